Context: an optimization exercise on an open-source flow, tuned for small area, a short achievable clock period and few clock cycles per item. The choices shown serve that exercise and are no tape-out recipe. RTL that was checked went through simulation tests only; none was proved equivalent to the original. Order is by start time. A run may have started before the one above it ended, and the first run may already hold edits. Some runs may be left out. An edit can pass the tests and still lose a function that they never use. Only the layout flow was run in runs 3, 5, 6 and 9; the RTL was not checked for function there. Power and IR drop assume default switching activity.

===== flow/config.mk =====
export PLATFORM = sky130hd
export DESIGN_NAME = twr_ranging
export DESIGN_NICKNAME = twr_ranging
export VERILOG_FILES = /design/flow/design.v
export SDC_FILE = /design/flow/constraint.sdc
export NUM_CORES = 4
export LEC_CHECK = 0
export CAP_MARGIN = 20
export CORE_MARGIN = 2
export CORE_UTILIZATION = 40
export PLACE_DENSITY = 0.6
export SLEW_MARGIN = 20

===== flow/constraint.sdc =====
create_clock -name core_clock -period 13.0 [get_ports {clk}]
set_input_delay 2.6000 -clock core_clock [delete_from_list [all_inputs] [get_ports {clk}]]
set_output_delay 2.6000 -clock core_clock [all_outputs]
set_load 0.01 [all_outputs]

===== flow/design.v =====
module twr_ranging (
    input  wire        clk,
    input  wire        rst,
    input  wire        in_valid,
    output wire        in_ready,
    input  wire [31:0] pt,     
    input  wire [31:0] rr,     
    input  wire [31:0] ft,     
    input  wire [31:0] prx,    
    input  wire [31:0] rtx,    
    input  wire [31:0] frx,    
    output wire        out_valid,
    input  wire        out_ready,
    output wire [31:0] tof,    
    output wire        degen,
    output wire [31:0] ra,
    output wire [31:0] rb,
    output wire [31:0] da,
    output wire [31:0] db
);
    localparam [1:0] S_IDLE = 2'd0,
                     S_MUL  = 2'd1,
                     S_DIV  = 2'd2,
                     S_DONE = 2'd3;
    reg  [1:0]  state;
    reg  [5:0]  cnt;
    reg  [31:0] ra_q, rb_q, da_q, db_q;
    reg  [33:0] den_q;
    reg         neg_q;
    reg         degen_q;
    reg  [63:0] quo_q;    
    reg  [33:0] rem_q;
    wire [63:0] prod_r  = ra_q * rb_q;
    wire [63:0] prod_d  = da_q * db_q;
    wire [64:0] num     = {1'b0, prod_r} - {1'b0, prod_d};
    wire        num_neg = num[64];
    wire [64:0] num_neg_val = -num;
    wire [63:0] num_mag = num_neg ? num_neg_val[63:0] : num[63:0];
    wire [33:0] den     = {2'b00, ra_q} + {2'b00, rb_q} + {2'b00, da_q} + {2'b00, db_q};
    wire [34:0] rem_sh  = {rem_q, quo_q[63]};
    wire [35:0] diff    = {1'b0, rem_sh} - {2'b00, den_q};
    wire        fits    = ~diff[35];
    always @(posedge clk) begin
        if (rst) begin
            state <= S_IDLE;
        end else begin
            case (state)
                S_IDLE: begin
                    if (in_valid) begin
                        ra_q  <= rr  - pt;
                        rb_q  <= frx - rtx;
                        da_q  <= ft  - rr;
                        db_q  <= rtx - prx;
                        state <= S_MUL;
                    end
                end
                S_MUL: begin
                    den_q <= den;
                    neg_q <= num_neg;
                    quo_q <= num_mag;
                    rem_q <= 34'd0;
                    cnt   <= 6'd0;
                    if (den == 34'd0) begin
                        degen_q <= 1'b1;
                        quo_q   <= 64'd0;
                        state   <= S_DONE;
                    end else begin
                        degen_q <= 1'b0;
                        state   <= S_DIV;
                    end
                end
                S_DIV: begin
                    rem_q <= fits ? diff[33:0] : rem_sh[33:0];
                    quo_q <= {quo_q[62:0], fits};
                    cnt   <= cnt + 6'd1;
                    if (cnt == 6'd63)
                        state <= S_DONE;
                end
                S_DONE: begin
                    if (out_ready)
                        state <= S_IDLE;
                end
            endcase
        end
    end
    assign in_ready  = (state == S_IDLE);
    assign out_valid = (state == S_DONE);
    assign tof       = neg_q ? (32'd0 - quo_q[31:0]) : quo_q[31:0];
    assign degen     = degen_q;
    assign ra        = ra_q;
    assign rb        = rb_q;
    assign da        = da_q;
    assign db        = db_q;
endmodule

===== flow/run.sh =====
#!/bin/bash
# synth_recipe.tcl (not shown) runs the flow's synth.tcl, then flattens the netlist and writes it again
# the make line also repeats each setting of config.mk as NAME=value (left out here)
make -C /OpenROAD-flow-scripts/flow DESIGN_CONFIG=/design/flow/config.mk WORK_HOME=/design/flow/orfs CLKGATE_MAP_FILE= SYNTH_SCRIPT=/design/flow/synth_recipe.tcl finish

==> results of run 1 <==
-- layout by cell type, fill, tap and decap left out, drive strengths merged, types with 70 or more instances in the layout --
cell type	instances
a21o	79
a21oi	213
and2	888
buf	214
clkdlybuf4s50	358
edfxtp	268
fa	1996
ha	755
inv	2248
nand2	1401
nand3	70
nor2	207
o21ai	190
o31ai	75
xnor2	194
xor2	101
-- metrics by stage --
stage          std cells  instance area [µm²]  utilization  hold slack [ps]  setup WS [ps]
6_report           12997                99200        0.441              525           1380
2_1_floorplan       9820                90700            -              498           3250
5_1_grt            12992                99200        0.441              548            966
4_1_cts            12991                99200        0.441              527           1430
3_3_place_gp       12911                97800        0.434              510           1660
3_5_place_dp       12915                97800        0.435              511           1400
-- routing by layer --
metal | vias to the layer above | GRT usage | share of wire
met4 | 22 | 0.168 | 0.072
met2 | 2805 | 0.458 | 0.45
met5 | - | 0 | 0.0010
li1 | 29835 | - | -
met1 | 35957 | 0.359 | 0.39
met3 | 715 | 0.0660 | 0.086
-- critical path: cells and delay by family, from the launching register on --
family | cells | cell delay (ps)
AO/OA/AOI/OAI | 6 | 2040
XOR/XNOR | 1 | 130
buffers and inverters | 5 | 600
AND/OR/NAND/NOR | 6 | 1990
flip-flops | 1 | 1080
adder cells (fa/ha/maj) | 11 | 5480
-- cell type report --
class | instances | share of cell area
repair buffers | 572 | 0.0534
multi-input cells | 6839 | 0.729
flip-flops and latches | 270 | 0.0815
well taps | 2992 | 0.0377
clock buffers | 47 | 0.0108
diodes | 6 | 0.000151
inverters | 2242 | 0.0848
clock inverters | 29 | 0.00314
-- registers in the layout, indices dropped and copies added, names as in the netlist --
signal	cells
quo_q	64
state	2
neg_q	1
da_q	32
db_q	32
den_q	34
rb_q	32
degen_q	1
rem_q	34
ra_q	32
cnt	6
-- cell families (layout without fill, tap and decap cells) --
group / after synthesis / in the layout / share of synthesized area
xor gates and xnor gates: 295 / 295 / 0.0285
buffers and inverters: 2711 / 2890 / 0.114
DFF: 270 / 270 / 0.0892
AOI/OAI and AO/OA: 851 / 851 / 0.0630
other: 0 / 6 / 0
adders and majority gates: 2751 / 2751 / 0.545
muxes: 29 / 29 / 0.00324
and+or+nand+nor: 2913 / 2913 / 0.157
-- worst paths after layout --
path	start	end	slack (ps)	cells after the start
worst max register to register	ra_q[14]$_DFFE_PP_	quo_q[63]$_DFFE_PP_	1380	29
worst max-delay path	ra_q[14]$_DFFE_PP_	quo_q[63]$_DFFE_PP_	1380	29
worst min register to register	quo_q[42]$_DFFE_PP_	quo_q[43]$_DFFE_PP_	520	2
worst min-delay path	quo_q[42]$_DFFE_PP_	quo_q[43]$_DFFE_PP_	520	2
==> summary.txt, run 1 <==
Io pins = 359
Area leader, netlist = fa_1
Grt ovf = 0
Hold WC Path Type = reg -> reg
Layout cell share with drive strength beyond 1 = 0.0379
Max frequency = 86.0 MHz
Worst-path fanout max = 13
Net Count, Synth = 12,767
Largest cells by area after synthesis = fa_1, ha_1, inv_1
Final net count = 12,914
Cells after synthesis = 9,820
Total of max-cap violations = 0
Flops & latches, synth = 270
Avg Inst Size Synth = 9.23 µm²
Fillers = 22,028
Final Cycle Share = 0.894
Worst skew pair latency = 710 ps
Die W = 480 µm
Largest net degree at the start of global routing = 106
Global-route wire length before repair = 488 mm
Hold Vio Cnt, Final = 0
Clock root buffer = clkbuf_16
1st-iter DRT viols = 5,771
RSZ-0062 raised after global routing = false
H-tree Lvls = 2
Post-CTS Resized = 0
WP data arrival = 12,060 ps
Vias per inst = 5.33
Top-area cell type share of the netlist area = 0.441
Rows = 174
Post-DP HPWL = 280 mm
Seq/Total Area, Yosys = 0.0892
Multi-input logic area = 72,300 µm²
First-pass iteration count of the detailed router = 6
Routed wire length = 327 mm
CP Capture Type = flop
Die area = 230,000 µm²
Post-Route Setup TNS = 0 ps
Gr usage total = 0.288
CP Class = reg -> reg
CTS buffer count = 42
Post-CTS setup buffer count = 0
Initial Util = 0.403
CP startpoint kind = flop
Yosys cell types = 116
Hold-fix buffers, CTS = 0
Netlist area before placement = 90,700 µm²
Initial antenna violation count = 31
Slew Limit Fails = 0
CTS sink count = 270
Number of synthesized flops with an enable pin = 268
Relative slew slack = 0.220
Vias in the first global route = 74,719
Core box area = 225,000 µm²
Most instantiated cells after synthesis = inv_1, fa_1, nand2_1
Area Growth Syn to Fin = 9.47%
Worst Skew = 33.7 ps
Drt wl/cell = 25.2 µm
DRC Markers = 0
I/O Buffers = 358
Seq. cell area = 8090 µm²
Ys async rst share = 0
Remaining antenna violation count after routing = 0
Clock tree buffer depth = 3
Post-synth top flop = edfxtp_1
CTS tree = done
Die Y = 480 µm
Clock-pin slew on the worst setup and hold paths = 60 ps
Critical Path RT = 13,440 ps
Most frequent cell after synthesis = inv_1
Gpl congestion = 1.01
Most used cell, CP = fa_1
Min Tclk post-route = 11,620 ps
Synth warn = 1
Vias = 69,334
Critical-path cell with the highest stage delay = edfxtp_1
Delay of the slowest critical-path stage = 1080 ps
Setup violators final = 0
Least-Margin Pin Slew = 1160 ps
Status = timing/DRC/antenna clean
Testbench counts, summed over its fixed seeds: cycles 21,440, items 320.
Power of run 1 is left out: the tool's default activity adds up to more than one toggle a clock period on the data nets, which glitch-free logic cannot reach.
==> run 2, diff against run 1 <==
==> flow/design.v (replaced) <==
module twr_ranging (
    input  wire        clk,
    input  wire        rst,
    input  wire        in_valid,
    output wire        in_ready,
    input  wire [31:0] pt,
    input  wire [31:0] rr,
    input  wire [31:0] ft,
    input  wire [31:0] prx,
    input  wire [31:0] rtx,
    input  wire [31:0] frx,
    output wire        out_valid,
    input  wire        out_ready,
    output wire [31:0] tof,
    output wire        degen,
    output wire [31:0] ra,
    output wire [31:0] rb,
    output wire [31:0] da,
    output wire [31:0] db
);
    localparam integer K  = 4;           
    localparam integer R  = 2;           
    localparam integer NM = 32 / K;      
    localparam integer J1 = 16;          
    localparam [2:0] S_IDLE = 3'd0,
                     S_MUL  = 3'd1,
                     S_PREP = 3'd2,
                     S_DIV  = 3'd3,
                     S_FIN  = 3'd4,
                     S_DONE = 3'd5;
    reg  [2:0]  state;
    reg  [3:0]  cnt;
    reg  [31:0] ra_q, rb_q, da_q, db_q;
    reg  [33:0] den_q;
    reg  [33:0] h_q;      
    reg  [31:0] l_q;      
    reg         neg_q;
    wire in_fire = in_valid & in_ready;
    wire [33:0] den = {2'b00, ra_q} + {2'b00, rb_q} + {2'b00, da_q} + {2'b00, db_q};
    assign degen = (den_q == 34'd0);
    wire [K-1:0] dr = rb_q[cnt[2:0]*K +: K];
    wire [K-1:0] dd = db_q[cnt[2:0]*K +: K];
    wire [31+K:0] pr = ra_q * dr;
    wire [31+K:0] pd = da_q * dd;
    wire [33+K:0] macc = {{(K+1){h_q[32]}}, h_q[32:0]} + {2'b00, pr} - {2'b00, pd};
    wire        sgn  = h_q[32];
    wire [63:0] dvd  = {h_q[31:0], l_q} ^ {64{sgn}};
    wire        shrt = (dvd[63:50] == 14'd0) && (dvd[49:16] < den_q);
    reg  [33:0] rem_n;
    reg  [31:0] quo_n;
    reg  [34:0] rsh;
    reg  [35:0] dif;
    integer i;
    always @* begin
        rem_n = h_q;
        quo_n = l_q;
        for (i = 0; i < R; i = i + 1) begin
            rsh   = {rem_n, quo_n[31]};
            dif   = {1'b0, rsh} - {2'b00, den_q};
            rem_n = dif[35] ? rsh[33:0] : dif[33:0];
            quo_n = {quo_n[30:0], ~dif[35]};
        end
    end
    wire c_fix = neg_q & (h_q + 34'd1 == den_q);
    wire [31:0] tof_n = (l_q ^ {32{neg_q}}) + {31'd0, neg_q & ~c_fix};
    always @(posedge clk) begin
        den_q <= den;
        if (rst) begin
            state <= S_IDLE;
        end else begin
            case (state)
                S_MUL: begin
                    h_q <= {macc[33+K], macc[32+K:K]};
                    l_q <= {macc[K-1:0], l_q[31:K]};
                    cnt <= cnt + 4'd1;
                    if (cnt == NM - 1)
                        state <= S_PREP;
                end
                S_PREP: begin
                    neg_q <= sgn;
                    cnt   <= 4'd0;
                    if (shrt) begin
                        h_q <= dvd[49:16];
                        l_q <= {dvd[15:0], 16'd0};
                        cnt <= 16 - J1 / R;
                    end else begin
                        h_q <= {2'b00, dvd[63:32]};
                        l_q <= dvd[31:0];
                        cnt <= 4'd0;
                    end
                    state <= S_DIV;
                end
                S_DIV: begin
                    h_q <= rem_n;
                    l_q <= quo_n;
                    cnt <= cnt + 4'd1;
                    if (cnt == 4'd15)
                        state <= S_FIN;
                end
                S_FIN: begin
                    l_q   <= degen ? 32'd0 : tof_n;
                    state <= S_DONE;
                end
                default: ;
            endcase
            if (in_fire) begin
                ra_q  <= rr  - pt;
                rb_q  <= frx - rtx;
                da_q  <= ft  - rr;
                db_q  <= rtx - prx;
                h_q   <= 34'd0;
                l_q   <= 32'd0;
                cnt   <= 4'd0;
                state <= S_MUL;
            end else if (state == S_DONE && out_ready) begin
                state <= S_IDLE;
            end
        end
    end
    assign in_ready  = (state == S_IDLE) | ((state == S_DONE) & out_ready);
    assign out_valid = (state == S_DONE);
    assign tof       = l_q;
    assign ra        = ra_q;
    assign rb        = rb_q;
    assign da        = da_q;
    assign db        = db_q;
endmodule
==> run 2 against run 1 <==
Effect of this change: wire length fell by 63%; global-route usage fell by 2.7 points; synthesized area fell by 61%; clock skew rose by 17 ps; sequential cell count fell by 34; synthesized cell count fell by 58%; die area fell by 60%; via count fell by 55%; still clean; first-iteration DRC count fell by 63%; clock-buffer cell count fell by 5; worst hold slack improved by 180 ps; critical endpoint is now h_q[33]$_SDFFCE_PP0P_.
==> summary.txt, run 2 <==
Status = timing/DRC/antenna clean
Flops & latches, synth = 236
Multi-input logic area = 26,700 µm²
CP Capture Type = flop
Final Cycle Share = 0.803
First-pass iteration count of the detailed router = 30
Most instantiated cells after synthesis = inv_1, ha_1, a21oi_1
Initial Util = 0.404
Hold path cells = 3
Post-synth top flop = edfxtp_1
Max frequency = 95.7 MHz
Top-area cell type share of the netlist area = 0.167
Area leader, netlist = edfxtp_1
Io pins = 359
CTS tree = done
Die Y = 303 µm
Worst-path fanout max = 32
RSZ-0062 raised after global routing = false
Seq/Total Area, Yosys = 0.188
Gr usage total = 0.261
Yosys cell types = 91
Worst reg2reg path endpoint = h_q[33]$_SDFFCE_PP0P_
Avg Inst Size Synth = 8.69 µm²
Seq. cell area = 6720 µm²
H-tree Lvls = 2
CTS buffer count = 34
WP data arrival = 10,720 ps
Setup violators final = 0
Relative slew slack = 0.324
Netlist area before placement = 35,800 µm²
Worst Slack Setup Final = 2550 ps
CP Class = reg -> reg
Hold-fix buffers, CTS = 0
Least-Margin Pin Slew = 1010 ps
1st-iter DRT viols = 2,145
Routed wire length = 121 mm
Pre-CTS setup slack = 2330 ps
Initial antenna violation count = 3
Final net count = 5,200
Hold path start = state[0]$_SDFFE_PP0P_
Synth warn = 1
Post-DP HPWL = 100 mm
Critical Path RT = 13,270 ps
Net Count, Synth = 4,920
Clock root buffer = clkbuf_16
R2R cell count = 35
R2r setup slk = 2550 ps
Clock tree buffer depth = 3
Rows = 109
Worst Skew = 50.7 ps
Die area = 91,800 µm²
Hold WC Path Type = reg -> reg
RR Startpoint = cnt[0]$_SDFFCE_PP0P_
Number of synthesized flops with an enable pin = 199
Leading cell type in the layout, fill and taps excluded = inv_1
CP startpoint kind = flop
Grt ovf = 0
Post-CTS setup buffer count = 0
Largest regs = den_q x34, h_q x34
Hold Vio Cnt, Final = 0
Fin util = 0.471
Global-route wire length before repair = 184 mm
Total of max-cap violations = 0
Largest cells by area after synthesis = edfxtp_1, fa_1, ha_1
Drt wl/cell = 21.7 µm
Gpl congestion = 0.970
Slew Limit Fails = 0
Most used cell, CP = fa_1
Most frequent cells in the layout = inv_1, clkdlybuf4s50_1, ha_1
Cells after synthesis = 4,115
Hold Crit Endpoint = state[0]$_SDFFE_PP0P_
Vias in the first global route = 31,290
Vias = 31,286
Ys async rst share = 0
Post-CTS Resized = 0
I/O Buffers = 358
Largest net degree at the start of global routing = 69
Critical-path cell with the highest stage delay = edfxtp_1
DRC Markers = 0
CTS sink count = 236
Layout cell share with drive strength beyond 1 = 0.0391
Most frequent cell after synthesis = inv_1
Delay of the slowest critical-path stage = 660 ps
Clock-pin slew on the worst setup and hold paths = 50 ps
Area Growth Syn to Fin = 16.6%
Worst skew pair latency = 580 ps
Vias per inst = 5.60
Remaining antenna violation count after routing = 0
Fillers = 8,622
Die W = 303 µm
Post-Route Setup TNS = 0 ps
Min Tclk post-route = 10,450 ps
Core box area = 88,500 µm²
==> run 2: stage by stage <==
step	instances	instance area, µm²	hold WS (ps)
floorplan	4115	35800	562
global placement	5522	40500	704
detailed placement	5522	40500	710
CTS	5584	41700	716
global route	5586	41700	750
finish	5587	41700	710
==> run 2: area by class of cell <==
| class | count | share of cell area |
|---|---|---|
| antenna | 1 | 0.0000600 |
| sequential | 236 | 0.161 |
| clock buffer | 42 | 0.0216 |
| multi-input combinational | 3249 | 0.641 |
| inverter | 484 | 0.0436 |
| timing repair buffer | 390 | 0.0923 |
| tap | 1165 | 0.0350 |
| clock inverter | 20 | 0.00519 |
==> run 2: cells by family (layout without fill, tap and decap cells) <==
family	count (synthesis)	count (layout)	share of synthesized area
other	0	1	0
flip-flops	236	236	0.188
XOR/XNOR	398	398	0.0975
adder cells (fa/ha/maj)	609	609	0.267
AO/OA/AOI/OAI	1035	1035	0.189
multiplexers	112	112	0.0377
AND/OR/NAND/NOR	1095	1095	0.153
buffers and inverters	630	936	0.0671
==> run 2: critical path: cells and delay by family, from the launching register on <==
| kind | cells | cell delay (ps) |
|---|---|---|
| AOI/OAI and AO/OA | 12 | 2930 |
| xor gates and xnor gates | 1 | 130 |
| adders and majority gates | 7 | 3160 |
| buffers and inverters | 5 | 430 |
| DFF | 1 | 660 |
| muxes | 2 | 1030 |
| and+or+nand+nor | 8 | 1790 |
==> run 2: worst max-delay path by stage <==
stage / from / end / slack (ps) / cells past startpoint
floorplan: out_ready / da_q[0]$_DFFE_PP_ / 3570 / 6
CTS: cnt[0]$_SDFFCE_PP0P_ / h_q[33]$_SDFFCE_PP0P_ / 2290 / 34
global route: cnt[0]$_SDFFCE_PP0P_ / h_q[33]$_SDFFCE_PP0P_ / 1740 / 35
global placement: cnt[0]$_SDFFCE_PP0P_ / h_q[33]$_SDFFCE_PP0P_ / 2550 / 34
detailed placement: cnt[0]$_SDFFCE_PP0P_ / h_q[33]$_SDFFCE_PP0P_ / 2330 / 34
finish: cnt[0]$_SDFFCE_PP0P_ / h_q[33]$_SDFFCE_PP0P_ / 2550 / 35
==> run 2: per-layer routing <==
layer  wire, µm  vias up  part of all wire  global-route usage
met3       8430      204             0.069              0.0437
met4       4760        4             0.039              0.0984
met2      57700     1107              0.48               0.446
li1           -    14939                 -                   -
met1      50500    15032              0.42               0.330
met5         25        -           0.00021                   0
Testbench counts for the RTL of run 2, summed over its fixed seeds: cycles 6,088, items 320.
Power of run 2 is left out for the same reason.
==> run 3, diff against run 2 <==
--- a/flow/design.v
+++ b/flow/design.v
@@ -31,15 +31,22 @@
     reg  [2:0]  state;
     reg  [3:0]  cnt;
     reg  [31:0] ra_q, rb_q, da_q, db_q;
-    reg  [33:0] den_q;
+    reg  [31:0] x_q;      
+    reg  [1:0]  dch_q;    
+    reg         brb_q, bdb_q;    
     reg  [33:0] h_q;      
     reg  [31:0] l_q;      
     reg         neg_q;
     wire in_fire = in_valid & in_ready;
-    wire [33:0] den = {2'b00, ra_q} + {2'b00, rb_q} + {2'b00, da_q} + {2'b00, db_q};
+    wire [K:0]   rbs = {1'b0, rb_q[K-1:0]} - {1'b0, x_q[K-1:0]} - {{K{1'b0}}, brb_q};
+    wire [K:0]   dbs = {1'b0, x_q[K-1:0]} - {1'b0, db_q[K-1:0]} - {{K{1'b0}}, bdb_q};
+    wire [K-1:0] dr  = rbs[K-1:0];
+    wire [K-1:0] dd  = dbs[K-1:0];
+    wire [K-1:0] rad = ra_q[cnt[2:0]*K +: K];
+    wire [K-1:0] dad = da_q[cnt[2:0]*K +: K];
+    wire [K+1:0] dsum = {2'b00, rad} + {2'b00, dad} + {2'b00, dr} + {2'b00, dd} + {{K{1'b0}}, dch_q};
+    wire [33:0]  den_q = {dch_q, x_q};
     assign degen = (den_q == 34'd0);
-    wire [K-1:0] dr = rb_q[cnt[2:0]*K +: K];
-    wire [K-1:0] dd = db_q[cnt[2:0]*K +: K];
     wire [31+K:0] pr = ra_q * dr;
     wire [31+K:0] pd = da_q * dd;
     wire [33+K:0] macc = {{(K+1){h_q[32]}}, h_q[32:0]} + {2'b00, pr} - {2'b00, pd};
@@ -64,12 +71,17 @@
     wire c_fix = neg_q & (h_q + 34'd1 == den_q);
     wire [31:0] tof_n = (l_q ^ {32{neg_q}}) + {31'd0, neg_q & ~c_fix};
     always @(posedge clk) begin
-        den_q <= den;
         if (rst) begin
             state <= S_IDLE;
         end else begin
             case (state)
                 S_MUL: begin
+                    rb_q  <= {dr, rb_q[31:K]};
+                    db_q  <= {dd, db_q[31:K]};
+                    x_q   <= {dsum[K-1:0], x_q[31:K]};
+                    dch_q <= dsum[K+1:K];
+                    brb_q <= rbs[K];
+                    bdb_q <= dbs[K];
                     h_q <= {macc[33+K], macc[32+K:K]};
                     l_q <= {macc[K-1:0], l_q[31:K]};
                     cnt <= cnt + 4'd1;
@@ -105,11 +117,14 @@
             endcase
             if (in_fire) begin
                 ra_q  <= rr  - pt;
-                rb_q  <= frx - rtx;
+                rb_q  <= frx;
                 da_q  <= ft  - rr;
-                db_q  <= rtx - prx;
+                db_q  <= prx;
+                x_q   <= rtx;
+                dch_q <= 2'd0;
+                brb_q <= 1'b0;
+                bdb_q <= 1'b0;
                 h_q   <= 34'd0;
-                l_q   <= 32'd0;
                 cnt   <= 4'd0;
                 state <= S_MUL;
             end else if (state == S_DONE && out_ready) begin
--- a/flow/config.mk
+++ b/flow/config.mk
@@ -5,8 +5,10 @@
 export SDC_FILE = /design/flow/constraint.sdc
 export NUM_CORES = 4
 export LEC_CHECK = 0
+export ABC_CLOCK_PERIOD_IN_PS = 5000
 export CAP_MARGIN = 20
 export CORE_MARGIN = 2
-export CORE_UTILIZATION = 40
-export PLACE_DENSITY = 0.6
+export CORE_UTILIZATION = 60
+export PLACE_DENSITY = 0.7
+export SETUP_SLACK_MARGIN = 5
 export SLEW_MARGIN = 20
==> run 3 against run 2 <==
Effect of this change: still clean; non-clock buffer count grew 69; clock-buffer cell count shrank 2; sequential cell count grew 2.
==> summary.txt, run 3 <==
Status = timing/DRC/antenna clean
Post-Route Setup TNS = 0 ps
Ys async rst share = 0
CTS buffer count = 29
Io pins = 359
Clock-pin slew on the worst setup and hold paths = 60 ps
Post-synthesis adder-cell area fraction = 0.232
Area leader, netlist = edfxtp_1
Netlist area before placement = 32,200 µm²
Synth warn = 1
Relative slew slack = 0.198
Delay of the slowest critical-path stage = 570 ps
Most frequent cell after synthesis = nand2_1
Grt ovf = 0
Min Tclk post-route = 9220 ps
Gpl congestion = 1.02
I/O Buffers = 358
Core box area = 52,900 µm²
Most used cell, CP = fa_1
Max frequency = 108 MHz
Yosys cell types = 94
Net Count, Synth = 4,460
Fillers = 3,624
DRC Markers = 0
Vias in the first global route = 31,630
CTS sink count = 238
Top-area cell type share of the netlist area = 0.219
Clock root buffer = clkbuf_16
H-tree Lvls = 1
Largest net degree at the start of global routing = 75
Most flops, register = h_q
Final net count = 4,778
Flops & latches, synth = 238
Hold-fix buffers, CTS = 0
CP Class = reg -> reg
Worst Skew = 35.9 ps
Die area = 55,600 µm²
Hold Vio Cnt, Final = 0
Critical-path cell with the highest stage delay = fa_1
Hold WC Path Type = reg -> reg
Metal3 WL = 13.4 mm
Area Growth Syn to Fin = 22.5%
Gr usage total = 0.421
Post-DP HPWL = 88.2 mm
Setup violators final = 0
Layout cell share with drive strength beyond 1 = 0.105
CP Capture Type = flop
Vias per inst = 6.59
Global-route wire length before repair = 182 mm
Post-synthesis compound-gate area fraction = 0.173
Routed wire length = 123 mm
First-pass iteration count of the detailed router = 8
Worst-path fanout max = 7
1st-iter DRT viols = 3,521
Slew Limit Fails = 0
Leading cell type in the layout, fill and taps excluded = nand2_1
Met1 Wirelength = 42.9 mm
Total of max-cap violations = 0
CTS tree = done
WP data arrival = 9560 ps
Critical Path RT = 13,330 ps
Xor/xnor share of the synthesized area = 0.0914
Diodes inserted = 0
Multiplexer share of the synthesized area = 0.0339
Initial Util = 0.609
Die W = 236 µm
Number of synthesized flops with an enable pin = 235
Avg Inst Size Synth = 8.50 µm²
WL met2 = 56.6 mm
CP startpoint kind = flop
Top Metal Used = met5
Most frequent cells in the layout = nand2_1, inv_1, clkdlybuf4s50_1
Rows = 84
Drt wl/cell = 25.5 µm
Worst skew pair latency = 620 ps
Seq/Total Area, Yosys = 0.221
Clock tree buffer depth = 3
RSZ-0062 raised after global routing = true
Largest family of logic cells by synthesized area = adder cells
Initial antenna violation count = 2
Vias = 31,746
Cells after synthesis = 3,790
Largest cells by area after synthesis = edfxtp_1, fa_1, ha_1
Least-Margin Pin Slew = 1190 ps
Post-synth top flop = edfxtp_1
Remaining antenna violation count after routing = 0
Die Y = 236 µm
Most instantiated cells after synthesis = nand2_1, inv_1, ha_1
Final Cycle Share = 0.710
Simple-Gate Fraction of Synth Area = 0.178
Max reg flops = 34
Fin util = 0.746
-- run 3: through the flow --
stage | hold WS (ps) | cells | instance area, µm² | setup WS (ps)
after floorplan | 476 | 3790 | 32500 | 4740
after global placement | 523 | 4695 | 36500 | 3540
after detailed placement | 533 | 4695 | 36500 | 3690
after CTS | 548 | 4797 | 38800 | 4470
after global routing | 576 | 4819 | 39500 | 3680
final | 542 | 4819 | 39500 | 3780
-- run 3: cell type report --
type / instances / area [µm²] / share of cell area
clock buffers: 40 / 817 / 0.0207
clock inverters: 14 / 188 / 0.00476
inverters: 416 / 1570 / 0.0397
multi-input cells: 2964 / 24400 / 0.619
flip-flops and latches: 238 / 7120 / 0.180
well taps: 688 / 861 / 0.0218
repair buffers: 459 / 4490 / 0.114
-- run 3: timing repair --
item                       4_1_cts  5_1_grt
setup endpoints to repair       35       35
setup buffers                   42       21
pin swaps                       92       65
resized for setup              150       96
gates cloned                     6        0
-- run 3: final timing paths --
path | from | endpoint | slack [ps] | depth (start not counted)
setup / recovery | x_q[0]$_DFFE_PP_ | h_q[32]$_SDFFCE_PP0P_ | 3780 | 37
hold reg to reg | db_q[18]$_DFFE_PP_ | db_q[14]$_DFFE_PP_ | 540 | 2
hold / removal | db_q[18]$_DFFE_PP_ | db_q[14]$_DFFE_PP_ | 540 | 2
setup reg to reg | x_q[0]$_DFFE_PP_ | h_q[32]$_SDFFCE_PP0P_ | 3780 | 37
-- run 3: worst max-delay path: cells and delay by family, from the launching register on --
family,cells,cell delay (ps)
flip-flops,1,380
buffers and inverters,8,930
adder cells (fa/ha/maj),9,3640
XOR/XNOR,2,390
AO/OA/AOI/OAI,17,3350
AND/OR/NAND/NOR,1,220
-- run 3: kinds of logic after synthesis --
group / Yosys count
flops: 238
fa+ha+maj: 474
buf+inv: 592
mux: 87
simple gates: 1204
xor+xnor: 336
compound gates: 859
-- run 3: per-layer routing --
layer | up-vias | track usage
met4 | 4 | 0.264
met3 | 599 | 0.0879
met1 | 15126 | 0.503
met2 | 2277 | 0.695
met5 | - | 0
li1 | 13740 | -
Power of run 3 is left out for the same reason.
==> run 4, diff against run 3 <==
--- a/flow/design.v
+++ b/flow/design.v
@@ -22,12 +22,15 @@
     localparam integer R  = 2;           
     localparam integer NM = 32 / K;      
     localparam integer J1 = 16;          
+    localparam integer W  = 34 + K;      
+    localparam integer NR = 2 * K + 3;   
     localparam [2:0] S_IDLE = 3'd0,
                      S_MUL  = 3'd1,
-                     S_PREP = 3'd2,
-                     S_DIV  = 3'd3,
-                     S_FIN  = 3'd4,
-                     S_DONE = 3'd5;
+                     S_FIX  = 3'd2,
+                     S_PREP = 3'd3,
+                     S_DIV  = 3'd4,
+                     S_FIN  = 3'd5,
+                     S_DONE = 3'd6;
     reg  [2:0]  state;
     reg  [3:0]  cnt;
     reg  [31:0] ra_q, rb_q, da_q, db_q;
@@ -35,6 +38,8 @@
     reg  [1:0]  dch_q;    
     reg         brb_q, bdb_q;    
     reg  [33:0] h_q;      
+    reg  [33:0] c_q;      
+    reg         cl_q;     
     reg  [31:0] l_q;      
     reg         neg_q;
     wire in_fire = in_valid & in_ready;
@@ -47,9 +52,31 @@
     wire [K+1:0] dsum = {2'b00, rad} + {2'b00, dad} + {2'b00, dr} + {2'b00, dd} + {{K{1'b0}}, dch_q};
     wire [33:0]  den_q = {dch_q, x_q};
     assign degen = (den_q == 34'd0);
-    wire [31+K:0] pr = ra_q * dr;
-    wire [31+K:0] pd = da_q * dd;
-    wire [33+K:0] macc = {{(K+1){h_q[32]}}, h_q[32:0]} + {2'b00, pr} - {2'b00, pd};
+    reg  [W-1:0] rq [0:3*NR];
+    reg  [W-1:0] ms, mc;
+    integer hd, tl, j;
+    always @* begin
+        rq[0] = {{(W-34){1'b0}}, h_q};
+        rq[1] = {{(W-34){1'b0}}, c_q};
+        rq[2] = {{(W-K){1'b0}}, dd};
+        for (j = 0; j < K; j = j + 1) begin
+            rq[3 + 2*j] = {{(W-32){1'b0}}, ra_q & {32{dr[j]}}} << j;
+            rq[4 + 2*j] = {{(W-32){1'b0}}, ~da_q & {32{dd[j]}}} << j;
+        end
+        for (j = NR; j <= 3*NR; j = j + 1) rq[j] = {W{1'b0}};
+        hd = 0;
+        tl = NR;
+        for (j = 0; j < NR - 2; j = j + 1) begin
+            rq[tl]     = rq[hd] ^ rq[hd+1] ^ rq[hd+2];
+            rq[tl + 1] = ((rq[hd] & rq[hd+1]) | (rq[hd] & rq[hd+2]) | (rq[hd+1] & rq[hd+2])) << 1;
+            hd = hd + 3;
+            tl = tl + 2;
+        end
+        ms = rq[hd];
+        mc = rq[hd+1];
+    end
+    wire [K:0] mlo = {1'b0, ms[K-1:0]} + {1'b0, mc[K-1:0]} + {{K{1'b0}}, cl_q};
+    wire [34:0] hsum = {1'b0, h_q} + {1'b0, c_q} + {34'd0, cl_q} - {3'd0, db_q};
     wire        sgn  = h_q[32];
     wire [63:0] dvd  = {h_q[31:0], l_q} ^ {64{sgn}};
     wire        shrt = (dvd[63:50] == 14'd0) && (dvd[49:16] < den_q);
@@ -82,15 +109,20 @@
                     dch_q <= dsum[K+1:K];
                     brb_q <= rbs[K];
                     bdb_q <= dbs[K];
-                    h_q <= {macc[33+K], macc[32+K:K]};
-                    l_q <= {macc[K-1:0], l_q[31:K]};
-                    cnt <= cnt + 4'd1;
+                    h_q   <= ms[W-1:K];
+                    c_q   <= mc[W-1:K];
+                    cl_q  <= mlo[K];
+                    l_q   <= {mlo[K-1:0], l_q[31:K]};
+                    cnt   <= cnt + 4'd1;
                     if (cnt == NM - 1)
-                        state <= S_PREP;
+                        state <= S_FIX;
+                end
+                S_FIX: begin
+                    h_q   <= hsum[33:0];
+                    state <= S_PREP;
                 end
                 S_PREP: begin
                     neg_q <= sgn;
-                    cnt   <= 4'd0;
                     if (shrt) begin
                         h_q <= dvd[49:16];
                         l_q <= {dvd[15:0], 16'd0};
@@ -125,6 +157,8 @@
                 brb_q <= 1'b0;
                 bdb_q <= 1'b0;
                 h_q   <= 34'd0;
+                c_q   <= 34'd0;
+                cl_q  <= 1'b0;
                 cnt   <= 4'd0;
                 state <= S_MUL;
             end else if (state == S_DONE && out_ready) begin
==> run 4 against run 3 <==
Effect of this change: global-route usage down 3.1 points; largest cell class unchanged; core utilization down 4.4 points; via count down 4.1%; synthesized area up 8.3%; final area up 2.4%; sequential share of layout area up 2.1 points; wire length down 4.2%; clock-buffer cell count unchanged; clock skew down 18 ps; fmax up 25%; sequential cell count up 34.
==> summary.txt, run 4 <==
Clock root buffer = clkbuf_16
Hold path cells = 2
Leading cell type in the layout, fill and taps excluded = inv_1
Vias per inst = 6.12
Initial Util = 0.606
Largest net degree at the start of global routing = 70
Most frequent cells in the layout = inv_1, nand2_1, clkdlybuf4s50_1
Status = timing/DRC/antenna clean
Initial antenna violation count = 4
Delay of the slowest critical-path stage = 550 ps
Most instantiated cells after synthesis = inv_1, nand2_1, nor2_1
Drt wl/cell = 23.6 µm
Area Growth Syn to Fin = 15.9%
Die Y = 245 µm
Ys async rst share = 0
DRC Markers = 0
Top-area cell type share of the netlist area = 0.232
R2R cell count = 24
Met2 usage = 0.613
Net Count, Synth = 4,678
Grt peak-use layer = met2
Largest regs = h_q x34, c_q x33
Flops & latches, synth = 272
H-tree Lvls = 2
CTS sink count = 272
Least-Margin Pin Slew = 1020 ps
Post-CTS setup buffer count = 0
CP startpoint kind = flop
Placed insts = 4,910
Worst Skew = 18.0 ps
Most frequent cell after synthesis = inv_1
Seq/Total Area, Yosys = 0.233
Met3 usage = 0.0848
Worst-path fanout max = 25
Area leader, netlist = edfxtp_1
Pre-CTS setup slack = 5390 ps
Post-DP HPWL = 92.5 mm
Critical-path cell with the highest stage delay = edfxtp_1
Slew Limit Fails = 0
WP data arrival = 7680 ps
Cells after synthesis = 3,910
CP Class = reg -> reg
I/O Buffers = 358
Hold Vio Cnt, Final = 0
Layout Cells excl Fill = 4,974
Remaining antenna violation count after routing = 0
Min Tclk post-route = 7380 ps
Most flops, register = h_q
Vias in the first global route = 29,953
RSZ-0062 raised after global routing = false
Global-route wire length before repair = 177 mm
Worst skew pair latency = 570 ps
Grt ovf = 0
Hold WC Path Type = reg -> reg
Number of synthesized flops with an enable pin = 269
Largest cells by area after synthesis = edfxtp_1, fa_1, ha_1
Yosys cell types = 90
Rows = 88
Gr usage total = 0.390
Critical Path RT = 13,300 ps
CTS buffer count = 35
Netlist area before placement = 34,900 µm²
Worst Slack Setup Final = 5620 ps
Fillers = 4,592
Clock-pin slew on the worst setup and hold paths = 60 ps
Post-Route Setup TNS = 0 ps
Die area = 60,100 µm²
GR Util met1 = 0.513
Max frequency = 135 MHz
Io pins = 359
1st-iter DRT viols = 3,232
Relative slew slack = 0.321
Final net count = 4,951
Synth warn = 2
Die W = 245 µm
Final Cycle Share = 0.568
Placed cell area = 39,200 µm²
Gpl congestion = 1.02
Layout cell share with drive strength beyond 1 = 0.0444
Routed wire length = 118 mm
CP Capture Type = flop
Post-synth top flop = edfxtp_1
Vias = 30,448
Design area = 40,400 µm²
Total of max-cap violations = 0
Clock tree buffer depth = 3
CTS tree = done
Max reg flops = 34
First-pass iteration count of the detailed router = 8
Setup violators final = 0
Core box area = 57,600 µm²
Avg Inst Size Synth = 8.92 µm²
Sequence of cells on the critical path = inv_1, ha_1, nor2b_1, o31ai_1, a21oi_1, o31ai_2, nor3b_2, o21ai_2, and2_0, buf_4, o31ai_1, ha_1, a21o_1, or3_1, o2111ai_2, o211ai_1, o311ai_2, a31oi_1, a311oi_1, o21ai_2, buf_4, and2_2, a221oi_1, nor2_1
run 4: changes by cell type after synthesis, moves of 34 or more:
| cell | change |
|---|---|
| inv_1 | +139 |
| nand2_1 | -131 |
| a21oi_1 | -53 |
| and2_1 | -38 |
| fa_1 | +100 |
| nor2_1 | +111 |
| edfxtp_1 | +34 |
run 4: worst paths after layout:
path	slack (ps)	from	endpoint
worst max-delay path	5620	x_q[1]$_DFFE_PP_	h_q[27]$_SDFFCE_PP0P_
worst min-delay path	550	rb_q[19]$_DFFE_PP_	rb_q[15]$_DFFE_PP_
worst max register to register	5620	x_q[1]$_DFFE_PP_	h_q[27]$_SDFFCE_PP0P_
worst min register to register	550	rb_q[19]$_DFFE_PP_	rb_q[15]$_DFFE_PP_
run 4: worst max-delay path, delay by kind of cell (launching register included):
family / cells / cell delay, ps
AOI/OAI and AO/OA: 13 / 3510
adders and majority gates: 2 / 540
buffers and inverters: 3 / 950
DFF: 1 / 550
and+or+nand+nor: 6 / 1490
run 4: cell families (layout without fill, tap and decap cells):
logic type	Yosys count	count (layout)	synth area share
AO/OA/AOI/OAI	779	779	0.146
AND/OR/NAND/NOR	1163	1163	0.159
multiplexers	94	94	0.0339
adder cells (fa/ha/maj)	572	572	0.271
other	0	1	0
buffers and inverters	721	1019	0.0790
XOR/XNOR	309	309	0.0776
flip-flops	272	272	0.233
run 4: cell type report:
type | instances | area [µm²] | area share
diodes | 1 | 2.50 | 0.0000619
flip-flops and latches | 272 | 8140 | 0.201
clock inverters | 22 | 260 | 0.00644
repair buffers | 400 | 3910 | 0.0967
clock buffers | 40 | 937 | 0.0232
multi-input cells | 2917 | 24100 | 0.597
inverters | 557 | 2090 | 0.0517
well taps | 765 | 957 | 0.0237
run 4: what timing repair did:
item,4_1_cts,5_1_grt
endpoints found under the setup margin,0,13
resized for setup,0,2
hold buffers,0,0
run 4: routing by layer:
metal  wire, µm  vias to the layer above
li1           -                    13784
met1      45400                    14710
met2      53200                     1660
met3      12900                      292
met4       6140                        2
met5         12                        -
run 4: metrics by stage:
stage | hold WS, ps | utilization
after global placement | 523 | 0.681
after global routing | 563 | 0.702
after floorplan | 558 | -
after detailed placement | 530 | 0.681
final | 547 | 0.702
after CTS | 539 | 0.701
Testbench counts for the RTL of run 4, summed over its fixed seeds: cycles 6,408, items 320.
Power of run 4 is not shown: the default activity estimate is doubtful for this run.
==> run 5, diff against run 4 <==
==> flow/design.v (replaced) <==
module twr_ranging (
    input  wire        clk,
    input  wire        rst,
    input  wire        in_valid,
    output wire        in_ready,
    input  wire [31:0] pt,
    input  wire [31:0] rr,
    input  wire [31:0] ft,
    input  wire [31:0] prx,
    input  wire [31:0] rtx,
    input  wire [31:0] frx,
    output wire        out_valid,
    input  wire        out_ready,
    output wire [31:0] tof,
    output wire        degen,
    output wire [31:0] ra,
    output wire [31:0] rb,
    output wire [31:0] da,
    output wire [31:0] db
);
    localparam integer K  = 4;           
    localparam integer NM = 32 / K;      
    localparam integer J1 = 16;          
    localparam integer W  = 34 + K;      
    localparam integer NR = 2 * K + 3;   
    localparam [1:0] S1_IDLE = 2'd0,
                     S1_MUL  = 2'd1,
                     S1_FIX  = 2'd2;
    localparam [2:0] S2_IDLE = 3'd0,
                     S2_PREP = 3'd1,
                     S2_DIV  = 3'd2,
                     S2_FIN  = 3'd3,
                     S2_DONE = 3'd4;
    reg  [1:0]  s1;
    reg  [2:0]  cnt1;
    reg  [31:0] ra_q, rb_q, da_q, db_q;
    reg  [31:0] x_q;      
    reg  [1:0]  dch_q;    
    reg         brb_q, bdb_q;    
    reg  [K-1:0] dr_q, dd_q;     
    reg  [33:0] h_q;      
    reg  [33:0] c_q;      
    reg         cl_q;     
    reg  [31:0] l_q;      
    reg  [2:0]  s2;
    reg  [3:0]  cnt2;
    reg  [31:0] ra_o, rb_o, da_o, db_o;
    reg  [33:0] den2;
    reg  [33:0] rem_q;    
    reg  [31:0] quo_q;    
    reg         neg_q;
    reg         degen_q;
    assign in_ready  = (s1 == S1_IDLE);
    wire   in_fire   = in_valid & in_ready;
    assign out_valid = (s2 == S2_DONE);
    wire   s2_free   = (s2 == S2_IDLE) | ((s2 == S2_DONE) & out_ready);
    wire   hand      = (s1 == S1_FIX) & s2_free;
    wire [K:0]   rbs = {1'b0, rb_q[2*K-1:K]} - {1'b0, x_q[2*K-1:K]} - {{K{1'b0}}, brb_q};
    wire [K:0]   dbs = {1'b0, x_q[2*K-1:K]} - {1'b0, db_q[2*K-1:K]} - {{K{1'b0}}, bdb_q};
    wire [K:0]   rb0 = {1'b0, frx[K-1:0]} - {1'b0, rtx[K-1:0]};
    wire [K:0]   db0 = {1'b0, rtx[K-1:0]} - {1'b0, prx[K-1:0]};
    wire [K-1:0] dr  = dr_q;
    wire [K-1:0] dd  = dd_q;
    wire [K-1:0] rad = ra_q[cnt1*K +: K];
    wire [K-1:0] dad = da_q[cnt1*K +: K];
    wire [K+1:0] dsum = {2'b00, rad} + {2'b00, dad} + {2'b00, dr} + {2'b00, dd} + {{K{1'b0}}, dch_q};
    reg  [W-1:0] rq [0:3*NR];
    reg  [W-1:0] ms, mc;
    integer hd, tl, j;
    always @* begin
        rq[0] = {{(W-34){1'b0}}, h_q};
        rq[1] = {{(W-34){1'b0}}, c_q};
        rq[2] = {{(W-K){1'b0}}, dd};
        for (j = 0; j < K; j = j + 1) begin
            rq[3 + 2*j] = {{(W-32){1'b0}}, ra_q & {32{dr[j]}}} << j;
            rq[4 + 2*j] = {{(W-32){1'b0}}, ~da_q & {32{dd[j]}}} << j;
        end
        for (j = NR; j <= 3*NR; j = j + 1) rq[j] = {W{1'b0}};
        hd = 0;
        tl = NR;
        for (j = 0; j < NR - 2; j = j + 1) begin
            rq[tl]     = rq[hd] ^ rq[hd+1] ^ rq[hd+2];
            rq[tl + 1] = ((rq[hd] & rq[hd+1]) | (rq[hd] & rq[hd+2]) | (rq[hd+1] & rq[hd+2])) << 1;
            hd = hd + 3;
            tl = tl + 2;
        end
        ms = rq[hd];
        mc = rq[hd+1];
    end
    wire [K:0] mlo = {1'b0, ms[K-1:0]} + {1'b0, mc[K-1:0]} + {{K{1'b0}}, cl_q};
    wire [34:0] hsum = {1'b0, h_q} + {1'b0, c_q} + {34'd0, cl_q} - {3'd0, db_q};
    wire        sgn  = rem_q[32];
    wire [63:0] dvd  = {rem_q[31:0], quo_q} ^ {64{sgn}};
    wire        shrt = (dvd[63:50] == 14'd0) && (dvd[49:16] < den2);
    wire [35:0] dx  = {rem_q, quo_q[31:30]};
    wire [36:0] dq1 = {1'b0, dx} - {3'b000, den2};
    wire [36:0] dq2 = {1'b0, dx} - {2'b00, den2, 1'b0};
    wire [36:0] dq3 = {1'b0, dx} - {3'b000, den2} - {2'b00, den2, 1'b0};
    wire [33:0] rem_n = ~dq3[36] ? dq3[33:0] : ~dq2[36] ? dq2[33:0] :
                        ~dq1[36] ? dq1[33:0] : dx[33:0];
    wire [31:0] quo_n = {quo_q[29:0], ~dq2[36], ~dq3[36] | (dq1[36] ^ dq2[36])};
    wire c_fix = neg_q & (rem_q + 34'd1 == den2);
    wire [31:0] tof_n = (quo_q ^ {32{neg_q}}) + {31'd0, neg_q & ~c_fix};
    always @(posedge clk) begin
        c_q  <= 34'd0;
        cl_q <= 1'b0;
        if (rst) begin
            s1 <= S1_IDLE;
        end else begin
            case (s1)
                S1_MUL: begin
                    rb_q  <= {dr, rb_q[31:K]};
                    db_q  <= {dd, db_q[31:K]};
                    x_q   <= {dsum[K-1:0], x_q[31:K]};
                    dch_q <= dsum[K+1:K];
                    brb_q <= rbs[K];
                    bdb_q <= dbs[K];
                    dr_q  <= rbs[K-1:0];
                    dd_q  <= dbs[K-1:0];
                    h_q   <= ms[W-1:K];
                    c_q   <= mc[W-1:K];
                    cl_q  <= mlo[K];
                    l_q   <= {mlo[K-1:0], l_q[31:K]};
                    cnt1  <= cnt1 + 3'd1;
                    if (cnt1 == NM - 1)
                        s1 <= S1_FIX;
                end
                S1_FIX: begin
                    c_q  <= c_q;
                    cl_q <= cl_q;
                    if (hand)
                        s1 <= S1_IDLE;
                end
                default: ;
            endcase
            if (in_fire) begin
                ra_q  <= rr  - pt;
                rb_q  <= frx;
                da_q  <= ft  - rr;
                db_q  <= prx;
                x_q   <= rtx;
                dch_q <= 2'd0;
                brb_q <= rb0[K];
                bdb_q <= db0[K];
                dr_q  <= rb0[K-1:0];
                dd_q  <= db0[K-1:0];
                h_q   <= 34'd0;
                cnt1  <= 3'd0;
                s1    <= S1_MUL;
            end
        end
    end
    always @(posedge clk) begin
        if (rst) begin
            s2 <= S2_IDLE;
        end else begin
            case (s2)
                S2_PREP: begin
                    neg_q   <= sgn;
                    degen_q <= (den2 == 34'd0);
                    if (shrt) begin
                        rem_q <= dvd[49:16];
                        quo_q <= {dvd[15:0], 16'd0};
                        cnt2  <= 16 - J1 / 2;
                    end else begin
                        rem_q <= {2'b00, dvd[63:32]};
                        quo_q <= dvd[31:0];
                        cnt2  <= 4'd0;
                    end
                    s2 <= S2_DIV;
                end
                S2_DIV: begin
                    rem_q <= rem_n;
                    quo_q <= quo_n;
                    cnt2  <= cnt2 + 4'd1;
                    if (cnt2 == 4'd15)
                        s2 <= S2_FIN;
                end
                S2_FIN: begin
                    quo_q <= degen_q ? 32'd0 : tof_n;
                    s2    <= S2_DONE;
                end
                S2_DONE: begin
                    if (out_ready)
                        s2 <= S2_IDLE;
                end
                default: ;
            endcase
            if (hand) begin
                ra_o  <= ra_q;
                rb_o  <= rb_q;
                da_o  <= da_q;
                db_o  <= db_q;
                den2  <= {dch_q, x_q};
                rem_q <= hsum[33:0];
                quo_q <= l_q;
                s2    <= S2_PREP;
            end
        end
    end
    assign tof   = quo_q;
    assign degen = degen_q;
    assign ra    = ra_o;
    assign rb    = rb_o;
    assign da    = da_o;
    assign db    = db_o;
endmodule
==> flow/flow/run.sh (new file) <==
#!/bin/bash
set -euo pipefail
bash standard.sh SETUP_SLACK_MARGIN=8 finish > make_finish.log 2>&1
==> flow/standard.sh (new file) <==
#!/bin/bash
# synth_recipe.tcl (not shown) runs the flow's synth.tcl, then flattens the netlist and writes it again
# the make line also repeats each setting of config.mk as NAME=value (left out here)
make -C /OpenROAD-flow-scripts/flow DESIGN_CONFIG=/design/flow/config.mk WORK_HOME=/design/flow/orfs CLKGATE_MAP_FILE= SYNTH_SCRIPT=/design/flow/synth_recipe.tcl "${@:-finish}"
--- a/flow/config.mk
+++ b/flow/config.mk
@@ -5,7 +5,7 @@
 export SDC_FILE = /design/flow/constraint.sdc
 export NUM_CORES = 4
 export LEC_CHECK = 0
-export ABC_CLOCK_PERIOD_IN_PS = 5000
+export ABC_CLOCK_PERIOD_IN_PS = 4000
 export CAP_MARGIN = 20
 export CORE_MARGIN = 2
 export CORE_UTILIZATION = 60
removed: flow/run.sh
==> run 5 against run 4 <==
Effect of this change: clock-buffer cell count grew 27; synthesized area grew 28%; highest routed layer unchanged; clock skew grew 9.3 ps; critical endpoint is now rem_q[16]$_DFFE_PP_; still clean.
==> summary.txt, run 5 <==
Gpl congestion = 1.05
GR Util met1 = 0.484
Vias = 36,634
Setup violators final = 0
Design area = 53,900 µm²
Final net count = 5,708
Die W = 277 µm
Sequence of cells on the critical path = inv_1, ha_4, o211a_1, o41ai_4, buf_4, a21oi_4, o211ai_1, buf_4, a211oi_4, o22ai_4, xnor2_4, ha_4, a21o_1, a21o_1, a21o_1, a21o_1, a21oi_2, nor2b_1, a211o_4, a211o_4, nand2_8, mux2i_1, o221ai_1
CP top delay family = compound AO/OA/AOI/OAI gates
Flops & latches, synth = 513
Largest cells by area after synthesis = edfxtp_1, fa_1, ha_1
RR Startpoint = den2[8]$_DFFE_PP_
Drt wl/cell = 25.2 µm
LEAKAGE = 0.0228 µW
Maximum VDD drop = 137 µV
Slew Limit Fails = 0
Clock-pin slew on the worst setup and hold paths = 70 ps
Clock tree buffer depth = 3
Seq. cell area = 15,000 µm²
Post-Route Setup TNS = 0 ps
Initial antenna violation count = 12
Hold path start = rb_q[3]$_DFFE_PP_
Top-area cell type share of the netlist area = 0.319
Met3 usage = 0.0745
RSZ-0062 raised after global routing = true
CTS buffer count = 58
Met2 usage = 0.623
I/O Buffers = 358
Max frequency = 182 MHz
Worst-path fanout max = 6
Layout cell share with drive strength beyond 1 = 0.118
Worst Skew = 27.3 ps
Routed wire length = 149 mm
Critical-path cell with the highest stage delay = edfxtp_1
WP buf/inv = 3
Die area = 76,600 µm²
Io pins = 359
Global-route wire length before repair = 223 mm
Hold WC Path Type = reg -> reg
Remaining antenna violation count after routing = 0
Area Growth Syn to Fin = 20.7%
Least-Margin Pin Slew = 1170 ps
Total of max-cap violations = 0
First-pass iteration count of the detailed router = 8
DRC Markers = 0
CP Launch Point = den2[8]$_DFFE_PP_
Layout Cells excl Fill = 5,908
Core box area = 73,300 µm²
Final Cycle Share = 0.423
Pre-CTS setup slack = 6550 ps
Most used cell, CP = a21o_1
Post-DP HPWL = 108 mm
Rows = 99
Ys async rst share = 0
Initial Util = 0.608
CTS sink count = 513
Grt ovf = 0
Largest regs = den2 x34, rem_q x34
Fillers = 5,333
WP data arrival = 5840 ps
Leading cell type in the layout, fill and taps excluded = inv_1
Yosys cell types = 107
PD cells = 165 nW/µm²
Delay of the slowest critical-path stage = 530 ps
Seq/Total Area, Yosys = 0.337
Worst Slack Setup Final = 7500 ps
Post-synth top flop = edfxtp_1
Hold-fix buffers, CTS = 0
Vias in the first global route = 36,507
Net Count, Synth = 5,287
Multi-input logic area = 28,500 µm²
Area leader, netlist = edfxtp_1
Most instantiated cells after synthesis = inv_1, edfxtp_1, nand2_1
Vias per inst = 6.20
CTS tree = done
1st-iter DRT viols = 3,507
Synth warn = 2
Status = timing/DRC/antenna clean
Number of synthesized flops with an enable pin = 474
Min Tclk post-route = 5500 ps
Die Y = 277 µm
CP startpoint kind = flop
Hold Vio Cnt, Final = 0
Cells after synthesis = 4,472
Largest net degree at the start of global routing = 163
Grt peak-use layer = met2
Placed cell area = 49,100 µm²
Avg Inst Size Synth = 9.98 µm²
H-tree Lvls = 2
Relative slew slack = 0.210
Worst skew pair latency = 660 ps
CP Class = reg -> reg
CP Capture Type = flop
Gr usage total = 0.383
Most frequent cells in the layout = inv_1, edfxtp_1, nand2_1
Clock root buffer = clkbuf_16
Most frequent cell after synthesis = inv_1
Netlist area before placement = 44,600 µm²
Critical Path RT = 13,340 ps
Placed insts = 5,636
run 5: changes by cell type in the layout (fill, tap and decap cells not counted), moves of 31 or more:
cell	change
edfxtp_1	+205
buf_4	+125
inv_1	-73
o21ai_0	-47
nor2_1	-37
and2_1	+36
dfxtp_1	+36
a21o_1	+35
a22o_1	+33
mux2i_1	+33
nand2_1	+33
ha_4	+31
run 5: cell families after synthesis:
family | Yosys count | share of synthesized area
AOI/OAI and AO/OA | 903 | 0.137
DFF | 513 | 0.337
adders and majority gates | 619 | 0.226
muxes | 116 | 0.0309
and+or+nand+nor | 1293 | 0.143
xor gates and xnor gates | 335 | 0.0658
buffers and inverters | 693 | 0.0605
run 5: repair_timing:
| item | in CTS | in global routing |
|---|---|---|
| gates resized for setup | 135 | 163 |
| cloned | 8 | 0 |
| setup endpoints to repair | 93 | 135 |
| setup buffers | 87 | 60 |
| pin swaps | 91 | 118 |
run 5: worst register-to-register path, stage by stage, from the launching register on:
cell and delay (ps):
edfxtp_1 530, inv_1 190, ha_4 380, o211a_1 200, o41ai_4 80, buf_4 170, a21oi_4 200, o211ai_1 140
buf_4 190, a211oi_4 310, o22ai_4 140, xnor2_4 260, ha_4 270, a21o_1 150, a21o_1 170, a21o_1 170
a21o_1 190, a21oi_2 110, nor2b_1 60, a211o_4 300, a211o_4 460, nand2_8 160, mux2i_1 250, o221ai_1 130
run 5: final cells by class:
type / instances / share of cell area
clock buffer: 67 / 0.0283
tap: 959 / 0.0223
clock inverter: 43 / 0.00966
antenna: 6 / 0.000279
multi-input combinational: 3274 / 0.530
timing repair buffer: 542 / 0.0948
inverter: 504 / 0.0359
sequential: 513 / 0.279
run 5: per-stage QoR:
step	util	total power [µW]	hold slack (ps)
global placement	0.670	6810	402
detailed placement	0.670	6990	408
floorplan	-	5560	400
CTS	0.717	8820	421
global route	0.735	9610	425
finish	0.735	8900	419
run 5: final timing paths:
| kind | cells past startpoint | slack [ps] | end |
|---|---|---|---|
| max | 23 | 7500 | rem_q[16]$_DFFE_PP_ |
| min | 0 | 420 | rb_o[3]$_DFFE_PP_ |
| max reg2reg | 23 | 7500 | rem_q[16]$_DFFE_PP_ |
| min reg2reg | 0 | 420 | rb_o[3]$_DFFE_PP_ |
run 5: report_power, final:
part,leakage [µW],switching (µW),total [µW],internal [µW]
Clock,0.000948,758,1790,1030
Combinational,0.0172,2800,4780,1980
Sequential,0.00469,187,2330,2150
run 5: metal layers:
metal  part of all wire  up-vias  wire [µm]
met5            0.00040        -         60
met1               0.38    17820      55900
met4              0.067        8       9970
li1                   -    16434          -
met3              0.091      510      13600
met2               0.47     1862      69500
==> run 6, diff against run 5 <==
--- a/flow/design.v
+++ b/flow/design.v
@@ -26,11 +26,10 @@
     localparam [1:0] S1_IDLE = 2'd0,
                      S1_MUL  = 2'd1,
                      S1_FIX  = 2'd2;
-    localparam [2:0] S2_IDLE = 3'd0,
-                     S2_PREP = 3'd1,
-                     S2_DIV  = 3'd2,
-                     S2_FIN  = 3'd3,
-                     S2_DONE = 3'd4;
+    localparam [1:0] S2_IDLE = 2'd0,
+                     S2_DIV  = 2'd1,
+                     S2_FIN  = 2'd2,
+                     S2_DONE = 2'd3;
     reg  [1:0]  s1;
     reg  [2:0]  cnt1;
     reg  [31:0] ra_q, rb_q, da_q, db_q;
@@ -42,8 +41,10 @@
     reg  [33:0] c_q;      
     reg         cl_q;     
     reg  [31:0] l_q;      
-    reg  [2:0]  s2;
+    reg  [1:0]  s2;
     reg  [3:0]  cnt2;
+    reg         spec_q;   
+    reg  [13:0] dhi_q;    
     reg  [31:0] ra_o, rb_o, da_o, db_o;
     reg  [33:0] den2;
     reg  [33:0] rem_q;    
@@ -89,9 +90,10 @@
     end
     wire [K:0] mlo = {1'b0, ms[K-1:0]} + {1'b0, mc[K-1:0]} + {{K{1'b0}}, cl_q};
     wire [34:0] hsum = {1'b0, h_q} + {1'b0, c_q} + {34'd0, cl_q} - {3'd0, db_q};
-    wire        sgn  = rem_q[32];
-    wire [63:0] dvd  = {rem_q[31:0], quo_q} ^ {64{sgn}};
-    wire        shrt = (dvd[63:50] == 14'd0) && (dvd[49:16] < den2);
+    wire        sgn  = hsum[32];
+    wire [63:0] dvd  = {hsum[31:0], l_q} ^ {64{sgn}};
+    wire [33:0] den1 = {dch_q, x_q};
+    wire        shrt = (dhi_q == 14'd0) && (rem_q < den2);
     wire [35:0] dx  = {rem_q, quo_q[31:30]};
     wire [36:0] dq1 = {1'b0, dx} - {3'b000, den2};
     wire [36:0] dq2 = {1'b0, dx} - {2'b00, den2, 1'b0};
@@ -155,26 +157,19 @@
             s2 <= S2_IDLE;
         end else begin
             case (s2)
-                S2_PREP: begin
-                    neg_q   <= sgn;
-                    degen_q <= (den2 == 34'd0);
-                    if (shrt) begin
-                        rem_q <= dvd[49:16];
-                        quo_q <= {dvd[15:0], 16'd0};
-                        cnt2  <= 16 - J1 / 2;
+                S2_DIV: begin
+                    spec_q <= 1'b0;
+                    if (spec_q & ~shrt) begin
+                        rem_q <= {2'b00, dhi_q, rem_q[33:16]};
+                        quo_q <= {rem_q[15:0], quo_q[31:16]};
+                        cnt2  <= 4'd0;
                     end else begin
-                        rem_q <= {2'b00, dvd[63:32]};
-                        quo_q <= dvd[31:0];
-                        cnt2  <= 4'd0;
+                        rem_q <= rem_n;
+                        quo_q <= quo_n;
+                        cnt2  <= cnt2 + 4'd1;
+                        if (cnt2 == 4'd15)
+                            s2 <= S2_FIN;
                     end
-                    s2 <= S2_DIV;
-                end
-                S2_DIV: begin
-                    rem_q <= rem_n;
-                    quo_q <= quo_n;
-                    cnt2  <= cnt2 + 4'd1;
-                    if (cnt2 == 4'd15)
-                        s2 <= S2_FIN;
                 end
                 S2_FIN: begin
                     quo_q <= degen_q ? 32'd0 : tof_n;
@@ -191,10 +186,15 @@
                 rb_o  <= rb_q;
                 da_o  <= da_q;
                 db_o  <= db_q;
-                den2  <= {dch_q, x_q};
-                rem_q <= hsum[33:0];
-                quo_q <= l_q;
-                s2    <= S2_PREP;
+                den2    <= den1;
+                degen_q <= (den1 == 34'd0);
+                neg_q   <= sgn;
+                dhi_q   <= dvd[63:50];
+                rem_q   <= dvd[49:16];
+                quo_q   <= {dvd[15:0], 16'd0};
+                spec_q  <= 1'b1;
+                cnt2    <= 16 - J1 / 2;
+                s2      <= S2_DIV;
             end
         end
     end
==> run 6 against run 5 <==
Effect of this change: still clean; worst hold slack lost 11 ps; core utilization shrank 0.17 points; non-clock buffer count shrank 8; critical path type unchanged; critical endpoint is now rem_q[13]$_DFFE_PP_; largest cell class unchanged.
==> summary.txt, run 6 <==
Status = timing/DRC/antenna clean
RSZ-0062 raised after global routing = true
Critical Path RT = 13,350 ps
Post-Route Setup TNS = 0 ps
Leading cell type in the layout, fill and taps excluded = edfxtp_1
Io pins = 359
Netlist area before placement = 43,800 µm²
Post-synth top flop = edfxtp_1
Routed wire length = 135 mm
Net Sw Power = 4430 µW
Avg Inst Size Synth = 10.1 µm²
Seq/Total Area, Yosys = 0.353
Multiplexer share of the synthesized area = 0.0257
Synth warn = 2
Gr usage total = 0.356
Remaining antenna violation count after routing = 0
H-tree Lvls = 2
Worst-path fanout max = 8
First-pass iteration count of the detailed router = 6
Gpl congestion = 1.01
Largest regs = den2 x34, rem_q x34
Slew Limit Fails = 0
LEAKAGE = 0.0224 µW
Clock-pin slew on the worst setup and hold paths = 70 ps
Worst Skew = 39.2 ps
Int Power = 6000 µW
Hold Vio Cnt, Final = 0
CP startpoint kind = flop
Initial Util = 0.603
Hold WC Path Type = reg -> reg
Most frequent cell after synthesis = inv_1
Number of synthesized flops with an enable pin = 489
Clock tree buffer depth = 3
Pre-CTS setup slack = 6550 ps
Final Cycle Share = 0.441
Fin util = 0.733
Layout cell share with drive strength beyond 1 = 0.111
Initial antenna violation count = 5
Largest family of logic cells by synthesized area = adder cells
WP data arrival = 6080 ps
Most instantiated cells after synthesis = inv_1, edfxtp_1, nand2_1
1st-iter DRT viols = 3,193
Xor/xnor share of the synthesized area = 0.0652
Combinational Power Share = 0.581
CTS sink count = 527
Largest net degree at the start of global routing = 130
PD cells = 196 nW/µm²
Least-Margin Pin Slew = 1120 ps
Vias per inst = 6.03
Sequential share of power = 0.247
Min Tclk post-route = 5730 ps
Simple-Gate Fraction of Synth Area = 0.142
Layout Cells excl Fill = 5,810
Clock root buffer = clkbuf_16
Net Sw Frac = 0.425
Drt wl/cell = 23.3 µm
Global-route wire length before repair = 204 mm
Core box area = 72,600 µm²
CTS tree = done
Area Growth Syn to Fin = 21.4%
Area leader, netlist = edfxtp_1
Cells after synthesis = 4,346
Most frequent cells in the layout = edfxtp_1, inv_1, nand2_1
Net Count, Synth = 5,165
Post-synthesis adder-cell area fraction = 0.231
Vias in the first global route = 34,983
CTS buffer count = 58
Flops & latches, synth = 527
DRC Markers = 0
Placed insts = 5,550
Relative slew slack = 0.255
Max frequency = 174 MHz
Final net count = 5,619
Post-synthesis compound-gate area fraction = 0.128
Worst Slack Setup Final = 7270 ps
Hold-fix buffers, CTS = 0
Yosys cell types = 88
Top-area cell type share of the netlist area = 0.335
Largest cells by area after synthesis = edfxtp_1, fa_1, ha_1
Die W = 274 µm
Die area = 75,200 µm²
Total of max-cap violations = 0
Vias = 35,060
Die Y = 274 µm
Maximum VDD drop = 181 µV
Hold Worst Slack = 409 ps
I/O Buffers = 358
Worst skew pair latency = 650 ps
Post-DP HPWL = 98.3 mm
CP Capture Type = flop
Rows = 99
Ys async rst share = 0
Grt ovf = 0
Setup violators final = 0
Clk pwr share = 0.171
CP Class = reg -> reg
-- run 6: changes by cell type in the layout (fill, tap and decap cells not counted), moves of 25 or more --
| cell | previous run | this run |
|---|---|---|
| a22o_1 | 35 | 3 |
| a222oi_1 | 27 | 1 |
| xnor2_1 | 184 | 209 |
| xor2_1 | 144 | 113 |
| a22oi_1 | 2 | 38 |
| buf_4 | 166 | 141 |
| o211ai_1 | 23 | 52 |
| a21oi_1 | 215 | 187 |
| a21o_1 | 109 | 83 |
-- run 6: stage by stage --
| stage | power, µW | instance area [µm²] |
|---|---|---|
| floorplan | 6760 | 44200 |
| global placement | 8220 | 48600 |
| detailed placement | 8340 | 48600 |
| CTS | 10300 | 52300 |
| global route | 11300 | 53200 |
| finish | 10400 | 53200 |
-- run 6: critical path, cell delays in order (launching register included) --
cell and delay [ps]:
edfxtp_1 500, inv_2 100, ha_4 280, and2_4 140
nand4_1 140, a311oi_4 310, o31ai_4 140, a21oi_2 200
o21ai_2 100, o311a_1 330, xnor2_2 230, ha_4 240
a21o_1 170, a21o_1 160, a211o_1 260, o2111ai_2 90
and3_1 200, o31ai_2 80, a31o_1 220, a2111o_2 530
buf_6 150, mux2i_4 200, buf_12 180, buf_6 140
a22oi_1 180, o211ai_1 150
-- run 6: cells by family after synthesis --
group | count (synthesis)
buf+inv | 642
compound gates | 859
xor+xnor | 326
fa+ha+maj | 623
simple gates | 1278
flops | 527
mux | 91
-- run 6: layout make-up --
| cell class | count | area (µm²) |
|---|---|---|
| inverter | 497 | 1880 |
| clock inverter | 41 | 534 |
| timing repair buffer | 534 | 5130 |
| multi-input combinational | 3182 | 27500 |
| tap | 959 | 1200 |
| clock buffer | 69 | 1510 |
| fill | 5285 | 19400 |
| sequential | 527 | 15400 |
| antenna | 1 | 2.50 |
-- run 6: path summary, 6_finish.rpt --
| path | slack [ps] | cells after the start | from | endpoint |
|---|---|---|---|---|
| worst min register to register | 410 | 0 | rb_q[2]$_DFFE_PP_ | rb_o[2]$_DFFE_PP_ |
| worst max register to register | 7270 | 25 | den2[8]$_DFFE_PP_ | rem_q[13]$_DFFE_PP_ |
| worst max-delay path | 7270 | 25 | den2[8]$_DFFE_PP_ | rem_q[13]$_DFFE_PP_ |
| worst min-delay path | 410 | 0 | rb_q[2]$_DFFE_PP_ | rb_o[2]$_DFFE_PP_ |
-- run 6: power groups by stage --
stage | registers, µW | logic (µW) | clock network (µW)
global route | 2600 | 6810 | 1870
CTS | 2570 | 5920 | 1800
finish | 2580 | 6070 | 1790
floorplan | 2490 | 4270 | 0
detailed placement | 2630 | 5720 | 0
global placement | 2620 | 5590 | 0
-- run 6: what timing repair did --
action | 4_1_cts | 5_1_grt
pin swaps | 82 | 81
gates resized for setup | 173 | 144
setup endpoints to repair | 223 | 199
cloned | 5 | 2
setup buffers | 108 | 34
-- run 6: layer usage --
| metal | vias to the layer above | global-route usage | wire length, µm |
|---|---|---|---|
| li1 | 15988 | - | - |
| met1 | 17094 | 0.454 | 52400 |
| met2 | 1584 | 0.583 | 63700 |
| met3 | 386 | 0.0672 | 10800 |
| met4 | 8 | 0.181 | 8270 |
| met5 | - | 0 | 46 |
==> run 7, diff against run 6 <==
--- a/flow/design.v
+++ b/flow/design.v
@@ -97,12 +97,20 @@
     wire [35:0] dx  = {rem_q, quo_q[31:30]};
     wire [36:0] dq1 = {1'b0, dx} - {3'b000, den2};
     wire [36:0] dq2 = {1'b0, dx} - {2'b00, den2, 1'b0};
-    wire [36:0] dq3 = {1'b0, dx} - {3'b000, den2} - {2'b00, den2, 1'b0};
+    wire [36:0] t3a = {1'b0, dx};
+    wire [36:0] t3b = ~{3'b000, den2};
+    wire [36:0] t3c = ~{2'b00, den2, 1'b0};
+    wire [36:0] t3s = t3a ^ t3b ^ t3c;
+    wire [36:0] t3k = {(t3a[35:0] & t3b[35:0]) | (t3a[35:0] & t3c[35:0]) | (t3b[35:0] & t3c[35:0]), 1'b0};
+    wire [36:0] dq3 = t3s + t3k + 37'd2;
     wire [33:0] rem_n = ~dq3[36] ? dq3[33:0] : ~dq2[36] ? dq2[33:0] :
                         ~dq1[36] ? dq1[33:0] : dx[33:0];
     wire [31:0] quo_n = {quo_q[29:0], ~dq2[36], ~dq3[36] | (dq1[36] ^ dq2[36])};
-    wire c_fix = neg_q & (rem_q + 34'd1 == den2);
-    wire [31:0] tof_n = (quo_q ^ {32{neg_q}}) + {31'd0, neg_q & ~c_fix};
+    wire [33:0] fx   = rem_q ^ den2;
+    wire [32:0] fc   = rem_q[32:0] & ~den2[32:0];
+    wire        c_fix = fx[0] & ~|(fx[33:1] ^ fc);
+    wire [31:0] nquo  = ~quo_q + 32'd1;
+    wire [31:0] tof_n = ~neg_q ? quo_q : c_fix ? ~quo_q : nquo;
     always @(posedge clk) begin
         c_q  <= 34'd0;
         cl_q <= 1'b0;
==> run 7 against run 6 <==
Effect of this change: power grew 1.8%; clock power shrank 6%; clock skew shrank 4.1 ps; worst hold slack gained 13 ps; first-iteration DRC count shrank 7.3%; critical endpoint is now ra_q[30]$_DFFE_PP_; clock-buffer cell count grew 5; sequential share of layout area grew 0.92 points; still clean on timing, DRC and antenna; die area grew 0.47%; combinational power grew 4.3%; final cell count shrank 2.4%; synthesized cell count shrank 1.0%; via count shrank 5.3%.
==> summary.txt, run 7 <==
Io pins = 359
Clock root buffer = clkbuf_16
Synth warn = 2
Most frequent cells in the layout = inv_1, edfxtp_1, nand2_1
Seq/Total Area, Yosys = 0.351
Rows = 99
Routed wire length = 128 mm
Placed cell area = 48,700 µm²
Clock-pin slew on the worst setup and hold paths = 60 ps
Die area = 75,500 µm²
Status = timing/DRC/antenna clean
Initial Util = 0.604
Number of synthesized flops with an enable pin = 489
Vias per inst = 5.85
Layout cell share with drive strength beyond 1 = 0.0726
CTS buffer count = 59
Post-DP HPWL = 97.7 mm
CP Capture Type = flop
Setup violators final = 0
CP startpoint kind = input port
Hold Vio Cnt, Final = 0
Design area = 51,600 µm²
Largest cells by area after synthesis = edfxtp_1, fa_1, ha_1
LEAKAGE = 0.0222 µW
Remaining antenna violation count after routing = 0
Largest net degree at the start of global routing = 145
Hold WC Path Type = reg -> reg
DRC Markers = 0
Hold path cells = 0
CTS tree = done
Clock tree buffer depth = 3
Netlist area before placement = 44,000 µm²
R2R cell count = 20
Slew Limit Fails = 0
First-pass iteration count of the detailed router = 7
CP Class = in -> reg
Maximum VDD drop = 153 µV
Worst skew pair latency = 640 ps
RR Startpoint = den2[1]$_DFFE_PP_
PD cells = 206 nW/µm²
Seq. cell area = 15,400 µm²
Drt wl/cell = 22.6 µm
Worst Skew = 35.1 ps
Area leader, netlist = edfxtp_1
Initial antenna violation count = 4
Max frequency = 195 MHz
Final net count = 5,568
Post-Route Setup TNS = 0 ps
Least-Margin Pin Slew = 1050 ps
Leading cell type in the layout, fill and taps excluded = inv_1
Die W = 275 µm
Hold path start = rb_q[1]$_DFFE_PP_
Gr usage total = 0.340
R2r setup slk = 8100 ps
Largest regs = den2 x34, rem_q x34
Area Growth Syn to Fin = 17.2%
Final Cycle Share = 0.394
H-tree Lvls = 2
Ys async rst share = 0
Multi-input logic area = 26,600 µm²
I/O Buffers = 358
WP data arrival = 5570 ps
Cells after synthesis = 4,302
Global-route wire length before repair = 195 mm
Hold Crit Endpoint = rb_o[1]$_DFFE_PP_
Die Y = 275 µm
Worst-path fanout max = 7
Worst reg2reg path endpoint = rem_q[12]$_DFFE_PP_
Net Count, Synth = 5,206
Most frequent cell after synthesis = inv_1
Vias = 33,195
Most instantiated cells after synthesis = inv_1, edfxtp_1, nand2_1
1st-iter DRT viols = 2,959
Fillers = 5,546
Flops & latches, synth = 527
Gpl congestion = 1.00
Post-synth top flop = edfxtp_1
Vias in the first global route = 33,302
Critical Path RT = 13,450 ps
CTS sink count = 527
Min Tclk post-route = 5120 ps
Total of max-cap violations = 0
Top-area cell type share of the netlist area = 0.334
RSZ-0062 raised after global routing = true
Relative slew slack = 0.299
Grt ovf = 0
Core box area = 72,800 µm²
Avg Inst Size Synth = 10.2 µm²
Yosys cell types = 89
[run 7: cell count changes after synthesis, sizes merged, moves of 24 or more]
cell,change
inv,+97
fa,+49
a22oi,-42
nor2b,-37
ha,+36
o211ai,-30
mux2i,-28
a21oi,+27
o21ai,+27
xnor2,-24
[run 7: metrics by stage]
step / hold WS (ps) / utilization / power [µW] / cells / setup WS, ps
after floorplan: 400 / - / 7060 / 4302 / 6690
after global placement: 401 / 0.669 / 8630 / 5518 / 6610
after detailed placement: 406 / 0.669 / 8770 / 5518 / 6500
after CTS: 421 / 0.703 / 10500 / 5651 / 7870
after global routing: 434 / 0.708 / 11500 / 5672 / 7790
final: 421 / 0.708 / 10600 / 5673 / 7880
[run 7: repair_timing]
item	in CTS	in global routing
hold endpoints to repair	0	0
setup endpoints to repair	198	148
pin swaps	41	36
resized for setup	144	40
setup buffers	22	19
cloned	1	2
hold buffers	0	0
[run 7: how the worst max path moves through the flow]
stage	startpoint	to	slack, ps	depth (start not counted)
final	pt[11]	ra_q[30]$_DFFE_PP_	7880	13
after detailed placement	rr[0]	ra_q[30]$_DFFE_PP_	6500	15
after floorplan	rst	da_o[0]$_DFFE_PP_	6690	5
after global routing	rr[0]	ra_q[30]$_DFFE_PP_	7790	15
after CTS	pt[11]	ra_q[30]$_DFFE_PP_	7870	13
after global placement	rr[0]	ra_q[30]$_DFFE_PP_	6610	15
[run 7: kinds of logic after synthesis]
group | count (synthesis) | share of synthesized area
AO/OA/AOI/OAI | 807 | 0.116
XOR/XNOR | 295 | 0.0591
adder cells (fa/ha/maj) | 708 | 0.262
buffers and inverters | 725 | 0.0645
flip-flops | 527 | 0.351
multiplexers | 60 | 0.0183
AND/OR/NAND/NOR | 1180 | 0.129
[run 7: area by class of cell]
class                   count  share of cell area
well taps                 959              0.0233
clock inverters            36             0.00633
flip-flops and latches    527               0.299
clock buffers              74              0.0309
inverters                 596              0.0437
repair buffers            427              0.0806
multi-input cells        3053               0.516
diodes                      1           0.0000485
[run 7: where the power goes]
part / internal (µW) / leakage [µW] / total, µW / switching [µW]
Clock: 967 / 0.000925 / 1680 / 716
Sequential: 2340 / 0.00483 / 2610 / 273
Combinational: 2720 / 0.0165 / 6330 / 3610
[run 7: critical path: stages]
cell and delay, ps:
clkdlybuf4s50_1 450, inv_1 60, ha_4 240, a21o_1 180
a21o_1 180, a21oi_2 150, o21ai_2 90, o311a_1 380
or2_4 270, a21o_1 180, o221ai_2 190, or4b_4 500
o311ai_4 100
[run 7: routing by layer]
| metal | routed length (µm) | track usage | part of all wire |
|---|---|---|---|
| met4 | 6650 | 0.152 | 0.052 |
| met3 | 10000 | 0.0560 | 0.078 |
| met5 | 39 | 0 | 0.00030 |
| met2 | 60400 | 0.559 | 0.47 |
| met1 | 51000 | 0.446 | 0.40 |
Testbench counts for the RTL of run 7, summed over its fixed seeds: cycles 3,280, items 320.
==> run 8, diff against run 7 <==
--- a/flow/config.mk
+++ b/flow/config.mk
@@ -12,3 +12,4 @@
 export PLACE_DENSITY = 0.7
 export SETUP_SLACK_MARGIN = 5
 export SLEW_MARGIN = 20
+export TNS_END_PERCENT = 0
==> run 8 against run 7 <==
Effect of this change: critical path depth stayed put; core utilization is 0.27 points lower; combinational power hardly changed; fmax is 0.80% lower; via count is 0.11% lower; worst setup slack worse by 41 ps; highest routed layer unchanged.
==> summary.txt, run 8 <==
LEAKAGE = 0.0222 µW
Hold Crit Endpoint = rb_o[2]$_DFFE_PP_
Largest cells by area after synthesis = edfxtp_1, fa_1, ha_1
Top-area cell type share of the netlist area = 0.334
Seq/Total Area, Yosys = 0.351
Avg Inst Size Synth = 10.2 µm²
Largest regs = den2 x34, rem_q x34
Area Growth Syn to Fin = 16.7%
Netlist area before placement = 44,000 µm²
Placed insts = 5,522
RSZ-0062 raised after global routing = true
Total of max-cap violations = 0
Most instantiated cells after synthesis = inv_1, edfxtp_1, nand2_1
Final net count = 5,556
Worst reg2reg path endpoint = rem_q[14]$_DFFE_PP_
Largest net degree at the start of global routing = 73
Remaining antenna violation count after routing = 0
CTS sink count = 527
Hold WC Path Type = reg -> reg
H-tree Lvls = 2
Min Tclk post-route = 5170 ps
Hold path start = rb_q[2]$_DFFE_PP_
Slew Limit Fails = 0
R2r setup slk = 7940 ps
Post-Route Setup TNS = 0 ps
Vias = 33,158
Maximum VDD drop = 183 µV
Core box area = 72,800 µm²
Most frequent cells in the layout = inv_1, edfxtp_1, nand2_1
Synth warn = 2
Rows = 99
Post-DP HPWL = 99.2 mm
Io pins = 359
Fillers = 5,588
WP data arrival = 5620 ps
Cells after synthesis = 4,302
Vias in the first global route = 33,402
Initial antenna violation count = 7
First-pass iteration count of the detailed router = 8
CP Capture Type = flop
RR Startpoint = rem_q[0]$_DFFE_PP_
Grt ovf = 0
CTS buffer count = 57
Number of synthesized flops with an enable pin = 489
Post-synth top flop = edfxtp_1
Net Count, Synth = 5,206
Yosys cell types = 89
Fin util = 0.705
DRC Markers = 0
Area leader, netlist = edfxtp_1
PD cells = 208 nW/µm²
Worst Skew = 46.1 ps
Die area = 75,500 µm²
Leading cell type in the layout, fill and taps excluded = inv_1
1st-iter DRT viols = 2,830
Final Cycle Share = 0.397
Initial Util = 0.604
Clock tree buffer depth = 3
Layout Cells excl Fill = 5,663
Worst skew pair latency = 650 ps
Ys async rst share = 0
Hold Vio Cnt, Final = 0
Hold path cells = 0
Critical Path RT = 13,460 ps
Gr usage total = 0.340
Setup violators final = 0
Relative slew slack = 0.330
Routed wire length = 129 mm
Clock root buffer = clkbuf_16
Flops & latches, synth = 527
CP startpoint kind = input port
Max frequency = 194 MHz
Global-route wire length before repair = 194 mm
Drt wl/cell = 22.7 µm
Least-Margin Pin Slew = 1000 ps
CTS tree = done
Vias per inst = 5.86
Most frequent cell after synthesis = inv_1
R2R cell count = 19
Worst-path fanout max = 4
Die W = 275 µm
Gpl congestion = 0.983
Layout cell share with drive strength beyond 1 = 0.0653
I/O Buffers = 358
Die Y = 275 µm
Status = timing/DRC/antenna clean
CP Class = in -> reg
Clock-pin slew on the worst setup and hold paths = 70 ps
run 8: metrics by stage:
step / cell area [µm²] / hold slack (ps) / power (µW) / setup WS [ps]
after floorplan: 44100 / 400 / 7060 / 6690
after global placement: 48600 / 401 / 8670 / 6500
after detailed placement: 48600 / 406 / 8790 / 6380
after CTS: 51100 / 403 / 10600 / 7820
after global routing: 51400 / 420 / 11600 / 7790
final: 51400 / 409 / 10700 / 7830
run 8: critical path, stage by stage:
cell	delay, ps
clkdlybuf4s50_1	450
inv_1	60
ha_4	230
and3_4	150
nor2b_4	130
a21oi_4	180
and4b_2	290
o311a_1	380
or2_4	260
a21o_1	200
o221ai_2	160
or4b_1	450
o311ai_1	100
run 8: worst max-delay path by stage:
stage                start            endpoint  slack, ps  cells past startpoint
floorplan              rst   da_o[0]$_DFFE_PP_       6690                      5
global placement     rr[1]  da_q[31]$_DFFE_PP_       6500                     14
detailed placement   rr[1]  da_q[31]$_DFFE_PP_       6380                     14
CTS                  ft[1]  da_q[31]$_DFFE_PP_       7820                     13
global route         pt[5]  ra_q[30]$_DFFE_PP_       7790                     13
finish              pt[10]  ra_q[30]$_DFFE_PP_       7830                     13
run 8: layer usage:
| layer | global-route usage | up-vias | wire length (µm) |
|---|---|---|---|
| met3 | 0.0626 | 311 | 8930 |
| li1 | - | 15345 | - |
| met5 | 0 | - | 23 |
| met1 | 0.418 | 16276 | 49500 |
| met2 | 0.581 | 1222 | 63400 |
| met4 | 0.159 | 4 | 6700 |
run 8: report_power, final:
group          leakage, µW  switching (µW)  internal, µW
registers          0.00483             274          2340
logic               0.0164            3630          2690
clock network     0.000988             712          1050
total               0.0222            4620          6080
run 8: kinds of logic (layout without fill, tap and decap cells):
family | after synthesis | after routing | synth area share
buffers and inverters | 725 | 1122 | 0.0645
XOR/XNOR | 295 | 295 | 0.0591
flip-flops | 527 | 527 | 0.351
multiplexers | 60 | 60 | 0.0183
AO/OA/AOI/OAI | 807 | 807 | 0.116
adder cells (fa/ha/maj) | 708 | 708 | 0.262
AND/OR/NAND/NOR | 1180 | 1181 | 0.129
other | 0 | 4 | 0
run 8: timing repair:
item                                   in CTS  in global routing
setup buffers                              14                 14
resized for setup                         115                 34
pin swaps                                  40                 19
gates cloned                                1                  1
endpoints found under the hold margin       0                  0
hold buffers                                0                  0
setup endpoints to repair                 242                270
run 8: layout make-up:
class / count / area (µm²) / area share
Clock inverter: 37 / 537 / 0.0104
Clock buffer: 70 / 1500 / 0.0291
Sequential cell: 527 / 15400 / 0.301
Multi-Input combinational cell: 3051 / 26400 / 0.513
Tap cell: 959 / 1200 / 0.0234
Timing Repair Buffer: 419 / 4070 / 0.0793
Inverter: 596 / 2240 / 0.0436
Antenna cell: 4 / 10.0 / 0.000195
==> run 9, diff against run 8 <==
--- a/flow/design.v
+++ b/flow/design.v
@@ -18,8 +18,9 @@
     output wire [31:0] da,
     output wire [31:0] db
 );
-    localparam integer K  = 4;           
-    localparam integer NM = 32 / K;      
+    localparam integer K  = 5;           
+    localparam integer NM = 7;           
+    localparam integer WL = K * NM;      
     localparam integer J1 = 16;          
     localparam integer W  = 34 + K;      
     localparam integer NR = 2 * K + 3;   
@@ -32,15 +33,16 @@
                      S2_DONE = 2'd3;
     reg  [1:0]  s1;
     reg  [2:0]  cnt1;
-    reg  [31:0] ra_q, rb_q, da_q, db_q;
-    reg  [31:0] x_q;      
-    reg  [1:0]  dch_q;    
+    reg  [31:0] ra_q, da_q;
+    reg  [WL-1:0] rb_q, db_q;    
+    reg  [WL-1:0] x_q;    
+    reg  [2:0]  dch_q;    
     reg         brb_q, bdb_q;    
     reg  [K-1:0] dr_q, dd_q;     
     reg  [33:0] h_q;      
     reg  [33:0] c_q;      
     reg         cl_q;     
-    reg  [31:0] l_q;      
+    reg  [WL-1:0] l_q;    
     reg  [1:0]  s2;
     reg  [3:0]  cnt2;
     reg         spec_q;   
@@ -53,18 +55,22 @@
     reg         degen_q;
     assign in_ready  = (s1 == S1_IDLE);
     wire   in_fire   = in_valid & in_ready;
-    assign out_valid = (s2 == S2_DONE);
-    wire   s2_free   = (s2 == S2_IDLE) | ((s2 == S2_DONE) & out_ready);
+    assign out_valid = (s2 == S2_FIN) | (s2 == S2_DONE);
+    wire   s2_free   = (s2 == S2_IDLE) | (out_valid & out_ready);
     wire   hand      = (s1 == S1_FIX) & s2_free;
     wire [K:0]   rbs = {1'b0, rb_q[2*K-1:K]} - {1'b0, x_q[2*K-1:K]} - {{K{1'b0}}, brb_q};
     wire [K:0]   dbs = {1'b0, x_q[2*K-1:K]} - {1'b0, db_q[2*K-1:K]} - {{K{1'b0}}, bdb_q};
     wire [K:0]   rb0 = {1'b0, frx[K-1:0]} - {1'b0, rtx[K-1:0]};
     wire [K:0]   db0 = {1'b0, rtx[K-1:0]} - {1'b0, prx[K-1:0]};
-    wire [K-1:0] dr  = dr_q;
-    wire [K-1:0] dd  = dd_q;
-    wire [K-1:0] rad = ra_q[cnt1*K +: K];
-    wire [K-1:0] dad = da_q[cnt1*K +: K];
-    wire [K+1:0] dsum = {2'b00, rad} + {2'b00, dad} + {2'b00, dr} + {2'b00, dd} + {{K{1'b0}}, dch_q};
+    wire         lastd = (cnt1 == NM - 1);
+    wire [K-1:0] dmask = lastd ? {{(K-2){1'b0}}, 2'b11} : {K{1'b1}};
+    wire [K-1:0] dr  = dr_q & dmask;
+    wire [K-1:0] dd  = dd_q & dmask;
+    wire [WL-1:0] rax = {{(WL-32){1'b0}}, ra_q};
+    wire [WL-1:0] dax = {{(WL-32){1'b0}}, da_q};
+    wire [K-1:0] rad = rax[cnt1*K +: K];
+    wire [K-1:0] dad = dax[cnt1*K +: K];
+    wire [K+2:0] dsum = {3'b000, rad} + {3'b000, dad} + {3'b000, dr} + {3'b000, dd} + {{K{1'b0}}, dch_q};
     reg  [W-1:0] rq [0:3*NR];
     reg  [W-1:0] ms, mc;
     integer hd, tl, j;
@@ -89,10 +95,11 @@
         mc = rq[hd+1];
     end
     wire [K:0] mlo = {1'b0, ms[K-1:0]} + {1'b0, mc[K-1:0]} + {{K{1'b0}}, cl_q};
-    wire [34:0] hsum = {1'b0, h_q} + {1'b0, c_q} + {34'd0, cl_q} - {3'd0, db_q};
+    wire [37:0] hsum = {1'b0, h_q, l_q[WL-1:32]} + {1'b0, c_q, 3'b000} + {34'd0, cl_q, 3'b000}
+                     - {6'd0, db_q[31:0]};
     wire        sgn  = hsum[32];
-    wire [63:0] dvd  = {hsum[31:0], l_q} ^ {64{sgn}};
-    wire [33:0] den1 = {dch_q, x_q};
+    wire [63:0] dvd  = {hsum[31:0], l_q[31:0]} ^ {64{sgn}};
+    wire [33:0] den1 = x_q[33:0];
     wire        shrt = (dhi_q == 14'd0) && (rem_q < den2);
     wire [35:0] dx  = {rem_q, quo_q[31:30]};
     wire [36:0] dq1 = {1'b0, dx} - {3'b000, den2};
@@ -110,7 +117,7 @@
     wire [32:0] fc   = rem_q[32:0] & ~den2[32:0];
     wire        c_fix = fx[0] & ~|(fx[33:1] ^ fc);
     wire [31:0] nquo  = ~quo_q + 32'd1;
-    wire [31:0] tof_n = ~neg_q ? quo_q : c_fix ? ~quo_q : nquo;
+    wire [31:0] tof_n = degen_q ? 32'd0 : ~neg_q ? quo_q : c_fix ? ~quo_q : nquo;
     always @(posedge clk) begin
         c_q  <= 34'd0;
         cl_q <= 1'b0;
@@ -119,10 +126,10 @@
         end else begin
             case (s1)
                 S1_MUL: begin
-                    rb_q  <= {dr, rb_q[31:K]};
-                    db_q  <= {dd, db_q[31:K]};
-                    x_q   <= {dsum[K-1:0], x_q[31:K]};
-                    dch_q <= dsum[K+1:K];
+                    rb_q  <= {dr, rb_q[WL-1:K]};
+                    db_q  <= {dd, db_q[WL-1:K]};
+                    x_q   <= {dsum[K-1:0], x_q[WL-1:K]};
+                    dch_q <= dsum[K+2:K];
                     brb_q <= rbs[K];
                     bdb_q <= dbs[K];
                     dr_q  <= rbs[K-1:0];
@@ -130,7 +137,7 @@
                     h_q   <= ms[W-1:K];
                     c_q   <= mc[W-1:K];
                     cl_q  <= mlo[K];
-                    l_q   <= {mlo[K-1:0], l_q[31:K]};
+                    l_q   <= {mlo[K-1:0], l_q[WL-1:K]};
                     cnt1  <= cnt1 + 3'd1;
                     if (cnt1 == NM - 1)
                         s1 <= S1_FIX;
@@ -145,11 +152,11 @@
             endcase
             if (in_fire) begin
                 ra_q  <= rr  - pt;
-                rb_q  <= frx;
+                rb_q  <= {{(WL-32){1'b0}}, frx};
                 da_q  <= ft  - rr;
-                db_q  <= prx;
-                x_q   <= rtx;
-                dch_q <= 2'd0;
+                db_q  <= {{(WL-32){1'b0}}, prx};
+                x_q   <= {{(WL-32){1'b0}}, rtx};
+                dch_q <= 3'd0;
                 brb_q <= rb0[K];
                 bdb_q <= db0[K];
                 dr_q  <= rb0[K-1:0];
@@ -180,8 +187,8 @@
                     end
                 end
                 S2_FIN: begin
-                    quo_q <= degen_q ? 32'd0 : tof_n;
-                    s2    <= S2_DONE;
+                    quo_q <= tof_n;
+                    s2    <= out_ready ? S2_IDLE : S2_DONE;
                 end
                 S2_DONE: begin
                     if (out_ready)
@@ -191,9 +198,9 @@
             endcase
             if (hand) begin
                 ra_o  <= ra_q;
-                rb_o  <= rb_q;
+                rb_o  <= rb_q[31:0];
                 da_o  <= da_q;
-                db_o  <= db_q;
+                db_o  <= db_q[31:0];
                 den2    <= den1;
                 degen_q <= (den1 == 34'd0);
                 neg_q   <= sgn;
@@ -206,7 +213,7 @@
             end
         end
     end
-    assign tof   = quo_q;
+    assign tof   = (s2 == S2_FIN) ? tof_n : quo_q;
     assign degen = degen_q;
     assign ra    = ra_o;
     assign rb    = rb_o;
==> run 9 against run 8 <==
Effect of this change: die area grew 10%; combinational power grew 9.6%; fmax shrank 21%; core utilization shrank 1.4 points; final cell count grew 13%; clock skew shrank 25 ps; critical path depth is the same; highest routed layer unchanged; power grew 5.6%.
==> summary.txt, run 9 <==
Status = timing/DRC/antenna clean
RR Startpoint = db_q[3]$_DFFE_PP_
Design area = 55,600 µm²
Total of max-cap violations = 0
1st-iter DRT viols = 3,012
Rows = 104
Remaining antenna violation count after routing = 0
Largest family of logic cells by synthesized area = adder cells
Clk pwr share = 0.154
Area Growth Syn to Fin = 14.2%
Simple-Gate Fraction of Synth Area = 0.129
Vias per inst = 5.89
CTS tree = done
Drt wl/cell = 23.0 µm
Post-DP HPWL = 113 mm
Combinational Power Share = 0.615
Die W = 289 µm
Multiplexer share of the synthesized area = 0.00987
Placed cell area = 53,400 µm²
Leading cell type in the layout, fill and taps excluded = inv_1
Cells after synthesis = 4,960
Global-route wire length before repair = 223 mm
Core box area = 80,400 µm²
Min Tclk post-route = 6550 ps
Worst Skew = 21.4 ps
Net Sw Frac = 0.430
Grt peak-use layer = met2
Net Count, Synth = 5,969
Clock tree buffer depth = 3
Io pins = 359
LEAKAGE = 0.0245 µW
Initial Util = 0.606
CP Launch Point = den2[30]$_DFFE_PP_
Layout Cells excl Fill = 6,413
Die Y = 289 µm
DRC Markers = 0
Routed wire length = 148 mm
Hold Vio Cnt, Final = 0
Synth warn = 2
Area leader, netlist = edfxtp_1
Xor/xnor share of the synthesized area = 0.0536
Slew Limit Fails = 0
Gpl congestion = 0.984
Vias in the first global route = 37,687
Setup violators final = 0
Net Sw Power = 4860 µW
Die area = 83,400 µm²
Avg Inst Size Synth = 9.82 µm²
Design Power = 11,300 µW
Worst-path fanout max = 7
Ys async rst share = 0
Layout cell share with drive strength beyond 1 = 0.0621
Largest net degree at the start of global routing = 100
Clock-pin slew on the worst setup and hold paths = 70 ps
Top-area cell type share of the netlist area = 0.310
Most frequent cells in the layout = inv_1, edfxtp_1, nand2_1
Most instantiated cells after synthesis = inv_1, edfxtp_1, nand2_1
Number of synthesized flops with an enable pin = 503
I/O Buffers = 358
PD cells = 203 nW/µm²
Flops & latches, synth = 541
Int Power = 6440 µW
CP Class = reg -> out
Netlist area before placement = 48,700 µm²
Clock root buffer = clkbuf_16
First-pass iteration count of the detailed router = 6
Worst skew pair latency = 650 ps
Final Cycle Share = 0.504
Met3 usage = 0.0543
Final net count = 6,306
CP startpoint kind = flop
Placed insts = 6,262
Relative slew slack = 0.224
Least-Margin Pin Slew = 1160 ps
Yosys cell types = 95
Post-synthesis adder-cell area fraction = 0.274
Post-synth top flop = edfxtp_1
GR Util met1 = 0.445
Vias = 37,777
RSZ-0062 raised after global routing = true
Hold path start = rb_q[1]$_DFFE_PP_
Gr usage total = 0.354
Max frequency = 153 MHz
Fillers = 6,375
CP Capture Type = output pin
Grt ovf = 0
Multi-input logic area = 29,200 µm²
Hold-fix buffers, CTS = 0
Hold WC Path Type = reg -> reg
Met2 usage = 0.591
Maximum VDD drop = 346 µV
Seq/Total Area, Yosys = 0.326
Post-synthesis compound-gate area fraction = 0.130
Critical Path RT = 10,400 ps
Largest cells by area after synthesis = edfxtp_1, fa_1, ha_1
WP data arrival = 3950 ps
Hold Worst Slack = 421 ps
Initial antenna violation count = 11
Seq. cell area = 15,900 µm²
H-tree Lvls = 2
Most frequent cell after synthesis = inv_1
CTS buffer count = 59
CTS sink count = 541
Sequential share of power = 0.231
Post-Route Setup TNS = 0 ps
==> run 9: cell types whose count changed after synthesis, sizes merged, moves of 24 or more <==
| cell | previous run | this run |
|---|---|---|
| a21oi | 233 | 290 |
| and2 | 174 | 73 |
| and3 | 14 | 122 |
| fa | 358 | 422 |
| ha | 350 | 391 |
| inv | 594 | 813 |
| nand2 | 420 | 453 |
| nor2 | 278 | 335 |
| nor2b | 62 | 86 |
| o21ai | 202 | 229 |
| or2 | 11 | 36 |
| xnor2 | 189 | 216 |
| xor2 | 106 | 82 |
==> run 9: timing repair <==
item	4_1_cts	5_1_grt
hold endpoints to repair	0	0
pin swaps	12	14
resized for setup	113	28
setup endpoints to repair	316	341
setup buffers	16	16
==> run 9: layer usage <==
| layer | vias to the layer above | part of all wire |
|---|---|---|
| li1 | 17402 | - |
| met1 | 18404 | 0.38 |
| met2 | 1603 | 0.49 |
| met3 | 360 | 0.071 |
| met4 | 8 | 0.060 |
| met5 | - | 0.00027 |
==> run 9: worst max-delay path, cell delays in order, from the launching register on <==
cell      delay (ps)
edfxtp_1         380
inv_2             70
ha_2             180
fa_1             500
or3b_4           420
nor4_4           200
nand4_1          240
o211ai_1         220
buf_4            160
or3_4            210
o31ai_4           90
o31a_2           320
o22ai_2          130
buf_2            170
==> run 9: kinds of logic after synthesis <==
kind of cell,count (synthesis)
AND/OR/NAND/NOR,1324
AO/OA/AOI/OAI,967
flip-flops,541
multiplexers,35
buffers and inverters,982
XOR/XNOR,298
adder cells (fa/ha/maj),813
==> run 9: final timing paths <==
path	end	slack [ps]	depth (start not counted)
setup reg to reg	rem_q[25]$_DFFE_PP_	6740	16
hold / removal	rb_o[1]$_DFFE_PP_	420	0
hold reg to reg	rb_o[1]$_DFFE_PP_	420	0
setup / recovery	tof[23]	6450	13
==> run 9: stage by stage <==
| step | utilization | setup slack [ps] |
|---|---|---|
| floorplan | - | 6790 |
| global placement | 0.664 | 5380 |
| detailed placement | 0.664 | 5390 |
| CTS | 0.690 | 6380 |
| global route | 0.691 | 6370 |
| finish | 0.691 | 6450 |
==> run 9: layout make-up <==
class | count | share of cell area
well taps | 1060 | 0.0239
clock buffers | 77 | 0.0287
repair buffers | 443 | 0.0745
flip-flops and latches | 541 | 0.285
clock inverters | 33 | 0.00695
inverters | 815 | 0.0550
multi-input cells | 3437 | 0.525
diodes | 7 | 0.000315
==> run 9: power by group through the flow <==
| stage | clock network, µW | registers [µW] | logic (µW) |
|---|---|---|---|
| after detailed placement | 0 | 2640 | 6890 |
| final | 1740 | 2610 | 6940 |
| after global placement | 0 | 2640 | 6730 |
| after CTS | 1760 | 2610 | 6960 |
| after global routing | 1820 | 2630 | 7910 |
| after floorplan | 0 | 2540 | 5210 |
==> run 10, diff against run 9 <==
==> flow/design.v (replaced) <==
module twr_ranging (
    input  wire        clk,
    input  wire        rst,
    input  wire        in_valid,
    output wire        in_ready,
    input  wire [31:0] pt,
    input  wire [31:0] rr,
    input  wire [31:0] ft,
    input  wire [31:0] prx,
    input  wire [31:0] rtx,
    input  wire [31:0] frx,
    output wire        out_valid,
    input  wire        out_ready,
    output wire [31:0] tof,
    output wire        degen,
    output wire [31:0] ra,
    output wire [31:0] rb,
    output wire [31:0] da,
    output wire [31:0] db
);
    localparam integer K  = 4;           
    localparam integer NM = 32 / K;      
    localparam integer J1 = 16;          
    localparam integer W  = 34 + K;      
    localparam integer NR = 2 * K + 3;   
    localparam [1:0] S1_IDLE = 2'd0,
                     S1_MUL  = 2'd1,
                     S1_FIX  = 2'd2;
    localparam [1:0] S2_IDLE = 2'd0,
                     S2_DIV  = 2'd1,
                     S2_FIN  = 2'd2,
                     S2_DONE = 2'd3;
    reg  [1:0]  s1;
    reg  [2:0]  cnt1;
    reg  [31:0] ra_q, rb_q, da_q, db_q;
    reg  [31:0] x_q;      
    reg  [1:0]  dch_q;    
    reg         brb_q, bdb_q;    
    reg  [K-1:0] dr_q, dd_q;     
    reg  [33:0] h_q;      
    reg  [33:0] c_q;      
    reg         cl_q;     
    reg  [31:0] l_q;      
    reg  [1:0]  s2;
    reg  [3:0]  cnt2;
    reg         spec_q;   
    reg  [13:0] dhi_q;    
    reg  [31:0] ra_o, rb_o, da_o, db_o;
    reg  [33:0] den2;
    reg  [33:0] rem_q;    
    reg  [31:0] quo_q;    
    reg         neg_q;
    reg         degen_q;
    assign in_ready  = (s1 == S1_IDLE);
    wire   in_fire   = in_valid & in_ready;
    assign out_valid = (s2 == S2_DONE);
    wire   s2_free   = (s2 == S2_IDLE) | ((s2 == S2_DONE) & out_ready);
    wire   hand      = (s1 == S1_FIX) & s2_free;
    wire [31:0] ra_in, da_in;
    twr_sub32 u_ra (.a(rr), .b(pt), .y(ra_in));
    twr_sub32 u_da (.a(ft), .b(rr), .y(da_in));
    wire [K:0]   rbs = {1'b0, rb_q[2*K-1:K]} - {1'b0, x_q[2*K-1:K]} - {{K{1'b0}}, brb_q};
    wire [K:0]   dbs = {1'b0, x_q[2*K-1:K]} - {1'b0, db_q[2*K-1:K]} - {{K{1'b0}}, bdb_q};
    wire [K:0]   rb0 = {1'b0, frx[K-1:0]} - {1'b0, rtx[K-1:0]};
    wire [K:0]   db0 = {1'b0, rtx[K-1:0]} - {1'b0, prx[K-1:0]};
    wire [K-1:0] dr  = dr_q;
    wire [K-1:0] dd  = dd_q;
    wire [K-1:0] rad = ra_q[cnt1*K +: K];
    wire [K-1:0] dad = da_q[cnt1*K +: K];
    wire [K+1:0] dsum = {2'b00, rad} + {2'b00, dad} + {2'b00, dr} + {2'b00, dd} + {{K{1'b0}}, dch_q};
    reg  [W-1:0] rq [0:3*NR];
    reg  [W-1:0] ms, mc;
    integer hd, tl, j;
    always @* begin
        rq[0] = {{(W-34){1'b0}}, h_q};
        rq[1] = {{(W-34){1'b0}}, c_q};
        rq[2] = {{(W-K){1'b0}}, dd};
        for (j = 0; j < K; j = j + 1) begin
            rq[3 + 2*j] = {{(W-32){1'b0}}, ra_q & {32{dr[j]}}} << j;
            rq[4 + 2*j] = {{(W-32){1'b0}}, ~da_q & {32{dd[j]}}} << j;
        end
        for (j = NR; j <= 3*NR; j = j + 1) rq[j] = {W{1'b0}};
        hd = 0;
        tl = NR;
        for (j = 0; j < NR - 2; j = j + 1) begin
            rq[tl]     = rq[hd] ^ rq[hd+1] ^ rq[hd+2];
            rq[tl + 1] = ((rq[hd] & rq[hd+1]) | (rq[hd] & rq[hd+2]) | (rq[hd+1] & rq[hd+2])) << 1;
            hd = hd + 3;
            tl = tl + 2;
        end
        ms = rq[hd];
        mc = rq[hd+1];
    end
    wire [K:0] mlo = {1'b0, ms[K-1:0]} + {1'b0, mc[K-1:0]} + {{K{1'b0}}, cl_q};
    wire        sgn;
    wire [63:0] dvd;
    twr_fix u_fix (.h(h_q), .c(c_q), .cl(cl_q), .db(db_q), .l(l_q), .sgn(sgn), .dvd(dvd));
    wire [33:0] den1 = {dch_q, x_q};
    wire        shrt;
    wire [33:0] rem_n;
    wire [31:0] quo_n;
    twr_div4 u_div (.rem(rem_q), .quo(quo_q), .den(den2), .dhi(dhi_q),
                    .rem_n(rem_n), .quo_n(quo_n), .shrt(shrt));
    wire [33:0] fx   = rem_q ^ den2;
    wire [32:0] fc   = rem_q[32:0] & ~den2[32:0];
    wire        c_fix = fx[0] & ~|(fx[33:1] ^ fc);
    wire [31:0] nquo  = ~quo_q + 32'd1;
    wire [31:0] tof_n = ~neg_q ? quo_q : c_fix ? ~quo_q : nquo;
    always @(posedge clk) begin
        if (rst) begin
            s1 <= S1_IDLE;
            s2 <= S2_IDLE;
        end else begin
            case (s1)
                S1_MUL:  if (cnt1 == NM - 1) s1 <= S1_FIX;
                S1_FIX:  if (hand) s1 <= S1_IDLE;
                default: ;
            endcase
            if (in_fire)
                s1 <= S1_MUL;
            case (s2)
                S2_DIV:  if (cnt2 == 4'd15 && !(spec_q && !shrt)) s2 <= S2_FIN;
                S2_FIN:  s2 <= S2_DONE;
                S2_DONE: if (out_ready) s2 <= S2_IDLE;
                default: ;
            endcase
            if (hand)
                s2 <= S2_DIV;
        end
    end
    always @(posedge clk) begin
        c_q  <= 34'd0;
        cl_q <= 1'b0;
        case (s1)
            S1_MUL: begin
                rb_q  <= {dr, rb_q[31:K]};
                db_q  <= {dd, db_q[31:K]};
                x_q   <= {dsum[K-1:0], x_q[31:K]};
                dch_q <= dsum[K+1:K];
                brb_q <= rbs[K];
                bdb_q <= dbs[K];
                dr_q  <= rbs[K-1:0];
                dd_q  <= dbs[K-1:0];
                h_q   <= ms[W-1:K];
                c_q   <= mc[W-1:K];
                cl_q  <= mlo[K];
                l_q   <= {mlo[K-1:0], l_q[31:K]};
                cnt1  <= cnt1 + 3'd1;
            end
            S1_FIX: begin
                c_q  <= c_q;
                cl_q <= cl_q;
            end
            default: ;
        endcase
        if (in_fire) begin
            ra_q  <= ra_in;
            rb_q  <= frx;
            da_q  <= da_in;
            db_q  <= prx;
            x_q   <= rtx;
            dch_q <= 2'd0;
            brb_q <= rb0[K];
            bdb_q <= db0[K];
            dr_q  <= rb0[K-1:0];
            dd_q  <= db0[K-1:0];
            h_q   <= 34'd0;
            cnt1  <= 3'd0;
        end
    end
    always @(posedge clk) begin
        case (s2)
            S2_DIV: begin
                spec_q <= 1'b0;
                if (spec_q & ~shrt) begin
                    rem_q <= {2'b00, dhi_q, rem_q[33:16]};
                    quo_q <= {rem_q[15:0], quo_q[31:16]};
                    cnt2  <= 4'd0;
                end else begin
                    rem_q <= rem_n;
                    quo_q <= quo_n;
                    cnt2  <= cnt2 + 4'd1;
                end
            end
            S2_FIN: quo_q <= degen_q ? 32'd0 : tof_n;
            default: ;
        endcase
        if (hand) begin
            ra_o    <= ra_q;
            rb_o    <= rb_q;
            da_o    <= da_q;
            db_o    <= db_q;
            den2    <= den1;
            degen_q <= (den1 == 34'd0);
            neg_q   <= sgn;
            dhi_q   <= dvd[63:50];
            rem_q   <= dvd[49:16];
            quo_q   <= {dvd[15:0], 16'd0};
            spec_q  <= 1'b1;
            cnt2    <= 16 - J1 / 2;
        end
    end
    assign tof   = quo_q;
    assign degen = degen_q;
    assign ra    = ra_o;
    assign rb    = rb_o;
    assign da    = da_o;
    assign db    = db_o;
endmodule
module twr_sub32 (
    input  wire [31:0] a,
    input  wire [31:0] b,
    output wire [31:0] y
);
    assign y = a - b;
endmodule
module twr_fix (
    input  wire [33:0] h,
    input  wire [33:0] c,
    input  wire        cl,
    input  wire [31:0] db,
    input  wire [31:0] l,
    output wire        sgn,
    output wire [63:0] dvd
);
    wire [34:0] hsum = {1'b0, h} + {1'b0, c} + {34'd0, cl} - {3'd0, db};
    assign sgn = hsum[32];
    assign dvd = {hsum[31:0], l} ^ {64{sgn}};
endmodule
module twr_div4 (
    input  wire [33:0] rem,
    input  wire [31:0] quo,
    input  wire [33:0] den,
    input  wire [13:0] dhi,
    output wire [33:0] rem_n,
    output wire [31:0] quo_n,
    output wire        shrt
);
    wire [35:0] dx  = {rem, quo[31:30]};
    wire [36:0] dq1 = {1'b0, dx} - {3'b000, den};
    wire [36:0] dq2 = {1'b0, dx} - {2'b00, den, 1'b0};
    wire [36:0] t3a = {1'b0, dx};
    wire [36:0] t3b = ~{3'b000, den};
    wire [36:0] t3c = ~{2'b00, den, 1'b0};
    wire [36:0] t3s = t3a ^ t3b ^ t3c;
    wire [36:0] t3k = {(t3a[35:0] & t3b[35:0]) | (t3a[35:0] & t3c[35:0]) | (t3b[35:0] & t3c[35:0]), 1'b0};
    wire [36:0] dq3 = t3s + t3k + 37'd2;
    assign rem_n = ~dq3[36] ? dq3[33:0] : ~dq2[36] ? dq2[33:0] :
                   ~dq1[36] ? dq1[33:0] : dx[33:0];
    assign quo_n = {quo[29:0], ~dq2[36], ~dq3[36] | (dq1[36] ^ dq2[36])};
    assign shrt  = (dhi == 14'd0) && (rem < den);
endmodule
==> flow/flow/run.sh (replaced) <==
#!/bin/bash
set -euo pipefail
bash standard.sh SETUP_SLACK_MARGIN=8 "BUFFER_PORTS_ARGS=-buffer_cell sky130_fd_sc_hd__buf_1" finish > make_finish.log 2>&1
--- a/flow/config.mk
+++ b/flow/config.mk
@@ -5,11 +5,12 @@
 export SDC_FILE = /design/flow/constraint.sdc
 export NUM_CORES = 4
 export LEC_CHECK = 0
-export ABC_CLOCK_PERIOD_IN_PS = 4000
 export CAP_MARGIN = 20
 export CORE_MARGIN = 2
 export CORE_UTILIZATION = 60
 export PLACE_DENSITY = 0.7
 export SETUP_SLACK_MARGIN = 5
 export SLEW_MARGIN = 20
+export SYNTH_HIERARCHICAL = 1
+export SYNTH_MINIMUM_KEEP_SIZE = 0
 export TNS_END_PERCENT = 0
==> run 10 against run 9 <==
Effect of this change: via count down 0.52%; final cell count down 0.92%; first-iteration DRC count down 0.46%; largest cell class unchanged; synthesized area down 2.8%; worst setup slack better by 1500 ps; combinational power down 18%; highest routed layer unchanged; critical endpoint is now quo_q[31]$_DFFE_PP_; sequential cell count down 14; core utilization down 2.8 points; clock power up 6%; final area down 7.3%; synthesized cell count up 0.67%; critical path type is now reg -> reg.
==> summary.txt, run 10 <==
Seq. cell area = 15,200 µm²
Status = timing/DRC/antenna clean
R2r setup slk = 7910 ps
Clock-pin slew on the worst setup and hold paths = 70 ps
Drt wl/cell = 22.8 µm
H-tree Lvls = 2
Global-route wire length before repair = 223 mm
Worst Skew = 68.9 ps
Design Power = 10,100 µW
Leading cell type in the layout, fill and taps excluded = inv_1
Area Growth Syn to Fin = 8.97%
Final net count = 6,179
Max frequency = 196 MHz
Netlist area before placement = 47,300 µm²
Least-Margin Pin Slew = 1130 ps
Vias per inst = 5.91
CP startpoint kind = flop
CTS sink count = 527
Avg Inst Size Synth = 9.48 µm²
CP Capture Type = flop
Layout cell share with drive strength beyond 1 = 0.0505
CTS buffer count = 59
Die Y = 285 µm
Most frequent cells in the layout = inv_1, nand2_1, edfxtp_1
Worst skew pair latency = 670 ps
Worst reg2reg path endpoint = quo_q[31]$_DFFE_PP_
Post-DP HPWL = 111 mm
Cells after synthesis = 4,993
Min Tclk post-route = 5090 ps
R2R cell count = 14
I/O Buffers = 358
Total of max-cap violations = 0
Routed wire length = 145 mm
Hold Worst Slack = 420 ps
Vias in the first global route = 38,115
PD cells = 195 nW/µm²
Design area = 51,600 µm²
Setup violators final = 0
Net Count, Synth = 5,912
Hold path cells = 0
Synth warn = 8
Gpl congestion = 1.03
Maximum VDD drop = 155 µV
Initial antenna violation count = 5
Multi-input logic area = 28,200 µm²
Clock tree buffer depth = 3
CTS tree = done
LEAKAGE = 0.0228 µW
Largest net degree at the start of global routing = 153
Hold Vio Cnt, Final = 0
Grt ovf = 0
Relative slew slack = 0.242
DRC Markers = 0
Clock root buffer = clkbuf_16
Die W = 285 µm
Fillers = 6,412
Remaining antenna violation count after routing = 0
Placed insts = 6,236
WP data arrival = 5510 ps
Slew Limit Fails = 0
Initial Util = 0.609
First-pass iteration count of the detailed router = 8
Vias = 37,580
Core box area = 77,700 µm²
Critical Path RT = 13,420 ps
Post-Route Setup TNS = 0 ps
Largest regs = den2 x34, rem_q x34
RSZ-0062 raised after global routing = true
1st-iter DRT viols = 2,998
Placed cell area = 49,300 µm²
CP Class = reg -> reg
RR Startpoint = den2[12]$_DFFE_PP_
Die area = 81,100 µm²
Worst-path fanout max = 48
Io pins = 359
Hold path start = rb_q[2]$_DFFE_PP_
Layout Cells excl Fill = 6,354
Hold WC Path Type = reg -> reg
Hold Crit Endpoint = rb_o[2]$_DFFE_PP_
Final Cycle Share = 0.392
Rows = 102
Gr usage total = 0.357
-- run 10: cell count changes in the layout (fill, tap and decap cells not counted), moves of 62 or more --
cell             before  now
buf_1                 0  358
clkdlybuf4s50_1     325    0
nand2_1             448  638
nor2_1              328  208
and3_1              122   31
nand2b_1             41  125
fa_1                422  342
o21ai_0             211  149
-- run 10: how the worst max path moves through the flow --
stage,start,end,slack [ps]
after floorplan,in_valid,da_q[0]$_DFFE_PP_,7420
after global placement,rr[0],ra_q[28]$_DFFE_PP_,7430
after detailed placement,rr[1],ra_q[28]$_DFFE_PP_,7380
after CTS,den2[1]$_DFFE_PP_,quo_q[31]$_DFFE_PP_,7900
after global routing,rem_q[0]$_DFFE_PP_,rem_q[16]$_DFFE_PP_,7810
final,den2[12]$_DFFE_PP_,quo_q[31]$_DFFE_PP_,7910
-- run 10: power breakdown --
part	switching [µW]	internal, µW
sequential	315	2230
clock	767	1090
combinational	3370	2300
total	4450	5620
-- run 10: stage by stage --
stage / setup slack [ps] / utilization
2_1_floorplan: 7420 / -
3_3_place_gp: 7430 / 0.634
3_5_place_dp: 7380 / 0.634
4_1_cts: 7900 / 0.662
5_1_grt: 7810 / 0.663
6_report: 7910 / 0.663
-- run 10: worst max-delay path: stages (launching register included) --
cell      delay, ps
edfxtp_1        490
inv_1           130
ha_1            300
a211oi_1        430
o2111a_1        250
o31ai_1         160
a31o_2          300
a21oi_1         210
o21ai_0         300
a31oi_2         500
nand2b_4        420
buf_6           460
mux2i_1         530
nor3_1           80
a221o_1         280
-- run 10: layout make-up --
| class | count | area share |
|---|---|---|
| repair buffers | 398 | 0.0323 |
| diodes | 3 | 0.000146 |
| clock buffers | 70 | 0.0302 |
| well taps | 1040 | 0.0252 |
| inverters | 804 | 0.0589 |
| multi-input cells | 3470 | 0.547 |
| clock inverters | 42 | 0.0114 |
| flip-flops and latches | 527 | 0.295 |
-- run 10: routing by layer --
layer | wire, µm | global-route usage | up-vias
li1 | - | - | 17351
met1 | 55200 | 0.436 | 18236
met2 | 70400 | 0.610 | 1567
met3 | 10400 | 0.0601 | 418
met4 | 8990 | 0.187 | 8
met5 | 46 | 0 | -
-- run 10: what timing repair did --
action,CTS,global route
resized for setup,6,13
hold buffers,0,0
cloned,0,1
setup buffers,0,2
endpoints found under the setup margin,38,45
pin swaps,0,2
Testbench counts for the RTL of run 10, summed over its fixed seeds: cycles 3,280, items 320.
==> run 11, diff against run 10 <==
==> flow/design.v: back to that of run 7 <==
--- a/flow/config.mk
+++ b/flow/config.mk
@@ -5,12 +5,11 @@
 export SDC_FILE = /design/flow/constraint.sdc
 export NUM_CORES = 4
 export LEC_CHECK = 0
+export ABC_CLOCK_PERIOD_IN_PS = 4000
 export CAP_MARGIN = 20
 export CORE_MARGIN = 2
 export CORE_UTILIZATION = 60
 export PLACE_DENSITY = 0.7
 export SETUP_SLACK_MARGIN = 5
 export SLEW_MARGIN = 20
-export SYNTH_HIERARCHICAL = 1
-export SYNTH_MINIMUM_KEEP_SIZE = 0
 export TNS_END_PERCENT = 0
==> run 11 against run 10 <==
Effect of this change: still clean on timing, DRC and antenna; clock power down 17%; combinational power grew 6.5%; die area is 6.9% lower; synthesized cell count is 14% lower; sequential share of layout area is 2.5 points higher; first-iteration DRC count is 13% lower; core utilization is essentially flat; critical endpoint is now ra_q[30]$_DFFE_PP_.
==> summary.txt, run 11 <==
Multiplexer share of the synthesized area = 0.0183
Die Y = 275 µm
Area Growth Syn to Fin = 9.78%
Remaining antenna violation count after routing = 0
Io pins = 359
Post-DP HPWL = 95.8 mm
Maximum VDD drop = 140 µV
Largest regs = den2 x34, rem_q x34
Worst skew pair latency = 650 ps
Top-area cell type share of the netlist area = 0.334
CP Class = in -> reg
Largest net degree at the start of global routing = 88
Vias per inst = 5.84
Fillers = 6,011
Hold Vio Cnt, Final = 0
Hold path start = rb_q[2]$_DFFE_PP_
Min Tclk post-route = 5070 ps
Met1 Wirelength = 48.4 mm
RR Startpoint = db_q[0]$_DFFE_PP_
Relative slew slack = 0.180
RSZ-0062 raised after global routing = true
DRC Markers = 0
Worst reg2reg path endpoint = rem_q[18]$_DFFE_PP_
Simple-Gate Fraction of Synth Area = 0.129
Worst Skew = 49.3 ps
WP data arrival = 5530 ps
Xor/xnor share of the synthesized area = 0.0591
Drt wl/cell = 22.0 µm
Most frequent cells in the layout = inv_1, edfxtp_1, nand2_1
Vias = 32,929
Number of synthesized flops with an enable pin = 489
Setup violators final = 0
Yosys cell types = 89
Clock-pin slew on the worst setup and hold paths = 60 ps
Global-route wire length before repair = 189 mm
Post-synth top flop = edfxtp_1
Gr usage total = 0.329
PD cells = 211 nW/µm²
Clock tree buffer depth = 3
Cells after synthesis = 4,302
Die W = 275 µm
Post-synthesis compound-gate area fraction = 0.116
CP Capture Type = flop
1st-iter DRT viols = 2,608
R2r setup slk = 8020 ps
Area leader, netlist = edfxtp_1
Synth warn = 2
CP Launch Point = pt[6]
Grt ovf = 0
I/O Buffers = 358
CTS sink count = 527
Hold Crit Endpoint = rb_o[2]$_DFFE_PP_
Initial Util = 0.604
Rows = 99
Final net count = 5,535
Delay of the slowest critical-path stage = 450 ps
Avg Inst Size Synth = 10.2 µm²
Flops & latches, synth = 527
LEAKAGE = 0.0209 µW
Status = timing/DRC/antenna clean
Most frequent cell after synthesis = inv_1
Clock root buffer = clkbuf_16
Largest family of logic cells by synthesized area = adder cells
Hold WC Path Type = reg -> reg
Ys async rst share = 0
Critical-path cell with the highest stage delay = or4b_1
Gpl congestion = 1.01
First-pass iteration count of the detailed router = 6
WP buf/inv = 2
CTS tree = done
CP top delay family = simple AND/OR/NAND/NOR gates
Layout cell share with drive strength beyond 1 = 0.0473
CTS buffer count = 56
Top Metal Used = met4
Initial antenna violation count = 3
Worst-path fanout max = 3
Post-synthesis adder-cell area fraction = 0.262
Max frequency = 197 MHz
R2R cell count = 15
Largest cells by area after synthesis = edfxtp_1, fa_1, ha_1
Critical Path RT = 13,460 ps
Post-Route Setup TNS = 0 ps
Slew Limit Fails = 0
H-tree Lvls = 2
Routed wire length = 124 mm
Hold-fix buffers, CTS = 0
Sequence of cells on the critical path = buf_1, inv_1, ha_1, or2_2, a21oi_2, nor2b_1, a21oi_4, and4b_1, o311a_1, or2_4, a21o_1, o221ai_2, or4b_1, o311ai_1
Final Cycle Share = 0.390
Leading cell type in the layout, fill and taps excluded = inv_1
Most instantiated cells after synthesis = inv_1, edfxtp_1, nand2_1
Metal3 WL = 8.18 mm
WL met2 = 59.3 mm
Hold path cells = 0
Hold Worst Slack = 422 ps
Vias in the first global route = 32,984
Least-Margin Pin Slew = 1220 ps
CP startpoint kind = input port
Seq/Total Area, Yosys = 0.351
Die area = 75,500 µm²
Core box area = 72,800 µm²
Net Count, Synth = 5,206
Total of max-cap violations = 0
Netlist area before placement = 44,000 µm²
[run 11: changes by cell type in the layout (fill, tap and decap cells not counted), sizes merged, moves of 25 or more]
cell / delta
a31oi: -39
nand2b: -88
and2: +51
dfxtp: -25
nor2: +67
edfxtp: +25
nand3: -36
a21oi: -62
nor3: -42
ha: -31
nand2: -223
inv: -212
o21ai: +41
[run 11: cells by family (layout without fill, tap and decap cells)]
| logic type | after synthesis | count (layout) |
|---|---|---|
| flops | 527 | 527 |
| compound gates | 807 | 807 |
| simple gates | 1180 | 1181 |
| fa+ha+maj | 708 | 708 |
| xor+xnor | 295 | 295 |
| mux | 60 | 60 |
| other cells | 0 | 2 |
| buf+inv | 725 | 1098 |
[run 11: layout make-up]
cell class              count  area [µm²]  area share
clock inverters            33         260     0.00539
repair buffers            399        1680      0.0347
flip-flops and latches    527       15400       0.320
inverters                 596        2240      0.0463
diodes                      2        5.00    0.000104
clock buffers              70        1460      0.0303
multi-input cells        3051       26000       0.539
well taps                 959        1200      0.0248
[run 11: how the worst max path moves through the flow]
stage / slack (ps) / cells after the start / to
floorplan: 6690 / 5 / da_o[0]$_DFFE_PP_
global placement: 6920 / 15 / ra_q[30]$_DFFE_PP_
detailed placement: 6850 / 15 / ra_q[30]$_DFFE_PP_
CTS: 7880 / 14 / da_q[31]$_DFFE_PP_
global route: 7840 / 18 / rem_q[14]$_DFFE_PP_
finish: 7930 / 14 / ra_q[30]$_DFFE_PP_
[run 11: repair_timing]
action                                  CTS  global route
setup buffers                             6             5
endpoints found under the setup margin   66            81
pin swaps                                10             9
gates cloned                              1             0
gates resized for setup                  24            16
[run 11: routing by layer]
layer	vias up	GRT usage
met2	1299	0.547
li1	15288	-
met4	0	0.182
met1	16017	0.418
met5	-	0
met3	325	0.0449
[run 11: worst reg2reg max path, stage by stage, from the launching register on]
cell	delay, ps
edfxtp_1	450
ha_1	340
fa_1	420
fa_1	470
nor2b_1	170
o31a_1	210
o21a_1	170
a31oi_1	180
a21oi_2	280
a21oi_2	140
o41ai_4	510
xor2_4	210
buf_12	390
xnor2_1	170
a21oi_1	380
o21ai_0	190
[run 11: metrics by stage]
stage | util | total power (µW) | cells | cell area, µm² | setup slack (ps)
detailed placement | 0.636 | 8600 | 5520 | 46300 | 6850
finish | 0.663 | 10200 | 5637 | 48300 | 7930
global placement | 0.636 | 8460 | 5520 | 46300 | 6920
CTS | 0.662 | 10200 | 5630 | 48200 | 7880
global route | 0.663 | 11100 | 5636 | 48300 | 7840
floorplan | - | 7060 | 4302 | 44100 | 6690
[run 11: report_power, final]
group / switching [µW] / total (µW) / internal [µW]
Combinational: 3490 / 6040 / 2540
Clock: 686 / 1530 / 839
Sequential: 278 / 2620 / 2340
Testbench counts for the RTL of run 11, summed over its fixed seeds: cycles 3,280, items 320.
==> run 12, diff against run 11 <==
--- a/flow/design.v
+++ b/flow/design.v
@@ -56,6 +56,9 @@
     assign out_valid = (s2 == S2_DONE);
     wire   s2_free   = (s2 == S2_IDLE) | ((s2 == S2_DONE) & out_ready);
     wire   hand      = (s1 == S1_FIX) & s2_free;
+    wire [31:0] ra_in, da_in;
+    twr_sub32 u_ra (.a(rr), .b(pt), .y(ra_in));
+    twr_sub32 u_da (.a(ft), .b(rr), .y(da_in));
     wire [K:0]   rbs = {1'b0, rb_q[2*K-1:K]} - {1'b0, x_q[2*K-1:K]} - {{K{1'b0}}, brb_q};
     wire [K:0]   dbs = {1'b0, x_q[2*K-1:K]} - {1'b0, db_q[2*K-1:K]} - {{K{1'b0}}, bdb_q};
     wire [K:0]   rb0 = {1'b0, frx[K-1:0]} - {1'b0, rtx[K-1:0]};
@@ -93,7 +96,9 @@
     wire        sgn  = hsum[32];
     wire [63:0] dvd  = {hsum[31:0], l_q} ^ {64{sgn}};
     wire [33:0] den1 = {dch_q, x_q};
-    wire        shrt = (dhi_q == 14'd0) && (rem_q < den2);
+    wire        rlt;
+    twr_lt34 u_lt (.a(rem_q), .b(den2), .lt(rlt));
+    wire        shrt = (dhi_q == 14'd0) && rlt;
     wire [35:0] dx  = {rem_q, quo_q[31:30]};
     wire [36:0] dq1 = {1'b0, dx} - {3'b000, den2};
     wire [36:0] dq2 = {1'b0, dx} - {2'b00, den2, 1'b0};
@@ -112,98 +117,97 @@
     wire [31:0] nquo  = ~quo_q + 32'd1;
     wire [31:0] tof_n = ~neg_q ? quo_q : c_fix ? ~quo_q : nquo;
     always @(posedge clk) begin
+        if (rst) begin
+            s1 <= S1_IDLE;
+            s2 <= S2_IDLE;
+        end else begin
+            case (s1)
+                S1_MUL:  if (cnt1 == NM - 1) s1 <= S1_FIX;
+                S1_FIX:  if (hand) s1 <= S1_IDLE;
+                default: ;
+            endcase
+            if (in_fire)
+                s1 <= S1_MUL;
+            case (s2)
+                S2_DIV:  if (cnt2 == 4'd15 && !(spec_q && !shrt)) s2 <= S2_FIN;
+                S2_FIN:  s2 <= S2_DONE;
+                S2_DONE: if (out_ready) s2 <= S2_IDLE;
+                default: ;
+            endcase
+            if (hand)
+                s2 <= S2_DIV;
+        end
+    end
+    always @(posedge clk) begin
         c_q  <= 34'd0;
         cl_q <= 1'b0;
-        if (rst) begin
-            s1 <= S1_IDLE;
-        end else begin
-            case (s1)
-                S1_MUL: begin
-                    rb_q  <= {dr, rb_q[31:K]};
-                    db_q  <= {dd, db_q[31:K]};
-                    x_q   <= {dsum[K-1:0], x_q[31:K]};
-                    dch_q <= dsum[K+1:K];
-                    brb_q <= rbs[K];
-                    bdb_q <= dbs[K];
-                    dr_q  <= rbs[K-1:0];
-                    dd_q  <= dbs[K-1:0];
-                    h_q   <= ms[W-1:K];
-                    c_q   <= mc[W-1:K];
-                    cl_q  <= mlo[K];
-                    l_q   <= {mlo[K-1:0], l_q[31:K]};
-                    cnt1  <= cnt1 + 3'd1;
-                    if (cnt1 == NM - 1)
-                        s1 <= S1_FIX;
+        case (s1)
+            S1_MUL: begin
+                rb_q  <= {dr, rb_q[31:K]};
+                db_q  <= {dd, db_q[31:K]};
+                x_q   <= {dsum[K-1:0], x_q[31:K]};
+                dch_q <= dsum[K+1:K];
+                brb_q <= rbs[K];
+                bdb_q <= dbs[K];
+                dr_q  <= rbs[K-1:0];
+                dd_q  <= dbs[K-1:0];
+                h_q   <= ms[W-1:K];
+                c_q   <= mc[W-1:K];
+                cl_q  <= mlo[K];
+                l_q   <= {mlo[K-1:0], l_q[31:K]};
+                cnt1  <= cnt1 + 3'd1;
+            end
+            S1_FIX: begin
+                c_q  <= c_q;
+                cl_q <= cl_q;
+            end
+            default: ;
+        endcase
+        if (in_fire) begin
+            ra_q  <= ra_in;
+            rb_q  <= frx;
+            da_q  <= da_in;
+            db_q  <= prx;
+            x_q   <= rtx;
+            dch_q <= 2'd0;
+            brb_q <= rb0[K];
+            bdb_q <= db0[K];
+            dr_q  <= rb0[K-1:0];
+            dd_q  <= db0[K-1:0];
+            h_q   <= 34'd0;
+            cnt1  <= 3'd0;
+        end
+    end
+    always @(posedge clk) begin
+        case (s2)
+            S2_DIV: begin
+                spec_q <= 1'b0;
+                if (spec_q & ~shrt) begin
+                    rem_q <= {2'b00, dhi_q, rem_q[33:16]};
+                    quo_q <= {rem_q[15:0], quo_q[31:16]};
+                    cnt2  <= 4'd0;
+                end else begin
+                    rem_q <= rem_n;
+                    quo_q <= quo_n;
+                    cnt2  <= cnt2 + 4'd1;
                 end
-                S1_FIX: begin
-                    c_q  <= c_q;
-                    cl_q <= cl_q;
-                    if (hand)
-                        s1 <= S1_IDLE;
-                end
-                default: ;
-            endcase
-            if (in_fire) begin
-                ra_q  <= rr  - pt;
-                rb_q  <= frx;
-                da_q  <= ft  - rr;
-                db_q  <= prx;
-                x_q   <= rtx;
-                dch_q <= 2'd0;
-                brb_q <= rb0[K];
-                bdb_q <= db0[K];
-                dr_q  <= rb0[K-1:0];
-                dd_q  <= db0[K-1:0];
-                h_q   <= 34'd0;
-                cnt1  <= 3'd0;
-                s1    <= S1_MUL;
             end
-        end
-    end
-    always @(posedge clk) begin
-        if (rst) begin
-            s2 <= S2_IDLE;
-        end else begin
-            case (s2)
-                S2_DIV: begin
-                    spec_q <= 1'b0;
-                    if (spec_q & ~shrt) begin
-                        rem_q <= {2'b00, dhi_q, rem_q[33:16]};
-                        quo_q <= {rem_q[15:0], quo_q[31:16]};
-                        cnt2  <= 4'd0;
-                    end else begin
-                        rem_q <= rem_n;
-                        quo_q <= quo_n;
-                        cnt2  <= cnt2 + 4'd1;
-                        if (cnt2 == 4'd15)
-                            s2 <= S2_FIN;
-                    end
-                end
-                S2_FIN: begin
-                    quo_q <= degen_q ? 32'd0 : tof_n;
-                    s2    <= S2_DONE;
-                end
-                S2_DONE: begin
-                    if (out_ready)
-                        s2 <= S2_IDLE;
-                end
-                default: ;
-            endcase
-            if (hand) begin
-                ra_o  <= ra_q;
-                rb_o  <= rb_q;
-                da_o  <= da_q;
-                db_o  <= db_q;
-                den2    <= den1;
-                degen_q <= (den1 == 34'd0);
-                neg_q   <= sgn;
-                dhi_q   <= dvd[63:50];
-                rem_q   <= dvd[49:16];
-                quo_q   <= {dvd[15:0], 16'd0};
-                spec_q  <= 1'b1;
-                cnt2    <= 16 - J1 / 2;
-                s2      <= S2_DIV;
-            end
+            S2_FIN: quo_q <= degen_q ? 32'd0 : tof_n;
+            default: ;
+        endcase
+        if (hand) begin
+            ra_o    <= ra_q;
+            rb_o    <= rb_q;
+            da_o    <= da_q;
+            db_o    <= db_q;
+            den2    <= den1;
+            degen_q <= (den1 == 34'd0);
+            neg_q   <= sgn;
+            dhi_q   <= dvd[63:50];
+            rem_q   <= dvd[49:16];
+            quo_q   <= {dvd[15:0], 16'd0};
+            spec_q  <= 1'b1;
+            cnt2    <= 16 - J1 / 2;
         end
     end
     assign tof   = quo_q;
@@ -213,3 +217,17 @@
     assign da    = da_o;
     assign db    = db_o;
 endmodule
+module twr_sub32 (
+    input  wire [31:0] a,
+    input  wire [31:0] b,
+    output wire [31:0] y
+);
+    assign y = a - b;
+endmodule
+module twr_lt34 (
+    input  wire [33:0] a,
+    input  wire [33:0] b,
+    output wire        lt
+);
+    assign lt = a < b;
+endmodule
--- a/flow/config.mk
+++ b/flow/config.mk
@@ -5,11 +5,12 @@
 export SDC_FILE = /design/flow/constraint.sdc
 export NUM_CORES = 4
 export LEC_CHECK = 0
-export ABC_CLOCK_PERIOD_IN_PS = 4000
 export CAP_MARGIN = 20
 export CORE_MARGIN = 2
 export CORE_UTILIZATION = 60
 export PLACE_DENSITY = 0.7
 export SETUP_SLACK_MARGIN = 5
 export SLEW_MARGIN = 20
+export SYNTH_HIERARCHICAL = 1
+export SYNTH_MINIMUM_KEEP_SIZE = 0
 export TNS_END_PERCENT = 0
==> run 12 against run 11 <==
Effect of this change: still clean on timing, DRC and antenna; power down 2.6%; fmax up 3.7%; sequential cell count unchanged; final cell count up 7.5%; final area up 4.1%; wire length up 10%; worst setup slack better by 180 ps; combinational power down 7.8%; critical path depth up 5; non-clock buffer count unchanged; synthesized area up 4.4%; register-to-register slack better by 90 ps; largest power group unchanged.
==> summary.txt, run 12 <==
Status = timing/DRC/antenna clean
Worst-path fanout max = 6
Largest net degree at the start of global routing = 124
Flops & latches, synth = 527
Sequential share of power = 0.257
RR Startpoint = quo_q[31]$_DFFE_PP_
Remaining antenna violation count after routing = 0
Drt wl/cell = 22.5 µm
Cells after synthesis = 4,713
Worst reg2reg path endpoint = rem_q[2]$_DFFE_PP_
CTS sink count = 527
CTS tree = done
Die Y = 281 µm
PD cells = 197 nW/µm²
Die area = 78,800 µm²
Netlist area before placement = 45,900 µm²
Clk pwr share = 0.182
Placed insts = 5,928
Worst Skew = 32.2 ps
Layout Cells excl Fill = 6,057
Ys async rst share = 0
Post-Route Setup TNS = 0 ps
CP startpoint kind = flop
Vias in the first global route = 35,795
Net Sw Frac = 0.437
Vias = 35,703
Fillers = 6,233
Most frequent cell after synthesis = inv_1
Critical Path RT = 13,370 ps
Io pins = 359
Top-area cell type share of the netlist area = 0.303
DRC Markers = 0
Placed cell area = 48,100 µm²
Core box area = 75,800 µm²
Final Cycle Share = 0.376
Seq/Total Area, Yosys = 0.331
Gr usage total = 0.345
Largest cells by area after synthesis = edfxtp_1, fa_1, ha_1
Hold path cells = 0
Hold Vio Cnt, Final = 0
Total of max-cap violations = 0
Leading cell type in the layout, fill and taps excluded = inv_1
R2r setup slk = 8110 ps
Maximum VDD drop = 143 µV
Min Tclk post-route = 4890 ps
Design area = 50,300 µm²
CP Capture Type = flop
Global-route wire length before repair = 207 mm
CP Class = reg -> reg
Multi-input logic area = 27,500 µm²
Most frequent cells in the layout = inv_1, nand2_1, edfxtp_1
Post-synth top flop = edfxtp_1
I/O Buffers = 358
Vias per inst = 5.89
Rows = 101
Relative slew slack = 0.229
Max frequency = 204 MHz
Setup violators final = 0
Final net count = 5,942
Worst skew pair latency = 660 ps
Combinational Power Share = 0.561
Hold WC Path Type = reg -> reg
Area leader, netlist = edfxtp_1
Clock root buffer = clkbuf_16
Clock-pin slew on the worst setup and hold paths = 70 ps
Yosys cell types = 105
Hold path start = rb_q[1]$_DFFE_PP_
R2R cell count = 19
Gpl congestion = 1.02
Fin util = 0.663
Hold Crit Endpoint = rb_o[1]$_DFFE_PP_
Clock tree buffer depth = 3
WP data arrival = 5260 ps
Slew Limit Fails = 0
RSZ-0062 raised after global routing = true
Seq. cell area = 15,200 µm²
CTS buffer count = 60
1st-iter DRT viols = 2,972
Layout cell share with drive strength beyond 1 = 0.0510
Routed wire length = 136 mm
Grt ovf = 0
Avg Inst Size Synth = 9.75 µm²
Most instantiated cells after synthesis = inv_1, nand2_1, edfxtp_1
Hold-fix buffers, CTS = 0
H-tree Lvls = 2
Largest regs = den2 x34, rem_q x34
Int Power = 5580 µW
LEAKAGE = 0.0219 µW
Post-DP HPWL = 104 mm
Initial Util = 0.606
Net Count, Synth = 5,632
Net Sw Power = 4340 µW
First-pass iteration count of the detailed router = 9
Area Growth Syn to Fin = 9.50%
Initial antenna violation count = 7
Least-Margin Pin Slew = 1140 ps
Number of synthesized flops with an enable pin = 464
Synth warn = 8
Die W = 281 µm
==> run 12: metrics by stage <==
stage | setup slack (ps) | hold slack [ps] | total power, µW
3_5_place_dp | 7230 | 408 | 8080
5_1_grt | 7910 | 429 | 10800
2_1_floorplan | 7420 | 400 | 6580
3_3_place_gp | 7260 | 401 | 7940
4_1_cts | 7920 | 423 | 9900
6_report | 8110 | 421 | 9920
==> run 12: per-module statistics from Yosys, one instance, submodules excluded <==
module	cells inside	flops+latches	area (µm²)	times used
twr_lt34	114	0	825	1
twr_ranging	4069	527	41500	1
twr_sub32	265	0	1820	2
==> run 12: worst max-delay path by stage <==
stage,slack [ps],to,start,cells after the start
2_1_floorplan,7420,da_q[0]$_DFFE_PP_,in_valid,4
3_3_place_gp,7260,rem_q[20]$_DFFE_PP_,out_ready,10
3_5_place_dp,7230,rem_q[20]$_DFFE_PP_,out_ready,10
4_1_cts,7920,rem_q[28]$_DFFE_PP_,den2[1]$_DFFE_PP_,18
5_1_grt,7910,rem_q[13]$_DFFE_PP_,den2[1]$_DFFE_PP_,19
6_report,8110,rem_q[2]$_DFFE_PP_,quo_q[31]$_DFFE_PP_,19
==> run 12: cell type report <==
type | count | area share
diodes | 4 | 0.000199
clock buffers | 69 | 0.0315
flip-flops and latches | 527 | 0.302
repair buffers | 399 | 0.0332
clock inverters | 45 | 0.00997
inverters | 697 | 0.0527
multi-input cells | 3338 | 0.546
well taps | 978 | 0.0243
==> run 12: logic make-up (layout without fill, tap and decap cells) <==
| family | Yosys count | after routing | share of synthesized area |
|---|---|---|---|
| AO/OA/AOI/OAI | 952 | 952 | 0.133 |
| XOR/XNOR | 291 | 291 | 0.0558 |
| adder cells (fa/ha/maj) | 723 | 723 | 0.253 |
| buffers and inverters | 849 | 1210 | 0.0728 |
| flip-flops | 527 | 527 | 0.331 |
| multiplexers | 58 | 58 | 0.0171 |
| other | 0 | 4 | 0 |
| AND/OR/NAND/NOR | 1313 | 1314 | 0.137 |
==> run 12: what timing repair did <==
item	CTS	global route
gates cloned	0	1
setup buffers	1	9
pin swaps	1	1
endpoints found under the setup margin	22	49
resized for setup	2	13
==> run 12: power by group through the flow <==
stage	clock, µW	combinational, µW	sequential [µW]
final	1800	5570	2550
after global routing	1870	6340	2570
after CTS	1820	5540	2550
after detailed placement	0	5500	2580
after global placement	0	5360	2580
after floorplan	0	4160	2430
==> run 12: worst max-delay path, stage by stage, from the launching register on <==
cell and delay, ps:
edfxtp_1 520, fa_1 570, inv_1 40, ha_1 170
inv_1 50, ha_1 200, inv_1 80, fa_1 450
and2b_1 230, o31a_2 170, o21a_1 220, a311o_2 320
a41oi_2 170, a21oi_2 410, o211ai_1 160, buf_4 190
buf_4 150, a211o_1 280, o2111ai_1 100, a22oi_1 90
==> run 12: layer usage <==
metal / track usage / wire length, µm
met5: 0 / 23
met4: 0.186 / 8690
met3: 0.0540 / 9570
met2: 0.579 / 65600
met1: 0.430 / 52500
Testbench counts for the RTL of run 12, summed over its fixed seeds: cycles 3,280, items 320.
==> run 13, diff against run 12 <==
--- a/flow/design.v
+++ b/flow/design.v
@@ -18,8 +18,9 @@
     output wire [31:0] da,
     output wire [31:0] db
 );
-    localparam integer K  = 4;           
-    localparam integer NM = 32 / K;      
+    localparam integer K  = 5;           
+    localparam integer NM = 7;           
+    localparam integer WL = K * NM;      
     localparam integer J1 = 16;          
     localparam integer W  = 34 + K;      
     localparam integer NR = 2 * K + 3;   
@@ -28,23 +29,23 @@
                      S1_FIX  = 2'd2;
     localparam [1:0] S2_IDLE = 2'd0,
                      S2_DIV  = 2'd1,
-                     S2_FIN  = 2'd2,
-                     S2_DONE = 2'd3;
+                     S2_RES  = 2'd2;
     reg  [1:0]  s1;
     reg  [2:0]  cnt1;
-    reg  [31:0] ra_q, rb_q, da_q, db_q;
-    reg  [31:0] x_q;      
-    reg  [1:0]  dch_q;    
+    reg  [31:0] ra_q, da_q;
+    reg  [WL-1:0] rb_q, db_q;    
+    reg  [WL-1:0] x_q;    
+    reg  [2:0]  dch_q;    
     reg         brb_q, bdb_q;    
     reg  [K-1:0] dr_q, dd_q;     
     reg  [33:0] h_q;      
     reg  [33:0] c_q;      
     reg         cl_q;     
-    reg  [31:0] l_q;      
+    reg  [WL-1:0] l_q;    
     reg  [1:0]  s2;
     reg  [3:0]  cnt2;
     reg         spec_q;   
-    reg  [13:0] dhi_q;    
+    reg         c_q2;     
     reg  [31:0] ra_o, rb_o, da_o, db_o;
     reg  [33:0] den2;
     reg  [33:0] rem_q;    
@@ -53,8 +54,8 @@
     reg         degen_q;
     assign in_ready  = (s1 == S1_IDLE);
     wire   in_fire   = in_valid & in_ready;
-    assign out_valid = (s2 == S2_DONE);
-    wire   s2_free   = (s2 == S2_IDLE) | ((s2 == S2_DONE) & out_ready);
+    assign out_valid = (s2 == S2_RES);
+    wire   s2_free   = (s2 == S2_IDLE) | (out_valid & out_ready);
     wire   hand      = (s1 == S1_FIX) & s2_free;
     wire [31:0] ra_in, da_in;
     twr_sub32 u_ra (.a(rr), .b(pt), .y(ra_in));
@@ -63,11 +64,14 @@
     wire [K:0]   dbs = {1'b0, x_q[2*K-1:K]} - {1'b0, db_q[2*K-1:K]} - {{K{1'b0}}, bdb_q};
     wire [K:0]   rb0 = {1'b0, frx[K-1:0]} - {1'b0, rtx[K-1:0]};
     wire [K:0]   db0 = {1'b0, rtx[K-1:0]} - {1'b0, prx[K-1:0]};
+    wire [K-1:0] nmask = (cnt1 == NM - 2) ? {{(K-2){1'b0}}, 2'b11} : {K{1'b1}};
     wire [K-1:0] dr  = dr_q;
     wire [K-1:0] dd  = dd_q;
-    wire [K-1:0] rad = ra_q[cnt1*K +: K];
-    wire [K-1:0] dad = da_q[cnt1*K +: K];
-    wire [K+1:0] dsum = {2'b00, rad} + {2'b00, dad} + {2'b00, dr} + {2'b00, dd} + {{K{1'b0}}, dch_q};
+    wire [WL-1:0] rax = {{(WL-32){1'b0}}, ra_q};
+    wire [WL-1:0] dax = {{(WL-32){1'b0}}, da_q};
+    wire [K-1:0] rad = rax[cnt1*K +: K];
+    wire [K-1:0] dad = dax[cnt1*K +: K];
+    wire [K+2:0] dsum = {3'b000, rad} + {3'b000, dad} + {3'b000, dr} + {3'b000, dd} + {{K{1'b0}}, dch_q};
     reg  [W-1:0] rq [0:3*NR];
     reg  [W-1:0] ms, mc;
     integer hd, tl, j;
@@ -92,13 +96,14 @@
         mc = rq[hd+1];
     end
     wire [K:0] mlo = {1'b0, ms[K-1:0]} + {1'b0, mc[K-1:0]} + {{K{1'b0}}, cl_q};
-    wire [34:0] hsum = {1'b0, h_q} + {1'b0, c_q} + {34'd0, cl_q} - {3'd0, db_q};
+    wire [37:0] hsum = {1'b0, h_q, l_q[WL-1:32]} + {1'b0, c_q, 3'b000} + {34'd0, cl_q, 3'b000}
+                     - {6'd0, db_q[31:0]};
     wire        sgn  = hsum[32];
-    wire [63:0] dvd  = {hsum[31:0], l_q} ^ {64{sgn}};
-    wire [33:0] den1 = {dch_q, x_q};
+    wire [63:0] dvd  = {hsum[31:0], l_q[31:0]} ^ {64{sgn}};
+    wire [33:0] den1 = x_q[33:0];
     wire        rlt;
     twr_lt34 u_lt (.a(rem_q), .b(den2), .lt(rlt));
-    wire        shrt = (dhi_q == 14'd0) && rlt;
+    wire        shrt = (quo_q[13:0] == 14'd0) && rlt;
     wire [35:0] dx  = {rem_q, quo_q[31:30]};
     wire [36:0] dq1 = {1'b0, dx} - {3'b000, den2};
     wire [36:0] dq2 = {1'b0, dx} - {2'b00, den2, 1'b0};
@@ -111,11 +116,12 @@
     wire [33:0] rem_n = ~dq3[36] ? dq3[33:0] : ~dq2[36] ? dq2[33:0] :
                         ~dq1[36] ? dq1[33:0] : dx[33:0];
     wire [31:0] quo_n = {quo_q[29:0], ~dq2[36], ~dq3[36] | (dq1[36] ^ dq2[36])};
-    wire [33:0] fx   = rem_q ^ den2;
-    wire [32:0] fc   = rem_q[32:0] & ~den2[32:0];
-    wire        c_fix = fx[0] & ~|(fx[33:1] ^ fc);
-    wire [31:0] nquo  = ~quo_q + 32'd1;
-    wire [31:0] tof_n = ~neg_q ? quo_q : c_fix ? ~quo_q : nquo;
+    wire [33:0] fx  = rem_q ^ den2;
+    wire [32:0] fc  = rem_q[32:0] & ~den2[32:0];
+    wire        r1  = fx[0] & ~|(fx[33:1] ^ fc);
+    wire        c_n = (&dq1) | (&dq2) | (&dq3) | (r1 & quo_q[31] & quo_q[30]);
+    wire [31:0] nquo = ~quo_q + 32'd1;
+    assign tof = degen_q ? 32'd0 : ~neg_q ? quo_q : c_q2 ? ~quo_q : nquo;
     always @(posedge clk) begin
         if (rst) begin
             s1 <= S1_IDLE;
@@ -129,9 +135,8 @@
             if (in_fire)
                 s1 <= S1_MUL;
             case (s2)
-                S2_DIV:  if (cnt2 == 4'd15 && !(spec_q && !shrt)) s2 <= S2_FIN;
-                S2_FIN:  s2 <= S2_DONE;
-                S2_DONE: if (out_ready) s2 <= S2_IDLE;
+                S2_DIV:  if (cnt2 == 4'd15 && !(spec_q && !shrt)) s2 <= S2_RES;
+                S2_RES:  if (out_ready) s2 <= S2_IDLE;
                 default: ;
             endcase
             if (hand)
@@ -143,18 +148,18 @@
         cl_q <= 1'b0;
         case (s1)
             S1_MUL: begin
-                rb_q  <= {dr, rb_q[31:K]};
-                db_q  <= {dd, db_q[31:K]};
-                x_q   <= {dsum[K-1:0], x_q[31:K]};
-                dch_q <= dsum[K+1:K];
+                rb_q  <= {dr, rb_q[WL-1:K]};
+                db_q  <= {dd, db_q[WL-1:K]};
+                x_q   <= {dsum[K-1:0], x_q[WL-1:K]};
+                dch_q <= dsum[K+2:K];
                 brb_q <= rbs[K];
                 bdb_q <= dbs[K];
-                dr_q  <= rbs[K-1:0];
-                dd_q  <= dbs[K-1:0];
+                dr_q  <= rbs[K-1:0] & nmask;
+                dd_q  <= dbs[K-1:0] & nmask;
                 h_q   <= ms[W-1:K];
                 c_q   <= mc[W-1:K];
                 cl_q  <= mlo[K];
-                l_q   <= {mlo[K-1:0], l_q[31:K]};
+                l_q   <= {mlo[K-1:0], l_q[WL-1:K]};
                 cnt1  <= cnt1 + 3'd1;
             end
             S1_FIX: begin
@@ -165,11 +170,11 @@
         endcase
         if (in_fire) begin
             ra_q  <= ra_in;
-            rb_q  <= frx;
+            rb_q  <= {{(WL-32){1'b0}}, frx};
             da_q  <= da_in;
-            db_q  <= prx;
-            x_q   <= rtx;
-            dch_q <= 2'd0;
+            db_q  <= {{(WL-32){1'b0}}, prx};
+            x_q   <= {{(WL-32){1'b0}}, rtx};
+            dch_q <= 3'd0;
             brb_q <= rb0[K];
             bdb_q <= db0[K];
             dr_q  <= rb0[K-1:0];
@@ -182,8 +187,9 @@
         case (s2)
             S2_DIV: begin
                 spec_q <= 1'b0;
+                c_q2   <= c_n;
                 if (spec_q & ~shrt) begin
-                    rem_q <= {2'b00, dhi_q, rem_q[33:16]};
+                    rem_q <= {2'b00, quo_q[13:0], rem_q[33:16]};
                     quo_q <= {rem_q[15:0], quo_q[31:16]};
                     cnt2  <= 4'd0;
                 end else begin
@@ -192,25 +198,22 @@
                     cnt2  <= cnt2 + 4'd1;
                 end
             end
-            S2_FIN: quo_q <= degen_q ? 32'd0 : tof_n;
             default: ;
         endcase
         if (hand) begin
             ra_o    <= ra_q;
-            rb_o    <= rb_q;
+            rb_o    <= rb_q[31:0];
             da_o    <= da_q;
-            db_o    <= db_q;
+            db_o    <= db_q[31:0];
             den2    <= den1;
             degen_q <= (den1 == 34'd0);
             neg_q   <= sgn;
-            dhi_q   <= dvd[63:50];
             rem_q   <= dvd[49:16];
-            quo_q   <= {dvd[15:0], 16'd0};
+            quo_q   <= {dvd[15:0], 2'b00, dvd[63:50]};
             spec_q  <= 1'b1;
             cnt2    <= 16 - J1 / 2;
         end
     end
-    assign tof   = quo_q;
     assign degen = degen_q;
     assign ra    = ra_o;
     assign rb    = rb_o;
==> run 13 against run 12 <==
Effect of this change: synthesized cell count grew 11%; critical path depth fell by 10; worst hold slack better by 2.4 ps; final cell count rose by 9.5%; die area increased by 8.0%; first-iteration DRC count shrank 2.4%; critical endpoint is now tof[29].
==> summary.txt, run 13 <==
Net Sw Frac = 0.466
Cells after synthesis = 5,208
WP buf/inv = 1
Die area = 85,100 µm²
Sequence of cells on the critical path = or4_1, or2_4, or3_4, or4_4, or4_4, o41ai_4, xor2_1, nor2_1, buf_1
Layout cell share with drive strength beyond 1 = 0.0430
Status = timing/DRC/antenna clean
Io pins = 359
Number of synthesized flops with an enable pin = 470
Area leader, netlist = edfxtp_1
Max frequency = 155 MHz
RSZ-0062 raised after global routing = true
Initial antenna violation count = 8
WP data arrival = 3840 ps
Hold path start = rb_q[1]$_DFFE_PP_
Placed cell area = 52,100 µm²
CTS buffer count = 59
CTS sink count = 528
Worst Skew = 29.3 ps
Routed wire length = 155 mm
Core box area = 82,000 µm²
Net Count, Synth = 6,233
Most frequent cells in the layout = inv_1, nand2_1, edfxtp_1
Largest cells by area after synthesis = edfxtp_1, fa_1, ha_1
Delay of the slowest critical-path stage = 560 ps
Synth warn = 8
Final net count = 6,535
Worst skew pair latency = 670 ps
Initial Util = 0.606
Post-DP HPWL = 121 mm
Seq/Total Area, Yosys = 0.307
Combinational Power Share = 0.656
Gr usage total = 0.366
Most used cell, CP = or4_4
PD cells = 227 nW/µm²
Vias in the first global route = 40,105
Int Power = 6560 µW
Leading cell type in the layout, fill and taps excluded = inv_1
Slew Limit Fails = 0
R2r setup slk = 6830 ps
Largest net degree at the start of global routing = 108
Global-route wire length before repair = 237 mm
Min Tclk post-route = 6440 ps
CP startpoint kind = flop
Die W = 292 µm
Ys async rst share = 0
CP Launch Point = quo_q[7]$_DFFE_PP_
Gpl congestion = 1.03
CP top delay family = simple AND/OR/NAND/NOR gates
Total of max-cap violations = 0
Rows = 105
Sequential share of power = 0.200
RR Startpoint = db_q[3]$_DFFE_PP_
Final Cycle Share = 0.496
Top-area cell type share of the netlist area = 0.284
Relative slew slack = 0.207
LEAKAGE = 0.0242 µW
Remaining antenna violation count after routing = 0
Most frequent cell after synthesis = inv_1
Net Sw Power = 5730 µW
Most instantiated cells after synthesis = inv_1, nand2_1, edfxtp_1
Die Y = 292 µm
Post-synth top flop = edfxtp_1
Post-Route Setup TNS = 0 ps
Netlist area before placement = 49,700 µm²
Worst-path fanout max = 6
CTS tree = done
Setup violators final = 0
Vias per inst = 5.91
DRC Markers = 0
Grt ovf = 0
Clock root buffer = clkbuf_16
Clock-pin slew on the worst setup and hold paths = 60 ps
Design area = 54,200 µm²
Critical-path cell with the highest stage delay = or4_1
Vias = 39,168
Least-Margin Pin Slew = 1160 ps
Flops & latches, synth = 528
1st-iter DRT viols = 2,901
Clk pwr share = 0.144
Yosys cell types = 96
Area Growth Syn to Fin = 9.08%
I/O Buffers = 358
Maximum VDD drop = 243 µV
First-pass iteration count of the detailed router = 8
Critical Path RT = 10,400 ps
H-tree Lvls = 2
CP Class = reg -> out
Drt wl/cell = 23.4 µm
CP Capture Type = output pin
Clock tree buffer depth = 3
Hold WC Path Type = reg -> reg
Hold Vio Cnt, Final = 0
Avg Inst Size Synth = 9.54 µm²
[run 13: repair_timing]
action,4_1_cts,5_1_grt
hold buffers,0,0
hold endpoints to repair,0,0
setup endpoints to repair,94,133
pin swaps,1,0
setup buffers,6,0
gates resized for setup,3,1
[run 13: metal layers]
metal | part of all wire | up-vias | global-route usage | wire [µm]
met1 | 0.38 | 19167 | 0.441 | 59200
li1 | - | 18035 | - | -
met4 | 0.076 | 10 | 0.232 | 11800
met5 | 0.00041 | - | 0 | 64
met2 | 0.48 | 1490 | 0.619 | 74600
met3 | 0.060 | 466 | 0.0505 | 9360
[run 13: logic make-up after synthesis]
family | after synthesis | share of synthesized area
simple gates | 1449 | 0.144
compound gates | 943 | 0.122
xor+xnor | 320 | 0.0568
flops | 528 | 0.307
fa+ha+maj | 829 | 0.270
buf+inv | 1061 | 0.0812
mux | 78 | 0.0184
[run 13: power by group through the flow]
stage	registers (µW)	clock network, µW	logic, µW
finish	2450	1770	8060
global route	2470	1840	9270
CTS	2450	1790	8030
detailed placement	2480	0	7950
global placement	2470	0	7720
floorplan	2360	0	5910
[run 13: area by class of cell]
cell class / instances / area (µm²)
well taps: 1070 / 1340
flip-flops and latches: 528 / 15300
repair buffers: 406 / 1720
inverters: 896 / 3380
clock buffers: 66 / 1520
multi-input cells: 3619 / 30500
clock inverters: 44 / 498
diodes: 2 / 5.00
fillers: 6839 / 27800
[run 13: metrics by stage]
stage	std cells	power (µW)	util	worst slack, ps	hold slack (ps)
finish	6631	12300	0.661	6560	423
global route	6630	13600	0.661	6390	432
CTS	6628	12300	0.661	6590	425
detailed placement	6512	10400	0.635	6970	405
global placement	6512	10200	0.635	6900	402
floorplan	5208	8270	-	7340	400
[run 13: Yosys stat by module (local to each module, per instance)]
module | flip-flops and latches | cells inside | cell area (µm²) | copies in the design
twr_ranging | 528 | 4564 | 45200 | 1
twr_sub32 | 0 | 265 | 1820 | 2
twr_lt34 | 0 | 114 | 825 | 1
[run 13: final timing paths]
kind / endpoint / cells after the start
worst max-delay path: tof[29] / 9
worst max register to register: rem_q[32]$_DFFE_PP_ / 15
worst min-delay path: rb_o[1]$_DFFE_PP_ / 0
worst min register to register: rb_o[1]$_DFFE_PP_ / 0
Testbench counts for the RTL of run 13, summed over its fixed seeds: cycles 2,952, items 320.
==> run 14, diff against run 13 <==
--- a/flow/design.v
+++ b/flow/design.v
@@ -120,8 +120,7 @@
     wire [32:0] fc  = rem_q[32:0] & ~den2[32:0];
     wire        r1  = fx[0] & ~|(fx[33:1] ^ fc);
     wire        c_n = (&dq1) | (&dq2) | (&dq3) | (r1 & quo_q[31] & quo_q[30]);
-    wire [31:0] nquo = ~quo_q + 32'd1;
-    assign tof = degen_q ? 32'd0 : ~neg_q ? quo_q : c_q2 ? ~quo_q : nquo;
+    twr_res u_res (.q(quo_q), .neg(neg_q), .c(c_q2), .degen(degen_q), .tof(tof));
     always @(posedge clk) begin
         if (rst) begin
             s1 <= S1_IDLE;
@@ -234,3 +233,20 @@
 );
     assign lt = a < b;
 endmodule
+module twr_res (
+    input  wire [31:0] q,
+    input  wire        neg,
+    input  wire        c,
+    input  wire        degen,
+    output wire [31:0] tof
+);
+    reg [31:0] z;    
+    integer i;
+    always @* begin
+        z[0] = 1'b1;
+        for (i = 1; i < 32; i = i + 1)
+            z[i] = z[i-1] & ~q[i-1];
+    end
+    wire inc = neg & ~c;
+    assign tof = degen ? 32'd0 : (q ^ {32{neg}} ^ (z & {32{inc}}));
+endmodule
==> run 14 against run 13 <==
Effect of this change: still clean; clock skew increased by 7.0 ps; sequential power barely moved; global-route usage rose by 0.50 points; clock power rose by 2%; synthesized cell count is 0.31% higher; die area up 0.38%; combinational power barely moved; highest routed layer unchanged.
==> summary.txt, run 14 <==
Status = timing/DRC/antenna clean
Vias in the first global route = 40,193
Routed wire length = 158 mm
Post-Route Setup TNS = 0 ps
Clk pwr share = 0.147
Pre-CTS setup slack = 7380 ps
Seq/Total Area, Yosys = 0.306
Largest cells by area after synthesis = edfxtp_1, fa_1, ha_1
Ys async rst share = 0
Area Growth Syn to Fin = 9.43%
Worst Slack Setup Final = 7490 ps
Worst-path fanout max = 6
Sequential share of power = 0.200
Core box area = 82,200 µm²
Hold Crit Endpoint = rb_o[1]$_DFFE_PP_
RR Startpoint = rem_q[9]$_DFFE_PP_
1st-iter DRT viols = 3,183
CP startpoint kind = flop
Max frequency = 181 MHz
Most instantiated cells after synthesis = inv_1, nand2_1, edfxtp_1
Die Y = 292 µm
LEAKAGE = 0.0243 µW
Net Count, Synth = 6,248
Placed cell area = 52,200 µm²
Grt ovf = 0
CP Capture Type = output pin
Drt wl/cell = 23.7 µm
DRC Markers = 0
Global-route wire length before repair = 240 mm
Final net count = 6,566
Worst reg2reg path endpoint = c_q2$_DFFE_PP_
Flops & latches, synth = 528
Worst Skew = 36.3 ps
Relative slew slack = 0.259
Area leader, netlist = edfxtp_1
Remaining antenna violation count after routing = 0
Clock tree buffer depth = 3
CTS tree = done
Top-area cell type share of the netlist area = 0.283
Hold path cells = 0
Gpl congestion = 1.10
Io pins = 359
Hold path start = rb_q[1]$_DFFE_PP_
Maximum VDD drop = 209 µV
H-tree Lvls = 2
Avg Inst Size Synth = 9.55 µm²
Worst skew pair latency = 670 ps
Leading cell type in the layout, fill and taps excluded = inv_1
I/O Buffers = 358
Gr usage total = 0.371
Die W = 292 µm
Post-DP HPWL = 122 mm
Final Cycle Share = 0.424
Synth warn = 9
Largest net degree at the start of global routing = 134
Number of synthesized flops with an enable pin = 470
Net Sw Frac = 0.467
First-pass iteration count of the detailed router = 7
Fillers = 6,805
Post-synth top flop = edfxtp_1
Cells after synthesis = 5,224
Net Sw Power = 5750 µW
Hold-fix buffers, CTS = 0
Setup violators final = 0
WP data arrival = 2910 ps
Most frequent cell after synthesis = inv_1
CP Class = reg -> out
Vias per inst = 5.96
Clock root buffer = clkbuf_16
R2r setup slk = 7610 ps
CTS sink count = 528
RSZ-0062 raised after global routing = true
Initial Util = 0.606
Combinational Power Share = 0.653
Least-Margin Pin Slew = 1110 ps
Layout cell share with drive strength beyond 1 = 0.0472
Die area = 85,500 µm²
Slew Limit Fails = 0
Netlist area before placement = 49,900 µm²
Design area = 54,600 µm²
Yosys cell types = 98
R2R cell count = 16
Initial antenna violation count = 6
Diodes inserted = 0
Min Tclk post-route = 5510 ps
CTS buffer count = 61
Hold Vio Cnt, Final = 0
Hold WC Path Type = reg -> reg
Vias = 39,718
Total of max-cap violations = 0
Most frequent cells in the layout = inv_1, nand2_1, edfxtp_1
Int Power = 6550 µW
Clock-pin slew on the worst setup and hold paths = 70 ps
Rows = 105
Critical Path RT = 10,400 ps
PD cells = 225 nW/µm²
[run 14: cell count changes in the layout (fill, tap and decap cells not counted), moves of 12 or more]
cell / before / now
a21o_1: 98 / 80
buf_4: 46 / 59
inv_1: 893 / 908
mux2i_1: 63 / 51
nand2_1: 550 / 521
nor3b_1: 2 / 14
o21ai_0: 223 / 211
o22ai_1: 32 / 52
xnor2_1: 196 / 184
[run 14: metal layers]
metal | routed length, µm | global-route usage
met1 | 59700 | 0.452
met3 | 11100 | 0.0597
met5 | 65 | 0
met2 | 74600 | 0.613
met4 | 12200 | 0.242
[run 14: worst max-delay path by stage]
| stage | endpoint | from |
|---|---|---|
| floorplan | da_q[0]$_DFFE_PP_ | in_valid |
| global placement | rem_q[33]$_DFFE_PP_ | out_ready |
| detailed placement | ra_q[28]$_DFFE_PP_ | rr[0] |
| CTS | tof[14] | quo_q[8]$_DFFE_PP_ |
| global route | tof[27] | quo_q[8]$_DFFE_PP_ |
| finish | tof[29] | c_q2$_DFFE_PP_ |
[run 14: area by class of cell]
class / instances / area, µm² / area share
multi-input combinational: 3620 / 30600 / 0.561
tap: 1070 / 1340 / 0.0245
clock inverter: 43 / 483 / 0.00885
clock buffer: 71 / 1600 / 0.0292
timing repair buffer: 420 / 1830 / 0.0335
inverter: 911 / 3430 / 0.0629
sequential: 528 / 15300 / 0.280
[run 14: power by group through the flow]
stage | Sequential (µW) | Clock, µW | Combinational (µW)
floorplan | 2360 | 0 | 5860
global placement | 2480 | 0 | 7760
detailed placement | 2480 | 0 | 7950
CTS | 2450 | 1820 | 8040
global route | 2470 | 1880 | 9290
finish | 2450 | 1810 | 8030
[run 14: critical path, stage by stage, from the launching register on]
cell	delay, ps
edfxtp_1	530
or4_4	530
buf_4	180
nor4_2	330
nand2_1	190
a311o_1	360
buf_1	130
[run 14: kinds of logic after synthesis]
group / Yosys count / synth area share
compound gates: 973 / 0.128
buf+inv: 1077 / 0.0824
mux: 72 / 0.0172
xor+xnor: 304 / 0.0538
simple gates: 1442 / 0.144
flops: 528 / 0.306
fa+ha+maj: 828 / 0.269
[run 14: timing repair]
action                                  in CTS  in global routing
endpoints found under the hold margin        0                  0
gates cloned                                 1                  0
setup buffers                               16                 10
endpoints found under the setup margin      81                158
resized for setup                           15                 10
pin swaps                                    5                  0
[run 14: per-stage QoR]
| step | total power, µW | utilization | hold slack [ps] | instances |
|---|---|---|---|---|
| floorplan | 8220 | - | 400 | 5224 |
| CTS | 12300 | 0.662 | 423 | 6653 |
| global route | 13600 | 0.664 | 435 | 6663 |
| detailed placement | 10400 | 0.635 | 410 | 6522 |
| global placement | 10200 | 0.634 | 403 | 6522 |
| finish | 12300 | 0.664 | 421 | 6663 |
[run 14: modules after synthesis, one instance, submodules excluded]
module       area [µm²]  flops+latches
twr_ranging       44200            528
twr_sub32          1820              0
twr_res            1200              0
twr_lt34            825              0
Testbench counts for the RTL of run 14, summed over its fixed seeds: cycles 2,952, items 320.
==> run 15, diff against run 14 <==
==> flow/design.v: back to that of run 12 <==
--- a/flow/config.mk
+++ b/flow/config.mk
@@ -7,8 +7,8 @@
 export LEC_CHECK = 0
 export CAP_MARGIN = 20
 export CORE_MARGIN = 2
-export CORE_UTILIZATION = 60
-export PLACE_DENSITY = 0.7
+export CORE_UTILIZATION = 70
+export PLACE_DENSITY = 0.8
 export SETUP_SLACK_MARGIN = 5
 export SLEW_MARGIN = 20
 export SYNTH_HIERARCHICAL = 1
==> run 15 against run 14 <==
Effect of this change: clock power down 5%; first-iteration DRC count grew 19%; clock-buffer cell count fell by 5; final area shrank 8.4%; critical endpoint is now rem_q[11]$_DFFE_PP_; highest routed layer unchanged.
==> summary.txt, run 15 <==
Hold path start = rb_q[2]$_DFFE_PP_
Critical-path cell with the highest stage delay = fa_1
CP top delay family = compound AO/OA/AOI/OAI gates
Routed wire length = 136 mm
Gr usage total = 0.402
First-pass iteration count of the detailed router = 8
Seq/Total Area, Yosys = 0.331
Area Growth Syn to Fin = 8.84%
Number of synthesized flops with an enable pin = 464
Hold Vio Cnt, Final = 0
Min Tclk post-route = 5030 ps
Status = timing/DRC/antenna clean
Net Sw Frac = 0.439
Largest net degree at the start of global routing = 139
Setup violators final = 0
Max frequency = 199 MHz
Avg Inst Size Synth = 9.75 µm²
DRC Markers = 0
Synth warn = 8
H-tree Lvls = 2
Int Power = 5560 µW
Relative slew slack = 0.286
Ys async rst share = 0
Layout cell share with drive strength beyond 1 = 0.0473
Maximum VDD drop = 136 µV
Die area = 67,700 µm²
Clock tree buffer depth = 3
Clock-pin slew on the worst setup and hold paths = 70 ps
Final Cycle Share = 0.387
Hold-fix buffers, CTS = 0
Worst-path fanout max = 6
Combinational Power Share = 0.570
Post-DP HPWL = 102 mm
Post-synth top flop = edfxtp_1
Total of max-cap violations = 0
WP data arrival = 5370 ps
Critical Path Stages = 17
Netlist area before placement = 45,900 µm²
Largest cells by area after synthesis = edfxtp_1, fa_1, ha_1
Most frequent cells in the layout = inv_1, nand2_1, edfxtp_1
Io pins = 359
Global-route wire length before repair = 207 mm
CTS buffer count = 56
Fillers = 4,500
Sequential share of power = 0.256
CP Capture Type = flop
Remaining antenna violation count after routing = 0
Net Count, Synth = 5,632
Clk pwr share = 0.173
Gpl congestion = 1.05
CP startpoint kind = flop
Area leader, netlist = edfxtp_1
Core box area = 64,700 µm²
Design Power = 9920 µW
Final net count = 5,930
CP Class = reg -> reg
Vias = 36,750
Die Y = 260 µm
CTS sink count = 527
LEAKAGE = 0.0218 µW
Hold path cells = 0
Least-Margin Pin Slew = 1070 ps
CP Launch Point = den2[1]$_DFFE_PP_
Hold WC Path Type = reg -> reg
Initial antenna violation count = 5
Vias in the first global route = 36,397
R2R cell count = 17
Largest regs = den2 x34, rem_q x34
Most instantiated cells after synthesis = inv_1, nand2_1, edfxtp_1
Most frequent cell after synthesis = inv_1
Leading cell type in the layout, fill and taps excluded = inv_1
Critical Path RT = 13,340 ps
Vias per inst = 6.21
Clock root buffer = clkbuf_16
1st-iter DRT viols = 3,772
RR Startpoint = den2[1]$_DFFE_PP_
PD cells = 198 nW/µm²
Drt wl/cell = 23.0 µm
Net Sw Power = 4360 µW
Cells after synthesis = 4,713
I/O Buffers = 358
Worst skew pair latency = 640 ps
Yosys cell types = 105
Fin util = 0.773
Post-Route Setup TNS = 0 ps
RSZ-0062 raised after global routing = true
Sequence of cells on the critical path = fa_1, inv_1, ha_1, ha_1, inv_1, fa_1, and2b_1, o31a_2, o21a_1, a311o_2, a41oi_4, and3_4, o211ai_1, buf_4, a211o_1, a21oi_1, o22ai_1
Flops & latches, synth = 527
Delay of the slowest critical-path stage = 570 ps
Rows = 93
Initial Util = 0.710
WP buf/inv = 3
Top-area cell type share of the netlist area = 0.303
Grt ovf = 0
Worst Skew = 34.9 ps
Die W = 260 µm
CTS tree = done
Slew Limit Fails = 0
## run 15: final cells by class
cell class                 count  area [µm²]  area share
antenna                        4        10.0    0.000200
clock buffer                  66        1470      0.0294
clock inverter                39         513      0.0103
inverter                     697        2650      0.0529
multi-input combinational   3338       27500       0.550
sequential                   527       15200       0.304
tap                          855        1070      0.0214
timing repair buffer         391        1620      0.0324
## run 15: cells by family after synthesis
kind of cell,after synthesis,share of synthesized area
AO/OA/AOI/OAI,952,0.133
buffers and inverters,849,0.0728
adder cells (fa/ha/maj),723,0.253
AND/OR/NAND/NOR,1313,0.137
multiplexers,58,0.0171
flip-flops,527,0.331
XOR/XNOR,291,0.0558
## run 15: worst register-to-register path, cell delays in order, from the launching register on
cell	delay, ps
edfxtp_1	520
fa_1	570
inv_1	40
ha_1	270
ha_1	210
inv_1	90
fa_1	210
and2b_1	210
o31a_2	320
o21a_1	250
a311o_2	510
a41oi_4	260
and3_4	290
o211ai_1	190
buf_4	250
a211o_1	250
a21oi_1	180
o22ai_1	120
## run 15: per-module statistics from Yosys (local to each module, per instance)
module | flops+latches | times used
twr_lt34 | 0 | 1
twr_ranging | 527 | 1
twr_sub32 | 0 | 2
## run 15: power by group through the flow
stage / clock network (µW) / logic (µW) / registers (µW)
floorplan: 0 / 4160 / 2430
global placement: 0 / 5250 / 2560
detailed placement: 0 / 5470 / 2560
CTS: 1730 / 5590 / 2530
global route: 1780 / 6390 / 2560
finish: 1720 / 5660 / 2540
## run 15: path summary, 6_finish.rpt
| check | to | slack, ps |
|---|---|---|
| worst max-delay path | rem_q[11]$_DFFE_PP_ | 7970 |
| worst min register to register | rb_o[2]$_DFFE_PP_ | 430 |
| worst max register to register | rem_q[11]$_DFFE_PP_ | 7970 |
| worst min-delay path | rb_o[2]$_DFFE_PP_ | 430 |
## run 15: through the flow
step	hold WS, ps	cell area [µm²]	cells	setup slack [ps]
after detailed placement	406	47900	5803	6840
final	428	50000	5917	7970
after global routing	441	50000	5917	7830
after floorplan	400	45900	4713	7420
after global placement	402	47900	5803	6900
after CTS	429	49900	5908	7880
## run 15: layer usage
layer,up-vias,share of wire,global-route usage
met3,499,0.095,0.0787
met4,2,0.071,0.244
met1,17610,0.35,0.484
met2,2028,0.48,0.670
met5,-,0.000088,0
li1,16611,-,-
## run 15: repair_timing
| item | 4_1_cts | 5_1_grt |
|---|---|---|
| gates resized for setup | 4 | 12 |
| cloned | 0 | 1 |
| setup buffers | 0 | 3 |
| pin swaps | 0 | 4 |
| setup endpoints to repair | 67 | 85 |
Testbench counts for the RTL of run 15, summed over its fixed seeds: cycles 3,280, items 320.
==> run 16, diff against run 15 <==
==> flow/design.v (replaced) <==
module twr_ranging (
    input  wire        clk,
    input  wire        rst,
    input  wire        in_valid,
    output wire        in_ready,
    input  wire [31:0] pt,
    input  wire [31:0] rr,
    input  wire [31:0] ft,
    input  wire [31:0] prx,
    input  wire [31:0] rtx,
    input  wire [31:0] frx,
    output wire        out_valid,
    input  wire        out_ready,
    output wire [31:0] tof,
    output wire        degen,
    output wire [31:0] ra,
    output wire [31:0] rb,
    output wire [31:0] da,
    output wire [31:0] db
);
    localparam integer K  = 5;           
    localparam integer NM = 7;           
    localparam integer WL = K * NM;      
    localparam integer J1 = 16;          
    localparam integer W  = 34 + K;      
    localparam integer NR = 2 * K + 4;   
    localparam [1:0] S1_IDLE = 2'd0,
                     S1_MUL  = 2'd1,
                     S1_FIX  = 2'd2;
    localparam [1:0] S2_IDLE = 2'd0,
                     S2_DIV  = 2'd1,
                     S2_RES  = 2'd2;
    reg  [1:0]  s1;
    reg  [2:0]  cnt1;
    reg  [31:0] ra_q, da_q;
    reg  [WL-1:0] rb_q, db_q;    
    reg  [WL-1:0] x_q;    
    reg  [2:0]  dch_q;    
    reg         brb_q, bdb_q;    
    reg  [K-1:0] dr_q, dd_q;     
    reg  [33:0] h_q;      
    reg  [33:0] c_q;      
    reg         cl_q;     
    reg  [WL-1:0] l_q;    
    reg  [1:0]  s2;
    reg  [3:0]  cnt2;
    reg         spec_q;   
    reg         c_q2;     
    reg  [31:0] ra_o, rb_o, da_o, db_o;
    reg  [33:0] den2;
    reg  [33:0] rem_q;    
    reg  [31:0] quo_q;    
    reg         neg_q;
    reg         degen_q;
    assign in_ready  = (s1 == S1_IDLE);
    wire   in_fire   = in_valid & in_ready;
    assign out_valid = (s2 == S2_RES);
    wire   s2_free   = (s2 == S2_IDLE) | (out_valid & out_ready);
    wire   hand      = (s1 == S1_FIX) & s2_free;
    wire [31:0] ra_in, da_in;
    twr_sub32 u_ra (.a(rr), .b(pt), .y(ra_in));
    twr_sub32 u_da (.a(ft), .b(rr), .y(da_in));
    wire [K:0]   rbs = {1'b0, rb_q[2*K-1:K]} - {1'b0, x_q[2*K-1:K]} - {{K{1'b0}}, brb_q};
    wire [K:0]   dbs = {1'b0, x_q[2*K-1:K]} - {1'b0, db_q[2*K-1:K]} - {{K{1'b0}}, bdb_q};
    wire [K:0]   rb0 = {1'b0, frx[K-1:0]} - {1'b0, rtx[K-1:0]};
    wire [K:0]   db0 = {1'b0, rtx[K-1:0]} - {1'b0, prx[K-1:0]};
    wire [K-1:0] nmask = (cnt1 == NM - 2) ? {{(K-2){1'b0}}, 2'b11} : {K{1'b1}};
    wire [K-1:0] dr  = dr_q;
    wire [K-1:0] dd  = dd_q;
    wire [WL-1:0] rax = {{(WL-32){1'b0}}, ra_q};
    wire [WL-1:0] dax = {{(WL-32){1'b0}}, da_q};
    wire [K-1:0] rad = rax[cnt1*K +: K];
    wire [K-1:0] dad = dax[cnt1*K +: K];
    wire [K+2:0] dsum = {3'b000, rad} + {3'b000, dad} + {3'b000, dr} + {3'b000, dd} + {{K{1'b0}}, dch_q};
    reg  [W-1:0] rq [0:3*NR];
    reg  [W-1:0] ms, mc;
    integer hd, tl, j;
    always @* begin
        rq[0] = {{(W-34){1'b0}}, h_q};
        rq[1] = {{(W-34){1'b0}}, c_q};
        rq[2] = {{(W-K){1'b0}}, dd};
        rq[2*K+3] = {{(W-32-K){1'b0}}, ~dd, 32'd0};
        for (j = 0; j < K; j = j + 1) begin
            rq[3 + 2*j] = {{(W-32){1'b0}}, ra_q & {32{dr[j]}}} << j;
            rq[4 + 2*j] = {{(W-32){1'b0}}, ~da_q & {32{dd[j]}}} << j;
        end
        for (j = NR; j <= 3*NR; j = j + 1) rq[j] = {W{1'b0}};
        hd = 0;
        tl = NR;
        for (j = 0; j < NR - 2; j = j + 1) begin
            rq[tl]     = rq[hd] ^ rq[hd+1] ^ rq[hd+2];
            rq[tl + 1] = ((rq[hd] & rq[hd+1]) | (rq[hd] & rq[hd+2]) | (rq[hd+1] & rq[hd+2])) << 1;
            hd = hd + 3;
            tl = tl + 2;
        end
        ms = rq[hd];
        mc = rq[hd+1];
    end
    wire [K:0] mlo = {1'b0, ms[K-1:0]} + {1'b0, mc[K-1:0]} + {{K{1'b0}}, cl_q};
    wire [36:0] hsum = {h_q, l_q[WL-1:32]} + {c_q, 3'b000} + {33'd0, cl_q, 3'b001};
    wire        sgn  = hsum[32];
    wire [63:0] dvd  = {hsum[31:0], l_q[31:0]} ^ {64{sgn}};
    wire [33:0] den1 = x_q[33:0];
    wire        rlt;
    twr_lt34 u_lt (.a(rem_q), .b(den2), .lt(rlt));
    wire        shrt = (quo_q[13:0] == 14'd0) && rlt;
    wire [35:0] dx  = {rem_q, quo_q[31:30]};
    wire [36:0] dq1 = {1'b0, dx} - {3'b000, den2};
    wire [36:0] dq2 = {1'b0, dx} - {2'b00, den2, 1'b0};
    wire [36:0] t3a = {1'b0, dx};
    wire [36:0] t3b = ~{3'b000, den2};
    wire [36:0] t3c = ~{2'b00, den2, 1'b0};
    wire [36:0] t3s = t3a ^ t3b ^ t3c;
    wire [36:0] t3k = {(t3a[35:0] & t3b[35:0]) | (t3a[35:0] & t3c[35:0]) | (t3b[35:0] & t3c[35:0]), 1'b0};
    wire [36:0] dq3 = t3s + t3k + 37'd2;
    wire [33:0] rem_n = ~dq3[36] ? dq3[33:0] : ~dq2[36] ? dq2[33:0] :
                        ~dq1[36] ? dq1[33:0] : dx[33:0];
    wire [31:0] quo_n = {quo_q[29:0], ~dq2[36], ~dq3[36] | (dq1[36] ^ dq2[36])};
    wire [33:0] fx  = rem_q ^ den2;
    wire [32:0] fc  = rem_q[32:0] & ~den2[32:0];
    wire        r1  = fx[0] & ~|(fx[33:1] ^ fc);
    wire        c_n;
    twr_cn u_cn (.dq1(dq1), .dq2(dq2), .dq3(dq3), .r1(r1), .b(quo_q[31:30]), .c(c_n));
    twr_res u_res (.q(quo_q), .neg(neg_q), .c(c_q2), .degen(degen_q), .tof(tof));
    always @(posedge clk) begin
        if (rst) begin
            s1 <= S1_IDLE;
            s2 <= S2_IDLE;
        end else begin
            case (s1)
                S1_MUL:  if (cnt1 == NM - 1) s1 <= S1_FIX;
                S1_FIX:  if (hand) s1 <= S1_IDLE;
                default: ;
            endcase
            if (in_fire)
                s1 <= S1_MUL;
            case (s2)
                S2_DIV:  if (cnt2 == 4'd15 && !(spec_q && !shrt)) s2 <= S2_RES;
                S2_RES:  if (out_ready) s2 <= S2_IDLE;
                default: ;
            endcase
            if (hand)
                s2 <= S2_DIV;
        end
    end
    always @(posedge clk) begin
        c_q  <= 34'd0;
        cl_q <= 1'b0;
        case (s1)
            S1_MUL: begin
                rb_q  <= {dr, rb_q[WL-1:K]};
                db_q  <= {dd, db_q[WL-1:K]};
                x_q   <= {dsum[K-1:0], x_q[WL-1:K]};
                dch_q <= dsum[K+2:K];
                brb_q <= rbs[K];
                bdb_q <= dbs[K];
                dr_q  <= rbs[K-1:0] & nmask;
                dd_q  <= dbs[K-1:0] & nmask;
                h_q   <= ms[W-1:K];
                c_q   <= mc[W-1:K];
                cl_q  <= mlo[K];
                l_q   <= {mlo[K-1:0], l_q[WL-1:K]};
                cnt1  <= cnt1 + 3'd1;
            end
            S1_FIX: begin
                c_q  <= c_q;
                cl_q <= cl_q;
            end
            default: ;
        endcase
        if (in_fire) begin
            ra_q  <= ra_in;
            rb_q  <= {{(WL-32){1'b0}}, frx};
            da_q  <= da_in;
            db_q  <= {{(WL-32){1'b0}}, prx};
            x_q   <= {{(WL-32){1'b0}}, rtx};
            dch_q <= 3'd0;
            brb_q <= rb0[K];
            bdb_q <= db0[K];
            dr_q  <= rb0[K-1:0];
            dd_q  <= db0[K-1:0];
            h_q   <= 34'd0;
            cnt1  <= 3'd0;
        end
    end
    always @(posedge clk) begin
        case (s2)
            S2_DIV: begin
                spec_q <= 1'b0;
                c_q2   <= c_n;
                if (spec_q & ~shrt) begin
                    rem_q <= {2'b00, quo_q[13:0], rem_q[33:16]};
                    quo_q <= {rem_q[15:0], quo_q[31:16]};
                    cnt2  <= 4'd0;
                end else begin
                    rem_q <= rem_n;
                    quo_q <= quo_n;
                    cnt2  <= cnt2 + 4'd1;
                end
            end
            default: ;
        endcase
        if (hand) begin
            ra_o    <= ra_q;
            rb_o    <= rb_q[31:0];
            da_o    <= da_q;
            db_o    <= db_q[31:0];
            den2    <= den1;
            degen_q <= (den1 == 34'd0);
            neg_q   <= sgn;
            rem_q   <= dvd[49:16];
            quo_q   <= {dvd[15:0], 2'b00, dvd[63:50]};
            spec_q  <= 1'b1;
            cnt2    <= 16 - J1 / 2;
        end
    end
    assign degen = degen_q;
    assign ra    = ra_o;
    assign rb    = rb_o;
    assign da    = da_o;
    assign db    = db_o;
endmodule
module twr_sub32 (
    input  wire [31:0] a,
    input  wire [31:0] b,
    output wire [31:0] y
);
    assign y = a - b;
endmodule
module twr_lt34 (
    input  wire [33:0] a,
    input  wire [33:0] b,
    output wire        lt
);
    assign lt = a < b;
endmodule
module twr_res (
    input  wire [31:0] q,
    input  wire        neg,
    input  wire        c,
    input  wire        degen,
    output wire [31:0] tof
);
    reg [31:0] z;    
    integer i;
    always @* begin
        z[0] = 1'b1;
        for (i = 1; i < 32; i = i + 1)
            z[i] = z[i-1] & ~q[i-1];
    end
    wire inc = neg & ~c;
    assign tof = degen ? 32'd0 : (q ^ {32{neg}} ^ (z & {32{inc}}));
endmodule
module twr_cn (
    input  wire [36:0] dq1,
    input  wire [36:0] dq2,
    input  wire [36:0] dq3,
    input  wire        r1,
    input  wire [1:0]  b,
    output wire        c
);
    assign c = (&dq1) | (&dq2) | (&dq3) | (r1 & b[1] & b[0]);
endmodule
--- a/flow/config.mk
+++ b/flow/config.mk
@@ -7,8 +7,8 @@
 export LEC_CHECK = 0
 export CAP_MARGIN = 20
 export CORE_MARGIN = 2
-export CORE_UTILIZATION = 70
-export PLACE_DENSITY = 0.8
+export CORE_UTILIZATION = 60
+export PLACE_DENSITY = 0.7
 export SETUP_SLACK_MARGIN = 5
 export SLEW_MARGIN = 20
 export SYNTH_HIERARCHICAL = 1
==> run 16 against run 15 <==
Effect of this change: still clean on timing, DRC and antenna; fmax shrank 9.9%; first-iteration DRC count decreased by 2.9%; largest power group unchanged; wire length increased by 7.3%; worst hold slack got worse by 11 ps; via count rose by 4.9%; largest cell class unchanged.
==> summary.txt, run 16 <==
Initial antenna violation count = 3
Layout Cells excl Fill = 6,510
Most frequent cell after synthesis = inv_1
DRC Markers = 0
Clock root buffer = clkbuf_16
Routed wire length = 146 mm
RSZ-0062 raised after global routing = true
Largest cells by area after synthesis = edfxtp_1, fa_1, ha_1
1st-iter DRT viols = 3,664
Hold Worst Slack = 418 ps
Vias in the first global route = 38,904
Design area = 53,200 µm²
Hold Crit Endpoint = rb_o[4]$_DFFE_PP_
First-pass iteration count of the detailed router = 6
Sequence of cells on the critical path = or4_1, or4_4, nor4_2, a311o_1, buf_1
Top-area cell type share of the netlist area = 0.292
CP startpoint kind = flop
Die Y = 288 µm
Maximum VDD drop = 233 µV
CTS buffer count = 60
Hold WC Path Type = reg -> reg
Post-DP HPWL = 114 mm
LEAKAGE = 0.0237 µW
Die W = 288 µm
Hold path cells = 0
CP Launch Point = quo_q[25]$_DFFE_PP_
Least-Margin Pin Slew = 1090 ps
Setup violators final = 0
CTS tree = done
Area leader, netlist = edfxtp_1
Vias = 38,553
Initial Util = 0.604
Clock-pin slew on the worst setup and hold paths = 60 ps
Flops & latches, synth = 530
Most frequent cells in the layout = inv_1, nand2_1, edfxtp_1
Final Cycle Share = 0.430
Total of max-cap violations = 0
Remaining antenna violation count after routing = 0
Status = timing/DRC/antenna clean
Seq/Total Area, Yosys = 0.316
Largest net degree at the start of global routing = 110
Global-route wire length before repair = 225 mm
Worst Skew = 37.4 ps
Avg Inst Size Synth = 9.57 µm²
Number of synthesized flops with an enable pin = 471
Net Count, Synth = 6,067
Layout cell share with drive strength beyond 1 = 0.0492
R2r setup slk = 7580 ps
Synth warn = 9
Vias per inst = 5.92
Area Growth Syn to Fin = 9.77%
Yosys cell types = 98
Worst-path fanout max = 7
Post-synth top flop = edfxtp_1
WP data arrival = 2990 ps
Slew Limit Fails = 0
Rows = 104
Clock tree buffer depth = 3
Leading cell type in the layout, fill and taps excluded = inv_1
CTS sink count = 530
R2R cell count = 17
Post-Route Setup TNS = 0 ps
Netlist area before placement = 48,500 µm²
Fin util = 0.663
CP Class = reg -> out
Gr usage total = 0.355
Ys async rst share = 0
Hold Vio Cnt, Final = 0
Drt wl/cell = 22.4 µm
Die area = 83,100 µm²
Final net count = 6,397
CP Capture Type = output pin
Critical-path cell with the highest stage delay = or4_1
Delay of the slowest critical-path stage = 670 ps
I/O Buffers = 358
Hold path start = rb_q[4]$_DFFE_PP_
Most instantiated cells after synthesis = inv_1, nand2_1, edfxtp_1
Relative slew slack = 0.271
Critical Path RT = 10,400 ps
Placed cell area = 50,800 µm²
Grt ovf = 0
Worst skew pair latency = 670 ps
H-tree Lvls = 2
Core box area = 80,300 µm²
Io pins = 359
Gpl congestion = 1.03
RR Startpoint = rem_q[0]$_DFFE_PP_
Min Tclk post-route = 5590 ps
Cells after synthesis = 5,067
PD cells = 212 nW/µm²
Placed insts = 6,361
Max frequency = 179 MHz
Worst reg2reg path endpoint = rem_q[7]$_DFFE_PP_
==> run 16: logic make-up (layout without fill, tap and decap cells) <==
| logic type | Yosys count | in the layout | share of synthesized area |
|---|---|---|---|
| AND/OR/NAND/NOR | 1466 | 1467 | 0.142 |
| buffers and inverters | 969 | 1348 | 0.0768 |
| XOR/XNOR | 307 | 307 | 0.0559 |
| other | 0 | 3 | 0 |
| flip-flops | 530 | 530 | 0.316 |
| multiplexers | 67 | 67 | 0.0167 |
| adder cells (fa/ha/maj) | 804 | 804 | 0.266 |
| AO/OA/AOI/OAI | 924 | 924 | 0.126 |
==> run 16: cell type report <==
class,count,area (µm²)
Multi-Input combinational cell,3569,29600
Tap cell,1060,1330
Sequential cell,530,15300
Fill cell,6637,27100
Inverter,811,3060
Clock buffer,75,1590
Antenna cell,3,7.51
Clock inverter,37,437
Timing Repair Buffer,425,1880
==> run 16: worst max-delay path by stage <==
stage / end / cells past startpoint
floorplan: rem_q[32]$_DFFE_PP_ / 7
global route: tof[26] / 6
finish: tof[31] / 5
detailed placement: rem_q[31]$_DFFE_PP_ / 18
global placement: tof[27] / 5
CTS: tof[14] / 5
==> run 16: stage by stage <==
step / total power (µW) / worst slack [ps]
floorplan: 7490 / 7100
global placement: 9300 / 7510
detailed placement: 9530 / 7480
CTS: 11300 / 7450
global route: 12600 / 7360
finish: 11300 / 7410
==> run 16: worst max-delay path: cells and delay by family (launching register included) <==
kind                   cells  cell delay [ps]
AO/OA/AOI/OAI              1              160
flip-flops                 1              600
AND/OR/NAND/NOR            3             1420
buffers and inverters      1              150
==> run 16: Yosys stat by module, one instance, submodules excluded <==
| module | cell area, µm² | flip-flops and latches | cells inside | copies in the design |
|---|---|---|---|---|
| twr_cn | 251 | 0 | 43 | 1 |
| twr_lt34 | 825 | 0 | 114 | 1 |
| twr_ranging | 42600 | 530 | 4190 | 1 |
| twr_res | 1200 | 0 | 190 | 1 |
| twr_sub32 | 1820 | 0 | 265 | 2 |
==> run 16: what timing repair did <==
item,CTS,global route
setup buffers,15,17
pin swaps,7,0
hold buffers,0,0
cloned,1,0
endpoints found under the setup margin,57,68
resized for setup,15,10
==> run 16: metal layers <==
metal | up-vias | global-route usage | share of wire
met5 | - | 0 | 0
met4 | 0 | 0.165 | 0.054
met3 | 397 | 0.0556 | 0.083
met2 | 1697 | 0.569 | 0.46
met1 | 18650 | 0.476 | 0.40
li1 | 17809 | - | -
==> run 16: report_power, final <==
group,switching [µW],internal (µW),total [µW]
registers,230,2220,2450
clock network,745,993,1740
logic,4190,2900,7090
Testbench counts for the RTL of run 16, summed over its fixed seeds: cycles 2,952, items 320.
==> run 17, diff against run 16 <==
==> flow/design.v: back to that of run 7 <==
--- a/flow/config.mk
+++ b/flow/config.mk
@@ -5,12 +5,13 @@
 export SDC_FILE = /design/flow/constraint.sdc
 export NUM_CORES = 4
 export LEC_CHECK = 0
+export ABC_CLOCK_PERIOD_IN_PS = 4000
 export CAP_MARGIN = 20
 export CORE_MARGIN = 2
 export CORE_UTILIZATION = 60
+export CTS_BUF_LIST = sky130_fd_sc_hd__clkbuf_8 sky130_fd_sc_hd__clkbuf_4
+export CTS_CLUSTER_SIZE = 30
 export PLACE_DENSITY = 0.7
 export SETUP_SLACK_MARGIN = 5
 export SLEW_MARGIN = 20
-export SYNTH_HIERARCHICAL = 1
-export SYNTH_MINIMUM_KEEP_SIZE = 0
 export TNS_END_PERCENT = 0
==> run 17 against run 16 <==
Effect of this change: core utilization rose by 0.58 points; synthesized cell count fell by 15%; via count fell by 14%; combinational power fell by 15%; critical path depth rose by 10; register-to-register slack improved by 490 ps; sequential cell count fell by 3; first-iteration DRC count fell by 26%; non-clock buffer count fell by 22; sequential power rose by 7%; critical endpoint is now ra_q[30]$_DFFE_PP_; clock-buffer cell count rose by 66.
==> summary.txt, run 17 <==
WP data arrival = 5560 ps
Largest cells by area after synthesis = edfxtp_1, fa_1, ha_1
CTS tree = done
Status = timing/DRC/antenna clean
RR Startpoint = rem_q[0]$_DFFE_PP_
Worst skew pair latency = 720 ps
Clock-pin slew on the worst setup and hold paths = 60 ps
Synth warn = 2
Avg Inst Size Synth = 10.2 µm²
Grt ovf = 0
CTS sink count = 527
Die area = 75,500 µm²
Number of synthesized flops with an enable pin = 489
Grt peak-use layer = met2
Clock tree buffer depth = 3
Netlist area before placement = 44,000 µm²
Slew Limit Fails = 0
Net Count, Synth = 5,206
Worst Skew = 59.0 ps
Gr usage total = 0.330
Post-Route Setup TNS = 0 ps
Hold path start = rb_q[3]$_DFFE_PP_
Post-synth top flop = edfxtp_1
Met3 usage = 0.0450
CP Launch Point = rr[0]
Hold Vio Cnt, Final = 0
Critical Path RT = 13,550 ps
Most instantiated cells after synthesis = inv_1, edfxtp_1, nand2_1
Remaining antenna violation count after routing = 0
Area leader, netlist = edfxtp_1
LEAKAGE = 0.0212 µW
RSZ-0062 raised after global routing = true
Design Power = 10,300 µW
Rows = 99
Gpl congestion = 1.01
Pre-CTS setup slack = 6850 ps
Io pins = 359
Layout cell share with drive strength beyond 1 = 0.0665
Die Y = 275 µm
Vias in the first global route = 33,186
Met2 usage = 0.546
Vias per inst = 5.82
Largest net degree at the start of global routing = 88
1st-iter DRT viols = 2,704
Hold WC Path Type = reg -> reg
Most frequent cells in the layout = inv_1, edfxtp_1, nand2_1
Total of max-cap violations = 0
CP Capture Type = flop
Flops & latches, synth = 527
Initial Util = 0.604
Worst Slack Setup Final = 7990 ps
Max frequency = 200 MHz
Setup violators final = 0
PD cells = 212 nW/µm²
Relative slew slack = 0.163
Hold Worst Slack = 418 ps
CP Class = in -> reg
Post-DP HPWL = 95.8 mm
Seq/Total Area, Yosys = 0.351
Min Tclk post-route = 5010 ps
Cells after synthesis = 4,302
Clock root buffer = clkbuf_8
Final Cycle Share = 0.385
CTS buffer count = 91
Maximum VDD drop = 162 µV
Global-route wire length before repair = 190 mm
CP startpoint kind = input port
Most frequent cell after synthesis = inv_1
First-pass iteration count of the detailed router = 8
Least-Margin Pin Slew = 1240 ps
Drt wl/cell = 21.8 µm
Worst-path fanout max = 3
Initial antenna violation count = 6
Die W = 275 µm
Vias = 33,269
GR Util met1 = 0.421
H-tree Lvls = 3
DRC Markers = 0
Leading cell type in the layout, fill and taps excluded = inv_1
Routed wire length = 124 mm
Core box area = 72,800 µm²
I/O Buffers = 358
Yosys cell types = 89
Final net count = 5,574
Top-area cell type share of the netlist area = 0.334
Ys async rst share = 0
Largest regs = den2 x34, rem_q x34
Area Growth Syn to Fin = 10.6%
==> run 17: cell types whose count changed after synthesis, sizes merged, moves of 20 or more <==
cell	delta
o21ai	+20
dfxtp	-21
and2	+21
nor2b	+29
nand2	-139
ha	-74
o22ai	-33
nand2b	-35
nor2	-51
inv	-215
fa	-22
nand3	-40
nand4	-37
a21oi	-35
==> run 17: timing repair <==
item / 4_1_cts / 5_1_grt
gates resized for setup: 19 / 29
cloned: 1 / 0
endpoints found under the setup margin: 61 / 78
pin swaps: 3 / 14
setup buffers: 3 / 12
hold buffers: 0 / 0
endpoints found under the hold margin: 0 / 0
==> run 17: cells by family (layout without fill, tap and decap cells) <==
| logic type | count (synthesis) | after routing | share of synthesized area |
|---|---|---|---|
| compound gates | 807 | 807 | 0.116 |
| xor+xnor | 295 | 295 | 0.0591 |
| fa+ha+maj | 708 | 708 | 0.262 |
| buf+inv | 725 | 1171 | 0.0645 |
| flops | 527 | 527 | 0.351 |
| mux | 60 | 60 | 0.0183 |
| other cells | 0 | 4 | 0 |
| simple gates | 1180 | 1181 | 0.129 |
==> run 17: per-stage QoR <==
step / utilization / instance area [µm²] / instances
detailed placement: 0.636 / 46300 / 5520
CTS: 0.666 / 48500 / 5696
global placement: 0.636 / 46300 / 5520
floorplan: - / 44100 / 4302
global route: 0.668 / 48700 / 5712
finish: 0.668 / 48700 / 5712
==> run 17: area by class of cell <==
cell class	instances	area (µm²)
tap	959	1200
clock inverter	31	370
timing repair buffer	403	1710
clock buffer	141	1670
antenna	4	10.0
fill	5970	24100
multi-input combinational	3051	26100
inverter	596	2240
sequential	527	15400
==> run 17: where the power goes <==
group,switching [µW],internal [µW]
combinational,3490,2550
sequential,277,2340
clock,727,951
total,4500,5840
==> run 17: routing by layer <==
| metal | routed length [µm] | vias up |
|---|---|---|
| met5 | 0 | - |
| met4 | 7820 | 0 |
| met3 | 8620 | 323 |
| met2 | 59600 | 1317 |
| met1 | 48400 | 16246 |
| li1 | - | 15383 |
==> run 17: critical path, stage by stage <==
cell       delay [ps]
clkbuf_2          100
inv_2              60
ha_4              150
fa_2              230
nor2b_4            50
o2111ai_2         230
nand3_2           130
a21oi_4           170
and4b_1           230
o311a_1           340
or2_4             290
a21o_1            210
o221ai_2          200
or4b_1            460
o311ai_1          100
==> run 17: worst paths after layout <==
kind	endpoint	slack (ps)	depth (start not counted)
min	rb_o[3]$_DFFE_PP_	420	0
max	ra_q[30]$_DFFE_PP_	7990	15
min reg2reg	rb_o[3]$_DFFE_PP_	420	0
max reg2reg	rem_q[27]$_DFFE_PP_	8070	17
Testbench counts for the RTL of run 17, summed over its fixed seeds: cycles 3,280, items 320.
==> run 18, diff against run 17 <==
==> flow/design.v (replaced) <==
module twr_ranging (
    input  wire        clk,
    input  wire        rst,
    input  wire        in_valid,
    output wire        in_ready,
    input  wire [31:0] pt,
    input  wire [31:0] rr,
    input  wire [31:0] ft,
    input  wire [31:0] prx,
    input  wire [31:0] rtx,
    input  wire [31:0] frx,
    output wire        out_valid,
    input  wire        out_ready,
    output wire [31:0] tof,
    output wire        degen,
    output wire [31:0] ra,
    output wire [31:0] rb,
    output wire [31:0] da,
    output wire [31:0] db
);
    localparam integer K  = 4;           
    localparam integer NM = 32 / K;      
    localparam integer J1 = 16;          
    localparam integer W  = 34 + K;      
    localparam integer NR = 2 * K + 4;   
    localparam [1:0] S1_IDLE = 2'd0,
                     S1_MUL  = 2'd1,
                     S1_FIX  = 2'd2;
    localparam [1:0] S2_IDLE = 2'd0,
                     S2_DIV  = 2'd1,
                     S2_FIN  = 2'd2,
                     S2_DONE = 2'd3;
    reg  [1:0]  s1;
    reg  [2:0]  cnt1;
    reg  [31:0] ra_q, rb_q, da_q, db_q;
    reg  [31:0] x_q;      
    reg  [1:0]  dch_q;    
    reg         brb_q, bdb_q;    
    reg  [K-1:0] dr_q, dd_q;     
    reg  [33:0] h_q;      
    reg  [33:0] c_q;      
    reg         cl_q;     
    reg  [31:0] l_q;      
    reg  [1:0]  s2;
    reg  [3:0]  cnt2;
    reg         spec_q;   
    reg  [31:0] ra_o, rb_o, da_o, db_o;
    reg  [33:0] den2;
    reg  [33:0] rem_q;    
    reg  [31:0] quo_q;    
    reg         neg_q;
    reg         degen_q;
    assign in_ready  = (s1 == S1_IDLE);
    wire   in_fire   = in_valid & in_ready;
    assign out_valid = (s2 == S2_DONE);
    wire   s2_free   = (s2 == S2_IDLE) | ((s2 == S2_DONE) & out_ready);
    wire   hand      = (s1 == S1_FIX) & s2_free;
    wire [31:0] ra_in = rr - pt;
    wire [31:0] da_in = ft - rr;
    wire [K:0]   rbs = {1'b0, rb_q[2*K-1:K]} - {1'b0, x_q[2*K-1:K]} - {{K{1'b0}}, brb_q};
    wire [K:0]   dbs = {1'b0, x_q[2*K-1:K]} - {1'b0, db_q[2*K-1:K]} - {{K{1'b0}}, bdb_q};
    wire [K:0]   rb0 = {1'b0, frx[K-1:0]} - {1'b0, rtx[K-1:0]};
    wire [K:0]   db0 = {1'b0, rtx[K-1:0]} - {1'b0, prx[K-1:0]};
    wire [K-1:0] dr  = dr_q;
    wire [K-1:0] dd  = dd_q;
    wire [K-1:0] rad = ra_q[cnt1*K +: K];
    wire [K-1:0] dad = da_q[cnt1*K +: K];
    wire [K+1:0] dsum = {2'b00, rad} + {2'b00, dad} + {2'b00, dr} + {2'b00, dd} + {{K{1'b0}}, dch_q};
    reg  [W-1:0] rq [0:3*NR];
    reg  [W-1:0] ms, mc;
    integer hd, tl, j;
    always @* begin
        rq[0] = {{(W-34){1'b0}}, h_q};
        rq[1] = {{(W-34){1'b0}}, c_q};
        rq[2] = {{(W-K){1'b0}}, dd};
        rq[2*K+3] = {{(W-32-K){1'b0}}, ~dd, 32'd0};
        for (j = 0; j < K; j = j + 1) begin
            rq[3 + 2*j] = {{(W-32){1'b0}}, ra_q & {32{dr[j]}}} << j;
            rq[4 + 2*j] = {{(W-32){1'b0}}, ~da_q & {32{dd[j]}}} << j;
        end
        for (j = NR; j <= 3*NR; j = j + 1) rq[j] = {W{1'b0}};
        hd = 0;
        tl = NR;
        for (j = 0; j < NR - 2; j = j + 1) begin
            rq[tl]     = rq[hd] ^ rq[hd+1] ^ rq[hd+2];
            rq[tl + 1] = ((rq[hd] & rq[hd+1]) | (rq[hd] & rq[hd+2]) | (rq[hd+1] & rq[hd+2])) << 1;
            hd = hd + 3;
            tl = tl + 2;
        end
        ms = rq[hd];
        mc = rq[hd+1];
    end
    wire [K:0] mlo = {1'b0, ms[K-1:0]} + {1'b0, mc[K-1:0]} + {{K{1'b0}}, cl_q};
    wire [34:0] hsum = {1'b0, h_q} + {1'b0, c_q} + {34'd0, cl_q} + 35'd1;
    wire        sgn  = ~hsum[32];
    wire [63:0] dvd  = {hsum[31:0], l_q} ^ {64{sgn}};
    wire [33:0] den1 = {dch_q, x_q};
    wire        shrt = (quo_q[13:0] == 14'd0) && (rem_q < den2);
    wire [35:0] dx  = {rem_q, quo_q[31:30]};
    wire [36:0] dq1 = {1'b0, dx} - {3'b000, den2};
    wire [36:0] dq2 = {1'b0, dx} - {2'b00, den2, 1'b0};
    wire [36:0] t3a = {1'b0, dx};
    wire [36:0] t3b = ~{3'b000, den2};
    wire [36:0] t3c = ~{2'b00, den2, 1'b0};
    wire [36:0] t3s = t3a ^ t3b ^ t3c;
    wire [36:0] t3k = {(t3a[35:0] & t3b[35:0]) | (t3a[35:0] & t3c[35:0]) | (t3b[35:0] & t3c[35:0]), 1'b0};
    wire [36:0] dq3 = t3s + t3k + 37'd2;
    wire [33:0] rem_n = ~dq3[36] ? dq3[33:0] : ~dq2[36] ? dq2[33:0] :
                        ~dq1[36] ? dq1[33:0] : dx[33:0];
    wire [31:0] quo_n = {quo_q[29:0], ~dq2[36], ~dq3[36] | (dq1[36] ^ dq2[36])};
    wire [33:0] fx   = rem_q ^ den2;
    wire [32:0] fc   = rem_q[32:0] & ~den2[32:0];
    wire        c_fix = fx[0] & ~|(fx[33:1] ^ fc);
    wire [31:0] nquo  = ~quo_q + 32'd1;
    wire [31:0] tof_n = ~neg_q ? quo_q : c_fix ? ~quo_q : nquo;
    always @(posedge clk) begin
        if (rst) begin
            s1 <= S1_IDLE;
            s2 <= S2_IDLE;
        end else begin
            case (s1)
                S1_MUL:  if (cnt1 == NM - 1) s1 <= S1_FIX;
                S1_FIX:  if (hand) s1 <= S1_IDLE;
                default: ;
            endcase
            if (in_fire)
                s1 <= S1_MUL;
            case (s2)
                S2_DIV:  if (cnt2 == 4'd15 && !(spec_q && !shrt)) s2 <= S2_FIN;
                S2_FIN:  s2 <= S2_DONE;
                S2_DONE: if (out_ready) s2 <= S2_IDLE;
                default: ;
            endcase
            if (hand)
                s2 <= S2_DIV;
        end
    end
    always @(posedge clk) begin
        c_q  <= 34'd0;
        cl_q <= 1'b0;
        case (s1)
            S1_MUL: begin
                rb_q  <= {dr, rb_q[31:K]};
                db_q  <= {dd, db_q[31:K]};
                x_q   <= {dsum[K-1:0], x_q[31:K]};
                dch_q <= dsum[K+1:K];
                brb_q <= rbs[K];
                bdb_q <= dbs[K];
                dr_q  <= rbs[K-1:0];
                dd_q  <= dbs[K-1:0];
                h_q   <= ms[W-1:K];
                c_q   <= mc[W-1:K];
                cl_q  <= mlo[K];
                l_q   <= {mlo[K-1:0], l_q[31:K]};
                cnt1  <= cnt1 + 3'd1;
            end
            S1_FIX: begin
                c_q  <= c_q;
                cl_q <= cl_q;
            end
            default: ;
        endcase
        if (in_fire) begin
            ra_q  <= ra_in;
            rb_q  <= frx;
            da_q  <= da_in;
            db_q  <= prx;
            x_q   <= rtx;
            dch_q <= 2'd0;
            brb_q <= rb0[K];
            bdb_q <= db0[K];
            dr_q  <= rb0[K-1:0];
            dd_q  <= db0[K-1:0];
            h_q   <= 34'd0;
            cnt1  <= 3'd0;
        end
    end
    always @(posedge clk) begin
        case (s2)
            S2_DIV: begin
                spec_q <= 1'b0;
                if (spec_q & ~shrt) begin
                    rem_q <= {2'b00, quo_q[13:0], rem_q[33:16]};
                    quo_q <= {rem_q[15:0], quo_q[31:16]};
                    cnt2  <= 4'd0;
                end else begin
                    rem_q <= rem_n;
                    quo_q <= quo_n;
                    cnt2  <= cnt2 + 4'd1;
                end
            end
            S2_FIN: quo_q <= degen_q ? 32'd0 : tof_n;
            default: ;
        endcase
        if (hand) begin
            ra_o    <= ra_q;
            rb_o    <= rb_q;
            da_o    <= da_q;
            db_o    <= db_q;
            den2    <= den1;
            degen_q <= (den1 == 34'd0);
            neg_q   <= sgn;
            rem_q   <= dvd[49:16];
            quo_q   <= {dvd[15:0], 2'b00, dvd[63:50]};
            spec_q  <= 1'b1;
            cnt2    <= 16 - J1 / 2;
        end
    end
    assign tof   = quo_q;
    assign degen = degen_q;
    assign ra    = ra_o;
    assign rb    = rb_o;
    assign da    = da_o;
    assign db    = db_o;
endmodule
--- a/flow/config.mk
+++ b/flow/config.mk
@@ -9,8 +9,6 @@
 export CAP_MARGIN = 20
 export CORE_MARGIN = 2
 export CORE_UTILIZATION = 60
-export CTS_BUF_LIST = sky130_fd_sc_hd__clkbuf_8 sky130_fd_sc_hd__clkbuf_4
-export CTS_CLUSTER_SIZE = 30
 export PLACE_DENSITY = 0.7
 export SETUP_SLACK_MARGIN = 5
 export SLEW_MARGIN = 20
==> run 18 against run 17 <==
Effect of this change: critical path depth is 1 lower; non-clock buffer count is 6 lower; clock skew is 38 ps lower; core utilization is 0.32 points lower; global-route usage is 0.14 points higher; sequential cell count is 13 lower; worst hold slack hardly changed; wire length is 0.84% higher; critical endpoint is now ra_q[28]$_DFFE_PP_; synthesized cell count is 5.3% higher; clock-buffer cell count is 80 lower; power is 20% lower; critical path type unchanged; final area is 0.30% lower.
==> summary.txt, run 18 <==
Largest net degree at the start of global routing = 88
DRC Markers = 0
Rows = 99
Hold Worst Slack = 418 ps
Total of max-cap violations = 0
First-pass iteration count of the detailed router = 8
R2R cell count = 19
Delay of the slowest critical-path stage = 410 ps
H-tree Lvls = 2
Clock root buffer = clkbuf_16
Initial Util = 0.606
1st-iter DRT viols = 2,598
Design Power = 8310 µW
RSZ-0062 raised after global routing = true
Gpl congestion = 1.04
Area leader, netlist = edfxtp_1
CP Capture Type = flop
Net Count, Synth = 5,442
Maximum VDD drop = 137 µV
Relative slew slack = 0.219
Worst-path fanout max = 5
LEAKAGE = 0.0211 µW
Leading cell type in the layout, fill and taps excluded = inv_1
Critical Path RT = 13,380 ps
Min Tclk post-route = 5010 ps
Placed cell area = 46,400 µm²
Io pins = 359
Setup violators final = 0
WP data arrival = 5390 ps
Die W = 275 µm
Clock tree buffer depth = 3
Drt wl/cell = 21.4 µm
Routed wire length = 125 mm
Slew Limit Fails = 0
Netlist area before placement = 44,200 µm²
Remaining antenna violation count after routing = 0
Least-Margin Pin Slew = 1170 ps
Worst skew pair latency = 640 ps
Vias per inst = 5.86
Global-route wire length before repair = 193 mm
Hold-fix buffers, CTS = 0
Final net count = 5,752
Layout cell share with drive strength beyond 1 = 0.0458
Most frequent cells in the layout = inv_1, nand2_1, edfxtp_1
Sequence of cells on the critical path = buf_1, inv_1, ha_1, fa_1, nor2b_1, o31a_1, or3_1, a32o_2, o311ai_4, a31oi_2, a41oi_2, o21bai_1, a21oi_1, xnor2_1
Synth warn = 2
Post-Route Setup TNS = 0 ps
Vias in the first global route = 33,908
Largest regs = c_q x34, den2 x34, rem_q x34
Post-DP HPWL = 97.0 mm
Number of synthesized flops with an enable pin = 465
Clock-pin slew on the worst setup and hold paths = 60 ps
CP startpoint kind = input port
I/O Buffers = 358
Seq/Total Area, Yosys = 0.338
Worst Skew = 20.7 ps
Vias = 34,271
Grt ovf = 0
Critical-path cell with the highest stage delay = or3_1
CTS buffer count = 56
Initial antenna violation count = 1
Avg Inst Size Synth = 9.76 µm²
Flops & latches, synth = 514
Yosys cell types = 90
Hold path cells = 0
Largest cells by area after synthesis = edfxtp_1, fa_1, ha_1
Die Y = 275 µm
Max frequency = 200 MHz
Status = timing/DRC/antenna clean
CTS tree = done
CTS sink count = 514
Core box area = 73,000 µm²
Ys async rst share = 0
Final Cycle Share = 0.385
Post-synth top flop = edfxtp_1
Gr usage total = 0.332
Most frequent cell after synthesis = inv_1
Design area = 48,500 µm²
PD cells = 171 nW/µm²
Area Growth Syn to Fin = 9.79%
CP Class = in -> reg
Most instantiated cells after synthesis = inv_1, nand2_1, edfxtp_1
Hold Vio Cnt, Final = 0
Die area = 75,900 µm²
Hold WC Path Type = reg -> reg
Top-area cell type share of the netlist area = 0.316
Cells after synthesis = 4,531
run 18: layer usage:
metal  share of wire  routed length (µm)  vias up  GRT usage
li1                -                   -    16056          -
met2            0.46               58200     1375      0.532
met4           0.063                7950        0      0.189
met1            0.40               50100    16512      0.426
met5               0                   0        -          0
met3           0.073                9180      328     0.0605
run 18: kinds of logic after synthesis:
family / synth area share
buffers and inverters: 0.0711
xor gates and xnor gates: 0.0553
DFF: 0.338
muxes: 0.0148
adders and majority gates: 0.259
AOI/OAI and AO/OA: 0.129
and+or+nand+nor: 0.133
run 18: area by class of cell:
cell class	instances	area, µm²
tap	959	1200
timing repair buffer	397	1670
inverter	661	2490
clock inverter	44	439
multi-input combinational	3211	26400
antenna	1	2.50
fill	5992	24400
clock buffer	61	1420
sequential	514	14900
run 18: per-stage QoR:
step | instances | util | setup WS, ps
2_1_floorplan | 4531 | - | 7580
3_3_place_gp | 5734 | 0.636 | 6950
3_5_place_dp | 5734 | 0.636 | 6880
4_1_cts | 5842 | 0.663 | 7960
5_1_grt | 5847 | 0.665 | 7890
6_report | 5848 | 0.665 | 7990
run 18: report_power, final:
group	internal [µW]	switching, µW
Clock	885	724
Combinational	1820	2550
Sequential	2120	212
run 18: worst paths after layout:
kind	start	to	slack, ps
max	rr[0]	ra_q[28]$_DFFE_PP_	7990
min	rb_q[2]$_DFFE_PP_	rb_o[2]$_DFFE_PP_	420
max reg2reg	den2[0]$_DFFE_PP_	rem_q[26]$_DFFE_PP_	8030
min reg2reg	rb_q[2]$_DFFE_PP_	rb_o[2]$_DFFE_PP_	420
run 18: what timing repair did:
item                       CTS  global route
gates cloned                 1             0
pin swaps                    1             3
setup endpoints to repair   76           130
gates resized for setup     16            19
setup buffers                2             5
run 18: critical path, delay by kind of cell:
kind            cells  cell delay, ps
compound gates      7            1670
simple gates        2             470
fa+ha+maj           2             420
buf+inv             2             150
xor+xnor            1              80
Testbench counts for the RTL of run 18, summed over its fixed seeds: cycles 3,280, items 320.
==> run 19, diff against run 18 <==
--- a/flow/design.v
+++ b/flow/design.v
@@ -55,8 +55,9 @@
     assign out_valid = (s2 == S2_DONE);
     wire   s2_free   = (s2 == S2_IDLE) | ((s2 == S2_DONE) & out_ready);
     wire   hand      = (s1 == S1_FIX) & s2_free;
-    wire [31:0] ra_in = rr - pt;
-    wire [31:0] da_in = ft - rr;
+    wire [31:0] ra_in, da_in;
+    twr_sub32 u_ra (.a(rr), .b(pt), .y(ra_in));
+    twr_sub32 u_da (.a(ft), .b(rr), .y(da_in));
     wire [K:0]   rbs = {1'b0, rb_q[2*K-1:K]} - {1'b0, x_q[2*K-1:K]} - {{K{1'b0}}, brb_q};
     wire [K:0]   dbs = {1'b0, x_q[2*K-1:K]} - {1'b0, db_q[2*K-1:K]} - {{K{1'b0}}, bdb_q};
     wire [K:0]   rb0 = {1'b0, frx[K-1:0]} - {1'b0, rtx[K-1:0]};
@@ -213,3 +214,10 @@
     assign da    = da_o;
     assign db    = db_o;
 endmodule
+module twr_sub32 (
+    input  wire [31:0] a,
+    input  wire [31:0] b,
+    output wire [31:0] y
+);
+    assign y = a - b;
+endmodule
--- a/flow/config.mk
+++ b/flow/config.mk
@@ -5,11 +5,12 @@
 export SDC_FILE = /design/flow/constraint.sdc
 export NUM_CORES = 4
 export LEC_CHECK = 0
-export ABC_CLOCK_PERIOD_IN_PS = 4000
 export CAP_MARGIN = 20
 export CORE_MARGIN = 2
 export CORE_UTILIZATION = 60
 export PLACE_DENSITY = 0.7
 export SETUP_SLACK_MARGIN = 5
 export SLEW_MARGIN = 20
+export SYNTH_HIERARCHICAL = 1
+export SYNTH_MINIMUM_KEEP_SIZE = 0
 export TNS_END_PERCENT = 0
==> run 19 against run 18 <==
Effect of this change: critical path depth grew 4; non-clock buffer count rose by 1; wire length up 3.8%; via count rose by 1.7%; power increased by 45%; first-iteration DRC count up 13%; fmax is 0.63% lower; sequential cell count did not move; synthesized cell count increased by 1.2%; highest routed layer unchanged; largest cell class unchanged; clock-buffer cell count increased by 8; final cell count up 0.72%.
==> summary.txt, run 19 <==
Maximum VDD drop = 165 µV
Most frequent cell after synthesis = inv_1
Cells after synthesis = 4,585
Synth warn = 8
Placed insts = 5,773
WP data arrival = 5500 ps
Yosys cell types = 98
Initial antenna violation count = 0
Post-DP HPWL = 99.8 mm
Status = timing/DRC/antenna clean
Post-synth top flop = edfxtp_1
Hold WC Path Type = reg -> reg
Ys async rst share = 0
Grt ovf = 0
Global-route wire length before repair = 202 mm
CTS sink count = 514
Remaining antenna violation count after routing = 0
Slew Limit Fails = 0
I/O Buffers = 358
CP Class = reg -> reg
Min Tclk post-route = 5040 ps
R2R cell count = 18
Avg Inst Size Synth = 9.69 µm²
CP startpoint kind = flop
Clock tree buffer depth = 3
Gpl congestion = 1.02
Diodes inserted = 0
Clock root buffer = clkbuf_16
Die area = 76,200 µm²
Io pins = 359
Worst skew pair latency = 630 ps
Layout Cells excl Fill = 5,890
Layout cell share with drive strength beyond 1 = 0.0495
Relative slew slack = 0.197
Worst-path fanout max = 11
RSZ-0062 raised after global routing = true
Net Count, Synth = 5,496
Vias in the first global route = 34,931
Vias per inst = 5.92
CP Capture Type = flop
Worst reg2reg path endpoint = rem_q[10]$_DFFE_PP_
Sequence of cells on the critical path = fa_1, inv_1, ha_1, ha_2, inv_1, fa_1, nand2b_4, a211oi_2, or3b_4, a311o_2, a311oi_4, o41a_1, xnor2_4, buf_12, buf_16, a21oi_1, a221o_1, a22oi_1
Fillers = 5,962
First-pass iteration count of the detailed router = 6
Seq/Total Area, Yosys = 0.336
Netlist area before placement = 44,400 µm²
Fin util = 0.669
Final net count = 5,794
Area leader, netlist = edfxtp_1
Most instantiated cells after synthesis = inv_1, nand2_1, edfxtp_1
CTS buffer count = 58
Worst Skew = 23.6 ps
Core box area = 73,100 µm²
Least-Margin Pin Slew = 1190 ps
Hold Vio Cnt, Final = 0
Max frequency = 198 MHz
Gr usage total = 0.340
Setup violators final = 0
1st-iter DRT viols = 2,934
Number of synthesized flops with an enable pin = 465
DRC Markers = 0
Die Y = 276 µm
Vias = 34,849
Largest regs = c_q x34, den2 x34, rem_q x34
Area Growth Syn to Fin = 10.0%
H-tree Lvls = 2
R2r setup slk = 7960 ps
Critical-path cell with the highest stage delay = fa_1
Hold Worst Slack = 418 ps
Drt wl/cell = 22.1 µm
Die W = 276 µm
Rows = 99
Total of max-cap violations = 0
Initial Util = 0.608
Leading cell type in the layout, fill and taps excluded = inv_1
Clock-pin slew on the worst setup and hold paths = 60 ps
PD cells = 246 nW/µm²
Final Cycle Share = 0.388
Largest cells by area after synthesis = edfxtp_1, fa_1, ha_1
CTS tree = done
Largest net degree at the start of global routing = 141
Post-Route Setup TNS = 0 ps
RR Startpoint = den2[1]$_DFFE_PP_
Hold path start = rb_q[0]$_DFFE_PP_
Hold path cells = 0
Top-area cell type share of the netlist area = 0.314
Hold Crit Endpoint = rb_o[0]$_DFFE_PP_
LEAKAGE = 0.0213 µW
Most frequent cells in the layout = inv_1, nand2_1, edfxtp_1
Critical Path RT = 13,460 ps
Design Power = 12,000 µW
Delay of the slowest critical-path stage = 570 ps
Flops & latches, synth = 514
Routed wire length = 130 mm
[run 19: where the power goes]
part	internal (µW)	switching (µW)	total, µW
sequential	2290	416	2700
combinational	3070	4550	7630
clock	972	709	1680
[run 19: final cells by class]
cell class              count  area, µm²  area share
inverters                 656       2480      0.0507
repair buffers            398       1750      0.0358
well taps                 959       1200      0.0245
clock buffers              69       1510      0.0310
flip-flops and latches    514      14900       0.306
multi-input cells        3255      26600       0.544
clock inverters            39        415     0.00850
[run 19: timing repair]
| item | CTS | global route |
|---|---|---|
| cloned | 2 | 1 |
| gates resized for setup | 19 | 17 |
| setup buffers | 4 | 1 |
| pin swaps | 7 | 5 |
| hold buffers | 0 | 0 |
| setup endpoints to repair | 35 | 44 |
[run 19: cells by family after synthesis]
group / share of synthesized area
and+or+nand+nor: 0.134
AOI/OAI and AO/OA: 0.131
buffers and inverters: 0.0697
adders and majority gates: 0.257
DFF: 0.336
xor gates and xnor gates: 0.0577
muxes: 0.0144
[run 19: worst max-delay path, delay by kind of cell, from the launching register on]
kind | cells | cell delay [ps]
AOI/OAI and AO/OA | 7 | 1710
adders and majority gates | 4 | 1470
DFF | 1 | 470
buffers and inverters | 4 | 420
xor gates and xnor gates | 1 | 420
and+or+nand+nor | 2 | 360
[run 19: routing by layer]
metal  GRT usage  routed length, µm  up-vias
met5           0                  0        -
li1            -                  -    16192
met4       0.177               7860        0
met3      0.0597              10200      319
met1       0.436              51600    16854
met2       0.555              60500     1484
[run 19: stage by stage]
stage,setup slack [ps],instance area [µm²]
after CTS,7940,48800
after floorplan,7510,44400
after global routing,7820,48900
after detailed placement,7380,46700
after global placement,7480,46700
final,7960,48900
[run 19: modules after synthesis (local to each module, per instance)]
module | area [µm²] | flops+latches | cells | times used
twr_ranging | 40800 | 514 | 4055 | 1
twr_sub32 | 1820 | 0 | 265 | 2
[run 19: worst max path at each step]
stage | from | end | slack, ps | cells after the start
6_report | den2[1]$_DFFE_PP_ | rem_q[10]$_DFFE_PP_ | 7960 | 18
5_1_grt | den2[1]$_DFFE_PP_ | rem_q[14]$_DFFE_PP_ | 7820 | 18
4_1_cts | den2[1]$_DFFE_PP_ | rem_q[29]$_DFFE_PP_ | 7940 | 17
3_5_place_dp | den2[1]$_DFFE_PP_ | rem_q[22]$_DFFE_PP_ | 7380 | 20
3_3_place_gp | in_valid | ra_q[27]$_DFFE_PP_ | 7480 | 4
2_1_floorplan | in_valid | da_q[0]$_DFFE_PP_ | 7510 | 4
Testbench counts for the RTL of run 19, summed over its fixed seeds: cycles 3,280, items 320.
==> run 20, diff against run 19 <==
--- a/flow/design.v
+++ b/flow/design.v
@@ -55,9 +55,29 @@
     assign out_valid = (s2 == S2_DONE);
     wire   s2_free   = (s2 == S2_IDLE) | ((s2 == S2_DONE) & out_ready);
     wire   hand      = (s1 == S1_FIX) & s2_free;
-    wire [31:0] ra_in, da_in;
-    twr_sub32 u_ra (.a(rr), .b(pt), .y(ra_in));
-    twr_sub32 u_da (.a(ft), .b(rr), .y(da_in));
+    function [31:0] sub32;
+        input [31:0] a;
+        input [31:0] b;
+        reg [31:0] p, g, pp, gg, c;
+        integer lv, i;
+        begin
+            p  = a ^ ~b;
+            g  = a & ~b;
+            g[0] = g[0] | p[0];
+            pp = p;
+            gg = g;
+            for (lv = 0; lv < 5; lv = lv + 1)
+                for (i = 0; i < 32; i = i + 1)
+                    if (i[lv]) begin
+                        gg[i] = gg[i] | (pp[i] & gg[((i >> lv) << lv) - 1]);
+                        pp[i] = pp[i] & pp[((i >> lv) << lv) - 1];
+                    end
+            c = {gg[30:0], 1'b1};
+            sub32 = p ^ c;
+        end
+    endfunction
+    wire [31:0] ra_in = sub32(rr, pt);
+    wire [31:0] da_in = sub32(ft, rr);
     wire [K:0]   rbs = {1'b0, rb_q[2*K-1:K]} - {1'b0, x_q[2*K-1:K]} - {{K{1'b0}}, brb_q};
     wire [K:0]   dbs = {1'b0, x_q[2*K-1:K]} - {1'b0, db_q[2*K-1:K]} - {{K{1'b0}}, bdb_q};
     wire [K:0]   rb0 = {1'b0, frx[K-1:0]} - {1'b0, rtx[K-1:0]};
@@ -214,10 +234,3 @@
     assign da    = da_o;
     assign db    = db_o;
 endmodule
-module twr_sub32 (
-    input  wire [31:0] a,
-    input  wire [31:0] b,
-    output wire [31:0] y
-);
-    assign y = a - b;
-endmodule
--- a/flow/config.mk
+++ b/flow/config.mk
@@ -5,12 +5,11 @@
 export SDC_FILE = /design/flow/constraint.sdc
 export NUM_CORES = 4
 export LEC_CHECK = 0
+export ABC_CLOCK_PERIOD_IN_PS = 4000
 export CAP_MARGIN = 20
 export CORE_MARGIN = 2
 export CORE_UTILIZATION = 60
 export PLACE_DENSITY = 0.7
 export SETUP_SLACK_MARGIN = 5
 export SLEW_MARGIN = 20
-export SYNTH_HIERARCHICAL = 1
-export SYNTH_MINIMUM_KEEP_SIZE = 0
 export TNS_END_PERCENT = 0
==> run 20 against run 19 <==
Effect of this change: still clean on timing, DRC and antenna; critical path depth down 3; clock skew up 6.6 ps; synthesized area down 2.1%; power down 25%; fmax up 0.40%; clock-buffer cell count unchanged; largest power group unchanged; highest routed layer unchanged.
==> summary.txt, run 20 <==
Die Y = 273 µm
Drt wl/cell = 21.7 µm
CTS buffer count = 57
Min Tclk post-route = 5020 ps
CP startpoint kind = flop
Delay of the slowest critical-path stage = 580 ps
Most frequent cell after synthesis = inv_1
Gpl congestion = 0.979
Int Power = 5150 µW
Leading cell type in the layout, fill and taps excluded = inv_1
First-pass iteration count of the detailed router = 6
Clock root buffer = clkbuf_16
Rows = 98
Status = timing/DRC/antenna clean
Worst reg2reg path endpoint = rem_q[16]$_DFFE_PP_
Slew Limit Fails = 0
Seq/Total Area, Yosys = 0.344
Hold Vio Cnt, Final = 0
Clk pwr share = 0.185
Worst skew pair latency = 630 ps
Post-Route Setup TNS = 0 ps
LEAKAGE = 0.0210 µW
Die area = 74,700 µm²
Net Sw Frac = 0.427
Io pins = 359
Yosys cell types = 83
Vias in the first global route = 33,614
Post-synth top flop = edfxtp_1
Relative slew slack = 0.266
CTS tree = done
Sequence of cells on the critical path = fa_1, inv_1, ha_1, ha_1, a21o_1, or4_1, o22ai_1, o31ai_1, buf_4, a211oi_4, mux2i_4, or2_4, o21ai_0, a31oi_1, o22ai_1
Ys async rst share = 0
Net Sw Power = 3840 µW
Area leader, netlist = edfxtp_1
CP Class = reg -> reg
CTS sink count = 514
Core box area = 71,600 µm²
Most instantiated cells after synthesis = inv_1, nand2_1, edfxtp_1
Post-DP HPWL = 94.6 mm
Hold path start = rb_q[3]$_DFFE_PP_
Flops & latches, synth = 514
R2R cell count = 15
Initial Util = 0.608
Hold path cells = 0
Final Cycle Share = 0.386
Least-Margin Pin Slew = 1100 ps
Routed wire length = 123 mm
R2r setup slk = 7980 ps
Number of synthesized flops with an enable pin = 465
Most frequent cells in the layout = inv_1, nand2_1, edfxtp_1
Initial antenna violation count = 1
Largest cells by area after synthesis = edfxtp_1, fa_1, ha_1
Top-area cell type share of the netlist area = 0.321
Hold WC Path Type = reg -> reg
Clock-pin slew on the worst setup and hold paths = 60 ps
Global-route wire length before repair = 192 mm
Critical-path cell with the highest stage delay = fa_1
I/O Buffers = 358
Layout cell share with drive strength beyond 1 = 0.0459
Maximum VDD drop = 159 µV
Worst-path fanout max = 6
DRC Markers = 0
Clock tree buffer depth = 3
Cells after synthesis = 4,377
Gr usage total = 0.334
PD cells = 188 nW/µm²
RSZ-0062 raised after global routing = true
Avg Inst Size Synth = 9.94 µm²
Setup violators final = 0
RR Startpoint = den2[6]$_DFFE_PP_
Hold Crit Endpoint = rb_o[3]$_DFFE_PP_
Area Growth Syn to Fin = 10.1%
Synth warn = 2
CP Capture Type = flop
H-tree Lvls = 2
Hold Worst Slack = 419 ps
WP data arrival = 5370 ps
Die W = 273 µm
Combinational Power Share = 0.548
Grt ovf = 0
Critical Path RT = 13,350 ps
Diodes inserted = 0
Max frequency = 199 MHz
Total of max-cap violations = 0
Vias = 33,266
Vias per inst = 5.84
Netlist area before placement = 43,500 µm²
Sequential share of power = 0.267
Largest net degree at the start of global routing = 92
Largest regs = c_q x34, den2 x34, rem_q x34
Worst Skew = 30.1 ps
Net Count, Synth = 5,294
1st-iter DRT viols = 2,774
Final net count = 5,616
Remaining antenna violation count after routing = 0
-- run 20: logic make-up after synthesis --
kind of cell,count (synthesis),synth area share
AO/OA/AOI/OAI,769,0.115
XOR/XNOR,276,0.0556
adder cells (fa/ha/maj),721,0.266
buffers and inverters,826,0.0728
flip-flops,514,0.344
multiplexers,69,0.0206
AND/OR/NAND/NOR,1202,0.127
-- run 20: timing repair --
| item | 4_1_cts | 5_1_grt |
|---|---|---|
| hold buffers | 0 | 0 |
| gates resized for setup | 13 | 27 |
| hold endpoints to repair | 0 | 0 |
| gates cloned | 0 | 1 |
| setup buffers | 6 | 7 |
| pin swaps | 3 | 4 |
| setup endpoints to repair | 51 | 151 |
-- run 20: power groups by stage --
| stage | clock network (µW) | logic, µW | registers, µW |
|---|---|---|---|
| after floorplan | 0 | 3670 | 2310 |
| after global placement | 0 | 4720 | 2420 |
| after detailed placement | 0 | 4900 | 2430 |
| after CTS | 1680 | 4950 | 2390 |
| after global routing | 1740 | 5740 | 2420 |
| final | 1660 | 4930 | 2400 |
-- run 20: worst max-delay path, delay by kind of cell, from the launching register on --
kind / cells / cell delay, ps
adders and majority gates: 3 / 1180
buffers and inverters: 2 / 220
AOI/OAI and AO/OA: 7 / 1750
muxes: 1 / 370
DFF: 1 / 540
and+or+nand+nor: 2 / 690
-- run 20: final cells by class --
cell class	count	area (µm²)
Clock inverter	37	425
Fill cell	5881	23700
Inverter	682	2570
Sequential cell	514	14900
Clock buffer	69	1480
Timing Repair Buffer	406	1720
Multi-Input combinational cell	3038	25600
Tap cell	950	1190
-- run 20: how the worst max path moves through the flow --
stage                                    from                   to  slack, ps  cells after the start
after detailed placement                rr[2]   da_q[31]$_DFFE_PP_       6870                     13
after floorplan                      in_valid    da_q[0]$_DFFE_PP_       7510                      4
after global placement                  rr[2]   da_q[31]$_DFFE_PP_       6920                     13
after global routing                    pt[7]   ra_q[31]$_DFFE_PP_       7920                     13
final                       den2[6]$_DFFE_PP_  rem_q[16]$_DFFE_PP_       7980                     15
after CTS                 h_q[0]$_SDFFE_PP0P_  rem_q[20]$_DFFE_PP_       7950                     16
-- run 20: metal layers --
layer  vias to the layer above  routed length [µm]  global-route usage
met5                         -                   0                   0
met4                         0                7210               0.171
met3                       328                8350              0.0529
met2                      1297               58400               0.548
met1                     16186               49500               0.431
li1                      15455                   -                   -
-- run 20: metrics by stage --
stage	instances	worst slack [ps]	utilization	power [µW]	cell area, µm²
2_1_floorplan	4377	7510	-	5990	43500
3_3_place_gp	5576	6920	0.639	7140	45700
3_5_place_dp	5576	6870	0.639	7330	45700
4_1_cts	5688	7950	0.667	9020	47700
5_1_grt	5696	7920	0.669	9900	47900
6_report	5696	7980	0.669	8990	47900
Testbench counts for the RTL of run 20, summed over its fixed seeds: cycles 3,280, items 320.
==> run 21, diff against run 20 <==
==> flow/flow/run.sh (replaced) <==
#!/bin/bash
set -euo pipefail
bash standard.sh SETUP_SLACK_MARGIN=8.4 "BUFFER_PORTS_ARGS=-buffer_cell sky130_fd_sc_hd__buf_1" finish > make_finish.log 2>&1
==> run 21 against run 20 <==
Effect of this change: synthesized cell count did not move; final area increased by 0.45%; sequential power barely moved; first-iteration DRC count is 6.3% lower.
==> summary.txt, run 21 <==
Hold path start = db_q[2]$_DFFE_PP_
CP startpoint kind = input port
Gpl congestion = 0.963
Largest net degree at the start of global routing = 133
Area leader, netlist = edfxtp_1
Total of max-cap violations = 0
Flops & latches, synth = 514
Layout Cells excl Fill = 5,702
Fillers = 5,891
Placed insts = 5,576
1st-iter DRT viols = 2,599
Least-Margin Pin Slew = 1070 ps
Leading cell type in the layout, fill and taps excluded = inv_1
Global-route wire length before repair = 188 mm
RSZ-0062 raised after global routing = true
Grt ovf = 0
Drt wl/cell = 21.3 µm
Top-area cell type share of the netlist area = 0.321
Worst Slack Setup Final = 8180 ps
Maximum VDD drop = 165 µV
Core box area = 71,600 µm²
Die Y = 273 µm
Initial Util = 0.608
Clock tree buffer depth = 3
Largest regs = c_q x34, den2 x34, rem_q x34
Worst-path fanout max = 4
Post-DP HPWL = 92.8 mm
Hold path cells = 0
Hold Vio Cnt, Final = 0
Clock root buffer = clkbuf_16
Layout cell share with drive strength beyond 1 = 0.0511
Netlist area before placement = 43,500 µm²
H-tree Lvls = 2
Rows = 98
Worst Skew = 50.6 ps
Fin util = 0.672
First-pass iteration count of the detailed router = 8
Net Count, Synth = 5,294
Hold Crit Endpoint = db_o[2]$_DFFE_PP_
Clock-pin slew on the worst setup and hold paths = 60 ps
PD cells = 187 nW/µm²
Post-synth top flop = edfxtp_1
R2R cell count = 20
Ys async rst share = 0
Hold WC Path Type = reg -> reg
Avg Inst Size Synth = 9.94 µm²
Pre-CTS setup slack = 6880 ps
CTS tree = done
Routed wire length = 122 mm
Setup violators final = 0
CTS buffer count = 56
Post-Route Setup TNS = 0 ps
Seq/Total Area, Yosys = 0.344
CP Class = in -> reg
Remaining antenna violation count after routing = 0
Die W = 273 µm
Initial antenna violation count = 0
Most instantiated cells after synthesis = inv_1, nand2_1, edfxtp_1
Min Tclk post-route = 4820 ps
Worst skew pair latency = 650 ps
Vias in the first global route = 33,382
Io pins = 359
Vias per inst = 5.80
Most frequent cell after synthesis = inv_1
Status = timing/DRC/antenna clean
R2r setup slk = 8260 ps
Cells after synthesis = 4,377
Relative slew slack = 0.288
Final Cycle Share = 0.371
LEAKAGE = 0.0211 µW
Final net count = 5,623
Critical Path RT = 13,340 ps
Gr usage total = 0.327
Vias = 33,084
Max frequency = 207 MHz
Slew Limit Fails = 0
Yosys cell types = 83
CP Capture Type = flop
I/O Buffers = 358
WP data arrival = 5170 ps
Worst reg2reg path endpoint = rem_q[25]$_DFFE_PP_
Largest cells by area after synthesis = edfxtp_1, fa_1, ha_1
DRC Markers = 0
Most frequent cells in the layout = inv_1, nand2_1, edfxtp_1
Number of synthesized flops with an enable pin = 465
RR Startpoint = den2[0]$_DFFE_PP_
CTS sink count = 514
Synth warn = 2
Die area = 74,700 µm²
Area Growth Syn to Fin = 10.6%
run 21: cell counts after synthesis:
No cell type changed its count.
run 21: layout make-up:
| class | instances | area (µm²) | area share |
|---|---|---|---|
| clock buffers | 71 | 1500 | 0.0311 |
| repair buffers | 415 | 1830 | 0.0379 |
| multi-input cells | 3037 | 25700 | 0.534 |
| flip-flops and latches | 514 | 14900 | 0.311 |
| clock inverters | 32 | 405 | 0.00842 |
| inverters | 682 | 2580 | 0.0536 |
| diodes | 1 | 2.50 | 0.0000520 |
| well taps | 950 | 1190 | 0.0247 |
run 21: kinds of logic after synthesis:
group / share of synthesized area
buf+inv: 0.0728
xor+xnor: 0.0556
flops: 0.344
mux: 0.0206
compound gates: 0.115
fa+ha+maj: 0.266
simple gates: 0.127
run 21: worst max path at each step:
stage                      start                  to  cells after the start
5_1_grt        den2[0]$_DFFE_PP_  rem_q[0]$_DFFE_PP_                     21
2_1_floorplan              pt[6]  ra_q[17]$_DFFE_PP_                     10
3_5_place_dp               rr[2]  da_q[31]$_DFFE_PP_                     13
3_3_place_gp               rr[2]  da_q[31]$_DFFE_PP_                     13
4_1_cts                    pt[7]  ra_q[31]$_DFFE_PP_                     13
6_report                   pt[7]  ra_q[31]$_DFFE_PP_                     13
run 21: what timing repair did:
item	4_1_cts	5_1_grt
resized for setup	34	29
hold buffers	0	0
setup buffers	13	8
gates cloned	0	1
endpoints found under the setup margin	226	229
pin swaps	8	7
run 21: metrics by stage:
stage / power (µW) / area (µm²) / hold slack [ps]
detailed placement: 7310 / 45800 / 410
global route: 9910 / 48100 / 437
CTS: 9010 / 47900 / 426
global placement: 7180 / 45800 / 403
finish: 9000 / 48100 / 423
floorplan: 5990 / 43600 / 400
run 21: critical path, stage by stage:
cell	delay (ps)
buf_1	60
inv_1	60
ha_4	250
a21o_1	150
a21o_1	170
a221o_1	330
or3_4	380
o21ba_4	240
o21ai_4	170
a211oi_2	90
or3_4	420
a21oi_4	150
xnor2_1	80
run 21: routing by layer:
metal | GRT usage | wire length [µm]
met4 | 0.154 | 6410
met1 | 0.420 | 48500
met2 | 0.547 | 58500
met5 | 0 | 0
met3 | 0.0497 | 8290
run 21: power by group:
| group | internal [µW] | switching (µW) |
|---|---|---|
| combinational | 2040 | 2900 |
| sequential | 2150 | 253 |
| clock | 962 | 692 |
| total | 5150 | 3850 |
==> run 22, diff against run 21 <==
==> flow/flow/run.sh (replaced) <==
#!/bin/bash
set -euo pipefail
bash standard.sh SETUP_SLACK_MARGIN=8 "BUFFER_PORTS_ARGS=-buffer_cell sky130_fd_sc_hd__buf_1" finish > make_finish.log 2>&1
--- a/flow/config.mk
+++ b/flow/config.mk
@@ -8,8 +8,8 @@
 export ABC_CLOCK_PERIOD_IN_PS = 4000
 export CAP_MARGIN = 20
 export CORE_MARGIN = 2
-export CORE_UTILIZATION = 60
-export PLACE_DENSITY = 0.7
+export CORE_UTILIZATION = 55
+export PLACE_DENSITY = 0.65
 export SETUP_SLACK_MARGIN = 5
 export SLEW_MARGIN = 20
 export TNS_END_PERCENT = 0
==> run 22 against run 21 <==
Effect of this change: non-clock buffer count decreased by 15; sequential power about the same; final area down 0.37%; fmax down 3.8%; still clean.
==> summary.txt, run 22 <==
Status = timing/DRC/antenna clean
RR Startpoint = rem_q[5]$_DFFE_PP_
Leading cell type in the layout, fill and taps excluded = inv_1
Hold path cells = 0
Hold Vio Cnt, Final = 0
Vias per inst = 5.65
Layout cell share with drive strength beyond 1 = 0.0449
WP buf/inv = 2
Slew Limit Fails = 0
Global-route wire length before repair = 192 mm
CTS tree = done
Netlist area before placement = 43,500 µm²
Clock-pin slew on the worst setup and hold paths = 60 ps
I/O Buffers = 358
Most instantiated cells after synthesis = inv_1, nand2_1, edfxtp_1
Least-Margin Pin Slew = 1260 ps
CP Capture Type = flop
Min Tclk post-route = 5020 ps
Final net count = 5,608
Largest net degree at the start of global routing = 96
Vias = 32,732
RSZ-0062 raised after global routing = true
Critical Path RT = 13,360 ps
Yosys cell types = 83
Delay of the slowest critical-path stage = 390 ps
Core box area = 78,600 µm²
H-tree Lvls = 2
Post-synth top flop = edfxtp_1
Fillers = 6,814
First-pass iteration count of the detailed router = 6
Setup violators final = 0
Hold path start = db_q[0]$_DFFE_PP_
Io pins = 359
Most frequent cells in the layout = inv_1, nand2_1, edfxtp_1
LEAKAGE = 0.0210 µW
Worst skew pair latency = 630 ps
Hold Crit Endpoint = db_o[0]$_DFFE_PP_
Largest regs = c_q x34, den2 x34, rem_q x34
Drt wl/cell = 21.5 µm
R2R cell count = 16
CP Class = in -> reg
Remaining antenna violation count after routing = 0
Gpl congestion = 0.999
Avg Inst Size Synth = 9.94 µm²
Top-area cell type share of the netlist area = 0.321
Total of max-cap violations = 0
Rows = 103
Area leader, netlist = edfxtp_1
DRC Markers = 0
Hold WC Path Type = reg -> reg
Relative slew slack = 0.157
Post-Route Setup TNS = 0 ps
Worst Skew = 31.8 ps
Die area = 81,400 µm²
Largest cells by area after synthesis = edfxtp_1, fa_1, ha_1
Ys async rst share = 0
Number of synthesized flops with an enable pin = 465
Most used cell, CP = a21o_1
Sequence of cells on the critical path = buf_1, inv_1, ha_1, a21o_1, a21o_1, a221o_1, or3_1, o2111ai_1, a21boi_0, or2_2, fa_1, xor2_1
Worst-path fanout max = 4
Die Y = 285 µm
Most frequent cell after synthesis = inv_1
Flops & latches, synth = 514
CTS buffer count = 56
CP top delay family = compound AO/OA/AOI/OAI gates
Final Cycle Share = 0.386
Critical-path cell with the highest stage delay = or3_1
Clock tree buffer depth = 3
Vias in the first global route = 33,263
Synth warn = 2
PD cells = 187 nW/µm²
Gr usage total = 0.306
Initial antenna violation count = 2
WP data arrival = 5370 ps
Diodes inserted = 0
1st-iter DRT viols = 2,537
CP startpoint kind = input port
Routed wire length = 124 mm
Seq/Total Area, Yosys = 0.344
Maximum VDD drop = 159 µV
Post-DP HPWL = 95.9 mm
Net Count, Synth = 5,294
Clock root buffer = clkbuf_16
Cells after synthesis = 4,377
Die W = 285 µm
R2r setup slk = 8110 ps
Worst reg2reg path endpoint = rem_q[13]$_DFFE_PP_
Initial Util = 0.553
Grt ovf = 0
Design Power = 8950 µW
Max frequency = 199 MHz
Area Growth Syn to Fin = 10.2%
Hold-fix buffers, CTS = 0
CTS sink count = 514
-- run 22: stage by stage --
step	util	hold slack [ps]	area (µm²)	std cells	worst slack (ps)
after floorplan	-	400	43500	4377	7510
after global routing	0.610	427	47900	5789	7870
after global placement	0.583	403	45900	5674	6680
after detailed placement	0.583	406	45900	5674	6640
final	0.610	418	47900	5789	7980
after CTS	0.608	421	47800	5783	7780
-- run 22: worst max-delay path by stage --
stage,endpoint,startpoint,cells after the start
after CTS,ra_q[31]$_DFFE_PP_,pt[7],13
after floorplan,da_q[0]$_DFFE_PP_,in_valid,4
after global routing,rem_q[13]$_DFFE_PP_,rem_q[5]$_DFFE_PP_,16
after detailed placement,da_q[31]$_DFFE_PP_,rr[2],13
after global placement,da_q[31]$_DFFE_PP_,rr[2],13
final,ra_q[17]$_DFFE_PP_,pt[7],12
-- run 22: area by class of cell --
type	instances	area, µm²	share of cell area
Multi-Input combinational cell	3037	25500	0.533
Sequential cell	514	14900	0.312
Timing Repair Buffer	400	1690	0.0352
Clock buffer	61	1460	0.0305
Inverter	682	2570	0.0537
Clock inverter	45	420	0.00877
Tap cell	1050	1310	0.0274
-- run 22: layer usage --
layer | up-vias | wire (µm) | global-route usage
li1 | 15444 | - | -
met1 | 15870 | 50200 | 0.388
met2 | 1133 | 60000 | 0.518
met3 | 283 | 7600 | 0.0440
met4 | 2 | 6630 | 0.145
met5 | - | 13 | 0
-- run 22: what timing repair did --
| action | CTS | global route |
|---|---|---|
| pin swaps | 2 | 3 |
| gates resized for setup | 11 | 26 |
| setup endpoints to repair | 178 | 206 |
| setup buffers | 3 | 6 |
-- run 22: logic make-up after synthesis --
| logic type | Yosys count | share of synthesized area |
|---|---|---|
| flip-flops | 514 | 0.344 |
| XOR/XNOR | 276 | 0.0556 |
| AND/OR/NAND/NOR | 1202 | 0.127 |
| buffers and inverters | 826 | 0.0728 |
| multiplexers | 69 | 0.0206 |
| AO/OA/AOI/OAI | 769 | 0.115 |
| adder cells (fa/ha/maj) | 721 | 0.266 |
-- run 22: report_power, final --
| part | total [µW] | internal (µW) | switching (µW) |
|---|---|---|---|
| registers | 2410 | 2150 | 263 |
| clock network | 1650 | 938 | 710 |
| logic | 4900 | 2020 | 2870 |
| total | 8950 | 5110 | 3850 |
==> run 23, diff against run 22 <==
==> flow/flow/run.sh (replaced) <==
#!/bin/bash
set -euo pipefail
bash standard.sh SETUP_SLACK_MARGIN=9.2 "BUFFER_PORTS_ARGS=-buffer_cell sky130_fd_sc_hd__buf_1" finish > make_finish.log 2>&1
--- a/flow/config.mk
+++ b/flow/config.mk
@@ -8,8 +8,8 @@
 export ABC_CLOCK_PERIOD_IN_PS = 4000
 export CAP_MARGIN = 20
 export CORE_MARGIN = 2
-export CORE_UTILIZATION = 55
-export PLACE_DENSITY = 0.65
+export CORE_UTILIZATION = 60
+export PLACE_DENSITY = 0.7
 export SETUP_SLACK_MARGIN = 5
 export SLEW_MARGIN = 20
 export TNS_END_PERCENT = 0
==> run 23 against run 22 <==
Effect of this change: clock skew decreased by 2.8 ps; sequential cell count unchanged; clock-buffer cell count increased by 7; non-clock buffer count grew 12; die area is 8.2% lower; final cell count shrank 1.5%; global-route usage grew 2.7 points.
==> summary.txt, run 23 <==
Status = timing/DRC/antenna clean
Global-route wire length before repair = 191 mm
H-tree Lvls = 2
Synth warn = 2
CTS sink count = 514
Least-Margin Pin Slew = 1060 ps
Core box area = 71,600 µm²
CTS buffer count = 57
Slew Limit Fails = 0
Avg Inst Size Synth = 9.94 µm²
Placed cell area = 45,800 µm²
Io pins = 359
RR Startpoint = quo_q[8]$_DFFE_PP_
Fillers = 5,834
Maximum VDD drop = 162 µV
CP Class = in -> reg
Most frequent cell after synthesis = inv_1
Die W = 273 µm
Min Tclk post-route = 4820 ps
Top-area cell type share of the netlist area = 0.321
Vias = 33,351
Leading cell type in the layout, fill and taps excluded = inv_1
Largest regs = c_q x34, den2 x34, rem_q x34
First-pass iteration count of the detailed router = 6
Worst-path fanout max = 4
Max frequency = 208 MHz
Most frequent cells in the layout = inv_1, nand2_1, edfxtp_1
Design area = 48,000 µm²
R2R cell count = 10
Gr usage total = 0.333
Remaining antenna violation count after routing = 0
Net Count, Synth = 5,294
Clock root buffer = clkbuf_16
Layout cell share with drive strength beyond 1 = 0.0509
Final Cycle Share = 0.370
Clock-pin slew on the worst setup and hold paths = 60 ps
Ys async rst share = 0
Initial Util = 0.608
Gpl congestion = 0.983
Cells after synthesis = 4,377
Seq/Total Area, Yosys = 0.344
Clock tree buffer depth = 3
Setup violators final = 0
Critical Path RT = 13,380 ps
CTS tree = done
I/O Buffers = 358
Yosys cell types = 83
Initial antenna violation count = 0
Die Y = 273 µm
Most instantiated cells after synthesis = inv_1, nand2_1, edfxtp_1
Routed wire length = 124 mm
Area leader, netlist = edfxtp_1
PD cells = 187 nW/µm²
Hold WC Path Type = reg -> reg
Largest cells by area after synthesis = edfxtp_1, fa_1, ha_1
Post-Route Setup TNS = 0 ps
Die area = 74,700 µm²
CP startpoint kind = input port
1st-iter DRT viols = 2,738
DRC Markers = 0
Total of max-cap violations = 0
Worst Skew = 29.0 ps
Area Growth Syn to Fin = 10.4%
Diodes inserted = 0
Post-synth top flop = edfxtp_1
Hold Crit Endpoint = db_o[1]$_DFFE_PP_
Flops & latches, synth = 514
WP data arrival = 5190 ps
LEAKAGE = 0.0210 µW
Drt wl/cell = 21.7 µm
R2r setup slk = 8240 ps
Rows = 98
CP Capture Type = flop
Hold Vio Cnt, Final = 0
Vias per inst = 5.85
Grt ovf = 0
Hold path start = db_q[1]$_DFFE_PP_
Number of synthesized flops with an enable pin = 465
Worst reg2reg path endpoint = rem_q[10]$_DFFE_PP_
Final net count = 5,622
Hold path cells = 0
Post-DP HPWL = 94.0 mm
Netlist area before placement = 43,500 µm²
Largest net degree at the start of global routing = 88
RSZ-0062 raised after global routing = true
Worst skew pair latency = 640 ps
Relative slew slack = 0.293
Vias in the first global route = 33,221
[run 23: routing by layer]
metal  global-route usage  part of all wire
met5                    0                 0
met2                0.551              0.47
met4                0.170             0.060
met3               0.0471             0.067
met1                0.429              0.40
[run 23: stage by stage]
step                      hold WS (ps)  utilization  setup slack (ps)  cells  total power, µW
after floorplan                    400            -              7860   4377             5990
after CTS                          420        0.668              8210   5693             9010
after detailed placement           406        0.639              6830   5575             7320
after global routing               426        0.671              8070   5702             9870
final                              418        0.671              8180   5702             8990
after global placement             403        0.639              6890   5575             7170
[run 23: worst max-delay path by stage]
| stage | to | cells after the start | from |
|---|---|---|---|
| floorplan | ra_q[31]$_DFFE_PP_ | 12 | pt[7] |
| CTS | ra_q[31]$_DFFE_PP_ | 13 | pt[7] |
| global placement | da_q[31]$_DFFE_PP_ | 13 | rr[2] |
| detailed placement | da_q[31]$_DFFE_PP_ | 13 | rr[2] |
| finish | ra_q[31]$_DFFE_PP_ | 13 | pt[7] |
| global route | rem_q[25]$_DFFE_PP_ | 20 | den2[1]$_DFFE_PP_ |
[run 23: cell type report]
class | instances | area [µm²] | area share
Clock buffer | 68 | 1530 | 0.0319
Clock inverter | 38 | 343 | 0.00714
Inverter | 682 | 2570 | 0.0536
Multi-Input combinational cell | 3038 | 25600 | 0.534
Sequential cell | 514 | 14900 | 0.311
Tap cell | 950 | 1190 | 0.0248
Timing Repair Buffer | 412 | 1810 | 0.0376
[run 23: kinds of logic after synthesis]
group | Yosys count | synth area share
AO/OA/AOI/OAI | 769 | 0.115
XOR/XNOR | 276 | 0.0556
flip-flops | 514 | 0.344
multiplexers | 69 | 0.0206
adder cells (fa/ha/maj) | 721 | 0.266
buffers and inverters | 826 | 0.0728
AND/OR/NAND/NOR | 1202 | 0.127
[run 23: where the power goes]
part / switching, µW / internal [µW] / total (µW)
Clock: 714 / 926 / 1640
Combinational: 2890 / 2050 / 4940
Sequential: 263 / 2150 / 2410
[run 23: critical path, cell delays in order]
cell,delay [ps]
buf_1,80
inv_2,50
ha_4,250
a21o_1,160
a21o_1,170
a221o_1,360
or3_4,370
o21ba_4,240
o21ai_4,180
a211oi_2,100
or3_4,430
a21oi_4,140
xnor2_1,70
[run 23: what timing repair did]
item                                    CTS  global route
endpoints found under the setup margin  676           750
hold endpoints to repair                  0             0
pin swaps                                13             5
gates cloned                              1             0
hold buffers                              0             0
setup buffers                            11             9
gates resized for setup                  28            26
==> run 24, diff against run 23 <==
==> flow/flow/run.sh (replaced) <==
#!/bin/bash
set -euo pipefail
bash standard.sh SETUP_SLACK_MARGIN=8.8 "BUFFER_PORTS_ARGS=-buffer_cell sky130_fd_sc_hd__buf_1" finish > make_finish.log 2>&1
==> run 24 against run 23 <==
Effect of this change: largest cell class unchanged; still clean on timing, DRC and antenna; sequential power about the same; final cell count unchanged; via count unchanged.
==> summary.txt, run 24 <==
Worst-path fanout max = 4
Post-Route Setup TNS = 0 ps
Most frequent cells in the layout = inv_1, nand2_1, edfxtp_1
RSZ-0062 raised after global routing = true
First-pass iteration count of the detailed router = 6
Vias in the first global route = 33,221
Hold Worst Slack = 418 ps
Yosys cell types = 83
Worst Skew = 29.0 ps
DRC Markers = 0
Slew Limit Fails = 0
R2r setup slk = 8240 ps
H-tree Lvls = 2
Diodes inserted = 0
Max frequency = 208 MHz
Io pins = 359
Critical Path RT = 13,380 ps
Layout cell share with drive strength beyond 1 = 0.0509
CP Class = in -> reg
Final Cycle Share = 0.370
Core box area = 71,600 µm²
Global-route wire length before repair = 191 mm
1st-iter DRT viols = 2,738
Area leader, netlist = edfxtp_1
Number of synthesized flops with an enable pin = 465
Maximum VDD drop = 162 µV
CP Launch Point = pt[7]
Synth warn = 2
Most frequent cell after synthesis = inv_1
Die Y = 273 µm
Largest regs = c_q x34, den2 x34, rem_q x34
Post-synth top flop = edfxtp_1
Setup violators final = 0
Gpl congestion = 0.983
Die W = 273 µm
Relative slew slack = 0.293
Rows = 98
Ys async rst share = 0
PD cells = 187 nW/µm²
Most instantiated cells after synthesis = inv_1, nand2_1, edfxtp_1
Remaining antenna violation count after routing = 0
Largest cells by area after synthesis = edfxtp_1, fa_1, ha_1
Largest net degree at the start of global routing = 88
LEAKAGE = 0.0210 µW
Gr usage total = 0.333
Total of max-cap violations = 0
I/O Buffers = 358
CP startpoint kind = input port
CTS buffer count = 57
Die area = 74,700 µm²
Min Tclk post-route = 4820 ps
CTS sink count = 514
Cells after synthesis = 4,377
Flops & latches, synth = 514
RR Startpoint = quo_q[8]$_DFFE_PP_
Vias = 33,351
Hold WC Path Type = reg -> reg
WP data arrival = 5190 ps
Netlist area before placement = 43,500 µm²
CTS tree = done
Area Growth Syn to Fin = 10.4%
Leading cell type in the layout, fill and taps excluded = inv_1
Hold Vio Cnt, Final = 0
Clock-pin slew on the worst setup and hold paths = 60 ps
Clock tree buffer depth = 3
Top-area cell type share of the netlist area = 0.321
Net Count, Synth = 5,294
Status = timing/DRC/antenna clean
Drt wl/cell = 21.7 µm
Fillers = 5,834
Grt ovf = 0
Post-DP HPWL = 94.0 mm
Worst skew pair latency = 640 ps
Least-Margin Pin Slew = 1060 ps
Avg Inst Size Synth = 9.94 µm²
Initial Util = 0.608
CP Capture Type = flop
Vias per inst = 5.85
Final net count = 5,622
Hold-fix buffers, CTS = 0
Seq/Total Area, Yosys = 0.344
Routed wire length = 124 mm
Clock root buffer = clkbuf_16
Hold path start = db_q[1]$_DFFE_PP_
Initial antenna violation count = 0
[run 24: cell counts in the layout (fill, tap and decap cells not counted)]
No cell type changed its count.
[run 24: cells by family after synthesis]
group                    Yosys count  share of synthesized area
AND/OR/NAND/NOR                 1202                      0.127
buffers and inverters            826                     0.0728
AO/OA/AOI/OAI                    769                      0.115
adder cells (fa/ha/maj)          721                      0.266
flip-flops                       514                      0.344
XOR/XNOR                         276                     0.0556
multiplexers                      69                     0.0206
[run 24: final timing paths]
path | to | cells after the start
setup / recovery | ra_q[31]$_DFFE_PP_ | 13
hold / removal | db_o[1]$_DFFE_PP_ | 0
hold reg to reg | db_o[1]$_DFFE_PP_ | 0
setup reg to reg | rem_q[10]$_DFFE_PP_ | 10
[run 24: metrics by stage]
step                power [µW]  cells  area [µm²]  setup WS [ps]  utilization
finish                    8990   5702       48000           8180        0.671
global route              9870   5702       48000           8070        0.671
CTS                       9010   5693       47900           8210        0.668
detailed placement        7320   5575       45800           6830        0.639
global placement          7170   5575       45800           6890        0.639
floorplan                 5990   4377       43600           7860            -
[run 24: final cells by class]
cell class | instances | area (µm²) | area share
inverter | 682 | 2570 | 0.0536
tap | 950 | 1190 | 0.0248
multi-input combinational | 3038 | 25600 | 0.534
clock inverter | 38 | 343 | 0.00714
clock buffer | 68 | 1530 | 0.0319
timing repair buffer | 412 | 1810 | 0.0376
sequential | 514 | 14900 | 0.311
[run 24: routing by layer]
metal,wire length (µm),up-vias,GRT usage
met3,8320,353,0.0471
met5,0,-,0
met2,58700,1267,0.551
met4,7440,0,0.170
li1,-,15453,-
met1,49300,16278,0.429
[run 24: repair_timing]
action                                  CTS  global route
setup buffers                            11             9
resized for setup                        28            26
pin swaps                                13             5
gates cloned                              1             0
endpoints found under the setup margin  519           535
[run 24: critical path: stages]
cell	delay, ps
buf_1	80
inv_2	50
ha_4	250
a21o_1	160
a21o_1	170
a221o_1	360
or3_4	370
o21ba_4	240
o21ai_4	180
a211oi_2	100
or3_4	430
a21oi_4	140
xnor2_1	70
[run 24: report_power, final]
group	switching (µW)	leakage, µW	internal, µW
clock	714	0.000923	926
sequential	263	0.00486	2150
combinational	2890	0.0153	2050
total	3870	0.0210	5120

==> afterwards: timing with drivers on the ports <==
How much do the figures lean on ideal ports? The routed layouts below were timed once more, with nothing changed but the port constraints.
Step 1 assumes that a clkbuf_16 drives the clock port and a buf_2 every other input.
Step 2 moves the port delays by t, midway between the first and last clock arrival at a register: inputs arrive t later, outputs are due t later. That takes back most of the time a late clock gives input paths.
Slacks: no drivers / after step 1 / after step 2; pairs: no drivers / after step 1.
run | t, ns | slack for setup (ns) | cell pins on the clock port's net
run 1 | 0.795 | 1.379 / 1.379 / 1.379 | 1
run 2 | 0.628 | 2.555 / 2.555 / 2.555 | 1
run 3 | 0.659 | 3.776 / 3.776 / 3.776 | 1
run 4 | 0.618 | 5.619 / 5.619 / 5.619 | 1
run 5 | 0.704 | 7.500 / 7.500 / 7.396 | 1
run 6 | 0.698 | 7.266 / 7.266 / 7.090 | 1
run 7 | 0.686 | 7.876 / 7.896 / 7.210 | 1
run 8 | 0.692 | 7.834 / 7.880 / 7.188 | 1
run 9 | 0.718 | 6.449 / 6.373 / 6.291 | 1
run 10 | 0.702 | 7.908 / 7.908 / 7.525 | 1
run 11 | 0.693 | 7.929 / 7.972 / 7.279 | 1
run 12 | 0.707 | 8.109 / 8.109 / 7.459 | 1
run 13 | 0.718 | 6.558 / 6.490 / 6.829 | 1
run 14 | 0.716 | 7.487 / 7.421 / 7.296 | 1
run 15 | 0.686 | 7.967 / 7.967 / 7.308 | 1
run 16 | 0.721 | 7.411 / 7.342 / 7.446 | 1
run 17 | 0.761 | 7.990 / 8.038 / 7.277 | 1
run 18 | 0.693 | 7.993 / 8.034 / 7.341 | 1
run 19 | 0.685 | 7.961 / 7.961 / 7.491 | 1
run 20 | 0.682 | 7.981 / 7.981 / 7.374 | 1
run 21 | 0.684 | 8.176 / 8.213 / 7.529 | 1
run 22 | 0.688 | 7.984 / 8.036 / 7.348 | 1
run 23 | 0.698 | 8.184 / 8.230 / 7.532 | 1
run 24 | 0.698 | 8.184 / 8.230 / 7.532 | 1
After both steps every run listed still meets setup and hold. The setup slack of run 17, which loses most, moves by +0.048 ns with the drivers and by -0.713 ns with both steps.
